This design comes from an exercise in tuning for small area, a short achievable clock period and few clock cycles per item on the open sky130 flow, not from production work. Where RTL was checked, it was by simulation tests only, not by an equivalence proof against the original. The runs stand in the order in which they began. Some may have run side by side, so a run need not build on the results above it, and the first need not be the original design. Not every run is shown, and edits may drop behaviour that the tests do not exercise. Function not checked in runs 3, 4, 7, 8 and 29: the RTL went through the layout flow alone. No driver is modelled on the clock port, so clocking that relies on it looks cheaper here than on a real chip.

===== flow/design.v =====
module ptc_analyzer (
    input  wire        clk,
    input  wire        rst,
    input  wire        in_valid,
    output wire        in_ready,
    input  wire [7:0]  in_data,
    output reg         ent_valid,
    output reg  [3:0]  ent_index,
    output reg  [23:0] ent_start,
    output reg  [15:0] ent_size,
    output reg  [7:0]  ent_type_flags,
    output reg  [2:0]  ent_kind,
    output reg         ent_active,
    output reg         ent_locked,
    output reg  [15:0] ent_size_kb,
    output reg         ent_contig_err,
    output reg  [20:0] ent_expected,
    output reg  [69:0] ent_name,
    output reg         res_valid,
    output reg  [1:0]  res_status,
    output reg  [15:0] res_magic,
    output reg  [15:0] res_cks_stored,
    output reg  [15:0] res_cks_computed,
    output reg  [7:0]  res_drive_type,
    output reg  [23:0] res_total,
    output reg  [15:0] res_cylinders,
    output reg  [7:0]  res_heads,
    output reg  [7:0]  res_sectors,
    output reg  [7:0]  res_interleave,
    output reg  [7:0]  res_boot,
    output reg  [31:0] res_active_slots,
    output reg  [20:0] res_partitioned,
    output reg  [15:0] res_contig_mask,
    output reg         res_w_checksum,
    output reg         res_w_total,
    output reg         res_w_geometry,
    output reg  [23:0] res_derived_cyl,
    output reg  [16:0] res_logical_mb_x10,
    output reg  [24:0] res_native_mb_x10,
    output reg  [4:0]  res_viol_count
);
    localparam [1:0] ST_OK        = 2'd0;
    localparam [1:0] ST_BAD_MAGIC = 2'd1;
    localparam [1:0] ST_REFUSED   = 2'd2;
    localparam [2:0] S_STREAM = 3'd0;
    localparam [2:0] S_LASTENT = 3'd1;
    localparam [2:0] S_DIV    = 3'd2;
    localparam [2:0] S_FINISH = 3'd3;
    reg [2:0] state;
    reg  [8:0] pcount;                      
    wire       take = in_valid && in_ready;
    wire [8:0] laddr = {pcount[1], pcount[8:2], pcount[0]};
    assign in_ready = (state == S_STREAM);
    reg [15:0] magic;
    reg [15:0] cks_stored;
    reg [7:0]  drive_type;
    reg [23:0] total;
    reg [15:0] cylinders;
    reg [7:0]  heads;
    reg [7:0]  sectors;
    reg [7:0]  interleave;
    reg [7:0]  boot;
    reg [31:0] active_slots;
    reg [7:0]  cks_a0;
    reg [7:0]  cks_a1;
    reg [7:0]  ebuf [0:15];
    reg [3:0]  ent_cur;                     
    reg        ent_emit;                    
    reg [20:0] bc;                          
    reg [15:0] contig_mask;
    wire magic_ok = (magic == 16'hAEAE);
    integer k;
    always @(posedge clk) begin
        if (rst) begin
            pcount   <= 9'd0;
            cks_a0   <= 8'd0;
            cks_a1   <= 8'd0;
            ent_emit <= 1'b0;
        end else begin
            ent_emit <= 1'b0;
            if (take) begin
                pcount <= pcount + 9'd1;
                if (pcount == 9'd0) begin
                    cks_a0 <= in_data;
                    cks_a1 <= 8'd0;
                end else if (laddr != 9'd2 && laddr != 9'd3) begin
                    if (laddr[0]) cks_a1 <= cks_a1 ^ in_data;
                    else          cks_a0 <= cks_a0 ^ in_data;
                end
                if (!laddr[8]) begin
                    case (laddr[7:0])
                        8'h00: magic[7:0]          <= in_data;
                        8'h01: magic[15:8]         <= in_data;
                        8'h02: cks_stored[7:0]     <= in_data;
                        8'h03: cks_stored[15:8]    <= in_data;
                        8'h04: drive_type          <= in_data;
                        8'h05: total[7:0]          <= in_data;
                        8'h06: total[15:8]         <= in_data;
                        8'h07: total[23:16]        <= in_data;
                        8'h09: cylinders[7:0]      <= in_data;
                        8'h0A: cylinders[15:8]     <= in_data;
                        8'h0B: heads               <= in_data;
                        8'h0C: sectors             <= in_data;
                        8'h0D: interleave          <= in_data;
                        8'h0E: boot                <= in_data;
                        8'h11: active_slots[7:0]   <= in_data;
                        8'h12: active_slots[15:8]  <= in_data;
                        8'h13: active_slots[23:16] <= in_data;
                        8'h14: active_slots[31:24] <= in_data;
                        default: ;
                    endcase
                end else begin
                    ebuf[laddr[3:0]] <= in_data;
                    if (laddr[3:0] == 4'hF) begin
                        ent_emit <= 1'b1;
                        ent_cur  <= laddr[7:4];
                    end
                end
            end
        end
    end
    wire [23:0] e_start = {ebuf[2], ebuf[1], ebuf[0]};
    wire [15:0] e_size  = {ebuf[4], ebuf[3]};
    wire [7:0]  e_tf    = ebuf[5];
    function [6:0] sanitize;
        input [7:0] b;
        begin
            if (b[6:0] < 7'h20 || b[6:0] == 7'h7F) sanitize = 7'h3F;
            else                                   sanitize = b[6:0];
        end
    endfunction
    reg [69:0] e_name;
    always @(*) begin
        for (k = 0; k < 10; k = k + 1)
            e_name[7*k +: 7] = sanitize(ebuf[6 + k]);
    end
    wire [15:0] e_size_kb = {1'b0, e_size[15:1]} + {15'd0, e_size[0] & e_size[1]};
    always @(posedge clk) begin
        if (rst) begin
            ent_valid   <= 1'b0;
            bc          <= 21'd1;
            contig_mask <= 16'd0;
        end else begin
            ent_valid <= 1'b0;
            if (take && pcount == 9'd0) begin
                bc          <= 21'd1;
                contig_mask <= 16'd0;
            end
            if (ent_emit) begin
                ent_valid      <= magic_ok;
                ent_index      <= ent_cur;
                ent_start      <= e_start;
                ent_size       <= e_size;
                ent_type_flags <= e_tf;
                ent_kind       <= (e_tf[3:0] <= 4'd4) ? e_tf[2:0] : 3'd5;
                ent_active     <= e_tf[6];
                ent_locked     <= e_tf[7];
                ent_size_kb    <= e_size_kb;
                ent_contig_err <= (e_start != {3'd0, bc});
                ent_expected   <= bc;
                ent_name       <= e_name;
                if (e_start != {3'd0, bc})
                    contig_mask[ent_cur] <= 1'b1;
                bc <= bc + {5'd0, e_size};
            end
        end
    end
    wire [15:0] hs = heads * sectors;
    reg  [23:0] quo;
    reg  [23:0] rem_q;           
    reg  [15:0] rem;
    reg  [4:0]  div_cnt;
    wire [16:0] rem_sh  = {rem, quo[23]};
    wire [16:0] rem_sub = rem_sh - {1'b0, hs};
    wire [31:0] chs        = cylinders * hs;
    wire [35:0] native_num = chs * 4'd10 + 36'd1024;
    wire [27:0] logic_num  = total * 4'd10 + 28'd1024;
    wire [20:0] sum_blocks = bc - 21'd1;
    wire        w_cks      = (cks_stored != {cks_a1, cks_a0});
    wire        w_tot      = ({3'd0, bc} != total);
    wire        w_geo      = (quo > {8'd0, cylinders});
    function [4:0] popcount16;
        input [15:0] v;
        integer j;
        begin
            popcount16 = 5'd0;
            for (j = 0; j < 16; j = j + 1)
                popcount16 = popcount16 + {4'd0, v[j]};
        end
    endfunction
    always @(posedge clk) begin
        if (rst) begin
            state     <= S_STREAM;
            res_valid <= 1'b0;
        end else begin
            res_valid <= 1'b0;
            case (state)
                S_STREAM: begin
                    if (take && pcount == 9'd511)
                        state <= S_LASTENT;
                end
                S_LASTENT: begin
                    quo     <= total;
                    rem     <= 16'd0;
                    div_cnt <= 5'd0;
                    if (!magic_ok || heads == 8'd0 || sectors == 8'd0)
                        state <= S_FINISH;
                    else
                        state <= S_DIV;
                end
                S_DIV: begin
                    if (rem_sub[16]) begin
                        rem <= rem_sh[15:0];
                        quo <= {quo[22:0], 1'b0};
                    end else begin
                        rem <= rem_sub[15:0];
                        quo <= {quo[22:0], 1'b1};
                    end
                    div_cnt <= div_cnt + 5'd1;
                    if (div_cnt == 5'd23)
                        state <= S_FINISH;
                end
                S_FINISH: begin
                    res_valid          <= 1'b1;
                    res_magic          <= magic;
                    res_cks_stored     <= cks_stored;
                    res_cks_computed   <= {cks_a1, cks_a0};
                    res_drive_type     <= drive_type;
                    res_total          <= total;
                    res_cylinders      <= cylinders;
                    res_heads          <= heads;
                    res_sectors        <= sectors;
                    res_interleave     <= interleave;
                    res_boot           <= boot;
                    res_active_slots   <= active_slots;
                    res_partitioned    <= sum_blocks;
                    res_contig_mask    <= contig_mask;
                    res_w_checksum     <= w_cks;
                    res_w_total        <= w_tot;
                    res_w_geometry     <= w_geo;
                    res_derived_cyl    <= quo;
                    res_logical_mb_x10 <= logic_num[27:11];
                    res_native_mb_x10  <= native_num[35:11];
                    res_viol_count     <= popcount16(contig_mask) + {4'd0, w_cks}
                                          + {4'd0, w_tot} + {4'd0, w_geo};
                    if (!magic_ok)
                        res_status <= ST_BAD_MAGIC;
                    else if (heads == 8'd0 || sectors == 8'd0)
                        res_status <= ST_REFUSED;
                    else
                        res_status <= ST_OK;
                    state <= S_STREAM;
                end
                default: state <= S_STREAM;
            endcase
        end
    end
endmodule

===== flow/run.sh =====
#!/bin/bash
# synth_recipe.tcl (not shown) runs the flow's synth.tcl, then flattens the netlist and writes it again
# the make line also repeats each setting of config.mk as NAME=value (left out here)
make -C /OpenROAD-flow-scripts/flow DESIGN_CONFIG=/design/flow/config.mk WORK_HOME=/design/flow/orfs CLKGATE_MAP_FILE= SYNTH_SCRIPT=/design/flow/synth_recipe.tcl finish

===== flow/config.mk =====
export PLATFORM = sky130hd
export DESIGN_NAME = ptc_analyzer
export DESIGN_NICKNAME = ptc_analyzer
export VERILOG_FILES = /design/flow/design.v
export SDC_FILE = /design/flow/constraint.sdc
export NUM_CORES = 4
export LEC_CHECK = 0
export CAP_MARGIN = 20
export CORE_MARGIN = 2
export CORE_UTILIZATION = 40
export PLACE_DENSITY = 0.6
export SLEW_MARGIN = 20

===== flow/constraint.sdc =====
create_clock -name core_clock -period 14.0 [get_ports {clk}]
set_input_delay 2.8000 -clock core_clock [delete_from_list [all_inputs] [get_ports {clk}]]
set_output_delay 2.8000 -clock core_clock [all_outputs]
set_load 0.01 [all_outputs]

==> results of run 1 <==
cells by family after synthesis:
family	share of synthesized area
mux	0.00991
xor+xnor	0.0518
buf+inv	0.0386
fa+ha+maj	0.196
compound gates	0.0560
flops	0.535
simple gates	0.113
worst min path at each step:
| stage | endpoint | cells past startpoint |
|---|---|---|
| after CTS | res_contig_mask[8] | 0 |
| after floorplan | ent_type_flags[4] | 0 |
| after detailed placement | res_active_slots[27] | 0 |
| final | res_boot[5] | 0 |
| after global routing | res_boot[5] | 0 |
| after global placement | res_active_slots[28] | 0 |
stage by stage:
step,util,cell area (um^2),setup WS [ns]
after floorplan,-,44400,1.38
after global placement,0.460,50800,0.534
after detailed placement,0.460,50800,0.233
after CTS,0.486,53700,0.153
after global routing,0.487,53800,-0.0145
final,0.487,53800,0.906
synthesized netlist by cell type (all sizes together) (5+ instances only):
master | n | area share
a41oi | 5 | 0.00099
nor2b | 43 | 0.0061
ha | 304 | 0.086
or3 | 16 | 0.0024
a211oi | 20 | 0.0035
nor2 | 246 | 0.021
o21a | 29 | 0.0049
clkbuf | 78 | 0.0066
and4 | 9 | 0.0018
nor4 | 28 | 0.0039
fa | 245 | 0.11
nand3 | 45 | 0.0051
o21bai | 18 | 0.0030
a22o | 14 | 0.0028
a21oi | 103 | 0.012
a211o | 5 | 0.00099
nor3b | 6 | 0.0010
or4 | 6 | 0.0011
and2 | 97 | 0.014
xor2 | 110 | 0.022
buf | 12 | 0.0013
nand2 | 326 | 0.028
or2 | 59 | 0.0083
nor3 | 39 | 0.0044
edfxtp | 747 | 0.50
nand3b | 5 | 0.00084
mux2 | 24 | 0.0061
clkinv | 7 | 0.00059
nand2b | 23 | 0.0032
a31oi | 13 | 0.0020
o31ai | 9 | 0.0015
inv | 355 | 0.030
a22oi | 7 | 0.0012
o211ai | 9 | 0.0015
xnor2 | 153 | 0.030
o21ai | 52 | 0.0059
a21o | 41 | 0.0069
nand4 | 40 | 0.0058
dfxtp | 67 | 0.030
and3 | 23 | 0.0032
mux2i | 17 | 0.0038
per-layer routing:
metal	vias to the layer above	GRT usage	wire length [um]
met4	4	0.0635	3450
met5	-	0	34
met1	14200	0.272	50000
met3	186	0.0564	9910
li1	13200	-	-
met2	864	0.362	60000
timing repair:
item                       4_1_cts  5_1_grt
resized for setup                0       12
setup endpoints to repair        0       11
setup buffers                    0        5
sequential cells by signal, summed over array words and instances (netlist names), 17 cells and up:
signal              count
res_derived_cyl        24
total                  24
res_partitioned        21
res_total              24
bc                     21
res_logical_mb_x10     17
ebuf                  118
quo                    24
ent_name               70
res_native_mb_x10      25
res_active_slots       32
active_slots           32
ent_expected           21
ent_start              24
layout make-up:
cell class | count | area (um^2) | share of cell area
sequential | 814 | 23800 | 0.442
multi-input combinational | 2243 | 19000 | 0.354
timing repair buffer | 500 | 4840 | 0.0900
clock buffer | 103 | 2300 | 0.0428
tap | 1488 | 1860 | 0.0346
inverter | 362 | 1360 | 0.0254
clock inverter | 54 | 599 | 0.0111
==> flow_metrics.tcl, run 1 <==
set metrics [dict create \
    core_um2 110000 \
    syn_inst 3509 \
    setup_viol 0 \
    vias 28400 \
    grt_max_degree 99 \
    cpMostUsedCell "fa_1" \
    worstPathRequired_ns 14.36 \
    area_delta_synth_final_pct 21.0 \
    path_depth 47 \
    die_x_um 337 \
    pin_count 452 \
    r2r-start "sectors[4]" \
    fin_crit_sh 0.935 \
    clk_path_buf_depth 3 \
    layout.cells.non_filler 5564 \
    gp_congestion 0.883 \
    crit_arrival_ns 13.46 \
    fin_worst_skew_ns 0.0649 \
    antenna_found_initial 7 \
    reg2reg_slack_ns 0.91 \
    crit_slowest_cell "fa_1" \
    cts_hold_buf 0 \
    rr_endpoint "res_native_mb_x10[23]" \
    nNetsFinal 4568 \
    fp-row-count 122 \
    htree_levels 3 \
    dp_hpwl_um 88900 \
    avgSynthCellArea_um2 12.7 \
    status "no timing/DRC/antenna violations" \
    port_buffers 451 \
    ys_warn_count 1 \
    slew_headroom 0.288 \
    cts.clk_slew.worst_paths_ns 0.06 \
    final.min_clock_period_ns 13.09 \
    syn-num-nets 4069 \
    grt.overflow.total 0 \
    cts_sinks 814 \
    die_area_um2 114000 \
    ys_ff_latch 814 \
    synthArstFlopShare 0 \
    netlist_area_um2 44400 \
    seq_area_frac_synth 0.535 \
    path_buf_inv 5 \
    drc 0 \
    grt_pass1_vias 28400 \
    fmax_ghz 0.0764 \
    vias_per_cell 5.11 \
    ys.flop_type "edfxtp_1" \
    grt_pass1_wl_um 181000 \
    cp-endpoint "res_native_mb_x10[23]" \
    layout-drive-gt1-share 0.0738 \
    num_antenna_cells 0 \
    cts_buffers 87 \
    worst-setup-path-type "flop to flop" \
    die_y_um 337 \
    final_common_cell "edfxtp_1" \
    tightest_slew_ns 1.07 \
    ant_nets 0 \
    hold_path.class "flop to flop" \
    endpoint_kind "flop" \
    fill_cells 9703 \
    synth_edf_count 747 \
    hold_slack_ns 0.400 \
    drt-total-wl_um 123000 \
    critical_path.top_delay_family "adder cells" \
    holdCritStartpoint "boot[5]" \
    dpl.cell_count 5402 \
    tns_ns 0 \
    tritoncts "built" \
    grt_usage 0.215 \
    clk-insertion-delay-late_ns 0.69 \
    slew_viol_final 0 \
    start_kind "flop" \
    final_hold_viol_count 0 \
    start_util 0.403 \
    critPathMaxStageDelay_ns 0.54 \
    cp_max_fo 16 \
    drt_iter0_drc 1983 \
    layout_common_cells "edfxtp_1 (747), clkdlybuf4s50_1 (442), inv_1 (354)" \
    reg2reg_depth 47 \
    critPathLaunch "sectors[4]" \
    first_pass_iters 5 \
    clock-root-buffer "clkbuf_16" \
    maxCapViolations 0 \
    wl_per_cell_um 22.2 \
    netlist-cell-type-count 87 \
]
Testbench counts, summed over its fixed seeds: cycles 206,600, tables 384.
Power of run 1 is not shown: the default activity estimate is doubtful for this run.
==> run 2, diff against run 1 <==
==> flow/design.v (replaced) <==
module ptc_analyzer (
    input  wire        clk,
    input  wire        rst,
    input  wire        in_valid,
    output reg         in_ready,
    input  wire [7:0]  in_data,
    output reg         ent_valid,
    output wire [3:0]  ent_index,
    output wire [23:0] ent_start,
    output wire [15:0] ent_size,
    output wire [7:0]  ent_type_flags,
    output reg  [2:0]  ent_kind,
    output wire        ent_active,
    output wire        ent_locked,
    output reg  [15:0] ent_size_kb,
    output reg         ent_contig_err,
    output wire [20:0] ent_expected,
    output wire [69:0] ent_name,
    output reg         res_valid,
    output reg  [1:0]  res_status,
    output wire [15:0] res_magic,
    output wire [15:0] res_cks_stored,
    output wire [15:0] res_cks_computed,
    output wire [7:0]  res_drive_type,
    output wire [23:0] res_total,
    output wire [15:0] res_cylinders,
    output wire [7:0]  res_heads,
    output wire [7:0]  res_sectors,
    output wire [7:0]  res_interleave,
    output wire [7:0]  res_boot,
    output wire [31:0] res_active_slots,
    output wire [20:0] res_partitioned,
    output wire [15:0] res_contig_mask,
    output reg         res_w_checksum,
    output reg         res_w_total,
    output reg         res_w_geometry,
    output wire [23:0] res_derived_cyl,
    output reg  [16:0] res_logical_mb_x10,
    output wire [24:0] res_native_mb_x10,
    output wire [4:0]  res_viol_count
);
    reg  [8:0] c;
    wire       take = in_valid & in_ready;
    wire       first = (c == 9'd511);            
    reg  [15:0] magic, cks_st, cyl;
    reg  [7:0]  drive, heads, sect, inter, boot;
    reg  [23:0] total;
    reg  [31:0] active;
    reg  [7:0]  a0, a1;
    reg  [23:0] e_start;
    reg  [15:0] e_size;
    reg  [7:0]  e_tf;
    reg  [69:0] e_name;
    reg  [20:0] x;                  
    reg  [15:0] mask;
    reg  [4:0]  viol;
    reg         st1, st2;
    wire magic_ok = (magic == 16'hAEAE);
    function [6:0] sanitize;
        input [7:0] b;
        begin
            if (b[6:5] == 2'b00 || b[6:0] == 7'h7F) sanitize = 7'h3F;
            else                                   sanitize = b[6:0];
        end
    endfunction
    wire [6:0] din_s = sanitize(in_data);
    integer k;
    always @(posedge clk) begin
        if (take) begin
            case (c)
                9'd511: magic[7:0]    <= in_data;
                9'd0:   magic[15:8]   <= in_data;
                9'd3:   cks_st[7:0]   <= in_data;
                9'd4:   cks_st[15:8]  <= in_data;
                9'd7:   drive         <= in_data;
                9'd8:   total[7:0]    <= in_data;
                9'd11:  total[15:8]   <= in_data;
                9'd12:  total[23:16]  <= in_data;
                9'd16:  cyl[7:0]      <= in_data;
                9'd19:  cyl[15:8]     <= in_data;
                9'd20:  heads         <= in_data;
                9'd23:  sect          <= in_data;
                9'd24:  inter         <= in_data;
                9'd27:  boot          <= in_data;
                9'd32:  active[7:0]   <= in_data;
                9'd35:  active[15:8]  <= in_data;
                9'd36:  active[23:16] <= in_data;
                9'd39:  active[31:24] <= in_data;
                default: ;
            endcase
            case (c[4:0])
                5'd1:  e_start[7:0]   <= in_data;
                5'd2:  e_start[15:8]  <= in_data;
                5'd5:  e_start[23:16] <= in_data;
                5'd6:  e_size[7:0]    <= in_data;
                5'd9:  e_size[15:8]   <= in_data;
                5'd10: e_tf           <= in_data;
                5'd13: e_name[6:0]    <= din_s;
                5'd14: e_name[13:7]   <= din_s;
                5'd17: e_name[20:14]  <= din_s;
                5'd18: e_name[27:21]  <= din_s;
                5'd21: e_name[34:28]  <= din_s;
                5'd22: e_name[41:35]  <= din_s;
                5'd25: e_name[48:42]  <= din_s;
                5'd26: e_name[55:49]  <= din_s;
                5'd29: e_name[62:56]  <= din_s;
                5'd30: e_name[69:63]  <= din_s;
                default: ;
            endcase
            if (c == 9'd511 || c == 9'd0) begin
                if (c[0]) a0 <= in_data;
                else      a1 <= in_data;
            end else if (c != 9'd3 && c != 9'd4) begin
                if (c[0]) a0 <= a0 ^ in_data;
                else      a1 <= a1 ^ in_data;
            end
        end
    end
    wire last = take && c == 9'd510;
    wire w_cks_c = (cks_st != {a1, a0});
    wire w_tot_c = ({3'd0, x} != total);
    always @(posedge clk) begin
        if (rst) begin
            c         <= 9'd511;
            in_ready  <= 1'b1;
            ent_valid <= 1'b0;
            res_valid <= 1'b0;
            st1       <= 1'b0;
            st2       <= 1'b0;
        end else begin
            if (take) c <= c + 9'd1;
            ent_valid <= take && c[4:0] == 5'd30 && magic_ok;
            st1       <= last;
            st2       <= st1;
            res_valid <= st2;
            in_ready  <= !last && !st1;
        end
    end
    always @(posedge clk) begin
        if (take && first)
            x <= 21'd1;
        else if (ent_valid)
            x <= x + {5'd0, e_size};
        else if (st2)
            x <= x - 21'd1;
        if (ent_valid)
            mask <= {ent_contig_err, mask[15:1]};
        if (take && first)
            viol <= 5'd0;
        else if (ent_valid)
            viol <= viol + {4'd0, ent_contig_err};
        else if (st2)
            viol <= viol + {4'd0, w_cks_c} + {4'd0, w_tot_c} + {4'd0, res_w_geometry};
    end
    wire [27:0] lmb_sum = {1'b0, total, 3'd0} + {3'd0, total, 1'b0} + 28'd1024;
    always @(posedge clk) begin
        ent_contig_err <= (e_start != {3'd0, x});
        ent_kind       <= (e_tf[3:0] <= 4'd4) ? e_tf[2:0] : 3'd5;
        ent_size_kb    <= {1'b0, e_size[15:1]} + {15'd0, e_size[0] & e_size[1]};
        res_w_checksum <= w_cks_c;
        res_w_total    <= w_tot_c;
        res_logical_mb_x10 <= lmb_sum[27:11];
        if (!magic_ok)                      res_status <= 2'd1;
        else if (heads == 8'd0 || sect == 8'd0) res_status <= 2'd2;
        else                                res_status <= 2'd0;
    end
    reg  [23:0] q;
    reg  [7:0]  rem;
    wire        dpass = (c[8:5] == 4'd1 || c[8:5] == 4'd2) && c[4:3] != 2'b11;
    wire        dbit  = c[5] ? total[5'd23 - c[4:0]] : q[23];
    wire [7:0]  dvs   = c[5] ? heads : sect;
    wire [8:0]  dt    = {rem, dbit};
    wire [9:0]  dd    = {1'b0, dt} - {2'b0, dvs};
    wire        dge   = !dd[9];
    always @(posedge clk) begin
        if (take) begin
            if (dpass) begin
                rem <= dge ? dd[7:0] : dt[7:0];
                q   <= {q[22:0], dge};
            end else begin
                rem <= 8'd0;
            end
        end
        res_w_geometry <= (q > {8'd0, cyl});
    end
    reg  [7:0]  s1;
    reg         h1, h2, h3, c1;
    reg  [15:0] s2;
    reg  [24:0] nmb;
    wire [5:0]  t     = c[5:0];
    wire        mstep = take && c[8:6] == 3'd2;
    wire        mclr  = take && c[8:5] == 4'd3;
    wire        x1    = (t[5:3] == 3'd0) && heads[t[2:0]];
    wire [8:0]  t1    = {1'b0, s1} + (x1 ? {1'b0, sect} : 9'd0);
    wire        z     = h1 ^ h3 ^ c1;
    wire        zc    = (h1 & h3) | (h1 & c1) | (h3 & c1);
    wire [16:0] t2    = {1'b0, s2} + (z ? {1'b0, cyl} : 17'd0);
    always @(posedge clk) begin
        if (mclr) begin
            s1 <= 8'd0;
            h1 <= 1'b0; h2 <= 1'b0; h3 <= 1'b0;
            c1 <= 1'b0;
            s2 <= 16'd1024;
        end else if (mstep) begin
            s1 <= t1[8:1];
            h1 <= t1[0]; h2 <= h1; h3 <= h2;
            c1 <= zc;
            s2 <= t2[16:1];
            if (t >= 6'd11 && t <= 6'd35)
                nmb <= {t2[0], nmb[24:1]};
        end
    end
    assign ent_index        = c[8:5];
    assign ent_start        = e_start;
    assign ent_size         = e_size;
    assign ent_type_flags   = e_tf;
    assign ent_active       = e_tf[6];
    assign ent_locked       = e_tf[7];
    assign ent_expected     = x;
    assign ent_name         = e_name;
    assign res_magic        = magic;
    assign res_cks_stored   = cks_st;
    assign res_cks_computed = {a1, a0};
    assign res_drive_type   = drive;
    assign res_total        = total;
    assign res_cylinders    = cyl;
    assign res_heads        = heads;
    assign res_sectors      = sect;
    assign res_interleave   = inter;
    assign res_boot         = boot;
    assign res_active_slots = active;
    assign res_partitioned  = x;
    assign res_contig_mask  = mask;
    assign res_derived_cyl  = q;
    assign res_native_mb_x10 = nmb;
    assign res_viol_count   = viol;
endmodule
==> flow_metrics.tcl, run 2 <==
set metrics [dict create \
    cts_sinks 461 \
    critical_path.top_delay_family "flip-flops" \
    fin_worst_skew_ns 0.0241 \
    slew_headroom 0.331 \
    critPathMaxStageDelay_ns 0.98 \
    cts_buffers 50 \
    tightest_slew_ns 1.00 \
    drc 0 \
    dpl_cell_area_um2 25500 \
    worstPathRequired_ns 11.20 \
    grt.overflow.total 0 \
    grt_pass1_vias 14300 \
    vias_per_cell 5.25 \
    reg2reg_slack_ns 9.63 \
    grt_max_degree 37 \
    vias 14400 \
    fmax_ghz 0.194 \
    crit_slowest_cell "dfxtp_1" \
    synth_top_area_frac 0.517 \
    status "no timing/DRC/antenna violations" \
    netlist_area_um2 20400 \
    clock-root-buffer "clkbuf_16" \
    hold_end "nmb[16]" \
    maxCapViolations 0 \
    cp_cell_sequence "clkdlybuf4s50_1" \
    grt_pass1_wl_um 94000 \
    wl_per_cell_um 23.2 \
    yosysMostFrequentCell "edfxtp_1" \
    avgSynthCellArea_um2 12.9 \
    largest_reg_flops 70 \
    grt_usage 0.238 \
    ys_ff_latch 461 \
    syn-num-nets 1716 \
    holdCritStartpoint "nmb[17]" \
    layout_common_cells "clkdlybuf4s50_1 (449), edfxtp_1 (351), nand2_1 (126)" \
    core_um2 50300 \
    cts_hold_buf 0 \
    slew_viol_final 0 \
    tritoncts "built" \
    final_cell_area_um2 27200 \
    ant_nets 0 \
    final.min_clock_period_ns 5.16 \
    die_x_um 230 \
    start_kind "flop" \
    min_delay_path_depth 0 \
    die_area_um2 52800 \
    reg2reg_depth 13 \
    clk-insertion-delay-late_ns 0.61 \
    htree_levels 2 \
    path_buf_inv 1 \
    endpoint_kind "primary output" \
    cts_setup_buffers 0 \
    fin_crit_sh 0.368 \
    first_pass_iters 6 \
    die_y_um 230 \
    clk_path_buf_depth 3 \
    cts.clk_slew.worst_paths_ns 0.06 \
    ys.flop_type "edfxtp_1" \
    start_util 0.405 \
    tns_ns 0 \
    cp_max_fo 22 \
    port_buffers 451 \
    r2r-start "c[1]" \
    setup_viol 0 \
    layout-drive-gt1-share 0.0638 \
    dp_hpwl_um 45500 \
    synth_area_leader_cell "edfxtp_1" \
    synthTopCellsByArea "edfxtp_1 (52%), dfxtp_1 (11%), ha_1 (7.5%)" \
    pin_count 452 \
    seq_area_frac_synth 0.625 \
    cts_resized 0 \
    drt-total-wl_um 63700 \
    nNetsFinal 2167 \
    fp-row-count 82 \
    crit_arrival_ns 2.36 \
    final_common_cell "clkdlybuf4s50_1" \
    rr_endpoint "rem[1]" \
    final_hold_viol_count 0 \
    rsz0062_at_grt "false" \
    syn_inst 1576 \
    synth_common_cells "edfxtp_1 (351), nand2_1 (126), ha_1 (122), nor2_1 (122), dfxtp_1 (110)" \
    antenna_found_initial 2 \
    hold_path.class "flop to flop" \
    area_delta_synth_final_pct 33.5 \
    gp_congestion 0.886 \
    synthArstFlopShare 0 \
    drt_iter0_drc 1301 \
    netlist-cell-type-count 72 \
    fill_cells 4270 \
    synth_edf_count 351 \
    ys_warn_count 1 \
    worst-setup-path-type "flop to primary output" \
]
## run 2: cell types whose count changed after synthesis, moves of 64 or more
cell	before	now
and2_1	96	11
edfxtp_1	747	351
fa_1	245	7
ha_1	304	122
inv_1	355	47
nand2_1	326	126
nor2_1	246	122
xnor2_1	153	89
## run 2: how the worst max path moves through the flow
| stage | cells past startpoint | endpoint | from | slack (ns) |
|---|---|---|---|---|
| floorplan | 5 | nmb[0] | in_valid | 9.06 |
| global placement | 7 | nmb[0] | in_valid | 8.33 |
| detailed placement | 7 | nmb[1] | in_valid | 8.22 |
| CTS | 1 | ent_index[0] | c[5] | 8.83 |
| global route | 1 | ent_index[0] | c[5] | 8.76 |
| finish | 1 | ent_index[0] | c[5] | 8.84 |
## run 2: final cells by class
class	instances	area, um^2	area share
antenna	1	2.50	0.0000919
clock buffer	72	1490	0.0546
clock inverter	22	249	0.00915
inverter	48	180	0.00662
multi-input combinational	1000	7100	0.261
sequential	461	12700	0.468
tap	672	841	0.0309
timing repair buffer	466	4620	0.170
## run 2: per-layer routing
| metal | track usage | share of wire | vias up |
|---|---|---|---|
| met3 | 0.0603 | 0.080 | 86 |
| met5 | 0 | 0.00035 | - |
| met4 | 0.0746 | 0.025 | 4 |
| met2 | 0.381 | 0.47 | 537 |
| met1 | 0.319 | 0.43 | 7092 |
| li1 | - | - | 6687 |
## run 2: kinds of logic (layout without fill, tap and decap cells)
logic type / Yosys count / after routing / share of synthesized area
AO/OA/AOI/OAI: 250 / 250 / 0.0797
multiplexers: 23 / 23 / 0.0169
adder cells (fa/ha/maj): 129 / 129 / 0.0818
XOR/XNOR: 136 / 136 / 0.0584
flip-flops: 461 / 461 / 0.625
buffers and inverters: 115 / 608 / 0.0270
AND/OR/NAND/NOR: 462 / 462 / 0.111
other: 0 / 1 / 0
## run 2: metrics by stage
step                setup slack [ns]  instances  utilization  hold slack (ns)
floorplan                       9.06       1576            -            0.432
global placement                8.33       2647        0.507            0.430
detailed placement              8.22       2647        0.507            0.431
CTS                             8.83       2741        0.541            0.453
global route                    8.76       2741        0.541            0.455
finish                          8.84       2742        0.541            0.448
Testbench counts for the RTL of run 2, summed over its fixed seeds: cycles 197,384, tables 384.
Power of run 2 is not shown: the default activity estimate is doubtful for this run.
==> run 3, diff against run 2 <==
--- a/flow/design.v
+++ b/flow/design.v
@@ -42,5 +42,7 @@
     reg  [8:0] c;
     wire       take = in_valid & in_ready;
-    wire       first = (c == 9'd511);            
+    reg        tk;
+    reg  [7:0] din;
+    reg  [3:0] idx;
     reg  [15:0] magic, cks_st, cyl;
     reg  [7:0]  drive, heads, sect, inter, boot;
@@ -55,5 +57,5 @@
     reg  [15:0] mask;
     reg  [4:0]  viol;
-    reg         st1, st2;
+    reg         st1, st2, st3;
     wire magic_ok = (magic == 16'hAEAE);
     function [6:0] sanitize;
@@ -64,58 +66,60 @@
         end
     endfunction
-    wire [6:0] din_s = sanitize(in_data);
+    wire [6:0] din_s = sanitize(din);
     integer k;
     always @(posedge clk) begin
-        if (take) begin
+        din <= in_data;
+        idx <= c[8:5];
+        if (tk) begin
             case (c)
-                9'd511: magic[7:0]    <= in_data;
-                9'd0:   magic[15:8]   <= in_data;
-                9'd3:   cks_st[7:0]   <= in_data;
-                9'd4:   cks_st[15:8]  <= in_data;
-                9'd7:   drive         <= in_data;
-                9'd8:   total[7:0]    <= in_data;
-                9'd11:  total[15:8]   <= in_data;
-                9'd12:  total[23:16]  <= in_data;
-                9'd16:  cyl[7:0]      <= in_data;
-                9'd19:  cyl[15:8]     <= in_data;
-                9'd20:  heads         <= in_data;
-                9'd23:  sect          <= in_data;
-                9'd24:  inter         <= in_data;
-                9'd27:  boot          <= in_data;
-                9'd32:  active[7:0]   <= in_data;
-                9'd35:  active[15:8]  <= in_data;
-                9'd36:  active[23:16] <= in_data;
-                9'd39:  active[31:24] <= in_data;
+                9'd0:   magic[7:0]    <= din;
+                9'd1:   magic[15:8]   <= din;
+                9'd4:   cks_st[7:0]   <= din;
+                9'd5:   cks_st[15:8]  <= din;
+                9'd8:   drive         <= din;
+                9'd9:   total[7:0]    <= din;
+                9'd12:  total[15:8]   <= din;
+                9'd13:  total[23:16]  <= din;
+                9'd17:  cyl[7:0]      <= din;
+                9'd20:  cyl[15:8]     <= din;
+                9'd21:  heads         <= din;
+                9'd24:  sect          <= din;
+                9'd25:  inter         <= din;
+                9'd28:  boot          <= din;
+                9'd33:  active[7:0]   <= din;
+                9'd36:  active[15:8]  <= din;
+                9'd37:  active[23:16] <= din;
+                9'd40:  active[31:24] <= din;
                 default: ;
             endcase
             case (c[4:0])
-                5'd1:  e_start[7:0]   <= in_data;
-                5'd2:  e_start[15:8]  <= in_data;
-                5'd5:  e_start[23:16] <= in_data;
-                5'd6:  e_size[7:0]    <= in_data;
-                5'd9:  e_size[15:8]   <= in_data;
-                5'd10: e_tf           <= in_data;
-                5'd13: e_name[6:0]    <= din_s;
-                5'd14: e_name[13:7]   <= din_s;
-                5'd17: e_name[20:14]  <= din_s;
-                5'd18: e_name[27:21]  <= din_s;
-                5'd21: e_name[34:28]  <= din_s;
-                5'd22: e_name[41:35]  <= din_s;
-                5'd25: e_name[48:42]  <= din_s;
-                5'd26: e_name[55:49]  <= din_s;
-                5'd29: e_name[62:56]  <= din_s;
-                5'd30: e_name[69:63]  <= din_s;
+                5'd2:  e_start[7:0]   <= din;
+                5'd3:  e_start[15:8]  <= din;
+                5'd6:  e_start[23:16] <= din;
+                5'd7:  e_size[7:0]    <= din;
+                5'd10: e_size[15:8]   <= din;
+                5'd11: e_tf           <= din;
+                5'd14: e_name[6:0]    <= din_s;
+                5'd15: e_name[13:7]   <= din_s;
+                5'd18: e_name[20:14]  <= din_s;
+                5'd19: e_name[27:21]  <= din_s;
+                5'd22: e_name[34:28]  <= din_s;
+                5'd23: e_name[41:35]  <= din_s;
+                5'd26: e_name[48:42]  <= din_s;
+                5'd27: e_name[55:49]  <= din_s;
+                5'd30: e_name[62:56]  <= din_s;
+                5'd31: e_name[69:63]  <= din_s;
                 default: ;
             endcase
-            if (c == 9'd511 || c == 9'd0) begin
-                if (c[0]) a0 <= in_data;
-                else      a1 <= in_data;
-            end else if (c != 9'd3 && c != 9'd4) begin
-                if (c[0]) a0 <= a0 ^ in_data;
-                else      a1 <= a1 ^ in_data;
+            if (c == 9'd0 || c == 9'd1) begin
+                if (c[0]) a1 <= din;
+                else      a0 <= din;
+            end else if (c != 9'd4 && c != 9'd5) begin
+                if (c[0]) a1 <= a1 ^ din;
+                else      a0 <= a0 ^ din;
             end
         end
     end
-    wire last = take && c == 9'd510;
+    wire last = take && c == 9'd510;    
     wire w_cks_c = (cks_st != {a1, a0});
     wire w_tot_c = ({3'd0, x} != total);
@@ -128,27 +132,29 @@
             st1       <= 1'b0;
             st2       <= 1'b0;
+            st3       <= 1'b0;
+            tk        <= 1'b0;
         end else begin
             if (take) c <= c + 9'd1;
-            ent_valid <= take && c[4:0] == 5'd30 && magic_ok;
+            tk        <= take;
+            ent_valid <= tk && c[4:0] == 5'd31 && magic_ok;
             st1       <= last;
             st2       <= st1;
-            res_valid <= st2;
+            st3       <= st2;
+            res_valid <= st3;
             in_ready  <= !last && !st1;
         end
     end
     always @(posedge clk) begin
-        if (take && first)
+        if (rst || res_valid)
             x <= 21'd1;
-        else if (ent_valid)
-            x <= x + {5'd0, e_size};
-        else if (st2)
-            x <= x - 21'd1;
+        else if (ent_valid || st3)
+            x <= x + {{5{st3}}, e_size | {16{st3}}};      
         if (ent_valid)
             mask <= {ent_contig_err, mask[15:1]};
-        if (take && first)
+        if (rst || res_valid)
             viol <= 5'd0;
         else if (ent_valid)
             viol <= viol + {4'd0, ent_contig_err};
-        else if (st2)
+        else if (st3)
             viol <= viol + {4'd0, w_cks_c} + {4'd0, w_tot_c} + {4'd0, res_w_geometry};
     end
@@ -174,5 +180,5 @@
     wire        dge   = !dd[9];
     always @(posedge clk) begin
-        if (take) begin
+        if (tk) begin
             if (dpass) begin
                 rem <= dge ? dd[7:0] : dt[7:0];
@@ -189,6 +195,6 @@
     reg  [24:0] nmb;
     wire [5:0]  t     = c[5:0];
-    wire        mstep = take && c[8:6] == 3'd2;
-    wire        mclr  = take && c[8:5] == 4'd3;
+    wire        mstep = tk && c[8:6] == 3'd2;
+    wire        mclr  = tk && c[8:5] == 4'd3;
     wire        x1    = (t[5:3] == 3'd0) && heads[t[2:0]];
     wire [8:0]  t1    = {1'b0, s1} + (x1 ? {1'b0, sect} : 9'd0);
@@ -211,5 +217,5 @@
         end
     end
-    assign ent_index        = c[8:5];
+    assign ent_index        = idx;
     assign ent_start        = e_start;
     assign ent_size         = e_size;
==> flow/flow/run.sh (new file) <==
#!/bin/bash
# Standard ORFS layout with buf_1 port buffers, and the setup repair
# asked to leave extra slack at the design's clock period.
set -euo pipefail
export BUFFER_PORTS_ARGS="-buffer_cell sky130_fd_sc_hd__buf_1"
export SETUP_SLACK_MARGIN=10.5
bash standard.sh > standard.log 2>&1
==> flow/standard.sh (new file) <==
#!/bin/bash
# synth_recipe.tcl (not shown) runs the flow's synth.tcl, then flattens the netlist and writes it again
# the make line also repeats each setting of config.mk as NAME=value (left out here)
make -C /OpenROAD-flow-scripts/flow DESIGN_CONFIG=/design/flow/config.mk WORK_HOME=/design/flow/orfs CLKGATE_MAP_FILE= SYNTH_SCRIPT=/design/flow/synth_recipe.tcl "${@:-finish}"
removed: flow/run.sh
==> flow_metrics.tcl, run 3 <==
set metrics [dict create \
    status "no timing/DRC/antenna violations" \
    nNetsFinal 2443 \
    slew_viol_final 0 \
    grt_pass1_vias 15500 \
    start_util 0.405 \
    netlist_area_um2 20300 \
    r2r-start "total[15]" \
    synth_area_leader_cell "edfxtp_1" \
    layout-drive-gt1-share 0.423 \
    wl_per_cell_um 22.5 \
    area_delta_synth_final_pct 41.3 \
    final.min_clock_period_ns 4.06 \
    hold_slack_ns 0.431 \
    fmax_ghz 0.246 \
    synthArstFlopShare 0 \
    holdCritStartpoint "c[8]" \
    dp_hpwl_um 42000 \
    cts.clk_slew.worst_paths_ns 0.06 \
    critPathLaunch "heads[7]" \
    die_x_um 229 \
    syn_inst 1527 \
    endpoint_kind "primary output" \
    slew_headroom 0.229 \
    critPathMaxStageDelay_ns 0.49 \
    start_kind "flop" \
    tightest_slew_ns 1.16 \
    critical_path.top_delay_family "flip-flops" \
    cts_sinks 475 \
    drt-total-wl_um 67900 \
    fin_crit_sh 0.290 \
    netlist-cell-type-count 69 \
    synth_common_cells "edfxtp_1 (351), dfxtp_1 (124), ha_1 (124)" \
    largest_reg_flops 70 \
    core_um2 50100 \
    vias 15600 \
    reg2reg_slack_ns 10.03 \
    crit_slowest_cell "edfxtp_1" \
    avgSynthCellArea_um2 13.3 \
    yosysMostFrequentCell "edfxtp_1" \
    first_pass_iters 5 \
    seq_area_frac_synth 0.642 \
    pin_count 452 \
    antenna_found_initial 1 \
    grt_usage 0.247 \
    ys_warn_count 1 \
    port_buffers 451 \
    clk-insertion-delay-late_ns 0.61 \
    rsz0062_at_grt "true" \
    grt_max_degree 34 \
    cp_cell_sequence "buf_1" \
    fp-row-count 82 \
    setup_viol 0 \
    worst-setup-path-type "flop to primary output" \
    crit_arrival_ns 1.26 \
    ys.flop_type "edfxtp_1" \
    ys_ff_latch 475 \
    layout_common_cells "edfxtp_1 (351), buf_4 (315), clkbuf_2 (195)" \
    cts_buffers 51 \
    vias_per_cell 5.17 \
    final_hold_viol_count 0 \
    fin_worst_skew_ns 0.0197 \
    hold_path.class "flop to flop" \
    synth_edf_count 351 \
    synthTopCellsByArea "edfxtp_1 (52%), dfxtp_1 (12%), ha_1 (7.6%)" \
    htree_levels 2 \
    final_common_cell "edfxtp_1" \
    path_buf_inv 1 \
    maxCapViolations 0 \
    worstPathRequired_ns 11.20 \
    clock-root-buffer "clkbuf_16" \
    drt_iter0_drc 1017 \
    ant_nets 0 \
    grt_pass1_wl_um 96900 \
    tritoncts "built" \
    die_area_um2 52500 \
    tns_ns 0 \
    synth_top_area_frac 0.519 \
    syn-num-nets 1669 \
    clk_path_buf_depth 3 \
    cp_max_fo 2 \
    die_y_um 229 \
    grt.overflow.total 0 \
    drc 0 \
    gp_congestion 0.834 \
]
## run 3: changes by cell type in the layout (fill, tap and decap cells not counted), sizes merged, moves of 7 or more
| cell | previous run | this run |
|---|---|---|
| nand4 | 26 | 18 |
| o211ai | 10 | 1 |
| clkdlybuf4s50 | 449 | 0 |
| bufinv | 3 | 10 |
| o21ai | 50 | 31 |
| dfxtp | 110 | 124 |
| nand2 | 126 | 116 |
| or2 | 10 | 32 |
| clkbuf | 72 | 258 |
| nand2b | 28 | 12 |
| buf | 17 | 584 |
## run 3: stage by stage
stage	setup WS [ns]	instances	cell area (um^2)	util
floorplan	10.08	1527	20400	-
global placement	9.70	2606	22700	0.453
detailed placement	9.66	2607	22700	0.453
CTS	9.90	2935	27300	0.546
global route	9.91	3016	28700	0.572
finish	9.94	3017	28700	0.573
## run 3: layout make-up
| class | count | area, um^2 |
|---|---|---|
| Fill cell | 4088 | 21400 |
| Sequential cell | 475 | 13200 |
| Multi-Input combinational cell | 947 | 7190 |
| Timing Repair Buffer | 780 | 5480 |
| Clock buffer | 63 | 1350 |
| Tap cell | 672 | 841 |
| Clock inverter | 33 | 464 |
| Inverter | 46 | 173 |
| Antenna cell | 1 | 2.50 |
## run 3: final timing paths
| kind | end | depth (start not counted) |
|---|---|---|
| max reg2reg | rem[2] | 19 |
| max | res_heads[7] | 1 |
| min | idx[3] | 0 |
| min reg2reg | idx[3] | 0 |
## run 3: logic make-up after synthesis
logic type                 count (synthesis)  share of synthesized area
DFF                                      475                      0.642
AOI/OAI and AO/OA                        210                     0.0666
adders and majority gates                131                     0.0834
and+or+nand+nor                          441                      0.106
buffers and inverters                    105                     0.0241
muxes                                     23                     0.0170
xor gates and xnor gates                 142                     0.0613
## run 3: what timing repair did
action	in CTS	in global routing
endpoints found under the setup margin	465	475
pin swaps	11	49
gates resized for setup	413	329
endpoints found under the hold margin	0	0
gates cloned	1	0
setup buffers	231	81
hold buffers	0	0
## run 3: metal layers
| layer | wire, um | track usage | share of wire |
|---|---|---|---|
| met1 | 27400 | 0.317 | 0.40 |
| met5 | 16 | 0 | 0.00024 |
| met2 | 32400 | 0.401 | 0.48 |
| met3 | 5260 | 0.0575 | 0.077 |
| met4 | 2810 | 0.104 | 0.041 |
Power of run 3 is not shown: the default activity estimate is doubtful for this run.
==> run 4, diff against run 3 <==
==> flow/flow/run.sh (replaced) <==
#!/bin/bash
# Standard ORFS layout; the only change is the cell used for the port
# buffers (buf_1 instead of the delay buffer buffer_ports picks).
set -euo pipefail
export BUFFER_PORTS_ARGS="-buffer_cell sky130_fd_sc_hd__buf_1"
bash standard.sh > standard.log 2>&1
==> flow_metrics.tcl, run 4 <==
set metrics [dict create \
    final_common_cell "buf_1" \
    final_hold_viol_count 0 \
    reg2reg_depth 15 \
    hold_end "st3" \
    path_buf_inv 0 \
    final.min_clock_period_ns 4.82 \
    rr_endpoint "rem[0]" \
    synthSimpleGateAreaFrac 0.106 \
    fp-row-count 82 \
    ys_ff_latch 475 \
    die_y_um 229 \
    clk_path_buf_depth 3 \
    min_delay_path_depth 1 \
    synth_area_leader_cell "edfxtp_1" \
    r2r-start "c[0]" \
    layout_common_cells "buf_1 (451), edfxtp_1 (351), ha_1 (124), dfxtp_1 (124), nor2_1 (121)" \
    fin_crit_sh 0.345 \
    area_delta_synth_final_pct 20.7 \
    grt_pass1_wl_um 87700 \
    synth_top_area_frac 0.519 \
    reg2reg_slack_ns 9.18 \
    critPathLaunch "c[0]" \
    start_util 0.405 \
    drt-total-wl_um 59700 \
    nNetsFinal 2131 \
    seq_area_frac_synth 0.642 \
    synthMuxAreaShare 0.0170 \
    crit_arrival_ns 5.25 \
    netlist-cell-type-count 69 \
    grt_usage 0.223 \
    cts_buffers 53 \
    vias 14000 \
    ys.flop_type "edfxtp_1" \
    fin_worst_skew_ns 0.0253 \
    dp_hpwl_um 42000 \
    gp_congestion 0.894 \
    clk-insertion-delay-late_ns 0.61 \
    die_x_um 229 \
    synthArstFlopShare 0 \
    crit_slowest_cell "dfxtp_1" \
    synthTopCellsByArea "edfxtp_1 (52%), dfxtp_1 (12%), ha_1 (7.6%)" \
    avgSynthCellArea_um2 13.3 \
    antenna_found_initial 4 \
    vias_per_cell 5.19 \
    cts.clk_slew.worst_paths_ns 0.06 \
    tritoncts "built" \
    grt_pass1_vias 13900 \
    rsz0062_at_grt "false" \
    synth_compound_gate_area_share 0.0666 \
    netlist_area_um2 20300 \
    status "no timing/DRC/antenna violations" \
    endpoint_kind "flop" \
    synth_common_cells "edfxtp_1 (351), dfxtp_1 (124), ha_1 (124)" \
    wl_per_cell_um 22.1 \
    cp_max_fo 14 \
    slew_viol_final 0 \
    worstPathRequired_ns 14.42 \
    grt_max_degree 34 \
    core_um2 50100 \
    hold_path.class "flop to flop" \
    ant_nets 0 \
    pin_count 452 \
    yosysMostFrequentCell "edfxtp_1" \
    port_buffers 451 \
    cts_setup_buffers 0 \
    worst-setup-path-type "flop to flop" \
    first_pass_iters 5 \
    synthAdderAreaFrac 0.0834 \
    grt.overflow.total 0 \
    drt_iter0_drc 1049 \
    holdCritStartpoint "st2" \
    synth_edf_count 351 \
    die_area_um2 52500 \
    setup_viol 0 \
    cts_resized 0 \
    cts_sinks 475 \
    slew_headroom 0.228 \
    fill_cells 4552 \
    critical_path.top_delay_family "compound AO/OA/AOI/OAI gates" \
    syn_inst 1527 \
    tightest_slew_ns 1.16 \
    cts_hold_buf 0 \
    layout-drive-gt1-share 0.0728 \
    largest_reg_flops 70 \
    ys_warn_count 1 \
    syn-num-nets 1669 \
    tns_ns 0 \
    htree_levels 2 \
    synth_comb_area_leader "simple AND/OR/NAND/NOR gates" \
    multi_input_area_um2 6790 \
    drc 0 \
    maxCapViolations 0 \
    synth_xor_area_frac 0.0613 \
    critPathMaxStageDelay_ns 0.84 \
    clock-root-buffer "clkbuf_16" \
    start_kind "flop" \
    cp_cell_sequence "mux4_2 > mux4_2 > nand2_1 > o311ai_0 > o21ai_0 > ha_1 > nor2b_1 > o21ai_0 > a21boi_0 > o21ai_0 > a21boi_0 > o21a_1 > o21ai_1 > a21boi_0 > a311oi_1" \
    fmax_ghz 0.207 \
    seq_area_um2 13000 \
]
[run 4: cells by family after synthesis]
family                   count (synthesis)
AO/OA/AOI/OAI                          210
flip-flops                             475
XOR/XNOR                               142
multiplexers                            23
buffers and inverters                  105
AND/OR/NAND/NOR                        441
adder cells (fa/ha/maj)                131
[run 4: worst max-delay path by stage]
stage / to / cells after the start
after floorplan: c[7] / 5
after global placement: rem[0] / 15
after detailed placement: rem[0] / 15
after CTS: rem[0] / 15
after global routing: rem[1] / 15
final: rem[0] / 15
[run 4: cell type report]
type / instances / area share
Clock buffer: 71 / 0.0590
Tap cell: 672 / 0.0343
Sequential cell: 475 / 0.532
Multi-Input combinational cell: 947 / 0.277
Timing Repair Buffer: 466 / 0.0738
Inverter: 46 / 0.00705
Antenna cell: 1 / 0.000102
Clock inverter: 29 / 0.0163
[run 4: metrics by stage]
step	cell area, um^2	setup slack (ns)	std cells	hold WS [ns]	utilization
floorplan	20300	9.83	1527	0.329	-
global placement	22600	9.44	2606	0.415	0.452
detailed placement	22600	9.24	2606	0.423	0.452
CTS	24500	9.21	2706	0.437	0.489
global route	24500	8.86	2707	0.450	0.489
finish	24500	9.18	2707	0.436	0.489
[run 4: metal layers]
| metal | vias to the layer above | global-route usage | part of all wire |
|---|---|---|---|
| li1 | 6461 | - | - |
| met4 | 0 | 0.0852 | 0.035 |
| met1 | 6879 | 0.296 | 0.42 |
| met3 | 119 | 0.0523 | 0.078 |
| met5 | - | 0 | 0 |
| met2 | 585 | 0.354 | 0.47 |
Power of run 4 is not shown: the default activity estimate is doubtful for this run.
==> run 5, diff against run 4 <==
--- a/flow/design.v
+++ b/flow/design.v
@@ -58,4 +58,5 @@
     reg  [4:0]  viol;
     reg         st1, st2, st3;
+    reg         emit;                   
     wire magic_ok = (magic == 16'hAEAE);
     function [6:0] sanitize;
@@ -129,4 +130,5 @@
             in_ready  <= 1'b1;
             ent_valid <= 1'b0;
+            emit      <= 1'b0;
             res_valid <= 1'b0;
             st1       <= 1'b0;
@@ -137,4 +139,5 @@
             if (take) c <= c + 9'd1;
             tk        <= take;
+            emit      <= tk && c[4:0] == 5'd31;
             ent_valid <= tk && c[4:0] == 5'd31 && magic_ok;
             st1       <= last;
@@ -148,11 +151,11 @@
         if (rst || res_valid)
             x <= 21'd1;
-        else if (ent_valid || st3)
+        else if (emit || st3)
             x <= x + {{5{st3}}, e_size | {16{st3}}};      
-        if (ent_valid)
+        if (emit)
             mask <= {ent_contig_err, mask[15:1]};
         if (rst || res_valid)
             viol <= 5'd0;
-        else if (ent_valid)
+        else if (emit)
             viol <= viol + {4'd0, ent_contig_err};
         else if (st3)
@@ -174,5 +177,5 @@
     reg  [7:0]  rem;
     wire        dpass = (c[8:5] == 4'd1 || c[8:5] == 4'd2) && c[4:3] != 2'b11;
-    wire        dbit  = c[5] ? total[5'd23 - c[4:0]] : q[23];
+    wire        dbit  = q[23];
     wire [7:0]  dvs   = c[5] ? heads : sect;
     wire [8:0]  dt    = {rem, dbit};
@@ -186,4 +189,5 @@
             end else begin
                 rem <= 8'd0;
+                if (c == 9'd31) q <= total;
             end
         end
==> flow_metrics.tcl, run 5 <==
set metrics [dict create \
    grt_max_degree 37 \
    slew_viol_final 0 \
    vias 14300 \
    syn_inst 1567 \
    start_kind "flop" \
    core_um2 51100 \
    yosysMostFrequentCell "edfxtp_1" \
    wl_per_cell_um 21.5 \
    ys_warn_count 1 \
    cts_setup_buffers 0 \
    synth_edf_count 351 \
    worst-setup-path-type "flop to primary output" \
    tns_ns 0 \
    final.min_clock_period_ns 4.23 \
    fmax_ghz 0.236 \
    cts_resized 0 \
    maxCapViolations 0 \
    setup_viol 0 \
    port_buffers 451 \
    ys_ff_latch 476 \
    grt_pass1_wl_um 86800 \
    fp-row-count 83 \
    die_area_um2 53300 \
    status "no timing/DRC/antenna violations" \
    ys.flop_type "edfxtp_1" \
    syn-num-nets 1706 \
    cts_hold_buf 0 \
    fin_crit_sh 0.302 \
    cts_buffers 53 \
    rsz0062_at_grt "false" \
    netlist_area_um2 20600 \
    vias_per_cell 5.19 \
    antenna_found_initial 1 \
    fin_worst_skew_ns 0.0343 \
    grt.overflow.total 0 \
    die_y_um 231 \
    fill_cells 4693 \
    avgSynthCellArea_um2 13.1 \
    synth_top_area_frac 0.512 \
    largest_reg_flops 70 \
    path_buf_inv 1 \
    synthArstFlopShare 0 \
    critPathMaxStageDelay_ns 0.63 \
    drt_iter0_drc 913 \
    layout_common_cells "buf_1 (451), edfxtp_1 (351), dfxtp_1 (124)" \
    critical_path.top_delay_family "flip-flops" \
    clk_path_buf_depth 3 \
    synthTopCellsByArea "edfxtp_1 (51%), dfxtp_1 (12%), ha_1 (7.4%)" \
    ant_nets 0 \
    cp_max_fo 6 \
    seq_area_frac_synth 0.634 \
    area_delta_synth_final_pct 19.8 \
    cts_sinks 476 \
    gp_congestion 0.905 \
    final_common_cell "buf_1" \
    synth_area_leader_cell "edfxtp_1" \
    dp_hpwl_um 41900 \
    start_util 0.403 \
    tritoncts "built" \
    first_pass_iters 5 \
    grt_pass1_vias 14100 \
    drt-total-wl_um 59100 \
    crit_arrival_ns 1.43 \
    grt_usage 0.215 \
    cts.clk_slew.worst_paths_ns 0.06 \
    drc 0 \
    htree_levels 2 \
    hold_path.class "flop to flop" \
    clk-insertion-delay-late_ns 0.62 \
    crit_slowest_cell "dfxtp_1" \
    layout-drive-gt1-share 0.0802 \
    slew_headroom 0.361 \
    nNetsFinal 2165 \
    worstPathRequired_ns 11.20 \
    die_x_um 231 \
    final_hold_viol_count 0 \
    endpoint_kind "primary output" \
    tightest_slew_ns 0.958 \
    cp_cell_sequence "buf_1" \
    netlist-cell-type-count 71 \
    clock-root-buffer "clkbuf_16" \
    synth_common_cells "edfxtp_1 (351), dfxtp_1 (125), nor2_1 (124)" \
    pin_count 452 \
]
run 5: cell types whose count changed in the layout (fill, tap and decap cells not counted), sizes merged, moves of 6 or more:
cell | previous run | this run
o21ai | 31 | 40
nand2 | 116 | 109
nor3 | 17 | 23
o211ai | 1 | 7
mux4 | 9 | 2
o22ai | 1 | 7
mux2 | 1 | 24
inv | 48 | 58
nand3 | 28 | 20
run 5: area by class of cell:
type	instances	area (um^2)	share of cell area
Tap cell	680	851	0.0345
Sequential cell	476	13000	0.529
Clock inverter	31	324	0.0131
Multi-Input combinational cell	972	6990	0.284
Clock buffer	68	1400	0.0569
Timing Repair Buffer	468	1820	0.0740
Antenna cell	2	5.00	0.000203
Inverter	55	206	0.00838
run 5: path summary, 6_finish.rpt:
check,from,endpoint,slack [ns],cells past startpoint
max reg2reg,h1,s2[15],10.08,12
max,x[17],res_partitioned[17],9.77,1
min,st2,st3,0.44,1
min reg2reg,st2,st3,0.44,1
run 5: cells by family after synthesis:
| logic type | share of synthesized area |
|---|---|
| mux | 0.0226 |
| buf+inv | 0.0268 |
| xor+xnor | 0.0596 |
| fa+ha+maj | 0.0804 |
| flops | 0.634 |
| compound gates | 0.0762 |
| simple gates | 0.100 |
run 5: stage by stage:
| step | setup slack (ns) | utilization | instances | cell area (um^2) | hold slack, ns |
|---|---|---|---|---|---|
| CTS | 9.74 | 0.482 | 2749 | 24600 | 0.447 |
| global route | 9.71 | 0.482 | 2750 | 24600 | 0.460 |
| floorplan | 10.00 | - | 1567 | 20600 | 0.326 |
| finish | 9.77 | 0.482 | 2752 | 24600 | 0.435 |
| detailed placement | 9.52 | 0.448 | 2650 | 22900 | 0.433 |
| global placement | 9.58 | 0.448 | 2649 | 22900 | 0.429 |
run 5: per-layer routing:
layer	global-route usage	routed length (um)	vias up	share of wire
met1	0.280	25200	7020	0.43
met5	0	0	-	0
met2	0.349	27800	528	0.47
met3	0.0585	4660	106	0.079
li1	-	-	6625	-
met4	0.0657	1350	0	0.023
Testbench counts for the RTL of run 5, summed over its fixed seeds: cycles 197,392, tables 384.
Power of run 5 is not shown: the default activity estimate is doubtful for this run.
==> run 6, diff against run 5 <==
--- a/flow/config.mk
+++ b/flow/config.mk
@@ -8,5 +8,6 @@
 export CAP_MARGIN = 20
 export CORE_MARGIN = 2
-export CORE_UTILIZATION = 40
-export PLACE_DENSITY = 0.6
+export CORE_UTILIZATION = 60
+export CTS_BUF_LIST = sky130_fd_sc_hd__clkbuf_4 sky130_fd_sc_hd__clkbuf_8
+export PLACE_DENSITY = 0.7
 export SLEW_MARGIN = 20
==> flow_metrics.tcl, run 6 <==
set metrics [dict create \
    synthArstFlopShare 0 \
    pin_count 452 \
    fin_crit_sh 0.304 \
    clk_path_buf_depth 3 \
    worstPathRequired_ns 11.20 \
    cts_sinks 476 \
    nNetsFinal 2183 \
    grt-busiest-layer "met2" \
    ys_ff_latch 476 \
    avgSynthCellArea_um2 13.1 \
    seq_area_frac_synth 0.634 \
    synth_edf_count 351 \
    ys_warn_count 1 \
    yosysMostFrequentCell "edfxtp_1" \
    drc 0 \
    netlist_area_um2 20600 \
    drt_iter0_drc 971 \
    setup_viol 0 \
    synth_common_cells "edfxtp_1 (351), dfxtp_1 (125), nor2_1 (124)" \
    largest_reg_flops 70 \
    antenna_found_initial 1 \
    drt-total-wl_um 56000 \
    netlist-cell-type-count 71 \
    use_met3 0.0938 \
    fmax_ghz 0.235 \
    grt_pass1_wl_um 82700 \
    syn-num-nets 1706 \
    endpoint_kind "primary output" \
    tritoncts "built" \
    layout.cells.non_filler 2554 \
    critPathMaxStageDelay_ns 0.61 \
    grt_pass1_vias 14200 \
    die_y_um 189 \
    dpl.cell_count 2414 \
    cp_cell_sequence "buf_1" \
    num_antenna_cells 0 \
    crit_slowest_cell "dfxtp_1" \
    tns_ns 0 \
    vias_per_cell 5.69 \
    cts_setup_buffers 0 \
    grt_max_degree 37 \
    slew_headroom 0.290 \
    slew_viol_final 0 \
    synthTopCellsByArea "edfxtp_1 (51%), dfxtp_1 (12%), ha_1 (7.4%)" \
    final_common_cell "buf_1" \
    use_met2 0.506 \
    gp_congestion 0.898 \
    wl_per_cell_um 21.9 \
    crit_arrival_ns 1.46 \
    cts.clk_slew.worst_paths_ns 0.06 \
    clock-root-buffer "clkbuf_8" \
    maxCapViolations 0 \
    cts_buffers 76 \
    grt.overflow.total 0 \
    grt_usage 0.308 \
    final.min_clock_period_ns 4.26 \
    cts_resized 0 \
    die_area_um2 35800 \
    first_pass_iters 5 \
    start_kind "flop" \
    fp-row-count 67 \
    port_buffers 451 \
    area_delta_synth_final_pct 17.5 \
    final_hold_viol_count 0 \
    cts_hold_buf 0 \
    htree_levels 3 \
    layout_common_cells "buf_1 (451), edfxtp_1 (351), dfxtp_1 (124)" \
    ant_nets 0 \
    dp_hpwl_um 39800 \
    core_um2 33600 \
    syn_inst 1567 \
    grtUsageMet1 0.396 \
    layout-drive-gt1-share 0.100 \
    tightest_slew_ns 1.06 \
    hold_path.class "flop to flop" \
    cp_max_fo 6 \
    fin_worst_skew_ns 0.0246 \
    status "no timing/DRC/antenna violations" \
    rsz0062_at_grt "false" \
    critical_path.top_delay_family "flip-flops" \
    die_x_um 189 \
    path_buf_inv 1 \
    start_util 0.612 \
    clk-insertion-delay-late_ns 0.67 \
    synth_top_area_frac 0.512 \
    vias 14500 \
    ys.flop_type "edfxtp_1" \
    synth_area_leader_cell "edfxtp_1" \
    worst-setup-path-type "flop to primary output" \
]
## run 6: cells by family after synthesis
kind of cell             synth area share
flip-flops                          0.634
adder cells (fa/ha/maj)            0.0804
buffers and inverters              0.0268
AND/OR/NAND/NOR                     0.100
AO/OA/AOI/OAI                      0.0762
multiplexers                       0.0226
XOR/XNOR                           0.0596
## run 6: path summary, 6_finish.rpt
path / start / end / slack, ns / cells past startpoint
max reg2reg: h1 / s2[15] / 9.99 / 12
min: st2 / st3 / 0.44 / 1
max: x[11] / ent_expected[11] / 9.74 / 1
min reg2reg: st2 / st3 / 0.44 / 1
## run 6: metrics by stage
stage / hold slack (ns) / worst slack, ns / util / area (um^2)
3_3_place_gp: 0.417 / 9.41 / 0.672 / 22600
6_report: 0.445 / 9.74 / 0.719 / 24200
2_1_floorplan: 0.326 / 10.00 / - / 20600
5_1_grt: 0.453 / 9.68 / 0.719 / 24200
3_5_place_dp: 0.427 / 9.33 / 0.672 / 22600
4_1_cts: 0.447 / 9.69 / 0.719 / 24200
## run 6: cell type report
type	instances	area, um^2
tap	448	561
sequential	476	13000
timing repair buffer	463	1780
multi-input combinational	972	6990
clock inverter	34	285
fill	2447	9450
clock buffer	106	1300
inverter	55	206
## run 6: layer usage
layer / up-vias / part of all wire
li1: 6673 / -
met2: 632 / 0.47
met5: - / 0
met1: 7123 / 0.41
met3: 97 / 0.092
met4: 0 / 0.026
Power of run 6 is not shown: the default activity estimate is doubtful for this run.
==> run 7, diff against run 6 <==
--- a/flow/design.v
+++ b/flow/design.v
@@ -68,4 +68,7 @@
     endfunction
     wire [6:0] din_s = sanitize(din);
+    reg  [3:0]  lc;
+    wire [11:0] lv = {1'b0, din, 3'd0} + {3'd0, din, 1'b0}
+                   + {8'd0, c[2] ? lc : 4'd0} + {9'd0, c[2] & ~c[0], 2'd0};
     integer k;
     always @(posedge clk) begin
@@ -79,7 +82,17 @@
                 9'd5:   cks_st[15:8]  <= din;
                 9'd8:   drive         <= din;
-                9'd9:   total[7:0]    <= din;
-                9'd12:  total[15:8]   <= din;
-                9'd13:  total[23:16]  <= din;
+                9'd9: begin
+                    total[7:0]    <= din;
+                    lc            <= lv[11:8];
+                end
+                9'd12: begin
+                    total[15:8]   <= din;
+                    lc            <= lv[11:8];
+                    res_logical_mb_x10[4:0]  <= lv[7:3];
+                end
+                9'd13: begin
+                    total[23:16]  <= din;
+                    res_logical_mb_x10[16:5] <= lv;
+                end
                 9'd17:  cyl[7:0]      <= din;
                 9'd20:  cyl[15:8]     <= din;
@@ -162,5 +175,4 @@
             viol <= viol + {4'd0, w_cks_c} + {4'd0, w_tot_c} + {4'd0, res_w_geometry};
     end
-    wire [27:0] lmb_sum = {1'b0, total, 3'd0} + {3'd0, total, 1'b0} + 28'd1024;
     always @(posedge clk) begin
         ent_contig_err <= (e_start != {3'd0, x});
@@ -169,5 +181,4 @@
         res_w_checksum <= w_cks_c;
         res_w_total    <= w_tot_c;
-        res_logical_mb_x10 <= lmb_sum[27:11];
         if (!magic_ok)                      res_status <= 2'd1;
         else if (heads == 8'd0 || sect == 8'd0) res_status <= 2'd2;
@@ -182,17 +193,4 @@
     wire [9:0]  dd    = {1'b0, dt} - {2'b0, dvs};
     wire        dge   = !dd[9];
-    always @(posedge clk) begin
-        if (tk) begin
-            if (dpass) begin
-                rem <= dge ? dd[7:0] : dt[7:0];
-                q   <= {q[22:0], dge};
-            end else begin
-                rem <= 8'd0;
-                if (c == 9'd31) q <= total;
-            end
-        end
-        res_w_geometry <= (q > {8'd0, cyl});
-    end
-    reg  [7:0]  s1;
     reg         h1, h2, h3, c1;
     reg  [15:0] s2;
@@ -202,5 +200,5 @@
     wire        mclr  = tk && c[8:5] == 4'd3;
     wire        x1    = (t[5:3] == 3'd0) && heads[t[2:0]];
-    wire [8:0]  t1    = {1'b0, s1} + (x1 ? {1'b0, sect} : 9'd0);
+    wire [8:0]  t1    = {1'b0, rem} + (x1 ? {1'b0, sect} : 9'd0);
     wire        z     = h1 ^ h3 ^ c1;
     wire        zc    = (h1 & h3) | (h1 & c1) | (h3 & c1);
@@ -208,10 +206,8 @@
     always @(posedge clk) begin
         if (mclr) begin
-            s1 <= 8'd0;
             h1 <= 1'b0; h2 <= 1'b0; h3 <= 1'b0;
             c1 <= 1'b0;
             s2 <= 16'd1024;
         end else if (mstep) begin
-            s1 <= t1[8:1];
             h1 <= t1[0]; h2 <= h1; h3 <= h2;
             c1 <= zc;
@@ -220,4 +216,18 @@
                 nmb <= {t2[0], nmb[24:1]};
         end
+    end
+    always @(posedge clk) begin
+        if (tk) begin
+            if (dpass) begin
+                rem <= dge ? dd[7:0] : dt[7:0];
+                q   <= {q[22:0], dge};
+            end else if (mstep) begin
+                rem <= t1[8:1];
+            end else begin
+                rem <= 8'd0;
+                if (c == 9'd31) q <= total;
+            end
+        end
+        res_w_geometry <= (q > {8'd0, cyl});
     end
     assign ent_index        = idx;
==> flow/flow/run.sh (replaced) <==
#!/bin/bash
# Standard ORFS layout with buf_1 port buffers, and the setup repair
# asked to leave extra slack at the design's clock period.
set -euo pipefail
export BUFFER_PORTS_ARGS="-buffer_cell sky130_fd_sc_hd__buf_1"
export SETUP_SLACK_MARGIN=10.2
bash standard.sh > standard.log 2>&1
--- a/flow/config.mk
+++ b/flow/config.mk
@@ -8,6 +8,5 @@
 export CAP_MARGIN = 20
 export CORE_MARGIN = 2
-export CORE_UTILIZATION = 60
-export CTS_BUF_LIST = sky130_fd_sc_hd__clkbuf_4 sky130_fd_sc_hd__clkbuf_8
-export PLACE_DENSITY = 0.7
+export CORE_UTILIZATION = 40
+export PLACE_DENSITY = 0.6
 export SLEW_MARGIN = 20
==> flow_metrics.tcl, run 7 <==
set metrics [dict create \
    status "no timing/DRC/antenna violations" \
    grt_pass1_vias 14900 \
    reg2reg_depth 15 \
    wl_per_cell_um 23.2 \
    netlist-cell-type-count 75 \
    layout-drive-gt1-share 0.395 \
    ant_nets 0 \
    largest_reg_flops 70 \
    synthArstFlopShare 0 \
    fmax_ghz 0.244 \
    reg2reg_slack_ns 10.43 \
    cp_cell_sequence "buf_1" \
    cp-endpoint "res_derived_cyl[20]" \
    final_hold_viol_count 0 \
    die_y_um 229 \
    rr_endpoint "rem[7]" \
    netlist_area_um2 20200 \
    port_buffers 451 \
    gp_congestion 0.915 \
    drc 0 \
    seq_area_frac_synth 0.652 \
    synth_top_area_frac 0.553 \
    worstPathRequired_ns 11.20 \
    critPathMaxStageDelay_ns 0.52 \
    synth_edf_count 372 \
    synthTopCellsByArea "edfxtp_1 (55%), dfxtp_1 (9.9%), ha_1 (5.8%)" \
    grt_usage 0.248 \
    dp_hpwl_um 44400 \
    cts.clk_slew.worst_paths_ns 0.06 \
    drt-total-wl_um 68100 \
    tightest_slew_ns 1.12 \
    fp-row-count 82 \
    vias 15200 \
    clock-root-buffer "clkbuf_16" \
    synth_area_leader_cell "edfxtp_1" \
    crit_slowest_cell "edfxtp_1" \
    htree_levels 2 \
    ys_warn_count 1 \
    vias_per_cell 5.19 \
    die_area_um2 52300 \
    pin_count 452 \
    endpoint_kind "primary output" \
    area_delta_synth_final_pct 36.4 \
    rsz0062_at_grt "true" \
    tns_ns 0 \
    path_buf_inv 1 \
    ys_ff_latch 472 \
    syn_inst 1483 \
    hold_path.class "flop to flop" \
    fin_crit_sh 0.292 \
    avgSynthCellArea_um2 13.6 \
    slew_headroom 0.253 \
    antenna_found_initial 5 \
    tritoncts "built" \
    start_util 0.404 \
    layout_common_cells "edfxtp_1 (372), buf_4 (294), clkbuf_2 (179)" \
    final.min_clock_period_ns 4.09 \
    drt_iter0_drc 1078 \
    start_kind "flop" \
    core_um2 50000 \
    ys.flop_type "edfxtp_1" \
    synth_common_cells "edfxtp_1 (372), nor2_1 (110), dfxtp_1 (100)" \
    grt.overflow.total 0 \
    crit_arrival_ns 1.29 \
    final_common_cell "edfxtp_1" \
    critical_path.top_delay_family "flip-flops" \
    grt_max_degree 38 \
    r2r-start "heads[3]" \
    fin_worst_skew_ns 0.0246 \
    syn-num-nets 1597 \
    grt_pass1_wl_um 95700 \
    cts_buffers 49 \
    cts_hold_buf 0 \
    maxCapViolations 0 \
    yosysMostFrequentCell "edfxtp_1" \
    critPathLaunch "q[20]" \
    clk-insertion-delay-late_ns 0.61 \
    cp_max_fo 3 \
    path_depth 1 \
    setup_viol 0 \
    slew_viol_final 0 \
    cts_sinks 472 \
    first_pass_iters 5 \
    nNetsFinal 2335 \
    die_x_um 229 \
    clk_path_buf_depth 3 \
    worst-setup-path-type "flop to primary output" \
]
==> run 7: what timing repair did <==
| item | CTS | global route |
|---|---|---|
| setup endpoints to repair | 454 | 457 |
| resized for setup | 353 | 249 |
| setup buffers | 202 | 75 |
| cloned | 0 | 0 |
==> run 7: worst min-delay path by stage <==
stage               startpoint      end  slack (ns)  depth (start not counted)
floorplan                 c[6]   idx[1]        0.33                          0
global placement       nmb[23]  nmb[22]        0.43                          0
CTS                        st2      st3        0.44                          1
finish                     st2      st3        0.44                          1
global route           mask[8]  mask[7]        0.46                          0
detailed placement         st2      st3        0.43                          1
==> run 7: layout make-up <==
class | count | area [um^2]
fill | 4118 | 22400
sequential | 472 | 13300
multi-input combinational | 902 | 6550
timing repair buffer | 745 | 5020
clock buffer | 62 | 1290
tap | 672 | 841
clock inverter | 30 | 352
inverter | 51 | 191
antenna | 3 | 7.51
==> run 7: cell families after synthesis <==
logic type                 share of synthesized area
AOI/OAI and AO/OA                             0.0699
xor gates and xnor gates                      0.0577
adders and majority gates                     0.0675
buffers and inverters                         0.0269
DFF                                            0.652
muxes                                         0.0242
and+or+nand+nor                                0.102
==> run 7: per-stage QoR <==
step	hold slack, ns	utilization	worst slack (ns)	instances	cell area [um^2]
finish	0.440	0.552	9.91	2937	27600
global route	0.460	0.552	9.89	2936	27600
CTS	0.443	0.531	9.87	2859	26500
detailed placement	0.428	0.451	9.32	2565	22500
global placement	0.434	0.451	9.32	2565	22500
floorplan	0.326	-	10.16	1483	20200
==> run 7: per-layer routing <==
metal | routed length, um | track usage
met4 | 3000 | 0.0919
met5 | 0 | 0
met2 | 33300 | 0.426
met1 | 26400 | 0.303
met3 | 5410 | 0.0586
Power of run 7 is not shown: the default activity estimate is doubtful for this run.
==> run 8, diff against run 7 <==
--- a/flow/flow/run.sh
+++ b/flow/flow/run.sh
@@ -4,4 +4,4 @@
 set -euo pipefail
 export BUFFER_PORTS_ARGS="-buffer_cell sky130_fd_sc_hd__buf_1"
-export SETUP_SLACK_MARGIN=10.2
+export SETUP_SLACK_MARGIN=9.9
 bash standard.sh > standard.log 2>&1
==> flow_metrics.tcl, run 8 <==
set metrics [dict create \
    vias_per_cell 5.19 \
    synth_area_leader_cell "edfxtp_1" \
    worstPathRequired_ns 11.20 \
    drt-total-wl_um 63100 \
    holdCritStartpoint "st2" \
    cp_max_fo 2 \
    fp-row-count 82 \
    synth_top_area_frac 0.553 \
    hold_slack_ns 0.428 \
    grt_max_degree 38 \
    clk-insertion-delay-late_ns 0.61 \
    synthTopCellsByArea "edfxtp_1 (55%), dfxtp_1 (9.9%), ha_1 (5.8%)" \
    synthArstFlopShare 0 \
    avgSynthCellArea_um2 13.6 \
    start_util 0.404 \
    critPathMaxStageDelay_ns 0.52 \
    start_kind "flop" \
    grt_pass1_wl_um 90800 \
    vias 14000 \
    die_x_um 229 \
    path_buf_inv 1 \
    netlist-cell-type-count 75 \
    pin_count 452 \
    final_common_cell "buf_1" \
    core_um2 50000 \
    grt_pass1_vias 13900 \
    setup_viol 0 \
    ys_warn_count 1 \
    tritoncts "built" \
    r2r-start "total[4]" \
    cts_buffers 51 \
    reg2reg_slack_ns 10.30 \
    rr_endpoint "viol[4]" \
    ant_nets 0 \
    netlist_area_um2 20200 \
    area_delta_synth_final_pct 21.4 \
    antenna_found_initial 4 \
    slew_viol_final 0 \
    min_delay_path_depth 1 \
    cp_cell_sequence "buf_1" \
    gp_congestion 0.883 \
    cts_sinks 472 \
    critical_path.top_delay_family "flip-flops" \
    layout-drive-gt1-share 0.121 \
    nNetsFinal 2097 \
    grt_usage 0.235 \
    cts.clk_slew.worst_paths_ns 0.06 \
    clk_path_buf_depth 3 \
    first_pass_iters 4 \
    status "no timing/DRC/antenna violations" \
    fin_crit_sh 0.294 \
    layout_common_cells "buf_1 (440), edfxtp_1 (372), nor2_1 (108)" \
    yosysMostFrequentCell "edfxtp_1" \
    endpoint_kind "primary output" \
    drt_iter0_drc 949 \
    tns_ns 0 \
    reg2reg_depth 13 \
    fmax_ghz 0.243 \
    htree_levels 2 \
    num_antenna_cells 0 \
    wl_per_cell_um 23.4 \
    worst-setup-path-type "flop to primary output" \
    crit_slowest_cell "edfxtp_1" \
    slew_headroom 0.260 \
    crit_arrival_ns 1.31 \
    synth_common_cells "edfxtp_1 (372), nor2_1 (110), dfxtp_1 (100)" \
    synth_edf_count 372 \
    fin_util 0.491 \
    die_area_um2 52300 \
    dp_hpwl_um 44200 \
    syn-num-nets 1597 \
    hold_path.class "flop to flop" \
    port_buffers 451 \
    seq_area_frac_synth 0.652 \
    syn_inst 1483 \
    ys.flop_type "edfxtp_1" \
    die_y_um 229 \
    drc 0 \
    grt.overflow.total 0 \
    rsz0062_at_grt "true" \
    fin_worst_skew_ns 0.0466 \
    final_hold_viol_count 0 \
    hold_end "st3" \
    tightest_slew_ns 1.11 \
    final.min_clock_period_ns 4.11 \
    ys_ff_latch 472 \
    maxCapViolations 0 \
    largest_reg_flops 70 \
    clock-root-buffer "clkbuf_16" \
]
==> run 8: cell counts after synthesis <==
No cell type changed its count.
==> run 8: worst max path at each step <==
| stage | cells after the start | start | slack, ns | endpoint |
|---|---|---|---|---|
| 4_1_cts | 1 | q[21] | 9.86 | res_derived_cyl[21] |
| 5_1_grt | 1 | q[21] | 9.86 | res_derived_cyl[21] |
| 2_1_floorplan | 4 | in_valid | 10.04 | c[5] |
| 6_report | 1 | q[21] | 9.89 | res_derived_cyl[21] |
| 3_3_place_gp | 5 | rst | 9.34 | x[17] |
| 3_5_place_dp | 5 | rst | 9.31 | x[17] |
==> run 8: logic make-up (layout without fill, tap and decap cells) <==
logic type | count (synthesis) | after routing | share of synthesized area
flops | 472 | 472 | 0.652
simple gates | 408 | 408 | 0.102
compound gates | 215 | 215 | 0.0699
xor+xnor | 133 | 133 | 0.0577
buf+inv | 109 | 650 | 0.0269
fa+ha+maj | 103 | 103 | 0.0675
mux | 43 | 43 | 0.0242
==> run 8: metrics by stage <==
| stage | worst slack (ns) | cells | instance area, um^2 |
|---|---|---|---|
| after floorplan | 10.04 | 1483 | 20200 |
| after global routing | 9.86 | 2696 | 24500 |
| final | 9.89 | 2696 | 24500 |
| after CTS | 9.86 | 2687 | 24400 |
| after detailed placement | 9.31 | 2566 | 22500 |
| after global placement | 9.34 | 2566 | 22500 |
==> run 8: timing repair <==
item | 4_1_cts | 5_1_grt
endpoints found under the setup margin | 71 | 29
setup buffers | 27 | 9
gates cloned | 0 | 0
gates resized for setup | 25 | 12
hold buffers | 0 | 0
==> run 8: cell type report <==
class | count | area [um^2]
Clock buffer | 67 | 1350
Clock inverter | 27 | 325
Fill cell | 4485 | 25400
Inverter | 51 | 191
Multi-Input combinational cell | 902 | 6500
Sequential cell | 472 | 13200
Tap cell | 672 | 841
Timing Repair Buffer | 505 | 2120
==> run 8: metal layers <==
layer | wire length [um] | track usage | share of wire
met1 | 25700 | 0.298 | 0.41
met2 | 30400 | 0.391 | 0.48
met3 | 5100 | 0.0603 | 0.081
met4 | 1860 | 0.0807 | 0.029
met5 | 22 | 0 | 0.00035
Power of run 8 is not shown: the default activity estimate is doubtful for this run.
==> run 9, diff against run 8 <==
--- a/flow/design.v
+++ b/flow/design.v
@@ -187,34 +187,20 @@
     reg  [23:0] q;
     reg  [7:0]  rem;
-    wire        dpass = (c[8:5] == 4'd1 || c[8:5] == 4'd2) && c[4:3] != 2'b11;
+    reg  [24:0] nmb;
+    wire        mclr  = c[8:5] == 4'd1;
+    wire        mstep = c[8:6] == 3'd1;
+    wire [5:0]  t     = c[5:0];
+    wire        x1    = (t[5:3] == 3'd0) && heads[t[2:0]];
+    wire [8:0]  t1    = {1'b0, rem} + (x1 ? {1'b0, sect} : 9'd0);
+    wire        h1 = q[16], h2 = q[17], h3 = q[18], c1 = q[19];
+    wire        z     = h1 ^ h3 ^ c1;
+    wire        zc    = (h1 & h3) | (h1 & c1) | (h3 & c1);
+    wire [16:0] t2    = {1'b0, q[15:0]} + (z ? {1'b0, cyl} : 17'd0);
+    wire        dpass = (c[8:5] == 4'd4 || c[8:5] == 4'd5) && c[4:3] != 2'b11;
     wire        dbit  = q[23];
-    wire [7:0]  dvs   = c[5] ? heads : sect;
+    wire [7:0]  dvs   = c[5] ? sect : heads;
     wire [8:0]  dt    = {rem, dbit};
     wire [9:0]  dd    = {1'b0, dt} - {2'b0, dvs};
     wire        dge   = !dd[9];
-    reg         h1, h2, h3, c1;
-    reg  [15:0] s2;
-    reg  [24:0] nmb;
-    wire [5:0]  t     = c[5:0];
-    wire        mstep = tk && c[8:6] == 3'd2;
-    wire        mclr  = tk && c[8:5] == 4'd3;
-    wire        x1    = (t[5:3] == 3'd0) && heads[t[2:0]];
-    wire [8:0]  t1    = {1'b0, rem} + (x1 ? {1'b0, sect} : 9'd0);
-    wire        z     = h1 ^ h3 ^ c1;
-    wire        zc    = (h1 & h3) | (h1 & c1) | (h3 & c1);
-    wire [16:0] t2    = {1'b0, s2} + (z ? {1'b0, cyl} : 17'd0);
-    always @(posedge clk) begin
-        if (mclr) begin
-            h1 <= 1'b0; h2 <= 1'b0; h3 <= 1'b0;
-            c1 <= 1'b0;
-            s2 <= 16'd1024;
-        end else if (mstep) begin
-            h1 <= t1[0]; h2 <= h1; h3 <= h2;
-            c1 <= zc;
-            s2 <= t2[16:1];
-            if (t >= 6'd11 && t <= 6'd35)
-                nmb <= {t2[0], nmb[24:1]};
-        end
-    end
     always @(posedge clk) begin
         if (tk) begin
@@ -222,9 +208,15 @@
                 rem <= dge ? dd[7:0] : dt[7:0];
                 q   <= {q[22:0], dge};
+            end else if (c == 9'd127) begin
+                rem <= 8'd0;
+                q   <= total;
             end else if (mstep) begin
-                rem <= t1[8:1];
+                rem      <= t1[8:1];
+                q[19:0]  <= {zc, h2, h1, t1[0], t2[16:1]};
+                if (t >= 6'd11 && t <= 6'd35)
+                    nmb <= {t2[0], nmb[24:1]};
             end else begin
                 rem <= 8'd0;
-                if (c == 9'd31) q <= total;
+                if (mclr) q[19:0] <= 20'd1024;
             end
         end
==> flow/flow/run.sh (replaced) <==
#!/bin/bash
# Standard ORFS layout; the only change is the cell used for the port
# buffers (buf_1 instead of the delay buffer buffer_ports picks).
set -euo pipefail
export BUFFER_PORTS_ARGS="-buffer_cell sky130_fd_sc_hd__buf_1"
bash standard.sh > standard.log 2>&1
==> flow_metrics.tcl, run 9 <==
set metrics [dict create \
    synth_common_cells "edfxtp_1 (372), nand2_1 (107), nor2_1 (104)" \
    crit_slowest_cell "dfxtp_1" \
    first_pass_iters 5 \
    area_delta_synth_final_pct 20.1 \
    antenna_found_initial 2 \
    synthTopCellsByArea "edfxtp_1 (57%), dfxtp_1 (8.1%), ha_1 (5.9%)" \
    cts_hold_buf 0 \
    slew_viol_final 0 \
    avgSynthCellArea_um2 13.5 \
    crit_arrival_ns 1.43 \
    layout_common_cells "buf_1 (451), edfxtp_1 (372), nand2_1 (107)" \
    final_common_cell "buf_1" \
    seq_area_frac_synth 0.650 \
    synth_top_area_frac 0.568 \
    tns_ns 0 \
    cts_setup_buffers 0 \
    largest_reg_flops 70 \
    netlist_area_um2 19700 \
    wl_per_cell_um 22.9 \
    ant_nets 0 \
    setup_viol 0 \
    grt.overflow.total 0 \
    synthArstFlopShare 0 \
    ys_ff_latch 452 \
    grt_max_degree 31 \
    layout-drive-gt1-share 0.0762 \
    tritoncts "built" \
    yosysMostFrequentCell "edfxtp_1" \
    drc 0 \
    holdCritStartpoint "mask[12]" \
    dp_hpwl_um 43400 \
    tightest_slew_ns 1.14 \
    path_buf_inv 1 \
    critical_path.top_delay_family "flip-flops" \
    endpoint_kind "primary output" \
    clk-insertion-delay-late_ns 0.60 \
    netlist-cell-type-count 79 \
    final.min_clock_period_ns 4.23 \
    min_delay_path_depth 0 \
    worst-setup-path-type "flop to primary output" \
    status "no timing/DRC/antenna violations" \
    nNetsFinal 2028 \
    cp_max_fo 6 \
    die_y_um 226 \
    fp-row-count 81 \
    final_hold_viol_count 0 \
    core_um2 48700 \
    syn_inst 1458 \
    clk_path_buf_depth 3 \
    ys_warn_count 1 \
    gp_congestion 0.909 \
    grt_pass1_vias 13700 \
    hold_path.class "flop to flop" \
    synth_area_leader_cell "edfxtp_1" \
    cts_sinks 452 \
    ys.flop_type "edfxtp_1" \
    htree_levels 2 \
    fin_crit_sh 0.302 \
    critPathMaxStageDelay_ns 0.62 \
    clock-root-buffer "clkbuf_16" \
    multi_input_area_um2 6290 \
    maxCapViolations 0 \
    fin_worst_skew_ns 0.0161 \
    cp_cell_sequence "buf_1" \
    vias 13600 \
    die_area_um2 50900 \
    reg2reg_slack_ns 10.25 \
    port_buffers 451 \
    fmax_ghz 0.236 \
    start_kind "flop" \
    cts.clk_slew.worst_paths_ns 0.06 \
    seq_area_um2 12800 \
    drt_iter0_drc 983 \
    rr_endpoint "rem[7]" \
    fill_cells 4450 \
    pin_count 452 \
    cts_resized 0 \
    drt-total-wl_um 60000 \
    start_util 0.403 \
    grt_pass1_wl_um 87400 \
    rsz0062_at_grt "false" \
    die_x_um 226 \
    hold_end "mask[11]" \
    reg2reg_depth 14 \
    worstPathRequired_ns 11.20 \
    r2r-start "c[0]" \
    synth_edf_count 372 \
    slew_headroom 0.235 \
    syn-num-nets 1572 \
    vias_per_cell 5.19 \
    grt_usage 0.232 \
    cts_buffers 51 \
]
-- run 9: cell types whose count changed after synthesis, sizes merged, moves of 7 or more --
cell    previous run  this run
and3              17        10
nand2b            16         9
a21oi             77        53
nand2             93       108
and2              18        33
o21ai             33        51
mux2              27         1
a22oi              0         9
buf               34        42
nor3              23        15
o21a              10        20
dfxtp            100        80
-- run 9: logic make-up (layout without fill, tap and decap cells) --
| family | count (synthesis) | after routing | share of synthesized area |
|---|---|---|---|
| AO/OA/AOI/OAI | 229 | 229 | 0.0770 |
| XOR/XNOR | 132 | 132 | 0.0588 |
| adder cells (fa/ha/maj) | 103 | 103 | 0.0694 |
| buffers and inverters | 113 | 611 | 0.0305 |
| flip-flops | 452 | 452 | 0.650 |
| multiplexers | 18 | 18 | 0.0105 |
| other | 0 | 2 | 0 |
| AND/OR/NAND/NOR | 411 | 411 | 0.104 |
-- run 9: final cells by class --
class | instances | area share
antenna | 2 | 0.000212
clock buffer | 66 | 0.0570
clock inverter | 29 | 0.0153
inverter | 49 | 0.00779
multi-input combinational | 893 | 0.266
sequential | 452 | 0.541
tap | 664 | 0.0352
timing repair buffer | 467 | 0.0768
-- run 9: worst register-to-register path: stages, from the launching register on --
cell,delay [ns]
dfxtp_1,0.59
mux4_2,0.57
mux2i_1,0.15
nor4_1,0.06
buf_4,0.20
and2_1,0.16
ha_1,0.20
fa_1,0.41
a21o_1,0.19
a21oi_1,0.24
o21bai_1,0.09
a21oi_1,0.24
o21ai_0,0.11
a21oi_1,0.16
o32ai_1,0.10
-- run 9: metrics by stage --
step | hold WS (ns) | area [um^2] | cells | utilization | worst slack (ns)
floorplan | 0.329 | 19700 | 1458 | - | 10.06
detailed placement | 0.434 | 21900 | 2525 | 0.449 | 9.45
finish | 0.450 | 23600 | 2622 | 0.484 | 9.77
global route | 0.464 | 23600 | 2621 | 0.484 | 9.72
CTS | 0.453 | 23600 | 2620 | 0.484 | 9.73
global placement | 0.431 | 21900 | 2525 | 0.449 | 9.48
-- run 9: how the worst max path moves through the flow --
stage	slack, ns	from	endpoint	cells after the start
floorplan	10.06	rst	x[10]	5
global placement	9.48	rst	x[15]	4
detailed placement	9.45	rst	x[15]	4
CTS	9.73	x[5]	ent_expected[5]	1
global route	9.72	x[8]	res_partitioned[8]	1
finish	9.77	x[5]	ent_expected[5]	1
-- run 9: layer usage --
| metal | up-vias | GRT usage | wire (um) |
|---|---|---|---|
| li1 | 6254 | - | - |
| met1 | 6714 | 0.302 | 25500 |
| met2 | 519 | 0.384 | 28700 |
| met3 | 108 | 0.0536 | 4290 |
| met4 | 2 | 0.0767 | 1560 |
| met5 | - | 0 | 13 |
Testbench counts for the RTL of run 9, summed over its fixed seeds: cycles 197,392, tables 384.
Power of run 9 is not shown: the default activity estimate is doubtful for this run.
==> run 10, diff against run 9 <==
==> flow/flow/run.sh (replaced) <==
#!/bin/bash
# Standard ORFS layout with buf_1 port buffers, and the setup repair
# asked to leave extra slack at the design's clock period.
set -euo pipefail
export BUFFER_PORTS_ARGS="-buffer_cell sky130_fd_sc_hd__buf_1"
export SETUP_SLACK_MARGIN=9.9
bash standard.sh > standard.log 2>&1
==> flow_metrics.tcl, run 10 <==
set metrics [dict create \
    avgSynthCellArea_um2 13.5 \
    synthArstFlopShare 0 \
    first_pass_iters 5 \
    synth_common_cells "edfxtp_1 (372), nand2_1 (107), nor2_1 (104)" \
    r2r-start "c[0]" \
    yosysMostFrequentCell "edfxtp_1" \
    area_delta_synth_final_pct 21.3 \
    synthTopCellsByArea "edfxtp_1 (57%), dfxtp_1 (8.1%), ha_1 (5.9%)" \
    hold_end "mask[8]" \
    slew_headroom 0.284 \
    fmax_ghz 0.245 \
    cts_sinks 452 \
    gp_congestion 0.909 \
    grt_max_degree 31 \
    layout-drive-gt1-share 0.100 \
    port_buffers 451 \
    tritoncts "built" \
    die_x_um 226 \
    seq_area_frac_synth 0.650 \
    setup_viol 0 \
    start_util 0.403 \
    maxCapViolations 0 \
    syn_inst 1458 \
    cts.clk_slew.worst_paths_ns 0.05 \
    grt_pass1_wl_um 88400 \
    grt_usage 0.235 \
    cp_cell_sequence "buf_1" \
    holdCritStartpoint "mask[9]" \
    path_buf_inv 1 \
    netlist_area_um2 19700 \
    die_y_um 226 \
    critPathMaxStageDelay_ns 0.51 \
    layout_common_cells "buf_1 (448), edfxtp_1 (372), nand2_1 (107)" \
    dp_hpwl_um 43400 \
    fp-row-count 81 \
    final_hold_viol_count 0 \
    endpoint_kind "primary output" \
    final_cell_area_um2 23800 \
    clock-root-buffer "clkbuf_16" \
    ys_warn_count 1 \
    final_common_cell "buf_1" \
    cts_hold_buf 0 \
    htree_levels 2 \
    crit_arrival_ns 1.27 \
    ys.flop_type "edfxtp_1" \
    pin_count 452 \
    reg2reg_slack_ns 10.26 \
    rr_endpoint "rem[7]" \
    cp_max_fo 3 \
    grt_pass1_vias 13800 \
    rsz0062_at_grt "false" \
    cts_buffers 51 \
    dpl.cell_count 2525 \
    place_ws_ns 9.45 \
    grt.overflow.total 0 \
    core_um2 48700 \
    layout.cells.non_filler 2646 \
    netlist-cell-type-count 79 \
    synth_area_leader_cell "edfxtp_1" \
    die_area_um2 50900 \
    start_kind "flop" \
    clk_path_buf_depth 3 \
    fin_crit_sh 0.291 \
    worstPathRequired_ns 11.20 \
    fill_cells 4418 \
    fin_worst_skew_ns 0.0174 \
    dpl_cell_area_um2 21900 \
    min_delay_path_depth 0 \
    final.min_clock_period_ns 4.07 \
    ant_nets 0 \
    wl_per_cell_um 23.0 \
    clk-insertion-delay-late_ns 0.60 \
    slew_viol_final 0 \
    reg2reg_depth 14 \
    worst-setup-path-type "flop to primary output" \
    route.met2.wl_um 29200 \
    drc 0 \
    fin_ws_ns 9.93 \
    drt_iter0_drc 881 \
    nNetsFinal 2053 \
    drt-met1-wl_um 25700 \
    wl_met3_um 4380 \
    drt-total-wl_um 60900 \
    status "no timing/DRC/antenna violations" \
    largest_reg_flops 70 \
    tns_ns 0 \
    vias_per_cell 5.17 \
    synth_edf_count 372 \
    critical_path.top_delay_family "flip-flops" \
    crit_slowest_cell "edfxtp_1" \
    highest_layer "met5" \
    synth_top_area_frac 0.568 \
    hold_path.class "flop to flop" \
    tightest_slew_ns 1.07 \
    ys_ff_latch 452 \
    antenna_found_initial 2 \
    vias 13700 \
    syn-num-nets 1572 \
]
[run 10: cell types whose count changed in the layout (fill, tap and decap cells not counted), sizes merged]
cell    change
diode       -1
buf        +24
clkbuf      +1
[run 10: layout make-up]
type                    count  area [um^2]  area share
multi-input cells         893         6290       0.264
repair buffers            492         2000      0.0841
clock buffers              66         1350      0.0565
clock inverters            29          360      0.0151
diodes                      1         2.50    0.000105
well taps                 664          831      0.0349
inverters                  49          184     0.00772
flip-flops and latches    452        12800       0.538
[run 10: how the worst max path moves through the flow]
stage / cells past startpoint / end / from / slack, ns
finish: 1 / res_total[6] / total[6] / 9.93
floorplan: 5 / x[10] / rst / 10.06
CTS: 1 / ent_expected[5] / x[5] / 9.89
detailed placement: 4 / x[15] / rst / 9.45
global route: 1 / res_derived_cyl[18] / q[18] / 9.90
global placement: 4 / x[15] / rst / 9.48
[run 10: timing repair]
action / in CTS / in global routing
gates resized for setup: 25 / 4
endpoints found under the setup margin: 57 / 10
setup buffers: 15 / 9
[run 10: cell families (layout without fill, tap and decap cells)]
logic type	Yosys count	count (layout)	synth area share
flops	452	452	0.650
simple gates	411	411	0.104
compound gates	229	229	0.0770
xor+xnor	132	132	0.0588
buf+inv	113	636	0.0305
fa+ha+maj	103	103	0.0694
mux	18	18	0.0105
other cells	0	1	0
[run 10: stage by stage]
stage | utilization | hold slack [ns]
2_1_floorplan | - | 0.329
3_3_place_gp | 0.449 | 0.431
3_5_place_dp | 0.449 | 0.434
4_1_cts | 0.487 | 0.453
5_1_grt | 0.489 | 0.464
6_report | 0.489 | 0.451
[run 10: layer usage]
| layer | GRT usage | vias up |
|---|---|---|
| li1 | - | 6302 |
| met1 | 0.303 | 6755 |
| met2 | 0.392 | 517 |
| met3 | 0.0539 | 115 |
| met4 | 0.0771 | 2 |
| met5 | 0 | - |
Power of run 10 is not shown: the default activity estimate is doubtful for this run.
==> run 11, diff against run 10 <==
--- a/flow/config.mk
+++ b/flow/config.mk
@@ -9,4 +9,6 @@
 export CORE_MARGIN = 2
 export CORE_UTILIZATION = 40
+export CTS_CLUSTER_DIAMETER = 120
+export CTS_CLUSTER_SIZE = 20
 export PLACE_DENSITY = 0.6
 export SLEW_MARGIN = 20
==> flow_metrics.tcl, run 11 <==
set metrics [dict create \
    status "no timing/DRC/antenna violations" \
    final_common_cell "buf_1" \
    place_ws_ns 9.45 \
    critPathMaxStageDelay_ns 0.52 \
    grt_max_degree 31 \
    grt_pass1_vias 13500 \
    fin_ws_ns 9.93 \
    synth_area_leader_cell "edfxtp_1" \
    dpl.cell_count 2525 \
    start_kind "flop" \
    ys_ff_latch 452 \
    yosysMostFrequentCell "edfxtp_1" \
    tightest_slew_ns 1.20 \
    cts_buffers 26 \
    rsz0062_at_grt "true" \
    cts_sinks 452 \
    port_buffers 451 \
    synth_top_area_frac 0.568 \
    ys.flop_type "edfxtp_1" \
    cp_max_fo 2 \
    crit_slowest_cell "edfxtp_1" \
    worst-setup-path-type "flop to primary output" \
    worstPathRequired_ns 11.20 \
    die_area_um2 50900 \
    hold_path.class "flop to flop" \
    fp-row-count 81 \
    synth_common_cells "edfxtp_1 (372), nand2_1 (107), nor2_1 (104)" \
    largest_reg_flops 70 \
    gp_congestion 0.909 \
    fmax_ghz 0.245 \
    ys_warn_count 1 \
    netlist_area_um2 19700 \
    netlist-cell-type-count 79 \
    clock-root-buffer "clkbuf_16" \
    synth_edf_count 372 \
    fin_crit_sh 0.291 \
    final_hold_viol_count 0 \
    syn_inst 1458 \
    pin_count 452 \
    grt_pass1_wl_um 86700 \
    vias_per_cell 5.17 \
    cts_hold_buf 0 \
    final.min_clock_period_ns 4.07 \
    synthTopCellsByArea "edfxtp_1 (57%), dfxtp_1 (8.1%), ha_1 (5.9%)" \
    area_delta_synth_final_pct 17.0 \
    path_buf_inv 1 \
    grt_usage 0.231 \
    slew_headroom 0.200 \
    clk_path_buf_depth 3 \
    start_util 0.403 \
    core_um2 48700 \
    setup_viol 0 \
    layout_common_cells "buf_1 (446), edfxtp_1 (372), nand2_1 (107)" \
    synthArstFlopShare 0 \
    fin_worst_skew_ns 0.0277 \
    ant_nets 0 \
    drt-total-wl_um 60400 \
    first_pass_iters 7 \
    tns_ns 0 \
    wl_per_cell_um 23.1 \
    antenna_found_initial 2 \
    seq_area_frac_synth 0.650 \
    endpoint_kind "primary output" \
    avgSynthCellArea_um2 13.5 \
    die_y_um 226 \
    htree_levels 1 \
    cp_cell_sequence "buf_1" \
    layout-drive-gt1-share 0.0823 \
    drt_iter0_drc 953 \
    critical_path.top_delay_family "flip-flops" \
    vias 13500 \
    dp_hpwl_um 43400 \
    clk-insertion-delay-late_ns 0.60 \
    die_x_um 226 \
    grt.overflow.total 0 \
    slew_viol_final 0 \
    maxCapViolations 0 \
    layout.cells.non_filler 2611 \
    nNetsFinal 2038 \
    drc 0 \
    cts.clk_slew.worst_paths_ns 0.09 \
    crit_arrival_ns 1.27 \
    tritoncts "built" \
    syn-num-nets 1572 \
]
==> run 11: cell counts after synthesis <==
Identical to the previous run, type by type.
==> run 11: kinds of logic (layout without fill, tap and decap cells) <==
logic type      after synthesis  count (layout)  synth area share
simple gates                411             411             0.104
flops                       452             452             0.650
mux                          18              18            0.0105
buf+inv                     113             599            0.0305
xor+xnor                    132             132            0.0588
compound gates              229             229            0.0770
fa+ha+maj                   103             103            0.0694
other cells                   0               3                 0
==> run 11: per-layer routing <==
metal,share of wire,vias to the layer above,global-route usage
li1,-,6233,-
met1,0.42,6667,0.303
met2,0.48,512,0.387
met3,0.070,90,0.0491
met4,0.028,2,0.0645
met5,0.00022,-,0
==> run 11: metrics by stage <==
stage	hold slack, ns	util	area (um^2)
finish	0.458	0.472	23000
global route	0.472	0.472	23000
CTS	0.444	0.468	22800
detailed placement	0.434	0.449	21900
global placement	0.431	0.449	21900
floorplan	0.329	-	19700
==> run 11: path summary, 6_finish.rpt <==
| check | start | endpoint | slack (ns) | depth (start not counted) |
|---|---|---|---|---|
| setup reg to reg | c[0] | rem[7] | 10.27 | 14 |
| hold reg to reg | mask[9] | mask[8] | 0.46 | 0 |
| setup / recovery | total[7] | res_total[7] | 9.93 | 1 |
| hold / removal | mask[9] | mask[8] | 0.46 | 0 |
==> run 11: layout make-up <==
class | instances | area, um^2
clock inverters | 2 | 38.8
clock buffers | 46 | 726
repair buffers | 502 | 2090
multi-input cells | 893 | 6290
diodes | 3 | 7.51
inverters | 49 | 184
well taps | 664 | 831
fillers | 4534 | 25800
flip-flops and latches | 452 | 12800
==> run 11: repair_timing <==
| item | CTS | global route |
|---|---|---|
| setup endpoints to repair | 58 | 29 |
| resized for setup | 21 | 16 |
| pin swaps | 0 | 0 |
| setup buffers | 17 | 18 |
Power of run 11 is not shown: the default activity estimate is doubtful for this run.
==> run 12, diff against run 11 <==
--- a/flow/config.mk
+++ b/flow/config.mk
@@ -10,5 +10,5 @@
 export CORE_UTILIZATION = 40
 export CTS_CLUSTER_DIAMETER = 120
-export CTS_CLUSTER_SIZE = 20
+export CTS_CLUSTER_SIZE = 25
 export PLACE_DENSITY = 0.6
 export SLEW_MARGIN = 20
==> flow_metrics.tcl, run 12 <==
set metrics [dict create \
    status "no timing/DRC/antenna violations" \
    tritoncts "built" \
    die_x_um 226 \
    layout-drive-gt1-share 0.0787 \
    htree_levels 1 \
    clock-root-buffer "clkbuf_16" \
    tns_ns 0 \
    clk-insertion-delay-late_ns 0.58 \
    r2r-start "c[0]" \
    drc 0 \
    grt_pass1_wl_um 86200 \
    syn_inst 1458 \
    synth_area_leader_cell "edfxtp_1" \
    vias_per_cell 5.16 \
    clk_path_buf_depth 3 \
    drt-total-wl_um 59900 \
    final_common_cell "buf_1" \
    final_hold_viol_count 0 \
    start_kind "flop" \
    reg2reg_depth 14 \
    fill_cells 4529 \
    critical_path.top_delay_family "flip-flops" \
    tightest_slew_ns 1.11 \
    dp_hpwl_um 43400 \
    rr_endpoint "rem[7]" \
    endpoint_kind "primary output" \
    reg2reg_slack_ns 10.28 \
    crit_slowest_cell "edfxtp_1" \
    ant_nets 0 \
    area_delta_synth_final_pct 16.1 \
    final.min_clock_period_ns 4.08 \
    synthTopCellsByArea "edfxtp_1 (57%), dfxtp_1 (8.1%), ha_1 (5.9%)" \
    maxCapViolations 0 \
    fin_crit_sh 0.291 \
    path_buf_inv 1 \
    synth_top_area_frac 0.568 \
    use_met3 0.0546 \
    use_met2 0.382 \
    slew_viol_final 0 \
    min_delay_path_depth 0 \
    pin_count 452 \
    setup_viol 0 \
    fp-row-count 81 \
    ys_ff_latch 452 \
    slew_headroom 0.256 \
    ys.flop_type "edfxtp_1" \
    worstPathRequired_ns 11.20 \
    netlist-cell-type-count 79 \
    path_depth 1 \
    cts_hold_buf 0 \
    hold_slack_ns 0.456 \
    cts_buffers 22 \
    vias 13400 \
    seq_area_frac_synth 0.650 \
    avgSynthCellArea_um2 13.5 \
    gp_congestion 0.909 \
    largest_reg_flops 70 \
    grt_max_degree 31 \
    fmax_ghz 0.245 \
    cp-endpoint "res_total[7]" \
    die_area_um2 50900 \
    worst-setup-path-type "flop to primary output" \
    die_y_um 226 \
    core_um2 48700 \
    rsz0062_at_grt "true" \
    port_buffers 451 \
    cts_sinks 452 \
    layout_common_cells "buf_1 (447), edfxtp_1 (372), nand2_1 (107)" \
    grt_usage 0.230 \
    cp_cell_sequence "buf_1" \
    cp_max_fo 2 \
    synth_common_cells "edfxtp_1 (372), nand2_1 (107), nor2_1 (104)" \
    synth_edf_count 372 \
    grt_pass1_vias 13400 \
    antenna_found_initial 2 \
    fin_util 0.468 \
    nNetsFinal 2029 \
    yosysMostFrequentCell "edfxtp_1" \
    ys_warn_count 1 \
    crit_arrival_ns 1.28 \
    first_pass_iters 5 \
    wl_per_cell_um 23.1 \
    grt-busiest-layer "met2" \
    fin_worst_skew_ns 0.0295 \
    drt_iter0_drc 797 \
    critPathLaunch "total[7]" \
    netlist_area_um2 19700 \
    critPathMaxStageDelay_ns 0.52 \
    synthArstFlopShare 0 \
    syn-num-nets 1572 \
    grtUsageMet1 0.298 \
    cts.clk_slew.worst_paths_ns 0.11 \
    grt.overflow.total 0 \
    hold_path.class "flop to flop" \
    start_util 0.403 \
]
## run 12: cell families (layout without fill, tap and decap cells)
group | after synthesis | after routing | synth area share
DFF | 452 | 452 | 0.650
and+or+nand+nor | 411 | 411 | 0.104
AOI/OAI and AO/OA | 229 | 229 | 0.0770
xor gates and xnor gates | 132 | 132 | 0.0588
buffers and inverters | 113 | 586 | 0.0305
adders and majority gates | 103 | 103 | 0.0694
muxes | 18 | 18 | 0.0105
other | 0 | 2 | 0
## run 12: stage by stage
stage | setup slack (ns) | std cells | area [um^2]
3_3_place_gp | 9.48 | 2525 | 21900
2_1_floorplan | 10.06 | 1458 | 19700
5_1_grt | 9.89 | 2596 | 22800
6_report | 9.92 | 2597 | 22800
3_5_place_dp | 9.45 | 2525 | 21900
4_1_cts | 9.90 | 2577 | 22700
## run 12: area by class of cell
type	count	area, um^2	area share
antenna	2	5.00	0.000219
clock buffer	36	603	0.0264
clock inverter	4	50.0	0.00219
inverter	49	184	0.00806
multi-input combinational	893	6290	0.276
sequential	452	12800	0.562
tap	664	831	0.0364
timing repair buffer	497	2040	0.0895
## run 12: per-layer routing
metal / vias up / part of all wire
met1: 6618 / 0.43
met2: 486 / 0.47
met4: 2 / 0.029
met3: 87 / 0.070
met5: - / 0.00018
li1: 6219 / -
## run 12: repair_timing
item                       CTS  global route
resized for setup           22             8
pin swaps                    0             0
setup buffers               12            18
setup endpoints to repair   54            22
## run 12: worst min-delay path by stage
| stage | start | end | slack [ns] |
|---|---|---|---|
| floorplan | c[6] | idx[1] | 0.33 |
| detailed placement | mask[4] | mask[3] | 0.43 |
| global placement | nmb[22] | nmb[21] | 0.43 |
| finish | mask[2] | mask[1] | 0.46 |
| global route | nmb[5] | nmb[4] | 0.47 |
| CTS | c[8] | idx[3] | 0.46 |
Power of run 12 is not shown: the default activity estimate is doubtful for this run.
==> run 13, diff against run 12 <==
--- a/flow/config.mk
+++ b/flow/config.mk
@@ -8,7 +8,7 @@
 export CAP_MARGIN = 20
 export CORE_MARGIN = 2
-export CORE_UTILIZATION = 40
-export CTS_CLUSTER_DIAMETER = 120
+export CORE_UTILIZATION = 55
+export CTS_CLUSTER_DIAMETER = 150
 export CTS_CLUSTER_SIZE = 25
-export PLACE_DENSITY = 0.6
+export PLACE_DENSITY = 0.7
 export SLEW_MARGIN = 20
==> flow_metrics.tcl, run 13 <==
set metrics [dict create \
    num_antenna_cells 0 \
    die_area_um2 37300 \
    synthTopCellsByArea "edfxtp_1 (57%), dfxtp_1 (8.1%), ha_1 (5.9%)" \
    fp-row-count 69 \
    ant_nets 0 \
    die_x_um 193 \
    avgSynthCellArea_um2 13.5 \
    slew_viol_final 0 \
    ys.flop_type "edfxtp_1" \
    r2r-start "q[16]" \
    path_buf_inv 1 \
    layout_common_cells "buf_1 (451), edfxtp_1 (372), nand2_1 (107)" \
    fin_crit_sh 0.291 \
    grt_usage 0.289 \
    drt_iter0_drc 1044 \
    dp_hpwl_um 40100 \
    drt-total-wl_um 55800 \
    cts_buffers 22 \
    gp_congestion 0.934 \
    grt_pass1_vias 12900 \
    place_ws_ns 9.48 \
    hold_path.class "flop to flop" \
    syn-num-nets 1572 \
    synth_common_cells "edfxtp_1 (372), nand2_1 (107), nor2_1 (104)" \
    cp_cell_sequence "buf_1" \
    status "no timing/DRC/antenna violations" \
    grt.overflow.total 0 \
    rsz0062_at_grt "false" \
    reg2reg_depth 12 \
    endpoint_kind "primary output" \
    maxCapViolations 0 \
    core_um2 35400 \
    synthArstFlopShare 0 \
    start_kind "flop" \
    vias_per_cell 5.73 \
    rr_endpoint "q[13]" \
    grt_max_degree 31 \
    layout-drive-gt1-share 0.0593 \
    synth_area_leader_cell "edfxtp_1" \
    fin_worst_skew_ns 0.0288 \
    clk-insertion-delay-late_ns 0.55 \
    htree_levels 1 \
    reg2reg_slack_ns 10.23 \
    yosysMostFrequentCell "edfxtp_1" \
    synth_top_area_frac 0.568 \
    vias 13500 \
    tns_ns 0 \
    critical_path.top_delay_family "flip-flops" \
    clock-root-buffer "clkbuf_16" \
    nNetsFinal 2003 \
    worst-setup-path-type "flop to primary output" \
    holdCritStartpoint "st2" \
    fin_util 0.632 \
    cts.clk_slew.worst_paths_ns 0.10 \
    synth_edf_count 372 \
    port_buffers 451 \
    antenna_found_initial 3 \
    tightest_slew_ns 1.10 \
    final_hold_viol_count 0 \
    first_pass_iters 5 \
    drc 0 \
    grt_pass1_wl_um 79400 \
    slew_headroom 0.261 \
    ys_ff_latch 452 \
    fmax_ghz 0.245 \
    area_delta_synth_final_pct 13.8 \
    clk_path_buf_depth 3 \
    ys_warn_count 1 \
    syn_inst 1458 \
    final_common_cell "buf_1" \
    die_y_um 193 \
    start_util 0.555 \
    wl_per_cell_um 23.6 \
    final.min_clock_period_ns 4.08 \
    netlist_area_um2 19700 \
    cts_sinks 452 \
    seq_area_frac_synth 0.650 \
    critPathMaxStageDelay_ns 0.52 \
    tritoncts "built" \
    pin_count 452 \
    min_delay_path_depth 1 \
    cts_hold_buf 0 \
    netlist-cell-type-count 79 \
    fin_ws_ns 9.92 \
    largest_reg_flops 70 \
    hold_end "st3" \
    worstPathRequired_ns 11.20 \
    setup_viol 0 \
    cp_max_fo 6 \
    crit_arrival_ns 1.28 \
    crit_slowest_cell "dfxtp_2" \
]
[run 13: changes by cell type in the layout (fill, tap and decap cells not counted), sizes merged]
| cell | delta |
|---|---|
| diode | -2 |
| clkinv | -3 |
| clkbuf | +1 |
| buf | -24 |
[run 13: worst max path at each step]
stage                   start              end  depth (start not counted)
global placement          rst            x[15]                          4
CTS                 total[19]    res_total[19]                          1
global route         total[8]     res_total[8]                          1
finish                   x[5]  ent_expected[5]                          1
detailed placement        rst            x[15]                          4
floorplan                 rst            x[10]                          5
[run 13: logic make-up (layout without fill, tap and decap cells)]
| family | after synthesis | after routing | share of synthesized area |
|---|---|---|---|
| XOR/XNOR | 132 | 132 | 0.0588 |
| flip-flops | 452 | 452 | 0.650 |
| buffers and inverters | 113 | 560 | 0.0305 |
| multiplexers | 18 | 18 | 0.0105 |
| AO/OA/AOI/OAI | 229 | 229 | 0.0770 |
| adder cells (fa/ha/maj) | 103 | 103 | 0.0694 |
| AND/OR/NAND/NOR | 411 | 411 | 0.104 |
[run 13: timing repair]
item,4_1_cts,5_1_grt
setup buffers,1,7
endpoints found under the setup margin,41,6
resized for setup,20,1
[run 13: stage by stage]
step,hold slack (ns),area [um^2],std cells
global placement,0.428,21600,2318
CTS,0.454,22300,2359
global route,0.462,22400,2366
detailed placement,0.429,21600,2318
finish,0.452,22400,2366
floorplan,0.329,19700,1458
[run 13: layout make-up]
type,instances,area [um^2]
multi-input cells,893,6300
clock buffers,39,636
inverters,49,184
clock inverters,1,30.0
repair buffers,471,1840
well taps,461,577
flip-flops and latches,452,12800
fillers,2817,13000
[run 13: layer usage]
metal  share of wire  global-route usage
met1            0.40               0.383
met2            0.48               0.479
met3           0.096              0.0726
met4           0.023              0.0743
met5         0.00023                   0
Power of run 13 is not shown: the default activity estimate is doubtful for this run.
==> run 14, diff against run 13 <==
--- a/flow/design.v
+++ b/flow/design.v
@@ -68,5 +68,5 @@
     endfunction
     wire [6:0] din_s = sanitize(din);
-    reg  [3:0]  lc;
+    wire [3:0]  lc;                     
     wire [11:0] lv = {1'b0, din, 3'd0} + {3'd0, din, 1'b0}
                    + {8'd0, c[2] ? lc : 4'd0} + {9'd0, c[2] & ~c[0], 2'd0};
@@ -84,9 +84,7 @@
                 9'd9: begin
                     total[7:0]    <= din;
-                    lc            <= lv[11:8];
                 end
                 9'd12: begin
                     total[15:8]   <= din;
-                    lc            <= lv[11:8];
                     res_logical_mb_x10[4:0]  <= lv[7:3];
                 end
@@ -188,4 +186,5 @@
     reg  [7:0]  rem;
     reg  [24:0] nmb;
+    assign lc = rem[3:0];
     wire        mclr  = c[8:5] == 4'd1;
     wire        mstep = c[8:6] == 3'd1;
@@ -216,5 +215,7 @@
                 if (t >= 6'd11 && t <= 6'd35)
                     nmb <= {t2[0], nmb[24:1]};
-            end else begin
+            end else if (c == 9'd9 || c == 9'd12) begin
+                rem[3:0] <= lv[11:8];
+            end else if (c[8:4] != 5'd0) begin
                 rem <= 8'd0;
                 if (mclr) q[19:0] <= 20'd1024;
--- a/flow/config.mk
+++ b/flow/config.mk
@@ -8,7 +8,7 @@
 export CAP_MARGIN = 20
 export CORE_MARGIN = 2
-export CORE_UTILIZATION = 55
+export CORE_UTILIZATION = 65
 export CTS_CLUSTER_DIAMETER = 150
 export CTS_CLUSTER_SIZE = 25
-export PLACE_DENSITY = 0.7
+export PLACE_DENSITY = 0.8
 export SLEW_MARGIN = 20
==> flow_metrics.tcl, run 14 <==
set metrics [dict create \
    gp_congestion 0.938 \
    clock-root-buffer "clkbuf_16" \
    clk_path_buf_depth 3 \
    hold_slack_ns 0.456 \
    seq_area_um2 12700 \
    fill_cells 1980 \
    cp_cell_sequence "buf_1" \
    maxCapViolations 0 \
    largest_reg_flops 70 \
    first_pass_iters 5 \
    core_um2 29600 \
    grt_max_degree 32 \
    critical_path.top_delay_family "flip-flops" \
    fp-row-count 63 \
    die_x_um 177 \
    layout_common_cells "buf_1 (451), edfxtp_1 (368), nor2_1 (93), ha_1 (93), nand2_1 (91)" \
    drt-total-wl_um 54600 \
    grt_pass1_vias 13100 \
    reg2reg_depth 13 \
    endpoint_kind "primary output" \
    crit_arrival_ns 1.29 \
    crit_slowest_cell "dfxtp_2" \
    path_depth 1 \
    fin_worst_skew_ns 0.0157 \
    cts.clk_slew.worst_paths_ns 0.10 \
    rsz0062_at_grt "false" \
    slew_headroom 0.216 \
    area_delta_synth_final_pct 13.5 \
    grt_usage 0.340 \
    grt.overflow.total 0 \
    yosysMostFrequentCell "edfxtp_1" \
    synthArstFlopShare 0 \
    clk-insertion-delay-late_ns 0.56 \
    final_common_cell "buf_1" \
    seq_area_frac_synth 0.649 \
    ys_warn_count 1 \
    vias_per_cell 6.00 \
    grt_pass1_wl_um 78500 \
    wl_per_cell_um 24.1 \
    tns_ns 0 \
    syn_inst 1434 \
    slew_viol_final 0 \
    synth_common_cells "edfxtp_1 (368), nor2_1 (96), ha_1 (93)" \
    netlist_area_um2 19500 \
    fmax_ghz 0.245 \
    multi_input_area_um2 6330 \
    critPathMaxStageDelay_ns 0.50 \
    hold_path.class "flop to flop" \
    path_buf_inv 1 \
    ys.flop_type "edfxtp_1" \
    synth_top_area_frac 0.567 \
    cp_max_fo 6 \
    start_kind "flop" \
    syn-num-nets 1548 \
    drt_iter0_drc 1240 \
    die_y_um 177 \
    start_util 0.659 \
    layout-drive-gt1-share 0.0617 \
    final.min_clock_period_ns 4.09 \
    vias 13600 \
    status "no timing/DRC/antenna violations" \
    min_delay_path_depth 1 \
    worstPathRequired_ns 11.20 \
    port_buffers 451 \
    setup_viol 0 \
    ant_nets 0 \
    antenna_found_initial 2 \
    worst-setup-path-type "flop to primary output" \
    ys_ff_latch 448 \
    tritoncts "built" \
    cts_hold_buf 0 \
    htree_levels 1 \
    fin_crit_sh 0.292 \
    avgSynthCellArea_um2 13.6 \
    synth_edf_count 368 \
    nNetsFinal 1979 \
    cts_sinks 448 \
    die_area_um2 31400 \
    dp_hpwl_um 39400 \
    final_hold_viol_count 0 \
    tightest_slew_ns 1.17 \
    netlist-cell-type-count 68 \
    drc 0 \
    pin_count 452 \
    cts_buffers 21 \
    synth_area_leader_cell "edfxtp_1" \
    synthTopCellsByArea "edfxtp_1 (57%), dfxtp_1 (8.2%), ha_1 (6.0%)" \
]
[run 14: cell types whose count changed after synthesis, sizes merged, moves of 6 or more]
cell    change
nand2      -17
a22o        +6
nor2        -7
nand2b     +11
o21a       -14
a21o        +7
[run 14: stage by stage]
step            util  cells  setup slack, ns  area, um^2
2_1_floorplan      -   1434             9.99       19500
3_3_place_gp   0.725   2229             9.44       21400
3_5_place_dp   0.725   2229             9.38       21400
4_1_cts        0.747   2268             9.88       22100
5_1_grt        0.748   2271             9.90       22100
6_report       0.748   2271             9.91       22100
[run 14: layout make-up]
cell class | instances | share of cell area
inverters | 52 | 0.00883
well taps | 390 | 0.0221
clock inverters | 1 | 0.000396
clock buffers | 37 | 0.0269
flip-flops and latches | 448 | 0.574
multi-input cells | 876 | 0.286
repair buffers | 466 | 0.0816
diodes | 1 | 0.000113
[run 14: worst paths after layout]
check | start | end | slack (ns)
worst max register to register | q[16] | q[11] | 10.12
worst min-delay path | st2 | st3 | 0.46
worst min register to register | st2 | st3 | 0.46
worst max-delay path | x[2] | res_partitioned[2] | 9.91
[run 14: routing by layer]
layer,share of wire,routed length [um],track usage
met1,0.38,20600,0.444
met2,0.48,26400,0.568
met3,0.10,5570,0.0704
met4,0.036,1990,0.119
met5,0.00024,13,0
[run 14: logic make-up (layout without fill, tap and decap cells)]
| kind of cell | Yosys count | in the layout | share of synthesized area |
|---|---|---|---|
| AO/OA/AOI/OAI | 212 | 212 | 0.0747 |
| XOR/XNOR | 138 | 138 | 0.0620 |
| adder cells (fa/ha/maj) | 103 | 103 | 0.0700 |
| buffers and inverters | 110 | 556 | 0.0273 |
| flip-flops | 448 | 448 | 0.649 |
| multiplexers | 22 | 22 | 0.0127 |
| other | 0 | 1 | 0 |
| AND/OR/NAND/NOR | 401 | 401 | 0.104 |
[run 14: repair_timing]
item / CTS / global route
gates cloned: 0 / 0
resized for setup: 19 / 7
endpoints found under the setup margin: 38 / 10
setup buffers: 1 / 2
hold endpoints to repair: 0 / 0
pin swaps: 0 / 0
Testbench counts for the RTL of run 14, summed over its fixed seeds: cycles 197,392, tables 384.
Power of run 14 is not shown: the default activity estimate is doubtful for this run.
==> run 15, diff against run 14 <==
--- a/flow/config.mk
+++ b/flow/config.mk
@@ -8,7 +8,7 @@
 export CAP_MARGIN = 20
 export CORE_MARGIN = 2
-export CORE_UTILIZATION = 65
+export CORE_UTILIZATION = 55
 export CTS_CLUSTER_DIAMETER = 150
 export CTS_CLUSTER_SIZE = 25
-export PLACE_DENSITY = 0.8
+export PLACE_DENSITY = 0.7
 export SLEW_MARGIN = 20
==> flow_metrics.tcl, run 15 <==
set metrics [dict create \
    path_depth 1 \
    highest_layer "met5" \
    dpl.cell_count 2296 \
    synth_common_cells "edfxtp_1 (368), nor2_1 (96), ha_1 (93)" \
    maxCapViolations 0 \
    clk_path_buf_depth 3 \
    drc 0 \
    drt-total-wl_um 55900 \
    avgSynthCellArea_um2 13.6 \
    min_delay_path_depth 0 \
    grt.overflow.total 0 \
    vias_per_cell 5.70 \
    slew_headroom 0.290 \
    critical_path.top_delay_family "flip-flops" \
    synthTopCellsByArea "edfxtp_1 (57%), dfxtp_1 (8.2%), ha_1 (6.0%)" \
    final_hold_viol_count 0 \
    die_area_um2 37000 \
    fp-row-count 68 \
    hold_path.class "flop to flop" \
    ant_nets 0 \
    grt_pass1_vias 12800 \
    cp_max_fo 2 \
    start_util 0.561 \
    rsz0062_at_grt "true" \
    pin_count 452 \
    reg2reg_depth 14 \
    fin_util 0.641 \
    first_pass_iters 5 \
    crit_arrival_ns 1.30 \
    synth_top_area_frac 0.567 \
    port_buffers 451 \
    grt_max_degree 32 \
    netlist-cell-type-count 68 \
    setup_viol 0 \
    dpl_cell_area_um2 21500 \
    cts_sinks 448 \
    die_x_um 192 \
    slew_viol_final 0 \
    synthArstFlopShare 0 \
    route.met2.wl_um 26600 \
    seq_area_frac_synth 0.649 \
    final.min_clock_period_ns 4.10 \
    die_y_um 192 \
    dp_hpwl_um 40400 \
    grt_pass1_wl_um 79100 \
    start_kind "flop" \
    status "no timing/DRC/antenna violations" \
    final_common_cell "buf_1" \
    syn_inst 1434 \
    cts.clk_slew.worst_paths_ns 0.10 \
    nNetsFinal 1987 \
    ys.flop_type "edfxtp_1" \
    tns_ns 0 \
    path_buf_inv 1 \
    tritoncts "built" \
    core_um2 34700 \
    antenna_found_initial 5 \
    area_delta_synth_final_pct 14.2 \
    vias 13400 \
    fmax_ghz 0.244 \
    layout.cells.non_filler 2342 \
    fill_cells 2750 \
    worstPathRequired_ns 11.20 \
    largest_reg_flops 70 \
    htree_levels 1 \
    wl_met3_um 5510 \
    grt_usage 0.292 \
    fin_crit_sh 0.293 \
    num_antenna_cells 0 \
    cp_cell_sequence "clkbuf_2" \
    yosysMostFrequentCell "edfxtp_1" \
    netlist_area_um2 19500 \
    wl_per_cell_um 23.9 \
    layout-drive-gt1-share 0.0678 \
    tightest_slew_ns 1.06 \
    syn-num-nets 1548 \
    ys_warn_count 1 \
    clock-root-buffer "clkbuf_16" \
    critPathMaxStageDelay_ns 0.54 \
    fin_worst_skew_ns 0.0174 \
    crit_slowest_cell "edfxtp_1" \
    gp_congestion 0.919 \
    ys_ff_latch 448 \
    synth_area_leader_cell "edfxtp_1" \
    drt-met1-wl_um 22300 \
    cts_buffers 21 \
    clk-insertion-delay-late_ns 0.55 \
    layout_common_cells "buf_1 (447), edfxtp_1 (368), nor2_1 (93), ha_1 (93), nand2_1 (91)" \
    worst-setup-path-type "flop to primary output" \
    final_cell_area_um2 22300 \
    drt_iter0_drc 984 \
    endpoint_kind "primary output" \
    synth_edf_count 368 \
]
-- run 15: cell counts after synthesis --
Identical to the previous run, type by type.
-- run 15: per-stage QoR --
stage / hold WS (ns) / setup slack, ns
6_report: 0.447 / 9.90
4_1_cts: 0.451 / 9.90
3_3_place_gp: 0.423 / 9.42
2_1_floorplan: 0.326 / 9.99
5_1_grt: 0.462 / 9.87
3_5_place_dp: 0.428 / 9.38
-- run 15: worst paths after layout --
path	start	to	slack, ns
setup / recovery	total[18]	res_total[18]	9.90
hold / removal	nmb[3]	nmb[2]	0.45
setup reg to reg	c[0]	rem[6]	10.24
hold reg to reg	nmb[3]	nmb[2]	0.45
-- run 15: cell type report --
type / instances / area, um^2 / share of cell area
Timing Repair Buffer: 474 / 1870 / 0.0841
Inverter: 52 / 195 / 0.00877
Clock inverter: 1 / 8.76 / 0.000394
Sequential cell: 448 / 12700 / 0.570
Tap cell: 455 / 569 / 0.0256
Clock buffer: 36 / 592 / 0.0266
Multi-Input combinational cell: 876 / 6330 / 0.285
-- run 15: metal layers --
metal / track usage / up-vias
met5: 0 / -
met2: 0.477 / 619
li1: - / 6064
met1: 0.388 / 6590
met3: 0.0778 / 82
met4: 0.0790 / 6
-- run 15: timing repair --
action,4_1_cts,5_1_grt
gates resized for setup,18,10
endpoints found under the setup margin,36,16
hold buffers,0,0
gates cloned,0,0
setup buffers,3,6
-- run 15: kinds of logic (layout without fill, tap and decap cells) --
logic type	count (synthesis)	after routing	synth area share
AOI/OAI and AO/OA	212	212	0.0747
xor gates and xnor gates	138	138	0.0620
adders and majority gates	103	103	0.0700
buffers and inverters	110	563	0.0273
DFF	448	448	0.649
muxes	22	22	0.0127
and+or+nand+nor	401	401	0.104
Power of run 15 is not shown: the default activity estimate is doubtful for this run.
==> run 16, diff against run 15 <==
--- a/flow/flow/run.sh
+++ b/flow/flow/run.sh
@@ -4,4 +4,4 @@
 set -euo pipefail
 export BUFFER_PORTS_ARGS="-buffer_cell sky130_fd_sc_hd__buf_1"
-export SETUP_SLACK_MARGIN=9.9
+export SETUP_SLACK_MARGIN=9.95
 bash standard.sh > standard.log 2>&1
==> flow_metrics.tcl, run 16 <==
set metrics [dict create \
    status "no timing/DRC/antenna violations" \
    synthArstFlopShare 0 \
    dp_hpwl_um 40400 \
    start_kind "flop" \
    cts_sinks 448 \
    endpoint_kind "primary output" \
    crit_slowest_cell "edfxtp_1" \
    antenna_found_initial 5 \
    syn-num-nets 1548 \
    seq_area_frac_synth 0.649 \
    ys.flop_type "edfxtp_1" \
    place_ws_ns 9.38 \
    min_delay_path_depth 1 \
    final_cell_area_um2 22600 \
    ant_nets 0 \
    htree_levels 1 \
    synthTopCellsByArea "edfxtp_1 (57%), dfxtp_1 (8.2%), ha_1 (6.0%)" \
    largest_reg_flops 70 \
    grt_max_degree 32 \
    path_buf_inv 1 \
    drt_iter0_drc 999 \
    worst-setup-path-type "flop to primary output" \
    slew_viol_final 0 \
    die_x_um 192 \
    worstPathRequired_ns 11.20 \
    fmax_ghz 0.244 \
    final.min_clock_period_ns 4.09 \
    dpl_cell_area_um2 21500 \
    port_buffers 451 \
    grt.overflow.total 0 \
    die_area_um2 37000 \
    cts_hold_buf 0 \
    core_um2 34700 \
    die_y_um 192 \
    ys_ff_latch 448 \
    critical_path.top_delay_family "flip-flops" \
    clk_path_buf_depth 3 \
    syn_inst 1434 \
    area_delta_synth_final_pct 16.0 \
    synth_edf_count 368 \
    fp-row-count 68 \
    fin_ws_ns 9.91 \
    cp_max_fo 2 \
    rr_endpoint "q[15]" \
    holdCritStartpoint "st2" \
    final_hold_viol_count 0 \
    tns_ns 0 \
    gp_congestion 0.919 \
    netlist-cell-type-count 68 \
    layout-drive-gt1-share 0.0922 \
    tritoncts "built" \
    synth_area_leader_cell "edfxtp_1" \
    hold_path.class "flop to flop" \
    num_antenna_cells 0 \
    fin_worst_skew_ns 0.0151 \
    netlist_area_um2 19500 \
    start_util 0.561 \
    reg2reg_slack_ns 10.26 \
    grt_usage 0.296 \
    cts.clk_slew.worst_paths_ns 0.11 \
    vias 13600 \
    yosysMostFrequentCell "edfxtp_1" \
    grt_pass1_vias 12900 \
    slew_headroom 0.304 \
    cts_buffers 21 \
    grt_pass1_wl_um 80000 \
    clock-root-buffer "clkbuf_16" \
    fin_crit_sh 0.292 \
    first_pass_iters 5 \
    nNetsFinal 2030 \
    hold_end "st3" \
    reg2reg_depth 14 \
    drc 0 \
    crit_arrival_ns 1.29 \
    layout_common_cells "buf_1 (442), edfxtp_1 (368), nor2_1 (93), ha_1 (93), nand2_1 (91)" \
    final_common_cell "buf_1" \
    synth_top_area_frac 0.567 \
    pin_count 452 \
    rsz0062_at_grt "true" \
    r2r-start "q[19]" \
    setup_viol 0 \
    wl_per_cell_um 23.8 \
    vias_per_cell 5.69 \
    maxCapViolations 0 \
    drt-total-wl_um 56900 \
    cp_cell_sequence "buf_1" \
    clk-insertion-delay-late_ns 0.55 \
    tightest_slew_ns 1.04 \
    synth_common_cells "edfxtp_1 (368), nor2_1 (96), ha_1 (93)" \
    critPathMaxStageDelay_ns 0.53 \
    avgSynthCellArea_um2 13.6 \
    ys_warn_count 1 \
]
[run 16: cell counts after synthesis]
No cell type changed its count.
[run 16: logic make-up (layout without fill, tap and decap cells)]
kind of cell,Yosys count,after routing,synth area share
and+or+nand+nor,401,401,0.104
xor gates and xnor gates,138,138,0.0620
AOI/OAI and AO/OA,212,212,0.0747
muxes,22,22,0.0127
adders and majority gates,103,103,0.0700
DFF,448,448,0.649
buffers and inverters,110,606,0.0273
[run 16: metrics by stage]
step,std cells,util,hold WS (ns)
3_3_place_gp,2296,0.620,0.423
3_5_place_dp,2296,0.621,0.428
5_1_grt,2385,0.651,0.464
2_1_floorplan,1434,-,0.326
4_1_cts,2357,0.644,0.451
6_report,2385,0.651,0.447
[run 16: area by class of cell]
class / count / area, um^2
Timing Repair Buffer: 517 / 2200
Tap cell: 455 / 569
Fill cell: 2714 / 12100
Multi-Input combinational cell: 876 / 6350
Clock inverter: 1 / 8.76
Inverter: 52 / 195
Sequential cell: 448 / 12700
Clock buffer: 36 / 592
[run 16: worst max-delay path by stage]
| stage | start | to | slack, ns | depth (start not counted) |
|---|---|---|---|---|
| final | total[18] | res_total[18] | 9.91 | 1 |
| after detailed placement | rst | x[18] | 9.38 | 6 |
| after global placement | rst | x[18] | 9.42 | 6 |
| after CTS | total[18] | res_total[18] | 9.90 | 1 |
| after floorplan | rst | x[18] | 9.99 | 6 |
| after global routing | total[18] | res_total[18] | 9.89 | 1 |
[run 16: routing by layer]
metal  vias up  GRT usage  part of all wire
li1       6148          -                 -
met1      6670      0.393              0.40
met2       656      0.481              0.47
met3        86     0.0789             0.097
met4         6     0.0887             0.028
met5         -          0           0.00060
[run 16: repair_timing]
item                                    in CTS  in global routing
setup buffers                               24                 28
gates resized for setup                     31                  9
endpoints found under the setup margin      69                 26
gates cloned                                 0                  0
hold endpoints to repair                     0                  0
Power of run 16 is not shown: the default activity estimate is doubtful for this run.
==> run 17, diff against run 16 <==
--- a/flow/flow/run.sh
+++ b/flow/flow/run.sh
@@ -4,4 +4,4 @@
 set -euo pipefail
 export BUFFER_PORTS_ARGS="-buffer_cell sky130_fd_sc_hd__buf_1"
-export SETUP_SLACK_MARGIN=9.95
+export SETUP_SLACK_MARGIN=9.85
 bash standard.sh > standard.log 2>&1
==> flow_metrics.tcl, run 17 <==
set metrics [dict create \
    worst-setup-path-type "flop to primary output" \
    rr_endpoint "q[11]" \
    dp_hpwl_um 40300 \
    holdCritStartpoint "st2" \
    avgSynthCellArea_um2 13.6 \
    vias_per_cell 5.72 \
    synth_area_leader_cell "edfxtp_1" \
    die_area_um2 37000 \
    clk_path_buf_depth 3 \
    vias 13300 \
    netlist_area_um2 19500 \
    worstPathRequired_ns 11.20 \
    synth_top_area_frac 0.567 \
    final.min_clock_period_ns 4.11 \
    htree_levels 1 \
    clk-insertion-delay-late_ns 0.55 \
    die_y_um 192 \
    nNetsFinal 1977 \
    drt-total-wl_um 55900 \
    synth_common_cells "edfxtp_1 (368), nor2_1 (96), ha_1 (93)" \
    grt_max_degree 32 \
    first_pass_iters 5 \
    grt.overflow.total 0 \
    reg2reg_slack_ns 10.21 \
    min_delay_path_depth 1 \
    hold_end "st3" \
    ys_ff_latch 448 \
    endpoint_kind "primary output" \
    clock-root-buffer "clkbuf_16" \
    status "no timing/DRC/antenna violations" \
    ys_warn_count 1 \
    reg2reg_depth 13 \
    area_delta_synth_final_pct 13.8 \
    slew_headroom 0.273 \
    num_antenna_cells 0 \
    start_kind "flop" \
    syn_inst 1434 \
    tritoncts "built" \
    start_util 0.561 \
    path_buf_inv 1 \
    rsz0062_at_grt "false" \
    ys.flop_type "edfxtp_1" \
    tightest_slew_ns 1.09 \
    wl_per_cell_um 24.0 \
    cts_buffers 21 \
    synthArstFlopShare 0 \
    grt_usage 0.292 \
    hold_path.class "flop to flop" \
    maxCapViolations 0 \
    cts_setup_buffers 0 \
    netlist-cell-type-count 68 \
    grt_pass1_vias 12800 \
    cp_cell_sequence "buf_1" \
    slew_viol_final 0 \
    core_um2 34700 \
    drt_iter0_drc 1019 \
    critical_path.top_delay_family "flip-flops" \
    r2r-start "q[16]" \
    ant_nets 0 \
    antenna_found_initial 0 \
    seq_area_frac_synth 0.649 \
    fin_worst_skew_ns 0.0203 \
    largest_reg_flops 70 \
    die_x_um 192 \
    cts_sinks 448 \
    synth_edf_count 368 \
    grt_pass1_wl_um 79500 \
    crit_slowest_cell "dfxtp_2" \
    critPathMaxStageDelay_ns 0.52 \
    layout_common_cells "buf_1 (451), edfxtp_1 (368), nor2_1 (93), ha_1 (93), nand2_1 (91)" \
    cp_max_fo 7 \
    yosysMostFrequentCell "edfxtp_1" \
    syn-num-nets 1548 \
    crit_arrival_ns 1.31 \
    layout-drive-gt1-share 0.0596 \
    fin_crit_sh 0.294 \
    final_hold_viol_count 0 \
    fmax_ghz 0.243 \
    pin_count 452 \
    setup_viol 0 \
    tns_ns 0 \
    drc 0 \
    synthTopCellsByArea "edfxtp_1 (57%), dfxtp_1 (8.2%), ha_1 (6.0%)" \
    fp-row-count 68 \
    final_common_cell "buf_1" \
    gp_congestion 0.891 \
    cts.clk_slew.worst_paths_ns 0.10 \
    port_buffers 451 \
]
[run 17: cell counts after synthesis]
No cell type changed its count.
[run 17: layer usage]
metal | vias to the layer above | global-route usage | wire [um]
met2 | 610 | 0.493 | 27000
met3 | 70 | 0.0554 | 4870
met4 | 0 | 0.0664 | 1200
met5 | - | 0 | 0
li1 | 6042 | - | -
met1 | 6620 | 0.393 | 22800
[run 17: per-stage QoR]
step / utilization / cells / hold WS [ns] / instance area [um^2] / setup slack, ns
after floorplan: - / 1434 / 0.326 / 19500 / 9.87
after global placement: 0.620 / 2295 / 0.421 / 21500 / 9.26
after detailed placement: 0.620 / 2295 / 0.427 / 21500 / 9.22
after CTS: 0.638 / 2333 / 0.451 / 22100 / 9.86
after global routing: 0.639 / 2333 / 0.470 / 22200 / 9.87
final: 0.639 / 2333 / 0.451 / 22200 / 9.89
[run 17: logic make-up (layout without fill, tap and decap cells)]
group | after synthesis | after routing | synth area share
xor gates and xnor gates | 138 | 138 | 0.0620
muxes | 22 | 22 | 0.0127
and+or+nand+nor | 401 | 401 | 0.104
adders and majority gates | 103 | 103 | 0.0700
AOI/OAI and AO/OA | 212 | 212 | 0.0747
DFF | 448 | 448 | 0.649
buffers and inverters | 110 | 554 | 0.0273
[run 17: how the worst max path moves through the flow]
| stage | slack [ns] | depth (start not counted) | end | startpoint |
|---|---|---|---|---|
| global placement | 9.26 | 6 | x[18] | rst |
| global route | 9.87 | 1 | res_partitioned[1] | x[1] |
| finish | 9.89 | 1 | res_partitioned[1] | x[1] |
| CTS | 9.86 | 1 | ent_expected[0] | x[0] |
| detailed placement | 9.22 | 6 | x[18] | rst |
| floorplan | 9.87 | 6 | x[18] | rst |
[run 17: layout make-up]
class / count / area [um^2]
Inverter: 52 / 195
Sequential cell: 448 / 12700
Multi-Input combinational cell: 876 / 6340
Clock inverter: 1 / 8.76
Tap cell: 455 / 569
Timing Repair Buffer: 464 / 1790
Clock buffer: 37 / 596
Fill cell: 2709 / 12500
[run 17: timing repair]
action                                  4_1_cts  5_1_grt
hold buffers                                  0        0
endpoints found under the setup margin       20       17
hold endpoints to repair                      0        0
gates resized for setup                      12       10
Power of run 17 is not shown: the default activity estimate is doubtful for this run.
==> run 18, diff against run 17 <==
--- a/flow/flow/run.sh
+++ b/flow/flow/run.sh
@@ -4,4 +4,4 @@
 set -euo pipefail
 export BUFFER_PORTS_ARGS="-buffer_cell sky130_fd_sc_hd__buf_1"
-export SETUP_SLACK_MARGIN=9.85
+export SETUP_SLACK_MARGIN=9.9
 bash standard.sh > standard.log 2>&1
--- a/flow/config.mk
+++ b/flow/config.mk
@@ -6,5 +6,5 @@
 export NUM_CORES = 4
 export LEC_CHECK = 0
-export CAP_MARGIN = 20
+export CAP_MARGIN = 5
 export CORE_MARGIN = 2
 export CORE_UTILIZATION = 55
@@ -12,3 +12,3 @@
 export CTS_CLUSTER_SIZE = 25
 export PLACE_DENSITY = 0.7
-export SLEW_MARGIN = 20
+export SLEW_MARGIN = 5
==> flow_metrics.tcl, run 18 <==
set metrics [dict create \
    ys_ff_latch 448 \
    status "no timing/DRC/antenna violations" \
    clock-root-buffer "clkbuf_16" \
    area_delta_synth_final_pct 14.1 \
    ant_nets 0 \
    maxCapViolations 0 \
    vias_per_cell 5.73 \
    start_kind "flop" \
    drc 0 \
    ys.flop_type "edfxtp_1" \
    grt_pass1_vias 12800 \
    final.min_clock_period_ns 4.07 \
    avgSynthCellArea_um2 13.6 \
    rr_endpoint "rem[6]" \
    cts.clk_slew.worst_paths_ns 0.11 \
    hold_path.class "flop to flop" \
    synth_common_cells "edfxtp_1 (368), nor2_1 (96), ha_1 (93)" \
    drt-total-wl_um 56100 \
    port_buffers 451 \
    synthSimpleGateAreaFrac 0.104 \
    synth_edf_count 368 \
    syn_inst 1434 \
    vias 13400 \
    slew_headroom 0.116 \
    grt_usage 0.292 \
    cp_cell_sequence "clkbuf_2" \
    grtUsageMet1 0.391 \
    die_x_um 192 \
    die_area_um2 37000 \
    hold_slack_ns 0.448 \
    seq_area_frac_synth 0.649 \
    tns_ns 0 \
    synthTopCellsByArea "edfxtp_1 (57%), dfxtp_1 (8.2%), ha_1 (6.0%)" \
    layout_common_cells "buf_1 (449), edfxtp_1 (368), nor2_1 (93), ha_1 (93), nand2_1 (91)" \
    start_util 0.561 \
    synth_compound_gate_area_share 0.0747 \
    grt.overflow.total 0 \
    r2r-start "c[0]" \
    path_depth 1 \
    grt-busiest-layer "met2" \
    critical_path.top_delay_family "flip-flops" \
    synth_top_area_frac 0.567 \
    netlist-cell-type-count 68 \
    setup_viol 0 \
    fin_worst_skew_ns 0.0177 \
    clk-insertion-delay-late_ns 0.56 \
    path_buf_inv 1 \
    fmax_ghz 0.246 \
    ys_warn_count 1 \
    antenna_found_initial 4 \
    worstPathRequired_ns 11.20 \
    synth_area_leader_cell "edfxtp_1" \
    gp_congestion 0.919 \
    cts_buffers 21 \
    yosysMostFrequentCell "edfxtp_1" \
    final_hold_viol_count 0 \
    first_pass_iters 7 \
    synthAdderAreaFrac 0.0700 \
    wl_per_cell_um 23.9 \
    crit_slowest_cell "edfxtp_1" \
    tightest_slew_ns 1.32 \
    critPathLaunch "total[18]" \
    clk_path_buf_depth 3 \
    netlist_area_um2 19500 \
    crit_arrival_ns 1.27 \
    fin_crit_sh 0.291 \
    cts_sinks 448 \
    grt_max_degree 32 \
    layout-drive-gt1-share 0.0657 \
    layout.cells.non_filler 2344 \
    synth_comb_area_leader "simple AND/OR/NAND/NOR gates" \
    synthArstFlopShare 0 \
    rsz0062_at_grt "true" \
    use_met2 0.476 \
    fill_cells 2706 \
    reg2reg_depth 14 \
    tritoncts "built" \
    synthMuxAreaShare 0.0127 \
    htree_levels 1 \
    endpoint_kind "primary output" \
    pin_count 452 \
    syn-num-nets 1548 \
    die_y_um 192 \
    final_common_cell "buf_1" \
    dp_hpwl_um 40400 \
    worst-setup-path-type "flop to primary output" \
    nNetsFinal 1987 \
    slew_viol_final 0 \
    core_um2 34700 \
    reg2reg_slack_ns 10.24 \
    cp-endpoint "res_total[18]" \
    largest_reg_flops 70 \
    fp-row-count 68 \
    cp_max_fo 2 \
    synth_xor_area_frac 0.0620 \
    use_met3 0.0700 \
    critPathMaxStageDelay_ns 0.53 \
    grt_pass1_wl_um 79000 \
    dpl.cell_count 2296 \
    drt_iter0_drc 1088 \
]
## run 18: final cells by class
type / instances / area (um^2) / area share
Tap cell: 455 / 569 / 0.0256
Multi-Input combinational cell: 876 / 6320 / 0.284
Sequential cell: 448 / 12700 / 0.570
Timing Repair Buffer: 474 / 1870 / 0.0840
Clock inverter: 1 / 8.76 / 0.000394
Antenna cell: 1 / 2.50 / 0.000112
Clock buffer: 37 / 596 / 0.0268
Inverter: 52 / 195 / 0.00877
## run 18: cells by family (layout without fill, tap and decap cells)
| family | after synthesis | in the layout |
|---|---|---|
| simple gates | 401 | 401 |
| compound gates | 212 | 212 |
| buf+inv | 110 | 564 |
| fa+ha+maj | 103 | 103 |
| xor+xnor | 138 | 138 |
| other cells | 0 | 1 |
| mux | 22 | 22 |
| flops | 448 | 448 |
## run 18: worst reg2reg max path, stage by stage (launching register included)
cell and delay (ns):
dfxtp_1 0.58, mux4_2 0.30, mux2i_1 0.07, nor4_1 0.71
nand2_1 0.27, inv_1 0.11, ha_1 0.23, a21o_1 0.19
a21oi_1 0.21, nor2b_1 0.07, o21ai_0 0.16, nand2b_1 0.12
o31a_1 0.26, xnor2_1 0.13, o22ai_1 0.09
## run 18: routing by layer
metal	vias to the layer above	share of wire
li1	6071	-
met4	4	0.028
met3	84	0.092
met5	-	0.00043
met1	6618	0.40
met2	646	0.48
## run 18: repair_timing
item	4_1_cts	5_1_grt
endpoints found under the setup margin	40	16
pin swaps	0	0
gates resized for setup	20	7
setup buffers	3	6
hold buffers	0	0
## run 18: worst min path at each step
stage / startpoint / endpoint / slack, ns / cells after the start
floorplan: c[6] / idx[1] / 0.33 / 0
global placement: st2 / st3 / 0.42 / 1
detailed placement: st2 / st3 / 0.43 / 1
CTS: st2 / st3 / 0.45 / 1
global route: st2 / st3 / 0.46 / 1
finish: st2 / st3 / 0.45 / 1
## run 18: metrics by stage
stage	util	setup WS [ns]	area, um^2
floorplan	-	9.99	19500
global placement	0.620	9.42	21500
detailed placement	0.620	9.38	21500
CTS	0.639	9.89	22200
global route	0.641	9.87	22200
finish	0.641	9.93	22200
Power of run 18 is not shown: the default activity estimate is doubtful for this run.
==> run 19, diff against run 18 <==
--- a/flow/config.mk
+++ b/flow/config.mk
@@ -6,9 +6,9 @@
 export NUM_CORES = 4
 export LEC_CHECK = 0
-export CAP_MARGIN = 5
+export CAP_MARGIN = 0
 export CORE_MARGIN = 2
 export CORE_UTILIZATION = 55
-export CTS_CLUSTER_DIAMETER = 150
-export CTS_CLUSTER_SIZE = 25
+export CTS_CLUSTER_DIAMETER = 130
+export CTS_CLUSTER_SIZE = 22
 export PLACE_DENSITY = 0.7
-export SLEW_MARGIN = 5
+export SLEW_MARGIN = 0
==> flow_metrics.tcl, run 19 <==
set metrics [dict create \
    vias 13400 \
    worst-setup-path-type "flop to primary output" \
    yosysMostFrequentCell "edfxtp_1" \
    fin_ws_ns 9.91 \
    grt.overflow.total 0 \
    cts_sinks 448 \
    final_common_cell "buf_1" \
    largest_reg_flops 70 \
    synthTopCellsByArea "edfxtp_1 (57%), dfxtp_1 (8.2%), ha_1 (6.0%)" \
    final_hold_viol_count 0 \
    crit_slowest_cell "edfxtp_1" \
    fp-row-count 68 \
    area_delta_synth_final_pct 14.8 \
    gp_congestion 0.919 \
    antenna_found_initial 4 \
    htree_levels 1 \
    pin_count 452 \
    grt_pass1_vias 12800 \
    ys.flop_type "edfxtp_1" \
    fin_worst_skew_ns 0.0248 \
    tritoncts "built" \
    status "no timing/DRC/antenna violations" \
    use_met3 0.0745 \
    drc 0 \
    grt-busiest-layer "met2" \
    ys_ff_latch 448 \
    holdCritStartpoint "st2" \
    critPathMaxStageDelay_ns 0.53 \
    fin_util 0.644 \
    fill_cells 2706 \
    fin_crit_sh 0.292 \
    ys_warn_count 1 \
    grtUsageMet1 0.386 \
    vias_per_cell 5.70 \
    reg2reg_slack_ns 10.32 \
    drt_iter0_drc 989 \
    layout_common_cells "buf_1 (448), edfxtp_1 (368), nor2_1 (93), ha_1 (93), nand2_1 (91)" \
    netlist_area_um2 19500 \
    dp_hpwl_um 40400 \
    worstPathRequired_ns 11.20 \
    seq_area_frac_synth 0.649 \
    maxCapViolations 0 \
    hold_path.class "flop to flop" \
    first_pass_iters 5 \
    syn-num-nets 1548 \
    endpoint_kind "primary output" \
    die_y_um 192 \
    die_area_um2 37000 \
    cts_buffers 24 \
    cp_max_fo 2 \
    setup_viol 0 \
    cts_hold_buf 0 \
    grt_max_degree 32 \
    syn_inst 1434 \
    critical_path.top_delay_family "flip-flops" \
    cp_cell_sequence "clkbuf_2" \
    clk-insertion-delay-late_ns 0.56 \
    synthArstFlopShare 0 \
    port_buffers 451 \
    ant_nets 0 \
    layout-drive-gt1-share 0.0702 \
    synth_area_leader_cell "edfxtp_1" \
    rsz0062_at_grt "true" \
    core_um2 34700 \
    grt_usage 0.291 \
    cp-endpoint "res_total[18]" \
    avgSynthCellArea_um2 13.6 \
    critPathLaunch "total[18]" \
    clk_path_buf_depth 3 \
    drt-total-wl_um 55800 \
    tightest_slew_ns 1.28 \
    reg2reg_depth 13 \
    tns_ns 0 \
    path_buf_inv 1 \
    slew_viol_final 0 \
    netlist-cell-type-count 68 \
    synth_top_area_frac 0.567 \
    rr_endpoint "q[11]" \
    place_ws_ns 9.38 \
    use_met2 0.473 \
    cts.clk_slew.worst_paths_ns 0.09 \
    synth_edf_count 368 \
    clock-root-buffer "clkbuf_16" \
    path_depth 1 \
    final.min_clock_period_ns 4.09 \
    start_util 0.561 \
    die_x_um 192 \
    wl_per_cell_um 23.7 \
    synth_common_cells "edfxtp_1 (368), nor2_1 (96), ha_1 (93)" \
    grt_pass1_wl_um 78900 \
    start_kind "flop" \
    fmax_ghz 0.245 \
    r2r-start "q[16]" \
    crit_arrival_ns 1.29 \
    slew_headroom 0.137 \
    nNetsFinal 1994 \
]
run 19: cell counts after synthesis:
No cell type changed its count.
run 19: layout make-up:
| class | count | area (um^2) | area share |
|---|---|---|---|
| tap | 455 | 569 | 0.0255 |
| clock buffer | 38 | 653 | 0.0292 |
| sequential | 448 | 12700 | 0.567 |
| timing repair buffer | 478 | 1900 | 0.0849 |
| multi-input combinational | 876 | 6330 | 0.283 |
| inverter | 52 | 195 | 0.00873 |
| clock inverter | 2 | 32.5 | 0.00145 |
| antenna | 1 | 2.50 | 0.000112 |
run 19: logic make-up (layout without fill, tap and decap cells):
logic type | count (synthesis) | in the layout | share of synthesized area
flops | 448 | 448 | 0.649
simple gates | 401 | 401 | 0.104
compound gates | 212 | 212 | 0.0747
xor+xnor | 138 | 138 | 0.0620
buf+inv | 110 | 570 | 0.0273
fa+ha+maj | 103 | 103 | 0.0700
mux | 22 | 22 | 0.0127
other cells | 0 | 1 | 0
run 19: how the worst min path moves through the flow:
stage                   to  slack [ns]  cells past startpoint
detailed placement     st3        0.43                      1
global route           st3        0.46                      1
floorplan           idx[1]        0.33                      0
CTS                    st3        0.45                      1
finish                 st3        0.45                      1
global placement       st3        0.42                      1
run 19: through the flow:
step / std cells / instance area, um^2 / hold WS, ns
after detailed placement: 2296 / 21500 / 0.426
final: 2350 / 22400 / 0.445
after floorplan: 1434 / 19500 / 0.326
after CTS: 2339 / 22300 / 0.448
after global routing: 2349 / 22400 / 0.461
after global placement: 2296 / 21500 / 0.423
run 19: metal layers:
layer | up-vias | wire [um]
li1 | 6084 | -
met1 | 6584 | 22400
met2 | 644 | 26500
met3 | 87 | 5260
met4 | 4 | 1580
met5 | - | 24
run 19: timing repair:
action / CTS / global route
setup buffers: 3 / 10
gates resized for setup: 22 / 8
setup endpoints to repair: 44 / 18
Power of run 19 is not shown: the default activity estimate is doubtful for this run.
==> run 20, diff against run 19 <==
==> flow/config.mk (replaced) <==
export PLATFORM = sky130hd
export DESIGN_NAME = ptc_analyzer
export DESIGN_NICKNAME = ptc_analyzer
export VERILOG_FILES = /design/flow/design.v
export SDC_FILE = /design/flow/constraint.sdc
export NUM_CORES = 4
export LEC_CHECK = 0
export CAP_MARGIN = 5
export CORE_MARGIN = 2
export CORE_UTILIZATION = 65
export CTS_CLUSTER_DIAMETER = 150
export CTS_CLUSTER_SIZE = 25
export PLACE_DENSITY = 0.8
export SLEW_MARGIN = 5
==> flow_metrics.tcl, run 20 <==
set metrics [dict create \
    vias 13700 \
    htree_levels 1 \
    ys.flop_type "edfxtp_1" \
    wl_per_cell_um 23.8 \
    synth_comb_area_leader "simple AND/OR/NAND/NOR gates" \
    layout-drive-gt1-share 0.0596 \
    final_hold_viol_count 0 \
    vias_per_cell 6.02 \
    netlist-cell-type-count 68 \
    area_delta_synth_final_pct 13.4 \
    largest_reg_flops 70 \
    grt_pass1_wl_um 78600 \
    path_buf_inv 1 \
    ys_ff_latch 448 \
    synthTopCellsByArea "edfxtp_1 (57%), dfxtp_1 (8.2%), ha_1 (6.0%)" \
    ys_warn_count 1 \
    dpl_cell_area_um2 21400 \
    grt-busiest-layer "met2" \
    cts_sinks 448 \
    syn_inst 1434 \
    grtUsageMet1 0.444 \
    synth_compound_gate_area_share 0.0747 \
    synthMuxAreaShare 0.0127 \
    start_kind "flop" \
    clock-root-buffer "clkbuf_16" \
    worstPathRequired_ns 11.20 \
    pin_count 452 \
    fill_cells 1968 \
    use_met3 0.0657 \
    status "no timing/DRC/antenna violations" \
    yosysMostFrequentCell "edfxtp_1" \
    worst-setup-path-type "flop to primary output" \
    hold_slack_ns 0.456 \
    critPathMaxStageDelay_ns 0.52 \
    grt_usage 0.338 \
    fin_ws_ns 9.94 \
    min_delay_path_depth 1 \
    nNetsFinal 1979 \
    reg2reg_slack_ns 10.18 \
    die_y_um 177 \
    reg2reg_depth 13 \
    first_pass_iters 7 \
    drt_iter0_drc 1344 \
    synthAdderAreaFrac 0.0700 \
    grt.overflow.total 0 \
    rsz0062_at_grt "false" \
    dp_hpwl_um 39500 \
    place_ws_ns 9.39 \
    start_util 0.659 \
    synth_area_leader_cell "edfxtp_1" \
    cp_cell_sequence "buf_1" \
    port_buffers 451 \
    slew_headroom 0.202 \
    die_area_um2 31400 \
    core_um2 29600 \
    netlist_area_um2 19500 \
    synth_common_cells "edfxtp_1 (368), nor2_1 (96), ha_1 (93)" \
    clk_path_buf_depth 3 \
    critical_path.top_delay_family "flip-flops" \
    tns_ns 0 \
    final_common_cell "buf_1" \
    fp-row-count 63 \
    clk-insertion-delay-late_ns 0.55 \
    drt-total-wl_um 54100 \
    final_cell_area_um2 22100 \
    syn-num-nets 1548 \
    cts.clk_slew.worst_paths_ns 0.10 \
    grt_max_degree 32 \
    synth_top_area_frac 0.567 \
    endpoint_kind "primary output" \
    cts_buffers 21 \
    hold_path.class "flop to flop" \
    crit_slowest_cell "edfxtp_1" \
    tightest_slew_ns 1.20 \
    layout_common_cells "buf_1 (451), edfxtp_1 (368), nor2_1 (93), ha_1 (93), nand2_1 (91)" \
    synthSimpleGateAreaFrac 0.104 \
    synth_edf_count 368 \
    hold_end "st3" \
    die_x_um 177 \
    crit_arrival_ns 1.26 \
    final.min_clock_period_ns 4.06 \
    holdCritStartpoint "st2" \
    synthArstFlopShare 0 \
    fmax_ghz 0.246 \
    cp_max_fo 3 \
    use_met2 0.583 \
    fin_crit_sh 0.290 \
    maxCapViolations 0 \
    drc 0 \
    rr_endpoint "q[11]" \
    ant_nets 0 \
    num_antenna_cells 0 \
    antenna_found_initial 1 \
    seq_area_frac_synth 0.649 \
    tritoncts "built" \
    avgSynthCellArea_um2 13.6 \
    r2r-start "q[16]" \
    fin_worst_skew_ns 0.0165 \
    setup_viol 0 \
    slew_viol_final 0 \
    gp_congestion 0.938 \
    synth_xor_area_frac 0.0620 \
    grt_pass1_vias 12900 \
]
-- run 20: changes by cell type in the layout (fill, tap and decap cells not counted), sizes merged --
cell / change
buf: -9
clkinv: -1
clkbuf: -5
diode: -1
-- run 20: logic make-up (layout without fill, tap and decap cells) --
family          count (synthesis)  after routing
compound gates                212            212
xor+xnor                      138            138
fa+ha+maj                     103            103
buf+inv                       110            555
flops                         448            448
mux                            22             22
simple gates                  401            401
-- run 20: cell type report --
type / instances / area (um^2) / area share
Multi-Input combinational cell: 876 / 6320 / 0.286
Sequential cell: 448 / 12700 / 0.574
Clock buffer: 36 / 592 / 0.0268
Timing Repair Buffer: 466 / 1810 / 0.0820
Clock inverter: 1 / 8.76 / 0.000396
Tap cell: 390 / 488 / 0.0221
Inverter: 52 / 195 / 0.00883
-- run 20: timing repair --
| item | 4_1_cts | 5_1_grt |
|---|---|---|
| setup buffers | 0 | 2 |
| hold buffers | 0 | 0 |
| resized for setup | 17 | 6 |
| endpoints found under the setup margin | 34 | 9 |
-- run 20: worst max-delay path by stage --
stage	start	end	slack (ns)	cells after the start
global placement	rst	x[18]	9.44	6
detailed placement	rst	x[18]	9.39	6
finish	total[7]	res_total[7]	9.94	1
floorplan	rst	x[18]	9.99	6
CTS	x[5]	ent_expected[5]	9.89	1
global route	c[5]	rem[3]	9.90	10
-- run 20: per-stage QoR --
stage,utilization,cells
after floorplan,-,1434
after global placement,0.725,2229
after detailed placement,0.725,2229
after CTS,0.746,2266
after global routing,0.748,2269
final,0.748,2269
-- run 20: layer usage --
layer / part of all wire / wire (um)
met1: 0.38 / 20500
met2: 0.50 / 26900
met3: 0.099 / 5340
met4: 0.026 / 1390
met5: 0 / 0
Power of run 20 is not shown: the default activity estimate is doubtful for this run.
==> run 21, diff against run 20 <==
==> flow/flow/run.sh (replaced) <==
#!/bin/bash
# Standard ORFS layout with three changes: buf_1 port buffers, the setup
# repair asked to leave extra slack at the design's clock period, and the
# clock tree's intermediate level removed after CTS (the root clock buffer
# drives the leaf buffers directly, lowering every register's clock
# latency alike).
set -euo pipefail
export BUFFER_PORTS_ARGS="-buffer_cell sky130_fd_sc_hd__buf_1"
export SETUP_SLACK_MARGIN=9.9
bash standard.sh cts > standard_cts.log 2>&1
CTS_ODB=$PWD/orfs/results/sky130hd/ptc_analyzer/base/4_cts.odb \
  openroad -no_init -exit flow/flatten_clock.tcl > flatten_clock.log 2>&1
bash standard.sh > standard.log 2>&1
==> flow/flow/flatten_clock.tcl (new file) <==
# Removes the intermediate level of the clock tree: every buffer driven by
# the root clock buffer is taken out and its loads (the leaf buffers) are
# driven by the root buffer directly. Every register keeps the same number
# of buffers less one between the clock port and its clock pin.
read_db $::env(CTS_ODB)
set block [ord::get_db_block]
set clk_net [$block findNet clk]
set root ""
foreach it [$clk_net getITerms] {
  if {[$it isInputSignal] || [[$it getMTerm] getIoType] eq "INPUT"} {
    set root [$it getInst]
  }
}
if {$root eq ""} { error "no root clock buffer" }
puts "root clock buffer: [$root getName] ([[$root getMaster] getName])"
set root_out ""
foreach it [$root getITerms] {
  if {[[$it getMTerm] getIoType] eq "OUTPUT"} { set root_out [$it getNet] }
}
puts "root net: [$root_out getName]"
set mids {}
foreach it [$root_out getITerms] {
  if {[[$it getMTerm] getIoType] eq "INPUT"} { lappend mids [$it getInst] }
}
set moved 0
foreach mid $mids {
  set mname [[$mid getMaster] getName]
  if {![string match "sky130_fd_sc_hd__clkbuf_*" $mname]} {
    puts "skipping [$mid getName] ($mname)"
    continue
  }
  set onet ""
  foreach it [$mid getITerms] {
    if {[[$it getMTerm] getIoType] eq "OUTPUT"} { set onet [$it getNet] }
  }
  set loads {}
  foreach it [$onet getITerms] {
    if {[[$it getMTerm] getIoType] eq "INPUT"} { lappend loads $it }
  }
  foreach it $loads {
    $it disconnect
    $it connect $root_out
    incr moved
  }
  puts "removed [$mid getName], [llength $loads] loads moved"
  odb::dbInst_destroy $mid
  odb::dbNet_destroy $onet
}
puts "moved $moved loads to [$root_out getName]"
write_db $::env(CTS_ODB)
--- a/flow/config.mk
+++ b/flow/config.mk
@@ -6,9 +6,9 @@
 export NUM_CORES = 4
 export LEC_CHECK = 0
-export CAP_MARGIN = 5
+export CAP_MARGIN = 20
 export CORE_MARGIN = 2
-export CORE_UTILIZATION = 65
+export CORE_UTILIZATION = 55
 export CTS_CLUSTER_DIAMETER = 150
 export CTS_CLUSTER_SIZE = 25
-export PLACE_DENSITY = 0.8
-export SLEW_MARGIN = 5
+export PLACE_DENSITY = 0.7
+export SLEW_MARGIN = 20
==> flow_metrics.tcl, run 21 <==
set metrics [dict create \
    hold_end "st3" \
    tritoncts "built" \
    fin_worst_skew_ns 0.0150 \
    path_buf_inv 1 \
    cts.clk_slew.worst_paths_ns 0.10 \
    start_kind "flop" \
    core_um2 34700 \
    cts_sinks 448 \
    drt-total-wl_um 55800 \
    fp-row-count 68 \
    setup_viol 0 \
    final_hold_viol_count 0 \
    first_pass_iters 5 \
    port_buffers 451 \
    die_x_um 192 \
    clk_path_buf_depth 3 \
    rr_endpoint "rem[6]" \
    wl_per_cell_um 23.8 \
    tns_ns 0 \
    vias_per_cell 5.70 \
    largest_reg_flops 70 \
    crit_slowest_cell "edfxtp_1" \
    cp_max_fo 2 \
    ys.flop_type "edfxtp_1" \
    cts_hold_buf 0 \
    worstPathRequired_ns 11.20 \
    ys_ff_latch 448 \
    worst-setup-path-type "flop to primary output" \
    grt_max_degree 32 \
    area_delta_synth_final_pct 14.1 \
    fin_crit_sh 0.292 \
    ant_nets 0 \
    fmax_ghz 0.245 \
    pin_count 452 \
    dp_hpwl_um 40400 \
    avgSynthCellArea_um2 13.6 \
    r2r-start "c[0]" \
    synthTopCellsByArea "edfxtp_1 (57%), dfxtp_1 (8.2%), ha_1 (6.0%)" \
    seq_area_frac_synth 0.649 \
    syn_inst 1434 \
    synth_common_cells "edfxtp_1 (368), nor2_1 (96), ha_1 (93)" \
    slew_viol_final 0 \
    clk-insertion-delay-late_ns 0.55 \
    crit_arrival_ns 1.29 \
    layout_common_cells "buf_1 (447), edfxtp_1 (368), nor2_1 (93), ha_1 (93), nand2_1 (91)" \
    fill_cells 2752 \
    reg2reg_slack_ns 10.25 \
    status "no timing/DRC/antenna violations" \
    hold_path.class "flop to flop" \
    layout-drive-gt1-share 0.0689 \
    syn-num-nets 1548 \
    slew_headroom 0.276 \
    hold_slack_ns 0.448 \
    cts_buffers 21 \
    gp_congestion 0.919 \
    holdCritStartpoint "st2" \
    yosysMostFrequentCell "edfxtp_1" \
    synthArstFlopShare 0 \
    synth_top_area_frac 0.567 \
    cp_cell_sequence "clkbuf_2" \
    netlist-cell-type-count 68 \
    drc 0 \
    netlist_area_um2 19500 \
    final.min_clock_period_ns 4.09 \
    final_common_cell "buf_1" \
    rsz0062_at_grt "true" \
    ys_warn_count 1 \
    min_delay_path_depth 1 \
    reg2reg_depth 14 \
    drt_iter0_drc 985 \
    antenna_found_initial 5 \
    critical_path.top_delay_family "flip-flops" \
    maxCapViolations 0 \
    critPathMaxStageDelay_ns 0.53 \
    vias 13400 \
    synth_area_leader_cell "edfxtp_1" \
    grt.overflow.total 0 \
    grt_pass1_vias 12800 \
    die_area_um2 37000 \
    fin_ws_ns 9.91 \
    num_antenna_cells 0 \
    htree_levels 1 \
    grt_pass1_wl_um 79100 \
    grt_usage 0.300 \
    tightest_slew_ns 1.08 \
    start_util 0.561 \
    place_ws_ns 9.38 \
    clock-root-buffer "clkbuf_16" \
    endpoint_kind "primary output" \
    die_y_um 192 \
    nNetsFinal 1988 \
    synth_edf_count 368 \
]
## run 21: worst max path at each step
| stage | startpoint | to | slack (ns) | cells after the start |
|---|---|---|---|---|
| after floorplan | rst | x[18] | 9.99 | 6 |
| after global placement | rst | x[18] | 9.42 | 6 |
| after detailed placement | rst | x[18] | 9.38 | 6 |
| after CTS | x[1] | ent_expected[1] | 9.90 | 1 |
| after global routing | rst | x[18] | 9.88 | 6 |
| final | total[18] | res_total[18] | 9.91 | 1 |
## run 21: repair_timing
item                       in CTS  in global routing
setup buffers                   3                  9
resized for setup              18                 11
setup endpoints to repair      36                 20
## run 21: layout make-up
type,instances,area [um^2],area share
clock buffer,34,542,0.0244
clock inverter,1,8.76,0.000394
inverter,52,195,0.00878
multi-input combinational,876,6330,0.285
sequential,448,12700,0.571
tap,455,569,0.0256
timing repair buffer,477,1890,0.0852
## run 21: per-layer routing
layer / wire, um / vias to the layer above / global-route usage
met5: 34 / - / 0
met4: 1340 / 6 / 0.106
met3: 5680 / 74 / 0.0961
met2: 26600 / 636 / 0.477
met1: 22100 / 6570 / 0.388
li1: - / 6069 / -
## run 21: stage by stage
stage                     utilization  instances  instance area [um^2]
final                           0.640       2343                 22200
after global routing            0.640       2343                 22200
after CTS                       0.639       2336                 22200
after detailed placement        0.621       2296                 21500
after global placement          0.620       2296                 21500
after floorplan                     -       1434                 19500
## run 21: logic make-up after synthesis
logic type,Yosys count,synth area share
multiplexers,22,0.0127
XOR/XNOR,138,0.0620
adder cells (fa/ha/maj),103,0.0700
AO/OA/AOI/OAI,212,0.0747
AND/OR/NAND/NOR,401,0.104
flip-flops,448,0.649
buffers and inverters,110,0.0273
Power of run 21 is not shown: the default activity estimate is doubtful for this run.
==> run 22, diff against run 21 <==
==> flow/flow/run.sh (replaced) <==
#!/bin/bash
set -euo pipefail
export BUFFER_PORTS_ARGS="-buffer_cell sky130_fd_sc_hd__buf_1"
export SETUP_SLACK_MARGIN=9.9
bash standard.sh cts > standard_cts.log 2>&1
CTS_ODB=$PWD/orfs/results/sky130hd/ptc_analyzer/base/4_cts.odb \
  openroad -no_init -exit flow/clock_root.tcl > clock_root.log 2>&1
bash standard.sh > standard.log 2>&1
==> flow/flow/clock_root.tcl (new file) <==
read_db $::env(CTS_ODB)
set block [ord::get_db_block]
set clk_net [$block findNet clk]
set roots {}
foreach it [$clk_net getITerms] { lappend roots [$it getInst] }
if {[llength $roots] != 1} { error "expected one cell on the clock port, found [llength $roots]" }
set root [lindex $roots 0]
if {![string match "sky130_fd_sc_hd__clkbuf_*" [[$root getMaster] getName]]} { error "root is not a clock buffer" }
set root_out ""
foreach it [$root getITerms] {
  if {[[$it getMTerm] getIoType] eq "OUTPUT"} { set root_out [$it getNet] }
}
set loads {}
foreach it [$root_out getITerms] {
  if {[[$it getMTerm] getIoType] eq "INPUT"} { lappend loads $it }
}
if {[llength $loads] > 4} { puts "root drives [llength $loads] pins, left as is"; exit }
foreach it $loads {
  set inst [$it getInst]
  if {![string match "sky130_fd_sc_hd__clkbuf_*" [[$inst getMaster] getName]]} { puts "root drives a non-buffer, left as is"; exit }
}
foreach it $loads {
  $it disconnect
  $it connect $clk_net
}
puts "removed [$root getName]; the clock port drives [llength $loads] buffers"
odb::dbInst_destroy $root
odb::dbNet_destroy $root_out
write_db $::env(CTS_ODB)
removed: flow/flow/flatten_clock.tcl
==> flow_metrics.tcl, run 22 <==
set metrics [dict create \
    yosysMostFrequentCell "edfxtp_1" \
    ant_nets 0 \
    tritoncts "built" \
    first_pass_iters 5 \
    wl_per_cell_um 23.9 \
    htree_levels 1 \
    endpoint_kind "primary output" \
    grt.overflow.total 0 \
    netlist-cell-type-count 68 \
    fin_crit_sh 0.284 \
    cp-endpoint "res_derived_cyl[19]" \
    cts_buffers 21 \
    avgSynthCellArea_um2 13.6 \
    dp_hpwl_um 40400 \
    critical_path.top_delay_family "flip-flops" \
    start_util 0.561 \
    path_depth 1 \
    grt_pass1_vias 12800 \
    clk-insertion-delay-late_ns 0.42 \
    layout-drive-gt1-share 0.0617 \
    ys_ff_latch 448 \
    die_area_um2 37000 \
    synth_common_cells "edfxtp_1 (368), nor2_1 (96), ha_1 (93)" \
    synth_top_area_frac 0.567 \
    rr_endpoint "rem[6]" \
    crit_slowest_cell "edfxtp_1" \
    critPathLaunch "q[19]" \
    status "no timing/DRC/antenna violations" \
    core_um2 34700 \
    vias 13300 \
    cts.clk_slew.worst_paths_ns 0.11 \
    port_buffers 451 \
    grt_pass1_wl_um 79100 \
    worst-setup-path-type "flop to primary output" \
    final_common_cell "buf_1" \
    crit_arrival_ns 1.17 \
    drt-total-wl_um 55900 \
    place_ws_ns 9.38 \
    drt_iter0_drc 963 \
    fmax_ghz 0.252 \
    syn-num-nets 1548 \
    hold_path.class "flop to flop" \
    fin_ws_ns 10.03 \
    clk_path_buf_depth 3 \
    rsz0062_at_grt "false" \
    grt_max_degree 32 \
    start_kind "flop" \
    slew_headroom 0.291 \
    reg2reg_slack_ns 10.25 \
    fin_worst_skew_ns 0.0151 \
    die_x_um 192 \
    r2r-start "c[0]" \
    grt_usage 0.292 \
    tns_ns 0 \
    nNetsFinal 1980 \
    ys.flop_type "edfxtp_1" \
    largest_reg_flops 70 \
    antenna_found_initial 5 \
    reg2reg_depth 14 \
    fill_cells 2744 \
    critPathMaxStageDelay_ns 0.46 \
    vias_per_cell 5.71 \
    area_delta_synth_final_pct 13.8 \
    synthArstFlopShare 0 \
    netlist_area_um2 19500 \
    synth_edf_count 368 \
    cp_max_fo 4 \
    slew_viol_final 0 \
    gp_congestion 0.919 \
    clock-root-buffer "clkbuf_16" \
    syn_inst 1434 \
    final.min_clock_period_ns 3.97 \
    die_y_um 192 \
    cts_sinks 448 \
    worstPathRequired_ns 11.20 \
    pin_count 452 \
    path_buf_inv 1 \
    layout_common_cells "buf_1 (450), edfxtp_1 (368), nor2_1 (93), ha_1 (93), nand2_1 (91)" \
    ys_warn_count 1 \
    num_antenna_cells 0 \
    maxCapViolations 0 \
    fp-row-count 68 \
    final_hold_viol_count 0 \
    setup_viol 0 \
    seq_area_frac_synth 0.649 \
    drc 0 \
    synth_area_leader_cell "edfxtp_1" \
    cp_cell_sequence "buf_1" \
    synthTopCellsByArea "edfxtp_1 (57%), dfxtp_1 (8.2%), ha_1 (6.0%)" \
    tightest_slew_ns 1.06 \
]
-- run 22: cell counts after synthesis --
Identical to the previous run, type by type.
-- run 22: logic make-up after synthesis --
group,synth area share
muxes,0.0127
and+or+nand+nor,0.104
adders and majority gates,0.0700
buffers and inverters,0.0273
xor gates and xnor gates,0.0620
DFF,0.649
AOI/OAI and AO/OA,0.0747
-- run 22: routing by layer --
metal | routed length (um) | part of all wire | up-vias | track usage
met3 | 5560 | 0.099 | 80 | 0.0762
met4 | 1440 | 0.026 | 6 | 0.0772
met2 | 26600 | 0.48 | 629 | 0.478
li1 | - | - | 6050 | -
met1 | 22300 | 0.40 | 6562 | 0.388
met5 | 34 | 0.00061 | - | 0
-- run 22: timing repair --
item                                    CTS  global route
setup buffers                             3             0
pin swaps                                 0             0
hold buffers                              0             0
endpoints found under the setup margin   36            11
resized for setup                        18             4
-- run 22: final cells by class --
class | count | area, um^2 | area share
inverters | 52 | 195 | 0.00880
flip-flops and latches | 448 | 12700 | 0.572
well taps | 455 | 569 | 0.0257
repair buffers | 468 | 1820 | 0.0821
clock inverters | 1 | 8.76 | 0.000395
multi-input cells | 876 | 6340 | 0.286
clock buffers | 35 | 567 | 0.0256
-- run 22: worst min-delay path by stage --
stage                     depth (start not counted)  endpoint  slack [ns]    from
final                                             1       st3        0.45     st2
after global routing                              0    nmb[2]        0.46  nmb[3]
after CTS                                         1       st3        0.45     st2
after detailed placement                          1       st3        0.43     st2
after global placement                            1       st3        0.42     st2
after floorplan                                   0    idx[1]        0.33    c[6]
-- run 22: through the flow --
step	utilization	hold WS, ns	cell area, um^2	instances
global placement	0.620	0.423	21500	2296
detailed placement	0.621	0.428	21500	2296
global route	0.639	0.463	22200	2335
floorplan	-	0.326	19500	1434
CTS	0.639	0.451	22200	2336
finish	0.639	0.448	22200	2335
Power of run 22 is not shown: the default activity estimate is doubtful for this run.
==> run 23, diff against run 22 <==
--- a/flow/config.mk
+++ b/flow/config.mk
@@ -6,9 +6,9 @@
 export NUM_CORES = 4
 export LEC_CHECK = 0
-export CAP_MARGIN = 20
+export CAP_MARGIN = 5
 export CORE_MARGIN = 2
-export CORE_UTILIZATION = 55
+export CORE_UTILIZATION = 65
 export CTS_CLUSTER_DIAMETER = 150
 export CTS_CLUSTER_SIZE = 25
-export PLACE_DENSITY = 0.7
-export SLEW_MARGIN = 20
+export PLACE_DENSITY = 0.8
+export SLEW_MARGIN = 5
==> flow_metrics.tcl, run 23 <==
set metrics [dict create \
    status "no timing/DRC/antenna violations" \
    core_um2 29600 \
    clk-insertion-delay-late_ns 0.42 \
    grt_usage 0.337 \
    tightest_slew_ns 1.17 \
    synthMuxAreaShare 0.0127 \
    ys.flop_type "edfxtp_1" \
    synthSimpleGateAreaFrac 0.104 \
    netlist-cell-type-count 68 \
    start_kind "flop" \
    synth_comb_area_leader "simple AND/OR/NAND/NOR gates" \
    final.min_clock_period_ns 3.97 \
    multi_input_area_um2 6320 \
    worstPathRequired_ns 11.20 \
    grt.overflow.total 0 \
    fin_worst_skew_ns 0.0189 \
    grt_max_degree 32 \
    cts_sinks 448 \
    vias 13600 \
    ys_ff_latch 448 \
    endpoint_kind "primary output" \
    synth_xor_area_frac 0.0620 \
    critPathMaxStageDelay_ns 0.56 \
    seq_area_um2 12700 \
    nNetsFinal 1976 \
    hold_path.class "flop to flop" \
    synthAdderAreaFrac 0.0700 \
    first_pass_iters 5 \
    antenna_found_initial 1 \
    dpl.cell_count 2229 \
    syn-num-nets 1548 \
    fp-row-count 63 \
    cts.clk_slew.worst_paths_ns 0.10 \
    synth_common_cells "edfxtp_1 (368), nor2_1 (96), ha_1 (93)" \
    netlist_area_um2 19500 \
    cts_buffers 21 \
    crit_arrival_ns 1.17 \
    largest_reg_flops 70 \
    die_area_um2 31400 \
    area_delta_synth_final_pct 13.2 \
    path_buf_inv 1 \
    cts_hold_buf 0 \
    clock-root-buffer "clkbuf_16" \
    start_util 0.659 \
    wl_per_cell_um 23.8 \
    dp_hpwl_um 39500 \
    drc 0 \
    final_hold_viol_count 0 \
    synth_top_area_frac 0.567 \
    gp_congestion 0.938 \
    maxCapViolations 0 \
    pin_count 452 \
    grt_pass1_wl_um 78500 \
    synth_area_leader_cell "edfxtp_1" \
    synth_edf_count 368 \
    num_antenna_cells 0 \
    worst-setup-path-type "flop to primary output" \
    slew_viol_final 0 \
    drt_iter0_drc 1340 \
    crit_slowest_cell "dfxtp_1" \
    die_y_um 177 \
    yosysMostFrequentCell "edfxtp_1" \
    slew_headroom 0.222 \
    fmax_ghz 0.252 \
    vias_per_cell 6.00 \
    clk_path_buf_depth 3 \
    htree_levels 1 \
    fill_cells 1972 \
    ys_warn_count 1 \
    rsz0062_at_grt "false" \
    hold_slack_ns 0.456 \
    tns_ns 0 \
    layout.cells.non_filler 2266 \
    final_common_cell "buf_1" \
    layout_common_cells "buf_1 (450), edfxtp_1 (368), nor2_1 (93), ha_1 (93), nand2_1 (91)" \
    cp_cell_sequence "buf_1" \
    port_buffers 451 \
    cp_max_fo 6 \
    synthArstFlopShare 0 \
    tritoncts "built" \
    die_x_um 177 \
    setup_viol 0 \
    synth_compound_gate_area_share 0.0747 \
    syn_inst 1434 \
    critical_path.top_delay_family "flip-flops" \
    fin_crit_sh 0.284 \
    ant_nets 0 \
    seq_area_frac_synth 0.649 \
    drt-total-wl_um 54000 \
    synthTopCellsByArea "edfxtp_1 (57%), dfxtp_1 (8.2%), ha_1 (6.0%)" \
    layout-drive-gt1-share 0.0570 \
    grt_pass1_vias 12900 \
    avgSynthCellArea_um2 13.6 \
]
[run 23: cell counts after synthesis]
Identical to the previous run, type by type.
[run 23: repair_timing]
| item | in CTS | in global routing |
|---|---|---|
| cloned | 0 | 0 |
| pin swaps | 0 | 0 |
| endpoints found under the hold margin | 0 | 0 |
| setup endpoints to repair | 34 | 9 |
| resized for setup | 17 | 3 |
| setup buffers | 0 | 0 |
[run 23: worst paths after layout]
kind              cells after the start   from                  end  slack [ns]
setup / recovery                      1  x[18]  res_partitioned[18]       10.03
hold / removal                        1    st2                  st3        0.46
setup reg to reg                     13  q[16]                q[11]       10.20
hold reg to reg                       1    st2                  st3        0.46
[run 23: layout make-up]
cell class,count,area share
Tap cell,390,0.0221
Timing Repair Buffer,464,0.0816
Sequential cell,448,0.575
Multi-Input combinational cell,876,0.287
Clock buffer,35,0.0257
Inverter,52,0.00885
Clock inverter,1,0.000397
[run 23: cells by family after synthesis]
logic type,after synthesis
simple gates,401
fa+ha+maj,103
flops,448
mux,22
buf+inv,110
compound gates,212
xor+xnor,138
[run 23: per-stage QoR]
step	instance area, um^2	worst slack, ns	utilization
3_5_place_dp	21400	9.39	0.725
6_report	22100	10.03	0.746
5_1_grt	22100	9.90	0.746
3_3_place_gp	21400	9.44	0.725
2_1_floorplan	19500	9.99	-
4_1_cts	22100	9.89	0.746
[run 23: per-layer routing]
| layer | vias up | wire length, um | global-route usage |
|---|---|---|---|
| li1 | 6046 | - | - |
| met4 | 0 | 1300 | 0.0789 |
| met2 | 733 | 27100 | 0.583 |
| met5 | - | 0 | 0 |
| met1 | 6725 | 20400 | 0.445 |
| met3 | 100 | 5260 | 0.0634 |
Power of run 23 is not shown: the default activity estimate is doubtful for this run.
==> run 24, diff against run 23 <==
--- a/flow/flow/run.sh
+++ b/flow/flow/run.sh
@@ -2,5 +2,5 @@
 set -euo pipefail
 export BUFFER_PORTS_ARGS="-buffer_cell sky130_fd_sc_hd__buf_1"
-export SETUP_SLACK_MARGIN=9.9
+export SETUP_SLACK_MARGIN=10.10
 bash standard.sh cts > standard_cts.log 2>&1
 CTS_ODB=$PWD/orfs/results/sky130hd/ptc_analyzer/base/4_cts.odb \
--- a/flow/config.mk
+++ b/flow/config.mk
@@ -6,9 +6,9 @@
 export NUM_CORES = 4
 export LEC_CHECK = 0
-export CAP_MARGIN = 5
+export CAP_MARGIN = 20
 export CORE_MARGIN = 2
-export CORE_UTILIZATION = 65
+export CORE_UTILIZATION = 55
 export CTS_CLUSTER_DIAMETER = 150
 export CTS_CLUSTER_SIZE = 25
-export PLACE_DENSITY = 0.8
-export SLEW_MARGIN = 5
+export PLACE_DENSITY = 0.7
+export SLEW_MARGIN = 20
==> flow_metrics.tcl, run 24 <==
set metrics [dict create \
    reg2reg_depth 18 \
    fin_crit_sh 0.280 \
    die_y_um 192 \
    start_util 0.561 \
    hold_path.class "flop to flop" \
    tightest_slew_ns 1.03 \
    drt_iter0_drc 1052 \
    status "no timing/DRC/antenna violations" \
    fin_worst_skew_ns 0.0264 \
    final_common_cell "buf_1" \
    setup_viol 0 \
    gp_congestion 0.897 \
    crit_slowest_cell "edfxtp_1" \
    drc 0 \
    min_delay_path_depth 1 \
    worst-setup-path-type "flop to primary output" \
    layout_common_cells "buf_1 (382), edfxtp_1 (368), buf_4 (214)" \
    netlist_area_um2 19500 \
    synthArstFlopShare 0 \
    fp-row-count 68 \
    drt-total-wl_um 59600 \
    slew_viol_final 0 \
    grt_usage 0.313 \
    netlist-cell-type-count 68 \
    grt.overflow.total 0 \
    final_cell_area_um2 24000 \
    largest_reg_flops 70 \
    tritoncts "built" \
    ys.flop_type "edfxtp_1" \
    critical_path.top_delay_family "flip-flops" \
    cp_cell_sequence "buf_1" \
    seq_area_frac_synth 0.649 \
    syn_inst 1434 \
    clock-root-buffer "clkbuf_16" \
    cp_max_fo 2 \
    vias_per_cell 5.65 \
    cts.clk_slew.worst_paths_ns 0.11 \
    grt_pass1_vias 13900 \
    avgSynthCellArea_um2 13.6 \
    endpoint_kind "primary output" \
    dp_hpwl_um 40300 \
    ys_ff_latch 448 \
    fmax_ghz 0.255 \
    cts_sinks 448 \
    port_buffers 451 \
    grt_max_degree 32 \
    critPathMaxStageDelay_ns 0.53 \
    fill_cells 2515 \
    synthTopCellsByArea "edfxtp_1 (57%), dfxtp_1 (8.2%), ha_1 (6.0%)" \
    maxCapViolations 0 \
    grt_pass1_wl_um 84900 \
    yosysMostFrequentCell "edfxtp_1" \
    syn-num-nets 1548 \
    die_area_um2 37000 \
    first_pass_iters 5 \
    synth_area_leader_cell "edfxtp_1" \
    layout-drive-gt1-share 0.189 \
    clk_path_buf_depth 3 \
    final.min_clock_period_ns 3.93 \
    hold_slack_ns 0.456 \
    path_depth 1 \
    rsz0062_at_grt "true" \
    core_um2 34700 \
    vias 14300 \
    dpl_cell_area_um2 21600 \
    slew_headroom 0.313 \
    ant_nets 0 \
    area_delta_synth_final_pct 23.0 \
    nNetsFinal 2173 \
    synth_top_area_frac 0.567 \
    clk-insertion-delay-late_ns 0.43 \
    start_kind "flop" \
    path_buf_inv 1 \
    ys_warn_count 1 \
    synth_common_cells "edfxtp_1 (368), nor2_1 (96), ha_1 (93)" \
    antenna_found_initial 1 \
    cts_buffers 21 \
    synth_edf_count 368 \
    tns_ns 0 \
    final_hold_viol_count 0 \
    htree_levels 1 \
    worstPathRequired_ns 11.20 \
    die_x_um 192 \
    pin_count 452 \
    crit_arrival_ns 1.13 \
    wl_per_cell_um 23.6 \
]
## run 24: cells by family after synthesis
| family | after synthesis | synth area share |
|---|---|---|
| xor gates and xnor gates | 138 | 0.0620 |
| and+or+nand+nor | 401 | 0.104 |
| buffers and inverters | 110 | 0.0273 |
| AOI/OAI and AO/OA | 212 | 0.0747 |
| adders and majority gates | 103 | 0.0700 |
| DFF | 448 | 0.649 |
| muxes | 22 | 0.0127 |
## run 24: final cells by class
class	instances	area, um^2	area share
clock inverters	1	8.76	0.000365
flip-flops and latches	448	12700	0.532
repair buffers	661	3530	0.147
multi-input cells	876	6350	0.265
well taps	455	569	0.0237
clock buffers	36	571	0.0238
diodes	1	2.50	0.000104
inverters	52	195	0.00814
## run 24: final timing paths
check,from,end,slack (ns)
worst min register to register,st2,st3,0.46
worst max register to register,heads[3],rem[7],10.29
worst max-delay path,total[20],res_total[20],10.07
worst min-delay path,st2,st3,0.46
## run 24: per-stage QoR
stage           util  setup WS, ns  instances
2_1_floorplan      -         10.16       1434
3_3_place_gp   0.621          9.67       2296
3_5_place_dp   0.621          9.61       2296
4_1_cts        0.688          9.94       2516
5_1_grt        0.691         10.05       2529
6_report       0.691         10.07       2530
## run 24: repair_timing
| item | CTS | global route |
|---|---|---|
| setup buffers | 182 | 13 |
| pin swaps | 0 | 3 |
| hold buffers | 0 | 0 |
| gates cloned | 0 | 0 |
| endpoints found under the setup margin | 271 | 24 |
| resized for setup | 151 | 9 |
## run 24: routing by layer
metal	wire length, um	global-route usage
met1	23200	0.405
met2	29100	0.534
met3	5430	0.0650
met4	1930	0.0893
met5	0	0
Power of run 24 is not shown: the default activity estimate is doubtful for this run.
==> run 25, diff against run 24 <==
--- a/flow/flow/run.sh
+++ b/flow/flow/run.sh
@@ -2,5 +2,5 @@
 set -euo pipefail
 export BUFFER_PORTS_ARGS="-buffer_cell sky130_fd_sc_hd__buf_1"
-export SETUP_SLACK_MARGIN=10.10
+export SETUP_SLACK_MARGIN=10.30
 bash standard.sh cts > standard_cts.log 2>&1
 CTS_ODB=$PWD/orfs/results/sky130hd/ptc_analyzer/base/4_cts.odb \
==> flow_metrics.tcl, run 25 <==
set metrics [dict create \
    status "no timing/DRC/antenna violations" \
    reg2reg_depth 17 \
    netlist_area_um2 19500 \
    start_util 0.561 \
    tritoncts "built" \
    crit_arrival_ns 1.12 \
    syn_inst 1434 \
    nNetsFinal 2253 \
    ys_warn_count 1 \
    pin_count 452 \
    cp_max_fo 2 \
    critPathMaxStageDelay_ns 0.49 \
    port_buffers 451 \
    fp-row-count 68 \
    route.met2.wl_um 30700 \
    synth_area_leader_cell "edfxtp_1" \
    tightest_slew_ns 1.08 \
    final_common_cell "edfxtp_1" \
    layout-drive-gt1-share 0.390 \
    first_pass_iters 6 \
    worstPathRequired_ns 11.20 \
    setup_viol 0 \
    min_delay_path_depth 1 \
    seq_area_frac_synth 0.649 \
    wl_per_cell_um 24.3 \
    multi_input_area_um2 6400 \
    avgSynthCellArea_um2 13.6 \
    grt.overflow.total 0 \
    synthArstFlopShare 0 \
    core_um2 34700 \
    maxCapViolations 0 \
    synth_top_area_frac 0.567 \
    drt-met1-wl_um 23200 \
    clock-root-buffer "clkbuf_16" \
    gp_congestion 0.896 \
    wl_met3_um 6960 \
    synth_common_cells "edfxtp_1 (368), nor2_1 (96), ha_1 (93)" \
    holdCritStartpoint "st2" \
    worst-setup-path-type "flop to primary output" \
    crit_slowest_cell "edfxtp_1" \
    drt-total-wl_um 63500 \
    hold_path.class "flop to flop" \
    endpoint_kind "primary output" \
    ys_ff_latch 448 \
    dp_hpwl_um 40900 \
    grt_max_degree 32 \
    die_x_um 192 \
    vias 14900 \
    cts_sinks 448 \
    final_hold_viol_count 0 \
    slew_headroom 0.274 \
    netlist-cell-type-count 68 \
    fmax_ghz 0.255 \
    fin_crit_sh 0.280 \
    r2r-start "heads[6]" \
    vias_per_cell 5.72 \
    drt_iter0_drc 1247 \
    fin_worst_skew_ns 0.0217 \
    fill_cells 2278 \
    clk_path_buf_depth 3 \
    rr_endpoint "rem[7]" \
    syn-num-nets 1548 \
    tns_ns 0 \
    antenna_found_initial 0 \
    cts.clk_slew.worst_paths_ns 0.10 \
    slew_viol_final 0 \
    drc 0 \
    synthTopCellsByArea "edfxtp_1 (57%), dfxtp_1 (8.2%), ha_1 (6.0%)" \
    cp_cell_sequence "clkbuf_2" \
    synth_edf_count 368 \
    ys.flop_type "edfxtp_1" \
    yosysMostFrequentCell "edfxtp_1" \
    grt_pass1_vias 14000 \
    final.min_clock_period_ns 3.92 \
    htree_levels 1 \
    grt_pass1_wl_um 87300 \
    largest_reg_flops 70 \
    die_area_um2 37000 \
    die_y_um 192 \
    area_delta_synth_final_pct 30.6 \
    rsz0062_at_grt "true" \
    cts_buffers 21 \
    start_kind "flop" \
    path_buf_inv 1 \
    ant_nets 0 \
    seq_area_um2 12800 \
    highest_layer "met4" \
    hold_end "st3" \
    fin_util 0.733 \
    critical_path.top_delay_family "flip-flops" \
    clk-insertion-delay-late_ns 0.44 \
    grt_usage 0.322 \
    layout_common_cells "edfxtp_1 (368), buf_4 (290), clkbuf_2 (255)" \
    reg2reg_slack_ns 10.43 \
]
==> run 25: changes by cell type in the layout (fill, tap and decap cells not counted), sizes merged <==
| cell | delta |
|---|---|
| clkbuf | +250 |
| buf | -170 |
==> run 25: cells by family (layout without fill, tap and decap cells) <==
| group | count (synthesis) | in the layout | synth area share |
|---|---|---|---|
| AOI/OAI and AO/OA | 212 | 212 | 0.0747 |
| xor gates and xnor gates | 138 | 138 | 0.0620 |
| muxes | 22 | 22 | 0.0127 |
| adders and majority gates | 103 | 103 | 0.0700 |
| and+or+nand+nor | 401 | 401 | 0.104 |
| buffers and inverters | 110 | 830 | 0.0273 |
| DFF | 448 | 448 | 0.649 |
| other | 0 | 1 | 0 |
==> run 25: final cells by class <==
cell class,count,share of cell area
Antenna cell,1,0.0000983
Clock buffer,36,0.0224
Clock inverter,1,0.000344
Inverter,52,0.00767
Multi-Input combinational cell,876,0.252
Sequential cell,448,0.502
Tap cell,455,0.0224
Timing Repair Buffer,741,0.194
==> run 25: stage by stage <==
stage / worst slack, ns / cells / hold WS (ns) / instance area, um^2
global placement: 9.65 / 2296 / 0.425 / 21500
global route: 10.07 / 2609 / 0.452 / 25500
finish: 10.08 / 2610 / 0.444 / 25500
floorplan: 10.16 / 1434 / 0.326 / 19500
detailed placement: 9.59 / 2296 / 0.426 / 21500
CTS: 9.95 / 2520 / 0.444 / 24300
==> run 25: metal layers <==
layer | track usage | vias up
met5 | 0 | -
met4 | 0.0986 | 0
met3 | 0.0685 | 154
met2 | 0.543 | 891
met1 | 0.419 | 7280
li1 | - | 6595
==> run 25: timing repair <==
action                     CTS  global route
hold buffers                 0             0
setup endpoints to repair  456           446
pin swaps                    1             7
setup buffers              186            90
resized for setup          303           314
==> run 25: worst max path at each step <==
stage,start,end,slack [ns],cells after the start
final,total[12],res_total[12],10.08,1
after global routing,e_start[0],ent_start[0],10.07,1
after CTS,total[17],res_total[17],9.95,1
after detailed placement,rst,x[18],9.59,6
after global placement,rst,x[18],9.65,6
after floorplan,rst,x[18],10.16,6
Power of run 25 is not shown: the default activity estimate is doubtful for this run.
==> run 26, diff against run 25 <==
==> flow/flow/run.sh (replaced) <==
#!/bin/bash
set -euo pipefail
export BUFFER_PORTS_ARGS="-buffer_cell sky130_fd_sc_hd__buf_1"
export SETUP_SLACK_MARGIN=9.9
bash standard.sh cts > standard_cts.log 2>&1
CTS_ODB=$PWD/orfs/results/sky130hd/ptc_analyzer/base/4_cts.odb \
  openroad -no_init -exit flow/clock_root.tcl > clock_root.log 2>&1
# after CTS the repair aims a little higher
export SETUP_SLACK_MARGIN=10.10
bash standard.sh > standard.log 2>&1
==> flow_metrics.tcl, run 26 <==
set metrics [dict create \
    status "no timing/DRC/antenna violations" \
    clk_path_buf_depth 3 \
    ys.flop_type "edfxtp_1" \
    clk-insertion-delay-late_ns 0.42 \
    fmax_ghz 0.253 \
    gp_congestion 0.919 \
    num_antenna_cells 0 \
    grt.overflow.total 0 \
    clock-root-buffer "clkbuf_16" \
    place_ws_ns 9.38 \
    final.min_clock_period_ns 3.95 \
    nNetsFinal 2053 \
    final_hold_viol_count 0 \
    synthSimpleGateAreaFrac 0.104 \
    cts_buffers 21 \
    synthTopCellsByArea "edfxtp_1 (57%), dfxtp_1 (8.2%), ha_1 (6.0%)" \
    fin_crit_sh 0.282 \
    grt_max_degree 32 \
    syn-num-nets 1548 \
    wl_per_cell_um 23.4 \
    start_kind "flop" \
    layout-drive-gt1-share 0.108 \
    synthMuxAreaShare 0.0127 \
    critical_path.top_delay_family "flip-flops" \
    grt_pass1_wl_um 79100 \
    vias_per_cell 5.67 \
    core_um2 34700 \
    synth_common_cells "edfxtp_1 (368), nor2_1 (96), ha_1 (93)" \
    tightest_slew_ns 1.06 \
    die_y_um 192 \
    rsz0062_at_grt "true" \
    maxCapViolations 0 \
    tns_ns 0 \
    critPathMaxStageDelay_ns 0.54 \
    grt_usage 0.292 \
    drc 0 \
    worst-setup-path-type "flop to primary output" \
    ys_warn_count 1 \
    htree_levels 1 \
    vias 13700 \
    layout_common_cells "buf_1 (434), edfxtp_1 (368), nor2_1 (93), ha_1 (93), nand2_1 (91)" \
    worstPathRequired_ns 11.20 \
    grt_pass1_vias 12800 \
    crit_slowest_cell "edfxtp_1" \
    fin_worst_skew_ns 0.0145 \
    final_common_cell "buf_1" \
    path_buf_inv 1 \
    pin_count 452 \
    setup_viol 0 \
    fp-row-count 68 \
    dp_hpwl_um 40400 \
    ant_nets 0 \
    slew_viol_final 0 \
    synth_xor_area_frac 0.0620 \
    antenna_found_initial 4 \
    synth_top_area_frac 0.567 \
    synth_area_leader_cell "edfxtp_1" \
    port_buffers 451 \
    seq_area_frac_synth 0.649 \
    ys_ff_latch 448 \
    crit_arrival_ns 1.15 \
    avgSynthCellArea_um2 13.6 \
    fin_ws_ns 10.05 \
    cp_max_fo 2 \
    yosysMostFrequentCell "edfxtp_1" \
    synth_edf_count 368 \
    synth_compound_gate_area_share 0.0747 \
    hold_path.class "flop to flop" \
    netlist_area_um2 19500 \
    area_delta_synth_final_pct 16.9 \
    slew_headroom 0.291 \
    synthArstFlopShare 0 \
    hold_slack_ns 0.447 \
    syn_inst 1434 \
    tritoncts "built" \
    start_util 0.561 \
    largest_reg_flops 70 \
    synthAdderAreaFrac 0.0700 \
    drt-total-wl_um 56300 \
    die_x_um 192 \
    cts_sinks 448 \
    cp_cell_sequence "clkbuf_2" \
    drt_iter0_drc 974 \
    netlist-cell-type-count 68 \
    die_area_um2 37000 \
    synth_comb_area_leader "simple AND/OR/NAND/NOR gates" \
    cts.clk_slew.worst_paths_ns 0.10 \
    first_pass_iters 5 \
    endpoint_kind "primary output" \
]
==> run 26: cell counts after synthesis <==
No cell type changed its count.
==> run 26: worst paths after layout <==
path / from / end / slack, ns / cells past startpoint
setup / recovery: total[18] / res_total[18] / 10.05 / 1
hold reg to reg: st2 / st3 / 0.45 / 1
setup reg to reg: q[18] / q[15] / 10.35 / 13
hold / removal: st2 / st3 / 0.45 / 1
==> run 26: area by class of cell <==
class / count / area (um^2)
Sequential cell: 448 / 12700
Fill cell: 2702 / 11900
Multi-Input combinational cell: 876 / 6350
Timing Repair Buffer: 541 / 2410
Tap cell: 455 / 569
Clock buffer: 35 / 567
Inverter: 52 / 195
Clock inverter: 1 / 8.76
==> run 26: cell families after synthesis <==
kind of cell / Yosys count
muxes: 22
DFF: 448
xor gates and xnor gates: 138
adders and majority gates: 103
and+or+nand+nor: 401
buffers and inverters: 110
AOI/OAI and AO/OA: 212
==> run 26: what timing repair did <==
action / in CTS / in global routing
hold buffers: 0 / 0
resized for setup: 18 / 41
setup endpoints to repair: 36 / 90
setup buffers: 3 / 73
pin swaps: 0 / 1
==> run 26: through the flow <==
step	util	area (um^2)	cells
global placement	0.620	21500	2296
global route	0.657	22800	2408
floorplan	-	19500	1434
finish	0.657	22800	2408
detailed placement	0.621	21500	2296
CTS	0.639	22200	2336
==> run 26: metal layers <==
| layer | GRT usage | vias to the layer above | part of all wire |
|---|---|---|---|
| met5 | 0 | - | 0.00037 |
| met4 | 0.0772 | 4 | 0.022 |
| met3 | 0.0762 | 73 | 0.095 |
| met2 | 0.478 | 626 | 0.48 |
| met1 | 0.388 | 6765 | 0.40 |
| li1 | - | 6189 | - |
Power of run 26 is not shown: the default activity estimate is doubtful for this run.
==> run 27, diff against run 26 <==
--- a/flow/flow/run.sh
+++ b/flow/flow/run.sh
@@ -7,4 +7,4 @@
   openroad -no_init -exit flow/clock_root.tcl > clock_root.log 2>&1
 # after CTS the repair aims a little higher
-export SETUP_SLACK_MARGIN=10.10
+export SETUP_SLACK_MARGIN=10.50
 bash standard.sh > standard.log 2>&1
==> flow_metrics.tcl, run 27 <==
set metrics [dict create \
    status "no timing/DRC/antenna violations" \
    place_ws_ns 9.38 \
    vias 14500 \
    ys_ff_latch 448 \
    multi_input_area_um2 6560 \
    die_y_um 192 \
    slew_headroom 0.284 \
    synth_top_area_frac 0.567 \
    avgSynthCellArea_um2 13.6 \
    port_buffers 451 \
    worst-setup-path-type "flop to primary output" \
    antenna_found_initial 3 \
    crit_slowest_cell "edfxtp_1" \
    num_antenna_cells 0 \
    seq_area_frac_synth 0.649 \
    crit_arrival_ns 1.15 \
    fin_worst_skew_ns 0.0153 \
    tightest_slew_ns 1.07 \
    grt_usage 0.292 \
    wl_per_cell_um 23.4 \
    drc 0 \
    fmax_ghz 0.253 \
    tritoncts "built" \
    maxCapViolations 0 \
    largest_reg_flops 70 \
    fin_crit_sh 0.282 \
    final_hold_viol_count 0 \
    setup_viol 0 \
    clock-root-buffer "clkbuf_16" \
    ys_warn_count 1 \
    gp_congestion 0.919 \
    cts_hold_buf 0 \
    first_pass_iters 5 \
    fp-row-count 68 \
    syn_inst 1434 \
    vias_per_cell 5.64 \
    critPathMaxStageDelay_ns 0.53 \
    cp_cell_sequence "clkbuf_2" \
    tns_ns 0 \
    endpoint_kind "primary output" \
    cp_max_fo 2 \
    die_x_um 192 \
    cts_sinks 448 \
    layout-drive-gt1-share 0.390 \
    grt_max_degree 32 \
    area_delta_synth_final_pct 30.1 \
    cts_buffers 21 \
    fill_cells 2336 \
    nNetsFinal 2223 \
    ys.flop_type "edfxtp_1" \
    drt_iter0_drc 1007 \
    yosysMostFrequentCell "edfxtp_1" \
    grt_pass1_vias 12800 \
    slew_viol_final 0 \
    start_kind "flop" \
    drt-total-wl_um 60400 \
    path_buf_inv 1 \
    hold_slack_ns 0.449 \
    synth_common_cells "edfxtp_1 (368), nor2_1 (96), ha_1 (93)" \
    cts.clk_slew.worst_paths_ns 0.11 \
    grt_pass1_wl_um 79100 \
    netlist-cell-type-count 68 \
    clk_path_buf_depth 3 \
    layout_common_cells "edfxtp_1 (368), clkbuf_2 (294), buf_4 (258)" \
    dpl_cell_area_um2 21500 \
    dp_hpwl_um 40400 \
    synth_edf_count 368 \
    hold_path.class "flop to flop" \
    final_cell_area_um2 25400 \
    final_common_cell "edfxtp_1" \
    critical_path.top_delay_family "flip-flops" \
    start_util 0.561 \
    core_um2 34700 \
    pin_count 452 \
    ant_nets 0 \
    htree_levels 1 \
    syn-num-nets 1548 \
    grt.overflow.total 0 \
    synth_area_leader_cell "edfxtp_1" \
    die_area_um2 37000 \
    netlist_area_um2 19500 \
    seq_area_um2 12800 \
    synthTopCellsByArea "edfxtp_1 (57%), dfxtp_1 (8.2%), ha_1 (6.0%)" \
    final.min_clock_period_ns 3.95 \
    fin_ws_ns 10.05 \
    worstPathRequired_ns 11.20 \
    synthArstFlopShare 0 \
    rsz0062_at_grt "true" \
    clk-insertion-delay-late_ns 0.42 \
]
[run 27: cell counts after synthesis]
No cell type changed its count.
[run 27: final timing paths]
path                  start             to  slack [ns]  cells after the start
hold reg to reg         st2            st3        0.45                      1
setup / recovery  total[18]  res_total[18]       10.05                      1
hold / removal          st2            st3        0.45                      1
setup reg to reg   heads[2]         rem[7]       10.49                     17
[run 27: final cells by class]
| type | count | share of cell area |
|---|---|---|
| flip-flops and latches | 448 | 0.504 |
| clock inverters | 1 | 0.000345 |
| clock buffers | 35 | 0.0224 |
| inverters | 52 | 0.00780 |
| repair buffers | 711 | 0.184 |
| well taps | 455 | 0.0225 |
| multi-input cells | 876 | 0.259 |
[run 27: metrics by stage]
step | std cells | util
6_report | 2578 | 0.730
3_3_place_gp | 2296 | 0.620
4_1_cts | 2336 | 0.639
5_1_grt | 2578 | 0.730
3_5_place_dp | 2296 | 0.621
2_1_floorplan | 1434 | -
[run 27: what timing repair did]
action / in CTS / in global routing
setup buffers: 3 / 243
setup endpoints to repair: 36 / 490
endpoints found under the hold margin: 0 / 0
resized for setup: 18 / 739
pin swaps: 0 / 25
[run 27: kinds of logic (layout without fill, tap and decap cells)]
family | Yosys count | count (layout) | share of synthesized area
flip-flops | 448 | 448 | 0.649
AND/OR/NAND/NOR | 401 | 401 | 0.104
AO/OA/AOI/OAI | 212 | 212 | 0.0747
XOR/XNOR | 138 | 138 | 0.0620
buffers and inverters | 110 | 799 | 0.0273
adder cells (fa/ha/maj) | 103 | 103 | 0.0700
multiplexers | 22 | 22 | 0.0127
[run 27: routing by layer]
layer  part of all wire  vias to the layer above  global-route usage  routed length (um)
li1                   -                     6547                   -                   -
met1               0.39                     7116               0.388               23700
met2               0.49                      757               0.478               29400
met3              0.094                      108              0.0762                5660
met4              0.028                        4              0.0772                1690
met5            0.00035                        -                   0                  21
Power of run 27 is not shown: the default activity estimate is doubtful for this run.
==> run 28, diff against run 27 <==
--- a/flow/flow/run.sh
+++ b/flow/flow/run.sh
@@ -6,5 +6,3 @@
 CTS_ODB=$PWD/orfs/results/sky130hd/ptc_analyzer/base/4_cts.odb \
   openroad -no_init -exit flow/clock_root.tcl > clock_root.log 2>&1
-# after CTS the repair aims a little higher
-export SETUP_SLACK_MARGIN=10.50
 bash standard.sh > standard.log 2>&1
--- a/flow/flow/clock_root.tcl
+++ b/flow/flow/clock_root.tcl
@@ -7,13 +7,20 @@
 set root [lindex $roots 0]
 if {![string match "sky130_fd_sc_hd__clkbuf_*" [[$root getMaster] getName]]} { error "root is not a clock buffer" }
-set root_out ""
-foreach it [$root getITerms] {
-  if {[[$it getMTerm] getIoType] eq "OUTPUT"} { set root_out [$it getNet] }
+proc out_net {inst} {
+  foreach it [$inst getITerms] {
+    if {[[$it getMTerm] getIoType] eq "OUTPUT"} { return [$it getNet] }
+  }
+  return ""
 }
-set loads {}
-foreach it [$root_out getITerms] {
-  if {[[$it getMTerm] getIoType] eq "INPUT"} { lappend loads $it }
+proc in_loads {net} {
+  set l {}
+  foreach it [$net getITerms] {
+    if {[[$it getMTerm] getIoType] eq "INPUT"} { lappend l $it }
+  }
+  return $l
 }
-if {[llength $loads] > 4} { puts "root drives [llength $loads] pins, left as is"; exit }
+set root_out [out_net $root]
+set loads [in_loads $root_out]
+if {[llength $loads] > 2} { puts "root drives [llength $loads] pins, left as is"; exit }
 foreach it $loads {
   set inst [$it getInst]
@@ -27,3 +34,60 @@
 odb::dbInst_destroy $root
 odb::dbNet_destroy $root_out
+
+set n 0
+foreach it $loads {
+  set mid [$it getInst]
+  set mnet [out_net $mid]
+  set leaves [in_loads $mnet]
+  if {[llength $leaves] < 4} { continue }
+  # split the leaves by their x (or y, whichever spreads them more)
+  set pts {}
+  foreach l $leaves {
+    set b [[$l getInst] getBBox]
+    lappend pts [list $l [$b xMin] [$b yMin]]
+  }
+  set xs [lsort -integer [lmap p $pts {lindex $p 1}]]
+  set ys [lsort -integer [lmap p $pts {lindex $p 2}]]
+  set k 1
+  if {[lindex $ys end] - [lindex $ys 0] > [lindex $xs end] - [lindex $xs 0]} { set k 2 }
+  set pts [lsort -integer -index $k $pts]
+  set half [expr {[llength $pts] / 2}]
+  set moved [lrange $pts $half end]
+  incr n
+  set nname "[$mid getName]_split"
+  set copy [odb::dbInst_create $block [$mid getMaster] $nname]
+  set cnet [odb::dbNet_create $block "${nname}_net"]
+  $cnet setSigType CLOCK
+  # place the copy at the centre of the leaves it drives
+  set sx 0; set sy 0
+  foreach p $moved { incr sx [lindex $p 1]; incr sy [lindex $p 2] }
+  set cx [expr {$sx / [llength $moved]}]
+  set cy [expr {$sy / [llength $moved]}]
+  $copy setLocation $cx $cy
+  $copy setPlacementStatus PLACED
+  foreach cit [$copy getITerms] {
+    set mname [[$cit getMTerm] getName]
+    set io [[$cit getMTerm] getIoType]
+    set sig [[$cit getMTerm] getSigType]
+    if {$sig eq "POWER" || $sig eq "GROUND"} {
+      # supplies as on the buffer it copies
+      set net [[$mid findITerm $mname] getNet]
+      if {$net ne "NULL" && $net ne ""} { $cit connect $net }
+    } elseif {$io eq "INPUT"} {
+      $cit connect $clk_net
+    } elseif {$io eq "OUTPUT"} {
+      $cit connect $cnet
+    }
+  }
+  foreach p $moved {
+    set l [lindex $p 0]
+    $l disconnect
+    $l connect $cnet
+  }
+  puts "split [$mid getName]: [expr {[llength $pts] - [llength $moved]}] leaves stay, [llength $moved] go to $nname"
+}
+detailed_placement
+check_placement
+foreach i [$block getInsts] { if {[string match "*_split" [$i getName]]} { foreach cit [$i getITerms] { set nn [$cit getNet]; puts "  [$i getName]/[[$cit getMTerm] getName] -> [expr {$nn eq "NULL" ? "none" : [$nn getName]}]" } } }
+puts "the clock port drives [llength [$clk_net getITerms]] pins"
 write_db $::env(CTS_ODB)
==> flow_metrics.tcl, run 28 <==
set metrics [dict create \
    status "no timing/DRC/antenna violations" \
    antenna_found_initial 5 \
    ys_ff_latch 448 \
    synthArstFlopShare 0 \
    syn-num-nets 1548 \
    crit_slowest_cell "or2_4" \
    cts_buffers 21 \
    start_util 0.561 \
    tritoncts "built" \
    synth_area_leader_cell "edfxtp_1" \
    vias 13400 \
    hold_path.class "flop to flop" \
    synth_comb_area_leader "simple AND/OR/NAND/NOR gates" \
    grt_pass1_vias 12800 \
    clock-root-buffer "clkbuf_16" \
    slew_headroom 0.284 \
    synthSimpleGateAreaFrac 0.104 \
    final_hold_viol_count 0 \
    final.min_clock_period_ns 3.92 \
    layout_common_cells "buf_1 (450), edfxtp_1 (368), nor2_1 (93), ha_1 (93), nand2_1 (91)" \
    nNetsFinal 1982 \
    gp_congestion 0.919 \
    tns_ns 0 \
    netlist_area_um2 19500 \
    area_delta_synth_final_pct 14.1 \
    reg2reg_slack_ns 10.24 \
    cp_cell_sequence "clkbuf_2 > or2_4 > nor2_4 > o31ai_1 > nor4b_1 > a211o_1" \
    die_y_um 192 \
    cts.clk_slew.worst_paths_ns 0.10 \
    critical_path.top_delay_family "simple AND/OR/NAND/NOR gates" \
    critPathMaxStageDelay_ns 0.39 \
    maxCapViolations 0 \
    synthTopCellsByArea "edfxtp_1 (57%), dfxtp_1 (8.2%), ha_1 (6.0%)" \
    seq_area_frac_synth 0.649 \
    synth_common_cells "edfxtp_1 (368), nor2_1 (96), ha_1 (93)" \
    fin_crit_sh 0.280 \
    vias_per_cell 5.72 \
    cp_max_fo 18 \
    grt_usage 0.293 \
    synth_xor_area_frac 0.0620 \
    slew_viol_final 0 \
    die_area_um2 37000 \
    cts_hold_buf 0 \
    num_antenna_cells 0 \
    start_kind "input port" \
    synthAdderAreaFrac 0.0700 \
    drt_iter0_drc 941 \
    grt_pass1_wl_um 79200 \
    ant_nets 0 \
    pin_count 452 \
    wl_per_cell_um 23.9 \
    fin_worst_skew_ns 0.0230 \
    ys_warn_count 1 \
    final_common_cell "buf_1" \
    layout-drive-gt1-share 0.0627 \
    avgSynthCellArea_um2 13.6 \
    grt.overflow.total 0 \
    fmax_ghz 0.255 \
    rsz0062_at_grt "false" \
    ys.flop_type "edfxtp_1" \
    dp_hpwl_um 40400 \
    htree_levels 1 \
    setup_viol 0 \
    synth_edf_count 368 \
    clk_path_buf_depth 3 \
    fin_ws_ns 10.08 \
    clk-insertion-delay-late_ns 0.35 \
    drt-met1-wl_um 22100 \
    core_um2 34700 \
    tightest_slew_ns 1.07 \
    drt-total-wl_um 55900 \
    endpoint_kind "flop" \
    place_ws_ns 9.38 \
    syn_inst 1434 \
    drc 0 \
    final_cell_area_um2 22200 \
    synth_top_area_frac 0.567 \
    yosysMostFrequentCell "edfxtp_1" \
    netlist-cell-type-count 68 \
    dpl_cell_area_um2 21500 \
    first_pass_iters 6 \
    highest_layer "met5" \
    port_buffers 451 \
    route.met2.wl_um 26700 \
    path_buf_inv 1 \
    largest_reg_flops 70 \
    die_x_um 192 \
    fin_util 0.640 \
    worstPathRequired_ns 14.29 \
    synth_compound_gate_area_share 0.0747 \
    crit_arrival_ns 4.21 \
    synthMuxAreaShare 0.0127 \
    worst-setup-path-type "input port to flop" \
    wl_met3_um 5560 \
    cts_sinks 448 \
    grt_max_degree 32 \
    fp-row-count 68 \
]
-- run 28: cell counts after synthesis --
No cell type changed its count.
-- run 28: path summary, 6_finish.rpt --
check                           start     end  cells past startpoint
worst max-delay path              rst   x[18]                      6
worst min-delay path              st2     st3                      1
worst max register to register   c[0]  rem[6]                     14
worst min register to register    st2     st3                      1
-- run 28: layer usage --
layer	vias up	global-route usage
li1	6049	-
met1	6606	0.389
met2	625	0.477
met3	91	0.0777
met4	6	0.0810
met5	-	0
-- run 28: metrics by stage --
| step | instances | hold WS (ns) |
|---|---|---|
| 2_1_floorplan | 1434 | 0.326 |
| 3_3_place_gp | 2296 | 0.423 |
| 3_5_place_dp | 2296 | 0.428 |
| 4_1_cts | 2336 | 0.451 |
| 5_1_grt | 2337 | 0.463 |
| 6_report | 2337 | 0.448 |
-- run 28: layout make-up --
class / instances / area, um^2
plain buffers: 2 / 50.0
clock buffers: 35 / 567
clock inverters: 1 / 8.76
fillers: 2739 / 12500
inverters: 52 / 195
multi-input cells: 876 / 6340
flip-flops and latches: 448 / 12700
well taps: 455 / 569
repair buffers: 468 / 1820
-- run 28: logic make-up after synthesis --
kind of cell | count (synthesis)
compound gates | 212
buf+inv | 110
mux | 22
xor+xnor | 138
simple gates | 401
fa+ha+maj | 103
flops | 448
-- run 28: timing repair --
action,in CTS,in global routing
resized for setup,18,4
setup buffers,3,0
setup endpoints to repair,36,11
pin swaps,0,0
Power of run 28 is not shown: the default activity estimate is doubtful for this run.
==> run 29, diff against run 28 <==
--- a/flow/design.v
+++ b/flow/design.v
@@ -173,8 +173,27 @@
             viol <= viol + {4'd0, w_cks_c} + {4'd0, w_tot_c} + {4'd0, res_w_geometry};
     end
+    reg        kb_cy;
+    reg  [7:0] kb_lc;
+    reg  [6:0] kb_lo;
+    reg  [9:0] kb_hc;
+    reg  [8:0] kb_hi;
+    always @(*) begin
+        kb_lc[0] = e_size[0] & e_size[1];
+        for (k = 0; k < 7; k = k + 1) begin
+            kb_lo[k]   = e_size[k + 1] ^ kb_lc[k];
+            kb_lc[k+1] = e_size[k + 1] & kb_lc[k];
+        end
+        kb_hc[0] = kb_cy;
+        for (k = 0; k < 8; k = k + 1) begin
+            kb_hi[k]   = e_size[k + 8] ^ kb_hc[k];
+            kb_hc[k+1] = e_size[k + 8] & kb_hc[k];
+        end
+        kb_hi[8] = kb_hc[8];
+    end
     always @(posedge clk) begin
         ent_contig_err <= (e_start != {3'd0, x});
         ent_kind       <= (e_tf[3:0] <= 4'd4) ? e_tf[2:0] : 3'd5;
-        ent_size_kb    <= {1'b0, e_size[15:1]} + {15'd0, e_size[0] & e_size[1]};
+        kb_cy          <= kb_lc[7];
+        ent_size_kb    <= {kb_hi, kb_lo};
         res_w_checksum <= w_cks_c;
         res_w_total    <= w_tot_c;
==> flow/flow/clock_root.tcl (replaced) <==
read_db $::env(CTS_ODB)
set block [ord::get_db_block]
set clk_net [$block findNet clk]
set roots {}
foreach it [$clk_net getITerms] { lappend roots [$it getInst] }
if {[llength $roots] != 1} { error "expected one cell on the clock port, found [llength $roots]" }
set root [lindex $roots 0]
if {![string match "sky130_fd_sc_hd__clkbuf_*" [[$root getMaster] getName]]} { error "root is not a clock buffer" }
set root_out ""
foreach it [$root getITerms] {
  if {[[$it getMTerm] getIoType] eq "OUTPUT"} { set root_out [$it getNet] }
}
set loads {}
foreach it [$root_out getITerms] {
  if {[[$it getMTerm] getIoType] eq "INPUT"} { lappend loads $it }
}
if {[llength $loads] > 4} { puts "root drives [llength $loads] pins, left as is"; exit }
foreach it $loads {
  set inst [$it getInst]
  if {![string match "sky130_fd_sc_hd__clkbuf_*" [[$inst getMaster] getName]]} { puts "root drives a non-buffer, left as is"; exit }
}
foreach it $loads {
  $it disconnect
  $it connect $clk_net
}
puts "removed [$root getName]; the clock port drives [llength $loads] buffers"
odb::dbInst_destroy $root
odb::dbNet_destroy $root_out
write_db $::env(CTS_ODB)
==> flow_metrics.tcl, run 29 <==
set metrics [dict create \
    rr_endpoint "rem[2]" \
    use_met3 0.0718 \
    syn_inst 1487 \
    status "no timing/DRC/antenna violations" \
    die_x_um 193 \
    gp_congestion 0.917 \
    synth_edf_count 368 \
    dp_hpwl_um 42200 \
    htree_levels 1 \
    cp_cell_sequence "buf_1" \
    antenna_found_initial 2 \
    fmax_ghz 0.252 \
    syn-num-nets 1614 \
    core_um2 35500 \
    ys.flop_type "edfxtp_1" \
    cts.clk_slew.worst_paths_ns 0.10 \
    synth_compound_gate_area_share 0.0800 \
    path_depth 1 \
    grt_pass1_vias 13700 \
    crit_slowest_cell "dfxtp_1" \
    synth_comb_area_leader "simple AND/OR/NAND/NOR gates" \
    grt_max_degree 31 \
    reg2reg_slack_ns 10.15 \
    grt_pass1_wl_um 85500 \
    seq_area_frac_synth 0.642 \
    reg2reg_depth 10 \
    area_delta_synth_final_pct 13.3 \
    grt.overflow.total 0 \
    die_y_um 193 \
    clock-root-buffer "clkbuf_16" \
    worst-setup-path-type "flop to primary output" \
    tritoncts "built" \
    maxCapViolations 0 \
    critical_path.top_delay_family "flip-flops" \
    setup_viol 0 \
    largest_reg_flops 70 \
    netlist_area_um2 19700 \
    final_common_cell "buf_1" \
    synthArstFlopShare 0 \
    port_buffers 451 \
    ant_nets 0 \
    synthTopCellsByArea "edfxtp_1 (56%), dfxtp_1 (8.2%), ha_1 (6.7%)" \
    wl_per_cell_um 24.1 \
    endpoint_kind "primary output" \
    vias_per_cell 5.82 \
    slew_viol_final 0 \
    synth_xor_area_frac 0.0502 \
    tns_ns 0 \
    layout_common_cells "buf_1 (450), edfxtp_1 (368), nand2_1 (116)" \
    fin_worst_skew_ns 0.0254 \
    yosysMostFrequentCell "edfxtp_1" \
    fin_util 0.630 \
    ys_ff_latch 449 \
    vias 13900 \
    grt_usage 0.301 \
    critPathLaunch "x[19]" \
    crit_arrival_ns 1.17 \
    synthSimpleGateAreaFrac 0.109 \
    synthAdderAreaFrac 0.0774 \
    cts_buffers 21 \
    critPathMaxStageDelay_ns 0.55 \
    layout-drive-gt1-share 0.0468 \
    drt-total-wl_um 57500 \
    fin_ws_ns 10.03 \
    pin_count 452 \
    clk-insertion-delay-late_ns 0.43 \
    fp-row-count 69 \
    rsz0062_at_grt "false" \
    place_ws_ns 9.21 \
    synthMuxAreaShare 0.0147 \
    layout.cells.non_filler 2384 \
    final.min_clock_period_ns 3.97 \
    dpl.cell_count 2347 \
    worstPathRequired_ns 11.20 \
    tightest_slew_ns 1.07 \
    synth_top_area_frac 0.560 \
    hold_path.class "flop to flop" \
    first_pass_iters 6 \
    nNetsFinal 2036 \
    use_met2 0.494 \
    grtUsageMet1 0.403 \
    fill_cells 2821 \
    final_hold_viol_count 0 \
    ys_warn_count 1 \
    cp-endpoint "res_partitioned[19]" \
    slew_headroom 0.284 \
    clk_path_buf_depth 3 \
    drc 0 \
    r2r-start "din[1]" \
    start_kind "flop" \
    cts_sinks 449 \
    die_area_um2 37400 \
    synth_area_leader_cell "edfxtp_1" \
    fin_crit_sh 0.283 \
    num_antenna_cells 0 \
    avgSynthCellArea_um2 13.3 \
    netlist-cell-type-count 72 \
    path_buf_inv 1 \
    drt_iter0_drc 1246 \
    start_util 0.556 \
    synth_common_cells "edfxtp_1 (368), nand2_1 (116), ha_1 (106), nor2_1 (106), dfxtp_1 (81)" \
    cp_max_fo 6 \
    grt-busiest-layer "met2" \
]
==> run 29: cell count changes in the layout (fill, tap and decap cells not counted), moves of 7 or more <==
cell	delta
o21ai_0	-23
inv_1	-9
o211ai_1	+10
o21ai_1	+30
ha_1	+13
xnor2_1	-15
nand2_1	+25
nor2_1	+11
xor2_1	-10
a21o_1	-7
a21oi_1	+7
==> run 29: through the flow <==
stage | area, um^2 | hold slack, ns
CTS | 22400 | 0.451
detailed placement | 21700 | 0.429
global route | 22400 | 0.466
global placement | 21700 | 0.417
finish | 22400 | 0.452
floorplan | 19700 | 0.329
==> run 29: worst min-delay path by stage <==
stage                  from      end  slack, ns  cells past startpoint
floorplan              c[5]   idx[0]       0.33                      0
global placement        st2      st3       0.42                      1
detailed placement     c[8]   idx[3]       0.43                      0
CTS                 nmb[22]  nmb[21]       0.45                      0
global route        mask[5]  mask[4]       0.47                      0
finish              nmb[22]  nmb[21]       0.45                      0
==> run 29: area by class of cell <==
type / count / area (um^2) / area share
clock buffers: 35 / 557 / 0.0249
clock inverters: 1 / 8.76 / 0.000392
inverters: 45 / 169 / 0.00755
multi-input cells: 928 / 6550 / 0.293
flip-flops and latches: 449 / 12700 / 0.568
well taps: 461 / 577 / 0.0258
repair buffers: 465 / 1800 / 0.0805
==> run 29: routing by layer <==
layer / up-vias / routed length [um]
met4: 2 / 1580
met5: - / 11
met2: 694 / 27300
met3: 90 / 5510
met1: 6801 / 23200
li1: 6282 / -
==> run 29: cells by family after synthesis <==
| logic type | count (synthesis) |
|---|---|
| AOI/OAI and AO/OA | 240 |
| xor gates and xnor gates | 113 |
| adders and majority gates | 116 |
| buffers and inverters | 110 |
| DFF | 449 |
| muxes | 26 |
| and+or+nand+nor | 433 |
==> run 29: timing repair <==
action                                  CTS  global route
endpoints found under the setup margin   41             7
pin swaps                                 0             0
setup buffers                             1             0
hold buffers                              0             0
gates resized for setup                  21             1
Power of run 29 is not shown: the default activity estimate is doubtful for this run.

static timing again, ports no longer ideal:
How much do the figures lean on ideal ports? The routed layouts below were timed once more, with nothing changed but the port constraints.
Step 1, drivers: a clkbuf_16 drives clk and a buf_2 each remaining input, both assumed.
Step 2 adds t to the input delays and takes it off the output delays; t is the mean of the earliest and latest rising clock arrival at the registers after step 1. Input paths then give back, and output paths get back, about the clock's delay inside the block.
Three values: ideal ports, drivers, drivers and shift; two values: the first two.
run	shift t [ns]	setup WS [ns]	hold WS [ns]	worst setup path at the end	pins driven straight from the clock port
run 1	0.730	0.906 / 0.906 / 0.906	0.400 / 0.400 / 0.400	register to register	1
run 2	0.650	8.843 / 8.789 / 8.381	0.448 / 0.448 / 0.448	input to register	1
run 3	0.657	9.940 / 9.880 / 9.836	0.431 / 0.431 / 0.431	input to register	1
run 4	0.654	9.176 / 9.176 / 9.176	0.436 / 0.436 / 0.436	register to register	1
run 5	0.657	9.767 / 9.710 / 9.482	0.435 / 0.435 / 0.435	input to register	1
run 6	0.702	9.737 / 9.687 / 9.308	0.445 / 0.445 / 0.445	input to register	1
run 7	0.651	9.906 / 9.850 / 9.660	0.440 / 0.440 / 0.440	input to register	1
run 8	0.647	9.885 / 9.826 / 9.506	0.428 / 0.428 / 0.428	input to register	1
run 9	0.647	9.770 / 9.712 / 9.430	0.450 / 0.450 / 0.450	input to register	1
run 10	0.650	9.925 / 9.866 / 9.415	0.451 / 0.451 / 0.451	input to register	1
run 11	0.641	9.926 / 9.868 / 9.411	0.458 / 0.458 / 0.458	input to register	1
run 12	0.627	9.924 / 9.866 / 9.428	0.456 / 0.456 / 0.456	input to register	1
run 13	0.591	9.923 / 9.869 / 9.460	0.452 / 0.452 / 0.452	input to register	1
run 14	0.605	9.913 / 9.860 / 9.451	0.456 / 0.456 / 0.456	input to register	1
run 15	0.600	9.904 / 9.847 / 9.423	0.447 / 0.447 / 0.447	input to register	1
run 16	0.601	9.905 / 9.849 / 9.470	0.447 / 0.447 / 0.447	input to register	1
run 17	0.595	9.890 / 9.836 / 9.450	0.451 / 0.451 / 0.451	input to register	1
run 18	0.603	9.927 / 9.872 / 9.421	0.448 / 0.448 / 0.448	input to register	1
run 19	0.609	9.910 / 9.854 / 9.425	0.445 / 0.445 / 0.445	input to register	1
run 20	0.591	9.938 / 9.885 / 9.428	0.456 / 0.456 / 0.456	input to register	1
run 21	0.603	9.913 / 9.857 / 9.434	0.448 / 0.448 / 0.448	input to register	1
run 22	0.477	10.029 / 9.962 / 9.664	0.448 / 0.448 / 0.448	input to register	2
run 23	0.471	10.026 / 9.965 / 9.672	0.456 / 0.456 / 0.456	input to register	2
run 24	0.477	10.073 / 10.010 / 9.742	0.456 / 0.456 / 0.456	input to register	2
run 25	0.492	10.083 / 10.016 / 9.826	0.444 / 0.443 / 0.443	input to register	2
run 26	0.480	10.049 / 9.982 / 9.663	0.447 / 0.447 / 0.447	input to register	2
run 27	0.479	10.053 / 9.985 / 9.751	0.449 / 0.449 / 0.449	input to register	2
run 28	0.433	10.085 / 10.016 / 9.682	0.448 / 0.448 / 0.448	input to register	4
run 29	0.482	10.032 / 9.968 / 9.575	0.452 / 0.452 / 0.452	input to register	2
After both steps setup and hold are still met in every run listed. The setup slack of run 11, which loses most, moves by -0.058 ns with the drivers and by -0.515 ns with both steps.
